Context: an optimization exercise on an open-source flow, tuned for small area, a short achievable clock period and few clock cycles per item. The choices shown serve that exercise and are no tape-out recipe.
Where RTL was checked, it was by simulation tests only, not by an equivalence proof against the original.
Order is by start time. A run may have started before the one above it ended, and the first run may already hold edits.
The series may have gaps, and a smaller design here may also do less where the tests do not look.
Function not checked in runs 2, 3, 6, 7, 9 to 11 and 23: the RTL went through the layout flow alone.
Power figures rest on the tool's default switching activity, not on a simulated workload.

## flow/run.sh

```bash
#!/bin/bash
# synth_recipe.tcl (not shown) runs the flow's synth.tcl, then flattens the netlist and writes it again
# the make line also repeats each setting of config.mk as NAME=value (left out here)
make -C /OpenROAD-flow-scripts/flow DESIGN_CONFIG=/design/flow/config.mk WORK_HOME=/design/flow/orfs CLKGATE_MAP_FILE= SYNTH_SCRIPT=/design/flow/synth_recipe.tcl finish
```

## flow/config.mk

```make
export PLATFORM = sky130hd
export DESIGN_NAME = g2c1_pie_rx
export DESIGN_NICKNAME = g2c1_pie_rx
export VERILOG_FILES = /design/flow/design.v
export SDC_FILE = /design/flow/constraint.sdc
export NUM_CORES = 4
export LEC_CHECK = 0
export CAP_MARGIN = 20
export CORE_MARGIN = 2
export CORE_UTILIZATION = 40
export PLACE_DENSITY = 0.6
export SLEW_MARGIN = 20
```

## flow/constraint.sdc

```tcl
create_clock -name core_clock -period 10.0 [get_ports {clk}]
set_input_delay 2.0000 -clock core_clock [delete_from_list [all_inputs] [get_ports {clk}]]
set_output_delay 2.0000 -clock core_clock [all_outputs]
set_load 0.01 [all_outputs]
```

## flow/design.v

```verilog
module g2c1_pie_rx (
    input  wire         clk,
    input  wire         rst,           
    input  wire         edge_valid,
    output wire         edge_ready,
    input  wire [31:0]  edge_dur,      
    input  wire         edge_last,     
    input  wire [31:0]  rt_tol,        
    input  wire [31:0]  tr_tol,        
    output wire         res_valid,
    input  wire         res_ready,
    output wire [31:0]  res_flags,
    output wire [31:0]  res_tari,
    output wire [31:0]  res_rtcal,
    output wire [31:0]  res_trcal,
    output wire [31:0]  res_blf,
    output wire [15:0]  res_start,
    output wire [15:0]  res_end,
    output wire [6:0]   res_nbits,
    output wire [63:0]  res_bits,      
    output wire [111:0] res_fields     
);
    localparam [31:0] MAX_SYMBOL = 32'd16384000;    
    localparam [31:0] TARI_MIN   = 32'd409600;      
    localparam [31:0] TARI_MAX   = 32'd1638400;     
    localparam [1:0] P_RT = 2'd0, P_TR = 2'd1, P_DATA = 2'd2;
    localparam [2:0] S_RUN = 3'd0, S_DISP = 3'd1, S_CRC = 3'd2, S_DIV = 3'd3, S_CHK_DIV_START = 3'd6,
                     S_DIVCHK = 3'd4, S_OUT = 3'd5;
    localparam [3:0] E_NOTFOUND = 4'd2, E_SIZE = 4'd3;
    reg [2:0]  state;
    reg [15:0] idx;
    reg        sub_active;
    reg [15:0] sub_start;
    reg [15:0] sub_end;
    reg [1:0]  phase;
    reg        have_prev;
    reg [31:0] prev;
    reg        cal_ok;
    reg        trcal_ok;
    reg [31:0] tari;
    reg [31:0] rtcal;
    reg [31:0] trcal;
    reg [63:0] bits;
    reg [6:0]  nbits;
    reg        bitovf;
    wire        take = edge_valid && edge_ready;
    wire [31:0] d    = edge_dur;
    wire        gap  = (d > MAX_SYMBOL);
    wire        prev_in_tari = (prev >= TARI_MIN) && (prev <= TARI_MAX);
    wire [35:0] rt_lhs  = {3'd0, d, 1'b0} + {3'd0, rt_tol, 1'b0};             
    wire [35:0] rt_5p   = {4'd0, prev} + {2'd0, prev, 2'b00};                
    wire [35:0] rt_3p   = {4'd0, prev} + {3'd0, prev, 1'b0} + {4'd0, rt_tol};  
    wire        in_rt   = (rt_lhs >= rt_5p) && ({4'd0, d} <= rt_3p);
    wire [39:0] tr_lhs  = {8'd0, d} * 40'd10 + {8'd0, tr_tol} * 40'd10;      
    wire [39:0] tr_11r  = {8'd0, rtcal} * 40'd11;                            
    wire [35:0] tr_3r   = {4'd0, rtcal} + {3'd0, rtcal, 1'b0} + {4'd0, tr_tol};
    wire        in_tr   = (tr_lhs >= tr_11r) && ({4'd0, d} <= tr_3r);
    wire        data_bit = ({d, 1'b0} > {1'b0, rtcal});
    reg  [63:0] bits_app;
    always @(*) begin
        bits_app = bits;
        bits_app[63 - nbits[5:0]] = data_bit;
    end
    reg         m_ok;
    reg [3:0]   m_err;
    reg [2:0]   m_type;
    reg [111:0] m_fields;
    always @(*) begin
        m_ok     = 1'b0;
        m_err    = E_NOTFOUND;
        m_type   = 3'd0;
        m_fields = 112'd0;
        if (nbits == 7'd0) begin
            m_err = E_NOTFOUND;
        end else if (bits[63] == 1'b0) begin
            if (nbits < 7'd2) begin
                m_err = E_NOTFOUND;
            end else if (bits[62] == 1'b0) begin
                if (nbits < 7'd4) begin
                    m_err = E_SIZE;
                end else begin
                    m_ok   = 1'b1;
                    m_type = 3'd2;
                    m_fields[15:0] = {14'd0, bits[61:60]};
                end
            end else begin
                if (nbits < 7'd18) begin
                    m_err = E_SIZE;
                end else begin
                    m_ok   = 1'b1;
                    m_type = 3'd3;
                    m_fields[15:0] = bits[61:46];
                end
            end
        end else begin
            if (nbits < 7'd2) begin
                m_err = E_NOTFOUND;
            end else if (bits[62] == 1'b0) begin
                if (nbits < 7'd4) begin
                    m_err = E_NOTFOUND;
                end else if (bits[61:60] == 2'b00) begin
                    if (nbits < 7'd17) begin
                        m_err = E_SIZE;
                    end else begin
                        m_ok   = 1'b1;
                        m_type = 3'd0;
                        m_fields[15:0]   = {15'd0, bits[59]};
                        m_fields[31:16]  = 16'd1 << bits[58:57];
                        m_fields[47:32]  = {15'd0, bits[56]};
                        m_fields[63:48]  = {14'd0, bits[55:54]};
                        m_fields[79:64]  = {14'd0, bits[53:52]};
                        m_fields[95:80]  = {15'd0, bits[51]};
                        m_fields[111:96] = {12'd0, bits[50:47]};
                    end
                end else if (bits[61:60] == 2'b01) begin
                    if (nbits < 7'd9) begin
                        m_err = E_SIZE;
                    end else if (bits[57:55] == 3'b000 || bits[57:55] == 3'b110 ||
                                 bits[57:55] == 3'b011) begin
                        m_ok   = 1'b1;
                        m_type = 3'd1;
                        m_fields[15:0]  = {14'd0, bits[59:58]};
                        m_fields[31:16] = (bits[57:55] == 3'b000) ? 16'd0 :
                                          (bits[57:55] == 3'b110) ? 16'd1 : 16'd2;
                    end else begin
                        m_err = E_NOTFOUND;
                    end
                end else begin
                    m_err = E_NOTFOUND;
                end
            end else begin
                if (nbits < 7'd8) begin
                    m_err = E_NOTFOUND;
                end else if (bits[61:56] == 6'b000000) begin
                    m_ok   = 1'b1;
                    m_type = 3'd4;
                end else begin
                    m_err = E_NOTFOUND;
                end
            end
        end
        if (m_ok) m_err = 4'd0;
    end
    reg         r_ok;
    reg [3:0]   r_err;
    reg [2:0]   r_type;
    reg [111:0] r_fields;
    reg         r_crc_ok;
    reg         r_blf_ok;
    reg [31:0]  r_blf;
    reg [21:0]  crc_sh;
    reg [4:0]   crc;
    reg [5:0]   cnt;
    reg [38:0]  div_num;
    reg [33:0]  div_den;
    reg [33:0]  div_rem;
    reg [38:0]  div_q;
    wire       crc_fb   = crc[4] ^ crc_sh[21];
    wire [4:0] crc_next = {crc[3:0], 1'b0} ^ (crc_fb ? 5'b01001 : 5'b00000);
    wire [34:0] div_trial = {div_rem, div_num[38]};
    wire [35:0] div_diff  = {1'b0, div_trial} - {2'b00, div_den};
    wire        div_ge    = ~div_diff[35];
    assign edge_ready = (state == S_RUN);
    assign res_valid  = (state == S_OUT);
    assign res_flags  = {13'd0, r_type, 4'd0, r_err, 1'b0, 1'b0, r_crc_ok, bitovf,
                         r_blf_ok, r_ok, trcal_ok, cal_ok};
    assign res_tari   = tari;
    assign res_rtcal  = rtcal;
    assign res_trcal  = trcal;
    assign res_blf    = r_blf;
    assign res_start  = sub_start;
    assign res_end    = sub_end;
    assign res_nbits  = nbits;
    assign res_bits   = bits;
    assign res_fields = r_fields;
    always @(posedge clk) begin
        if (rst) begin
            state      <= S_RUN;
            idx        <= 16'd0;
            sub_active <= 1'b0;
            sub_start  <= 16'd0;
            sub_end    <= 16'd0;
            phase      <= P_RT;
            have_prev  <= 1'b0;
            prev       <= 32'd0;
            cal_ok     <= 1'b0;
            trcal_ok   <= 1'b0;
            tari       <= 32'd0;
            rtcal      <= 32'd0;
            trcal      <= 32'd0;
            bits       <= 64'd0;
            nbits      <= 7'd0;
            bitovf     <= 1'b0;
            cnt        <= 6'd0;
        end else begin
            case (state)
                S_RUN: begin
                    if (take) begin
                        idx <= edge_last ? 16'd0 : idx + 16'd1;
                        if (gap) begin
                            if (sub_active) state <= S_DISP;
                        end else begin
                            sub_active <= 1'b1;
                            if (!sub_active) sub_start <= idx;
                            sub_end <= idx + 16'd1;
                            have_prev <= 1'b1;
                            prev      <= d;
                            case (phase)
                                P_RT: begin
                                    if (have_prev && prev_in_tari && in_rt) begin
                                        cal_ok <= 1'b1;
                                        tari   <= prev;
                                        rtcal  <= d;
                                        phase  <= P_TR;
                                    end
                                end
                                P_TR: begin
                                    if (in_tr) begin
                                        trcal_ok <= 1'b1;
                                        trcal    <= d;
                                    end else if (nbits != 7'd64) begin
                                        bits  <= bits_app;
                                        nbits <= nbits + 7'd1;
                                    end else begin
                                        bitovf <= 1'b1;
                                    end
                                    phase <= P_DATA;
                                end
                                default: begin
                                    if (nbits != 7'd64) begin
                                        bits  <= bits_app;
                                        nbits <= nbits + 7'd1;
                                    end else begin
                                        bitovf <= 1'b1;
                                    end
                                end
                            endcase
                            if (edge_last) state <= S_DISP;
                        end
                    end
                end
                S_DISP: begin
                    r_ok     <= m_ok;
                    r_err    <= m_err;
                    r_type   <= m_type;
                    r_fields <= m_fields;
                    r_crc_ok <= 1'b0;
                    r_blf_ok <= 1'b0;
                    r_blf    <= 32'd0;
                    crc_sh   <= bits[63:42];
                    crc      <= 5'b01001;
                    cnt      <= 6'd0;
                    if (m_ok && m_type == 3'd0 && nbits >= 7'd22)
                        state <= S_CRC;
                    else if (m_ok && m_type == 3'd0)
                        state <= S_CHK_DIV_START;
                    else
                        state <= S_OUT;
                end
                S_CRC: begin
                    crc    <= crc_next;
                    crc_sh <= crc_sh << 1;
                    cnt    <= cnt + 6'd1;
                    if (cnt == 6'd21) state <= S_CHK_DIV_START;
                end
                S_CHK_DIV_START: begin
                    r_crc_ok <= (nbits >= 7'd22) && (crc == 5'd0);
                    cnt      <= 6'd0;
                    if (trcal_ok && trcal != 32'd0) begin
                        div_num <= bits[59] ? (39'd1 << 38) : (39'd1 << 35);
                        div_den <= bits[59] ? ({2'b00, trcal} + {1'b0, trcal, 1'b0}) : {2'b00, trcal};
                        div_rem <= 34'd0;
                        div_q   <= 39'd0;
                        state   <= S_DIV;
                    end else begin
                        state <= S_OUT;
                    end
                end
                S_DIV: begin
                    div_rem <= div_ge ? div_diff[33:0] : div_trial[33:0];
                    div_q   <= {div_q[37:0], div_ge};
                    div_num <= {div_num[37:0], 1'b0};
                    cnt     <= cnt + 6'd1;
                    if (cnt == 6'd38) state <= S_DIVCHK;
                end
                S_DIVCHK: begin
                    if (div_q[38:32] == 7'd0) begin
                        r_blf_ok <= 1'b1;
                        r_blf    <= div_q[31:0];
                    end
                    state <= S_OUT;
                end
                S_OUT: begin
                    if (res_ready) begin
                        state      <= S_RUN;
                        sub_active <= 1'b0;
                        phase      <= P_RT;
                        have_prev  <= 1'b0;
                        prev       <= 32'd0;
                        cal_ok     <= 1'b0;
                        trcal_ok   <= 1'b0;
                        tari       <= 32'd0;
                        rtcal      <= 32'd0;
                        trcal      <= 32'd0;
                        bits       <= 64'd0;
                        nbits      <= 7'd0;
                        bitovf     <= 1'b0;
                    end
                end
                default: state <= S_RUN;
            endcase
        end
    end
endmodule
```

==> out/results.ini, run 1 <==
[power]
leakagePower_uw=0.0220
power_switching_uw=1960
p_int_uw=4170
seq_power_share_pct=33.2
powerDensity_nw_per_um2=123
netSwitchingFraction_pct=32.0
pwr-share-comb_pct=29.2
p_clk_share_pct=37.6
vdd_drop_max_mv=0.131

[clock_tree]
cts_root_buffer=clkbuf_16
cts_tree=built
h-tree-depth=2
clk_path_buf_depth=3
clock-sinks=470
path_clk_slew_ns=0.06
clock_latency_ns=0.66
numCtsBuffers=57
cts_resized=0
ctsHoldBuffers=0
postCtsSetupBuffers=0

[sta]
rsz0062_at_grt=false
hold_ws_ns=0.457
slew_headroom_pct=27.5
fin_skew_ns=0.0367
tightest_slew_ns=1.08
fmax_mhz=107
period_share_pct=93.7
setup_viol_count_final=0
hold_violations=0
post-route-min-period_ns=9.37
fin_tns_setup_ns=0
drv_slew=0

[setup_path]
r2r-start=rtcal[0]$_SDFFE_PP0P_
start_kind=input port
endpoint_kind=flip-flop
required_ns=10.52
r2r_end=bits[63]$_SDFFE_PP0P_
timing.critical_path.buf_inv=4
regToRegSetupSlack_ns=2.49
crit_path_max_fanout=45
endpoint=bits[63]$_SDFFE_PP0P_
slowest_stage=clkdlybuf4s50_1
timing.critical_path.mode_cell=a21oi_1
crit_arrival_ns=9.89
crit_path_start=edge_dur[3]
cp_top_family=compound AO/OA/AOI/OAI gates
reg2reg_depth=25
max_stage_delay_ns=0.57
path_depth=37
worstSetupPathType=input port to flip-flop

[global_routing]
overflow=0
grt_util_met2_pct=37.8
use_met3_pct=2.72
grt_pass1_vias=34369
grtUsageTotal_pct=23.2
grt_max_degree=84
busiest_layer=met2
grt_pass1_wl_um=200000
antenna_found_initial=7
use_met1_pct=32.0

[synth]
synth_seq_area_share_pct=26.9
ys_top_cells_by_area=ha_1, edfxtp_1, dfxtp_1
synth_simple_gate_area_share_pct=16.2
synth_compound_area_share_pct=19.6
ys.flop_type=dfxtp_1
synth.area.mux_share_pct=2.45
synthCells=4816
synth_edf_count=208
synthXorXnorAreaFrac_pct=6.10
yosys_warnings=1
synth_top_area_share_pct=17.7
synth_comb_area_leader=adder cells
synth-seq-cells=470
syn_area_per_cell_um2=8.86
yosysTopAreaCell=ha_1
netlist_area_um2=42700
ys_async_sr_fraction_pct=0
synth_cell_type_count=84
yosys.area_share.adder_pct=22.4

[job]
max-cap-violations=0

[die]
io_pins=478
design.core.area_um2=106000
start_util_pct=40.4
die_y_um=331
num_rows=119
die_width_um=331
fp.dieArea_um2=109000

[detailed_routing]
drtAntennaViolNets=0
drtPass1Iterations=5
vias=36508
drt-initial-drc-count=2718
drc_errors=0
drt-wirelength-per-cell_um=19.8
drt-vias-per-instance=5.54
wl_um=131000

[layout]
final_common_cell=ha_1
syn2layout_area_growth_pct=16.8
drive_gt1_share_pct=4.56
nets=5957
final_cell_mix=ha_1, a21oi_1, clkdlybuf4s50_1

[min_path]
hp-class=flip-flop to flip-flop
hold_depth=2

[place]
hpwlAfterDp_um=102000
port_buffers=374
gp_congestion=0.899

[status]
outcome=no timing/DRC/antenna violations

[registers in the layout (all words and copies together) (netlist names), 6 cells and up]
name	cells
bits	64
cnt	6
crc_sh	22
div_den	34
div_q	39
div_rem	34
idx	16
nbits	7
prev	32
r_blf	32
r_fields	30
rtcal	32
sub_end	16
sub_start	16
tari	32
trcal	32
[Yosys cell counts, types with 130 or more instances]
library cell and instances:
a21oi_1 393, a21o_1 191, o21ai_0 179, nand2_1 297, dfxtp_1 262, nor2_1 351, xnor2_1 190, nand3_1 171
and3_1 130, ha_1 604, inv_1 322, edfxtp_1 208
[metal layers]
metal	part of all wire [%]	vias up	routed length, um
met2	46	976	59700
met5	0.0092	-	12
met4	3.4	2	4400
li1	-	18040	-
met1	46	17301	59600
met3	5.2	189	6760
[stage by stage]
step / setup WS (ns) / instances / instance area, um^2 / power [uW] / util [%]
finish: 0.633 / 6595 / 49800 / 6130 / 47.2
global route: 0.156 / 6593 / 49800 / 6480 / 47.2
CTS: 0.815 / 6591 / 49800 / 6170 / 47.2
detailed placement: 0.201 / 6483 / 47700 / 3840 / 45.2
global placement: 0.179 / 6483 / 47700 / 3820 / 45.2
floorplan: 1.23 / 4918 / 43100 / 3390 / -
[logic make-up (layout without fill, tap and decap cells)]
logic type | count (synthesis) | count (layout)
other | 1 | 106
buffers and inverters | 591 | 874
adders and majority gates | 704 | 704
muxes | 102 | 102
AOI/OAI and AO/OA | 1260 | 1260
DFF | 470 | 470
and+or+nand+nor | 1391 | 1391
xor gates and xnor gates | 297 | 297
[tightest hold or removal path: stages, from the launching register on]
cell and delay (ns):
dfxtp_1 0.30, nand2_1 0.05, mux2i_1 0.05
[final cells by class]
| type | instances | area (um^2) |
|---|---|---|
| antenna | 3 | 7.51 |
| clock buffer | 70 | 1520 |
| clock inverter | 38 | 571 |
| fill | 10238 | 55700 |
| inverter | 323 | 1210 |
| multi-input combinational | 3857 | 29000 |
| sequential | 470 | 11500 |
| tap | 1391 | 1740 |
| timing repair buffer | 443 | 4330 |
[worst min path at each step]
stage / from / to / slack [ns]
floorplan: cal_ok$_SDFFE_PP0P_ / cal_ok$_SDFFE_PP0P_ / 0.43
global route: tari[12]$_SDFFE_PP0P_ / tari[12]$_SDFFE_PP0P_ / 0.48
detailed placement: sub_start[14]$_SDFFE_PP0P_ / sub_start[14]$_SDFFE_PP0P_ / 0.45
finish: tari[14]$_SDFFE_PP0P_ / tari[14]$_SDFFE_PP0P_ / 0.46
CTS: tari[14]$_SDFFE_PP0P_ / tari[14]$_SDFFE_PP0P_ / 0.46
global placement: tari[10]$_SDFFE_PP0P_ / tari[10]$_SDFFE_PP0P_ / 0.45
[power groups by stage]
stage               Clock (uW)  Combinational [uW]  Sequential (uW)
floorplan                    0                1310             2090
global placement             0                1740             2080
detailed placement           0                1760             2080
CTS                       2350                1780             2040
global route              2430                2010             2040
finish                    2300                1790             2040
Testbench counts, summed over its fixed seeds: cycles 29,970, items 1,191.
==> inputs of run 2 (changes only) <==
==> flow/design.v (replaced) <==
module g2c1_pie_rx (
    input  wire         clk,
    input  wire         rst,           
    input  wire         edge_valid,
    output wire         edge_ready,
    input  wire [31:0]  edge_dur,      
    input  wire         edge_last,     
    input  wire [31:0]  rt_tol,        
    input  wire [31:0]  tr_tol,        
    output wire         res_valid,
    input  wire         res_ready,
    output wire [31:0]  res_flags,
    output wire [31:0]  res_tari,
    output wire [31:0]  res_rtcal,
    output wire [31:0]  res_trcal,
    output wire [31:0]  res_blf,
    output wire [15:0]  res_start,
    output wire [15:0]  res_end,
    output wire [6:0]   res_nbits,
    output wire [63:0]  res_bits,      
    output wire [111:0] res_fields     
);
    localparam [31:0] MAX_SYMBOL = 32'd16384000;    
    localparam [31:0] TARI_MIN   = 32'd409600;      
    localparam [31:0] TARI_MAX   = 32'd1638400;     
    localparam [1:0] P_RT = 2'd0, P_TR = 2'd1, P_DATA = 2'd2;
    localparam [3:0] E_NOTFOUND = 4'd2, E_SIZE = 4'd3;
    reg        fin;          
    reg        out_v;        
    reg        end_last;     
    reg [15:0] idx;          
    reg [15:0] sub_start;
    reg        act;          
    reg [1:0]  phase;
    reg        p_ok;         
    reg [20:0] prev;         
    reg        cal_ok;
    reg        trcal_ok;
    reg [23:0] rtcal;
    reg [23:0] trcal;
    reg [63:0] bits;
    reg [6:0]  nbits;
    reg        bitovf;
    reg [4:0]  crc;
    reg        dst;          
    reg [26:0] dv_r;         
    reg [33:0] dv_q;         
    wire release_ = out_v && res_ready;
    wire take     = edge_valid && edge_ready;
    wire [31:0] d = edge_dur;
    wire [23:0] d24 = d[23:0];
    wire gap      = (d > MAX_SYMBOL);
    assign edge_ready = !fin;
    wire        rt_big = |rt_tol[31:24];
    wire [23:0] rt24   = rt_tol[23:0];
    wire [23:0] p5h    = ({prev, 2'b00} + {2'b00, prev} + 24'd1) >> 1;    
    wire [22:0] p3     = {prev, 1'b0} + {1'b0, prev};
    wire [25:0] c1s    = {2'b00, d24} + {2'b00, rt24} - {2'b00, p5h};
    wire [25:0] c2s    = {3'b000, p3} + {2'b00, rt24} - {2'b00, d24};
    wire        in_rt  = rt_big || (!c1s[25] && !c2s[25]);
    wire        tr_big = |tr_tol[31:25];
    wire [24:0] tr25   = tr_tol[24:0];
    wire [27:0] r11    = {rtcal, 3'b000} + {3'b000, rtcal, 1'b0} + {4'd0, rtcal};
    wire [25:0] r3     = {1'b0, rtcal, 1'b0} + {2'b00, rtcal};
    wire [25:0] dts    = {2'b00, d24} + {1'b0, tr25};
    wire [30:0] c3s    = {2'b00, dts, 3'b000} + {4'd0, dts, 1'b0} - {3'd0, r11};
    wire [27:0] c4s    = {2'b00, r3} + {3'b000, tr25} - {4'b0000, d24};
    wire        in_tr  = tr_big || (!c3s[30] && !c4s[27]);
    wire        data_bit = ({d24, 1'b0} > {1'b0, rtcal});
    wire        tari_ok  = (d >= TARI_MIN) && (d <= TARI_MAX);
    reg         m_ok;
    reg [3:0]   m_err;
    reg [2:0]   m_type;
    reg [111:0] m_fields;
    always @(*) begin
        m_ok     = 1'b0;
        m_err    = E_NOTFOUND;
        m_type   = 3'd0;
        m_fields = 112'd0;
        if (nbits == 7'd0) begin
            m_err = E_NOTFOUND;
        end else if (bits[63] == 1'b0) begin
            if (nbits < 7'd2) begin
                m_err = E_NOTFOUND;
            end else if (bits[62] == 1'b0) begin
                if (nbits < 7'd4) begin
                    m_err = E_SIZE;
                end else begin
                    m_ok   = 1'b1;
                    m_type = 3'd2;
                    m_fields[15:0] = {14'd0, bits[61:60]};
                end
            end else begin
                if (nbits < 7'd18) begin
                    m_err = E_SIZE;
                end else begin
                    m_ok   = 1'b1;
                    m_type = 3'd3;
                    m_fields[15:0] = bits[61:46];
                end
            end
        end else begin
            if (nbits < 7'd2) begin
                m_err = E_NOTFOUND;
            end else if (bits[62] == 1'b0) begin
                if (nbits < 7'd4) begin
                    m_err = E_NOTFOUND;
                end else if (bits[61:60] == 2'b00) begin
                    if (nbits < 7'd17) begin
                        m_err = E_SIZE;
                    end else begin
                        m_ok   = 1'b1;
                        m_type = 3'd0;
                        m_fields[15:0]   = {15'd0, bits[59]};
                        m_fields[31:16]  = 16'd1 << bits[58:57];
                        m_fields[47:32]  = {15'd0, bits[56]};
                        m_fields[63:48]  = {14'd0, bits[55:54]};
                        m_fields[79:64]  = {14'd0, bits[53:52]};
                        m_fields[95:80]  = {15'd0, bits[51]};
                        m_fields[111:96] = {12'd0, bits[50:47]};
                    end
                end else if (bits[61:60] == 2'b01) begin
                    if (nbits < 7'd9) begin
                        m_err = E_SIZE;
                    end else if (bits[57:55] == 3'b000 || bits[57:55] == 3'b110 ||
                                 bits[57:55] == 3'b011) begin
                        m_ok   = 1'b1;
                        m_type = 3'd1;
                        m_fields[15:0]  = {14'd0, bits[59:58]};
                        m_fields[31:16] = (bits[57:55] == 3'b000) ? 16'd0 :
                                          (bits[57:55] == 3'b110) ? 16'd1 : 16'd2;
                    end else begin
                        m_err = E_NOTFOUND;
                    end
                end else begin
                    m_err = E_NOTFOUND;
                end
            end else begin
                if (nbits < 7'd8) begin
                    m_err = E_NOTFOUND;
                end else if (bits[61:56] == 6'b000000) begin
                    m_ok   = 1'b1;
                    m_type = 3'd4;
                end else begin
                    m_err = E_NOTFOUND;
                end
            end
        end
        if (m_ok) m_err = 4'd0;
    end
    wire        dr     = bits[59];
    wire [25:0] dv_d   = dr ? ({1'b0, trcal, 1'b0} + {2'b00, trcal}) : {2'b00, trcal};
    wire        blf_in = dr ? (trcal >= 24'd22) : (trcal >= 24'd9);
    wire        is_query_pfx = (bits[63:60] == 4'b1000) && (nbits >= 7'd5);
    reg  [25:0] dv_msb;
    reg         seen;
    integer     k;
    always @(*) begin
        seen = 1'b0;
        for (k = 25; k >= 0; k = k - 1) begin
            dv_msb[k] = dv_d[k] && !seen;
            seen = seen || dv_d[k];
        end
    end
    wire        dv_run   = dst && !dv_q[33];
    wire [27:0] dv_diff  = {1'b0, dv_r} - {2'b00, dv_d};
    wire        dv_ge    = !dv_diff[27];
    wire [26:0] dv_rn    = dv_ge ? dv_diff[26:0] : dv_r;
    wire        dv_start = !dst && !fin && trcal_ok && is_query_pfx && blf_in;
    wire        dv_ok    = !dst || dv_q[33] || dv_q[32];
    wire        blf_ok   = m_ok && (m_type == 3'd0) && trcal_ok && blf_in;
    wire        crc_ok   = m_ok && (m_type == 3'd0) && (nbits >= 7'd22) && (crc == 5'd0);
    assign res_valid  = out_v;
    assign res_flags  = {13'd0, m_type, 4'd0, m_err, 1'b0, 1'b0, crc_ok, bitovf,
                         blf_ok, m_ok, trcal_ok, cal_ok};
    assign res_tari   = {11'd0, prev & {21{cal_ok}}};
    assign res_rtcal  = {8'd0, rtcal & {24{cal_ok}}};
    assign res_trcal  = {8'd0, trcal & {24{trcal_ok}}};
    assign res_blf    = dv_q[31:0] & {32{blf_ok}};
    assign res_start  = sub_start;
    assign res_end    = idx;
    assign res_nbits  = nbits;
    assign res_bits   = bits;
    assign res_fields = m_fields;
    wire        run_edge = take && !gap;
    wire        is_bit   = run_edge && ((phase == P_DATA) || (phase == P_TR && !in_tr));
    wire        store    = is_bit && !nbits[6];
    wire        crc_fb   = crc[4] ^ data_bit;
    wire        clr      = rst || release_;
    integer j;
    always @(posedge clk) begin
        if (rst) begin
            fin      <= 1'b0;
            out_v    <= 1'b0;
            end_last <= 1'b0;
            idx      <= 16'd0;
        end else if (release_) begin
            fin   <= 1'b0;
            out_v <= 1'b0;
            idx   <= end_last ? 16'd0 : idx + 16'd1;
        end else if (fin) begin
            if (dv_ok) out_v <= 1'b1;
        end else if (take) begin
            end_last <= edge_last;
            if (gap) begin
                if (act) begin
                    fin   <= 1'b1;
                    out_v <= dv_ok;
                end else begin
                    idx <= edge_last ? 16'd0 : idx + 16'd1;
                end
            end else begin
                idx <= idx + 16'd1;
                if (edge_last) begin
                    fin   <= 1'b1;
                    out_v <= dv_ok;
                end
            end
        end
        if (clr) begin
            act      <= 1'b0;
            phase    <= P_RT;
            p_ok     <= 1'b0;
            cal_ok   <= 1'b0;
            trcal_ok <= 1'b0;
            nbits    <= 7'd0;
            bitovf   <= 1'b0;
            crc      <= 5'b01001;
            dst      <= 1'b0;
        end else begin
            if (run_edge) begin
                act <= 1'b1;
                case (phase)
                    P_RT: begin
                        if (p_ok && in_rt) begin
                            cal_ok <= 1'b1;
                            phase  <= P_TR;
                        end else begin
                            p_ok <= tari_ok;
                        end
                    end
                    P_TR: begin
                        if (in_tr) trcal_ok <= 1'b1;
                        phase <= P_DATA;
                    end
                    default: ;
                endcase
            end
            if (store) begin
                nbits <= nbits + 7'd1;
                if (nbits < 7'd22) crc <= {crc[3:0], 1'b0} ^ (crc_fb ? 5'b01001 : 5'b00000);
            end else if (is_bit) begin
                bitovf <= 1'b1;
            end
            if (dv_start) dst <= 1'b1;
        end
        if (run_edge && !act) sub_start <= idx;
        if (run_edge && phase == P_RT && !(p_ok && in_rt)) prev <= d[20:0];
        if (run_edge && phase == P_RT) rtcal <= d24;
        if (run_edge && phase == P_TR) trcal <= d24;
        for (j = 0; j < 64; j = j + 1) begin
            if (clr) bits[j] <= 1'b0;
            else if (store && nbits[5:0] == 6'd63 - j[5:0]) bits[j] <= data_bit;
        end
        if (dv_start) begin
            dv_r <= {1'b0, dv_msb};
            dv_q <= dr ? {8'd0, dv_msb} >> 6 : {8'd0, dv_msb} >> 3;
        end else if (dv_run) begin
            dv_r <= {dv_rn[25:0], 1'b0};
            dv_q <= {dv_q[32:0], dv_ge};
        end
    end
endmodule
==> run 2 against run 1 <==
Largest cell class unchanged. Via count down 41%. Sequential power down 47%. Critical path type unchanged. Clock-buffer cell count down 22. Non-clock buffer count down 54. Critical endpoint is now bits[59]$_SDFFE_PP0P_. Highest routed layer unchanged. Largest power group unchanged. Still clean on timing, DRC and antenna.
==> out/results.ini, run 2 <==
[synth]
synth_seq_area_share_pct=24.8  ; was 26.9%
yosysTopAreaCell=edfxtp_1  ; was ha_1
netlist_area_um2=25900  ; was 42700 um^2
synth-seq-cells=249  ; was 470
ys.flop_type=edfxtp_1  ; was dfxtp_1
synth_most_common_cell=inv_1  ; was ha_1
synthCells=2858  ; was 4816
synth_edf_count=145  ; was 208
synth_comb_area_leader=adder cells  ; unchanged
ys_top_cells_by_count=inv_1, ha_1, nor2_1  ; was ha_1, a21oi_1, nor2_1
syn_area_per_cell_um2=9.07  ; was 8.86 um^2
synth_top_area_share_pct=16.8  ; was 17.7%
ys_top_cells_by_area=edfxtp_1, fa_1, ha_1  ; was ha_1, edfxtp_1, dfxtp_1
synth.area.mux_share_pct=3.44  ; was 2.45%
yosys.area_share.adder_pct=27.3  ; was 22.4%
synth_compound_area_share_pct=14.9  ; was 19.6%
synthXorXnorAreaFrac_pct=3.08  ; was 6.10%
ys_async_sr_fraction_pct=0  ; unchanged
synth_simple_gate_area_share_pct=15.2  ; was 16.2%
synth_cell_type_count=89  ; was 84
yosys_warnings=1  ; unchanged

[place]
preCtsSetupSlack_ns=0.569  ; was 0.201 ns
hpwlAfterDp_um=60600  ; was 102000 um
gp_congestion=0.908  ; was 0.899
port_buffers=347  ; was 374
dp_cells=4000  ; was 6483

[setup_path]
start_kind=input port  ; unchanged
crit_arrival_ns=9.26  ; was 9.89 ns
required_ns=10.40  ; was 10.52 ns
worstSetupPathType=input port to flip-flop  ; unchanged
r2r-start=trcal[1]$_DFFE_PP_  ; was rtcal[0]$_SDFFE_PP0P_
crit_path_max_fanout=71  ; was 45
endpoint=bits[59]$_SDFFE_PP0P_  ; was bits[63]$_SDFFE_PP0P_
reg2reg_depth=20  ; was 25
r2r_end=dv_r[12]$_DFFE_PP_  ; was bits[63]$_SDFFE_PP0P_
endpoint_kind=flip-flop  ; unchanged
regToRegSetupSlack_ns=3.58  ; was 2.49 ns
crit_path_start=tr_tol[0]  ; was edge_dur[3]

[detailed_routing]
drtPass1Iterations=5  ; unchanged
drtAntennaViolNets=0  ; unchanged
drt-initial-drc-count=1470  ; was 2718
drt-wirelength-per-cell_um=19.0  ; was 19.8 um
drt-vias-per-instance=5.32  ; was 5.54
drc_errors=0  ; unchanged
wl_um=77400  ; was 131000 um
vias=21630  ; was 36508

[clock_tree]
cts_tree=built  ; unchanged
ctsHoldBuffers=0  ; unchanged
cts_resized=0  ; unchanged
clock_latency_ns=0.55  ; was 0.66 ns
h-tree-depth=2  ; unchanged
postCtsSetupBuffers=0  ; unchanged
clock-sinks=249  ; was 470
cts_root_buffer=clkbuf_16  ; unchanged
clk_path_buf_depth=3  ; unchanged
numCtsBuffers=34  ; was 57
path_clk_slew_ns=0.06  ; about the same

[power]
leakagePower_uw=0.0130  ; was 0.0220 uW
vdd_drop_max_mv=0.0803  ; was 0.131 mV
powerDensity_nw_per_um2=97.6  ; was 123 nW/um^2

[sta]
setup_viol_count_final=0  ; unchanged
fmax_mhz=113  ; was 107 MHz
setup_slack_ns=1.15  ; was 0.633 ns
drv_slew=0  ; unchanged
tightest_slew_ns=1.07  ; was 1.08 ns
rsz0062_at_grt=false  ; unchanged
period_share_pct=88.5  ; was 93.7%
post-route-min-period_ns=8.85  ; was 9.37 ns
slew_headroom_pct=27.3  ; was 27.5%
fin_tns_setup_ns=0  ; unchanged
hold_violations=0  ; unchanged
fin_skew_ns=0.0129  ; was 0.0367 ns

[layout]
final_cell_mix=inv_1, clkdlybuf4s50_1, ha_1  ; was ha_1, a21oi_1, clkdlybuf4s50_1
finish.utilization_pct=48.3  ; was 47.2%
regMostFlops=bits  ; unchanged
fill_cells=6109  ; was 10238
largest_reg_flops=64  ; unchanged
reg_top3=bits: 64 flops, dv_q: 34 flops, dv_r: 27 flops  ; was bits: 64 flops, div_q: 39 flops
nets=3738  ; was 5957
instances_no_fill=4066  ; was 6595
syn2layout_area_growth_pct=19.7  ; was 16.8%
final_common_cell=inv_1  ; was ha_1
drive_gt1_share_pct=4.18  ; was 4.56%

[status]
outcome=no timing/DRC/antenna violations  ; unchanged

[die]
io_pins=478  ; unchanged
die_width_um=259  ; was 331 um
die_y_um=259  ; was 331 um
fp.dieArea_um2=66800  ; was 109000 um^2
num_rows=93  ; was 119
start_util_pct=40.3  ; was 40.4%
design.core.area_um2=64200  ; was 106000 um^2

[job]
max-cap-violations=0  ; unchanged

[global_routing]
grt_pass1_vias=21919  ; was 34369
antenna_found_initial=11  ; was 7
grtUsageTotal_pct=22.7  ; was 23.2%
grt_max_degree=72  ; was 84
overflow=0  ; unchanged
grt_pass1_wl_um=122000  ; was 200000 um

[min_path]
hp-class=flip-flop to flip-flop  ; unchanged

[run 2: cell count changes in the layout (fill, tap and decap cells not counted), sizes merged, moves of 115 or more]
| cell | delta |
|---|---|
| ha | -330 |
| a21oi | -262 |
| nand2 | -174 |
| dfxtp | -158 |
| a21o | -143 |
| and3 | -122 |
| xnor2 | -119 |
| o21ai | -115 |
[run 2: layer usage]
layer  track usage [%]  up-vias  wire length [um]
li1                  -    10286                 -
met2              37.6      632             36300
met4              7.79       14              2550
met3              3.02      135              4080
met1              30.5    10563             34400
met5                 0        -                93
[run 2: power by group]
group | switching, uW | leakage [uW] | internal, uW
Clock | 505 | 0.000536 | 710
Combinational | 417 | 0.0103 | 314
Sequential | 1.72 | 0.00217 | 1080
Total | 923 | 0.0130 | 2100
[run 2: area by class of cell]
cell class              instances  area, um^2  area share [%]
diodes                          5        12.5          0.0403
multi-input cells            2102       17100            55.1
clock buffers                  48         976            3.15
inverters                     405        1520            4.90
repair buffers                389        3800            12.3
clock inverters                13         113           0.363
flip-flops and latches        249        6440            20.8
well taps                     855        1070            3.45
[run 2: how the worst min path moves through the flow]
stage	startpoint	to	slack (ns)	cells past startpoint
after floorplan	bitovf$_SDFFE_PP0P_	bitovf$_SDFFE_PP0P_	0.44	2
after global placement	crc[1]$_SDFFE_PP0P_	crc[1]$_SDFFE_PP0P_	0.46	2
after detailed placement	bitovf$_SDFFE_PP0P_	bitovf$_SDFFE_PP0P_	0.46	2
after CTS	bitovf$_SDFFE_PP0P_	bitovf$_SDFFE_PP0P_	0.48	2
after global routing	bitovf$_SDFFE_PP0P_	bitovf$_SDFFE_PP0P_	0.51	2
final	bitovf$_SDFFE_PP0P_	bitovf$_SDFFE_PP0P_	0.47	2
[run 2: per-stage QoR]
stage | total power, uW | cell area, um^2 | hold WS, ns
2_1_floorplan | 1630 | 26400 | 0.438
3_3_place_gp | 1810 | 29900 | 0.460
3_5_place_dp | 1830 | 29900 | 0.461
4_1_cts | 3060 | 31000 | 0.476
5_1_grt | 3210 | 31000 | 0.511
6_report | 3030 | 31000 | 0.469
[run 2: kinds of logic after synthesis]
logic type      Yosys count
flops                   249
mux                      89
xor+xnor                 91
compound gates          555
simple gates            781
other cells               1
buf+inv                 636
fa+ha+maj               456
[run 2: worst max-delay path, stage by stage]
cell and delay (ns):
clkdlybuf4s50_1 0.51, ha_1 0.19, fa_1 0.21, nor2b_1 0.17, o221ai_1 0.20, a2111oi_0 0.84
o211ai_1 0.26, a31oi_1 0.37, a31oi_1 0.21, o31ai_1 0.34, xnor2_1 0.22, inv_1 0.09
fa_1 0.48, inv_1 0.05, fa_1 0.39, ha_1 0.32, a21oi_1 0.16, o21ai_0 0.10
a211o_1 0.30, a221o_1 0.25, a21oi_1 0.18, o211ai_1 0.18, buf_12 0.24, a2111oi_0 0.63
mux2i_1 0.25, nor2_1 0.05
==> inputs of run 3 (changes only) <==
==> flow/design.v (replaced) <==
module g2c1_pie_rx (
    input  wire         clk,
    input  wire         rst,           
    input  wire         edge_valid,
    output wire         edge_ready,
    input  wire [31:0]  edge_dur,      
    input  wire         edge_last,     
    input  wire [31:0]  rt_tol,        
    input  wire [31:0]  tr_tol,        
    output wire         res_valid,
    input  wire         res_ready,
    output wire [31:0]  res_flags,
    output wire [31:0]  res_tari,
    output wire [31:0]  res_rtcal,
    output wire [31:0]  res_trcal,
    output wire [31:0]  res_blf,
    output wire [15:0]  res_start,
    output wire [15:0]  res_end,
    output wire [6:0]   res_nbits,
    output wire [63:0]  res_bits,      
    output wire [111:0] res_fields     
);
    localparam [31:0] MAX_SYMBOL = 32'd16384000;    
    localparam [23:0] TARI_MIN   = 24'd409600;      
    localparam [23:0] TARI_MAX   = 24'd1638400;     
    localparam [1:0] P_RT = 2'd0, P_TR = 2'd1, P_DATA = 2'd2;
    reg        d_v;          
    reg        d_gap;
    reg        d_last;
    reg [23:0] d;
    reg [23:0] rt_q;
    reg        rt_big;
    reg [24:0] tr_q;
    reg        tr_big;
    reg        fin;          
    reg        out_v;        
    reg        end_last;     
    reg [15:0] idx;          
    reg [15:0] sub_start;
    reg        act;          
    reg [1:0]  phase;
    reg        p_ok;         
    reg [20:0] tari;
    reg        cal_ok;
    reg        trcal_ok;
    reg [23:0] rtcal;        
    reg [23:0] trcal;
    reg [63:0] bits;
    reg [6:0]  nbits;
    reg        bitovf;
    reg [4:0]  crc;
    reg        dst;          
    reg [26:0] dv_r;         
    reg [33:0] dv_q;         
    reg        m_ok, m_size, m_crc, m_blf;
    reg [2:0]  m_type;
    reg        o_q, o_qa, o_qr, o_ack;
    wire release_ = out_v && res_ready;
    assign edge_ready = !(d_v && fin);
    always @(posedge clk) begin
        rt_q   <= rt_tol[23:0];
        rt_big <= |rt_tol[31:24];
        tr_q   <= tr_tol[24:0];
        tr_big <= |tr_tol[31:25];
        if (rst)
            d_v <= 1'b0;
        else if (edge_ready)
            d_v <= edge_valid;
        if (edge_ready) begin
            d      <= edge_dur[23:0];
            d_gap  <= (edge_dur > MAX_SYMBOL);
            d_last <= edge_last;
        end
    end
    wire proc  = d_v && !fin;
    wire run   = proc && !d_gap;           
    wire first = run && !act;              
    wire endc  = proc && (d_gap ? act : d_last);
    wire        is_tr   = (phase == P_TR);
    wire        tol_big = is_tr ? tr_big : rt_big;
    wire [24:0] tol     = is_tr ? tr_q : {1'b0, rt_q};
    wire [26:0] e_s  = {3'b000, d} + {2'b00, tol} - {3'b000, rtcal} -
                       (is_tr ? 27'd0 : {3'b000, rtcal});
    wire [30:0] f_s  = {{3{e_s[26]}}, e_s, 1'b0} + (is_tr ? {e_s[26], e_s, 3'b000} : 31'd0) -
                       {7'd0, rtcal};
    wire [27:0] c2x  = {3'b000, rtcal, 1'b0} + {4'b0000, rtcal} + {3'b000, tol} - {4'b0000, d};
    wire        c_ok = tol_big || (!f_s[30] && !c2x[27]);
    wire        data_bit = ({d, 1'b0} > {1'b0, rtcal});
    wire        tari_ok  = (d >= TARI_MIN) && (d <= TARI_MAX);
    wire        dr     = bits[59];
    wire [25:0] dv_d   = dr ? ({1'b0, trcal, 1'b0} + {2'b00, trcal}) : {2'b00, trcal};
    wire        blf_in = dr ? (trcal >= 24'd22) : (trcal >= 24'd9);
    reg  [25:0] dv_msb;
    reg         seen;
    integer     k;
    always @(*) begin
        seen = 1'b0;
        for (k = 25; k >= 0; k = k - 1) begin
            dv_msb[k] = dv_d[k] && !seen;
            seen = seen || dv_d[k];
        end
    end
    wire        dv_run   = dst && !dv_q[33];
    wire [27:0] dv_diff  = {1'b0, dv_r} - {2'b00, dv_d};
    wire        dv_ge    = !dv_diff[27];
    wire [26:0] dv_rn    = dv_ge ? dv_diff[26:0] : dv_r;
    wire        dv_start = act && !dst && !fin && trcal_ok && blf_in &&
                           (bits[63:60] == 4'b1000) && (nbits >= 7'd5);
    wire        dv_ok    = !dst || dv_q[33] || dv_q[32];
    reg        act_n, p_ok_n, cal_ok_n, trcal_ok_n, bitovf_n, dst_n;
    reg [1:0]  phase_n;
    reg [20:0] tari_n;
    reg [23:0] rtcal_n, trcal_n;
    reg [63:0] bits_n;
    reg [6:0]  nbits_n;
    reg [4:0]  crc_n;
    reg        bit_st;       
    reg [5:0]  bit_pos;
    reg        crc_en;
    always @(*) begin
        if (first) begin
            p_ok_n     = 1'b0;
            cal_ok_n   = 1'b0;
            trcal_ok_n = 1'b0;
            bitovf_n   = 1'b0;
            dst_n      = 1'b0;
            phase_n    = P_RT;
            tari_n     = 21'd0;
            trcal_n    = 24'd0;
            bits_n     = 64'd0;
            nbits_n    = 7'd0;
            crc_n      = 5'b01001;
        end else begin
            p_ok_n     = p_ok;
            cal_ok_n   = cal_ok;
            trcal_ok_n = trcal_ok;
            bitovf_n   = bitovf;
            dst_n      = dst || dv_start;
            phase_n    = phase;
            tari_n     = tari;
            trcal_n    = trcal;
            bits_n     = bits;
            nbits_n    = nbits;
            crc_n      = crc;
        end
        rtcal_n = rtcal;
        act_n   = act;
        bit_st  = 1'b0;
        bit_pos = nbits[5:0];
        crc_en  = 1'b0;
        if (run) begin
            act_n  = 1'b1;
            p_ok_n = tari_ok;
            case (phase_n)
                P_RT: begin
                    rtcal_n = d;
                    if (p_ok && c_ok && !first) begin
                        cal_ok_n = 1'b1;
                        tari_n   = rtcal[20:0];
                        phase_n  = P_TR;
                    end
                end
                P_TR: begin
                    phase_n = P_DATA;
                    if (c_ok) begin
                        trcal_ok_n = 1'b1;
                        trcal_n    = d;
                    end else begin
                        bit_st = 1'b1;
                    end
                end
                default: begin
                    if (!nbits[6]) bit_st = 1'b1;
                    else bitovf_n = 1'b1;
                end
            endcase
            if (bit_st) begin
                nbits_n = nbits_n + 7'd1;
                bits_n[~bit_pos] = data_bit;
                if (nbits_n <= 7'd22) crc_n = {crc_n[3:0], 1'b0} ^ ((crc_n[4] ^ data_bit) ? 5'b01001 : 5'b00000);
            end
        end
    end
    wire        dat_st = run && !first && (phase == P_DATA) && !nbits[6];
    reg  [63:0] bits_d;
    reg  [6:0]  nbits_d;
    reg  [4:0]  crc_d;
    always @(*) begin
        bits_d  = first ? 64'd0 : bits;
        nbits_d = first ? 7'd0 : nbits;
        crc_d   = crc;
        if (dat_st) begin
            bits_d[~nbits[5:0]] = data_bit;
            nbits_d = nbits + 7'd1;
            crc_d   = {crc[3:0], 1'b0} ^ ((crc[4] ^ data_bit) ? 5'b01001 : 5'b00000);
        end
    end
    reg        q_n, qa_n, qr_n, ack_n, nak_n, size_n;
    always @(*) begin
        q_n = 1'b0; qa_n = 1'b0; qr_n = 1'b0; ack_n = 1'b0; nak_n = 1'b0; size_n = 1'b0;
        if (nbits_d >= 7'd2) begin
            case (bits_d[63:62])
                2'b00: if (nbits_d >= 7'd4) qr_n = 1'b1; else size_n = 1'b1;
                2'b01: if (nbits_d >= 7'd18) ack_n = 1'b1; else size_n = 1'b1;
                2'b10: if (nbits_d >= 7'd4) begin
                           if (bits_d[61:60] == 2'b00) begin
                               if (nbits_d >= 7'd17) q_n = 1'b1; else size_n = 1'b1;
                           end else if (bits_d[61:60] == 2'b01) begin
                               if (nbits_d < 7'd9) size_n = 1'b1;
                               else if (bits_d[57:55] == 3'b000 || bits_d[57:55] == 3'b110 ||
                                        bits_d[57:55] == 3'b011) qa_n = 1'b1;
                           end
                       end
                default: if (nbits_d >= 7'd8 && bits_d[61:56] == 6'b000000) nak_n = 1'b1;
            endcase
        end
    end
    wire [4:0] crc_f    = (dat_st && nbits < 7'd22) ? crc_d : crc;
    wire       crc_ok_n = (nbits_d >= 7'd22) && (crc_f == 5'd0);
    wire blf_in_n = bits_d[59] ? (trcal >= 24'd22) : (trcal >= 24'd9);
    always @(posedge clk) begin
        if (rst) begin
            fin      <= 1'b0;
            out_v    <= 1'b0;
            act      <= 1'b0;
            end_last <= 1'b0;
            idx      <= 16'd0;
        end else if (release_) begin
            fin   <= 1'b0;
            out_v <= 1'b0;
            act   <= 1'b0;
            idx   <= end_last ? 16'd0 : idx + 16'd1;
        end else if (fin) begin
            if (dv_ok) out_v <= 1'b1;
        end else if (proc) begin
            act      <= act_n;
            end_last <= d_last;
            if (endc) begin
                fin   <= 1'b1;
                out_v <= dv_ok;
            end
            if (d_gap) begin
                if (!act) idx <= d_last ? 16'd0 : idx + 16'd1;
            end else begin
                idx <= idx + 16'd1;
            end
        end
        if (first) sub_start <= idx;
        p_ok     <= p_ok_n;
        cal_ok   <= cal_ok_n;
        trcal_ok <= trcal_ok_n;
        bitovf   <= bitovf_n;
        dst      <= dst_n;
        phase    <= phase_n;
        tari     <= tari_n;
        rtcal    <= rtcal_n;
        trcal    <= trcal_n;
        bits     <= bits_n;
        nbits    <= nbits_n;
        crc      <= crc_n;
        m_ok   <= q_n | qa_n | qr_n | ack_n | nak_n;
        m_size <= size_n;
        m_type <= {nak_n, qr_n | ack_n, qa_n | ack_n};
        o_q    <= q_n;
        o_qa   <= qa_n;
        o_qr   <= qr_n;
        o_ack  <= ack_n;
        m_crc  <= q_n && crc_ok_n;
        m_blf  <= q_n && trcal_ok && blf_in_n;
        if (dv_start) begin
            dv_r <= {1'b0, dv_msb};
            dv_q <= dr ? {8'd0, dv_msb} >> 6 : {8'd0, dv_msb} >> 3;
        end else if (dv_run) begin
            dv_r <= {dv_rn[25:0], 1'b0};
            dv_q <= {dv_q[32:0], dv_ge};
        end
    end
    assign res_valid  = out_v;
    assign res_flags  = {13'd0, m_type, 4'd0, 2'b00, !m_ok, m_size, 1'b0, 1'b0, m_crc, bitovf,
                         m_blf, m_ok, trcal_ok, cal_ok};
    assign res_tari   = {11'd0, tari};
    assign res_rtcal  = {8'd0, rtcal & {24{cal_ok}}};
    assign res_trcal  = {8'd0, trcal};
    assign res_blf    = dv_q[31:0] & {32{m_blf}};
    assign res_start  = sub_start;
    assign res_end    = idx;
    assign res_nbits  = nbits;
    assign res_bits   = bits;
    wire [1:0] qa_updn = (bits[57:55] == 3'b110) ? 2'd1 : (bits[57:55] == 3'b011) ? 2'd2 : 2'd0;
    assign res_fields[15:0]   = ({16{o_ack}} & bits[61:46]) |
                                ({16{o_qr}}  & {14'd0, bits[61:60]}) |
                                ({16{o_qa}}  & {14'd0, bits[59:58]}) |
                                ({16{o_q}}   & {15'd0, bits[59]});
    assign res_fields[31:16]  = ({16{o_q}}  & (16'd1 << bits[58:57])) |
                                ({16{o_qa}} & {14'd0, qa_updn});
    assign res_fields[47:32]  = {15'd0, o_q & bits[56]};
    assign res_fields[63:48]  = {14'd0, {2{o_q}} & bits[55:54]};
    assign res_fields[79:64]  = {14'd0, {2{o_q}} & bits[53:52]};
    assign res_fields[95:80]  = {15'd0, o_q & bits[51]};
    assign res_fields[111:96] = {12'd0, {4{o_q}} & bits[50:47]};
endmodule
==> run 3 against run 2 <==
Still clean on timing, DRC and antenna. Setup slack improved by 0.20 ns. Largest cell class unchanged. Area after synthesis down 4.0%. Utilization up 0.55 points.
==> out/results.ini, run 3 <==
[detailed_routing]
drtAntennaViolNets=0  ; unchanged
drt-vias-per-instance=5.39  ; was 5.32
wl_um=76200  ; was 77400 um
drt-wirelength-per-cell_um=19.3  ; was 19.0 um
drt-initial-drc-count=1326  ; was 1470
vias=21220  ; was 21630
drtPass1Iterations=5  ; unchanged
drc_errors=0  ; unchanged

[power]
vdd_drop_max_mv=0.101  ; was 0.0803 mV
leakagePower_uw=0.0126  ; was 0.0130 uW
powerDensity_nw_per_um2=126  ; was 97.6 nW/um^2

[place]
hpwlAfterDp_um=60000  ; was 60600 um
port_buffers=347  ; unchanged
place_area_um2=28700  ; was 29900 um^2
gp_congestion=0.935  ; was 0.908

[synth]
synth_cell_type_count=94  ; was 89
netlist_area_um2=24900  ; was 25900 um^2
synth_edf_count=127  ; was 145
ys_top_cells_by_area=dfxtp_1, edfxtp_1, ha_1  ; was edfxtp_1, fa_1, ha_1
yosysTopAreaCell=dfxtp_1  ; was edfxtp_1
synth_top_area_share_pct=17.0  ; was 16.8%
synth-seq-cells=338  ; was 249
ys_top_cells_by_count=inv_1, nand2_1, dfxtp_1  ; was inv_1, ha_1, nor2_1
yosys_warnings=1  ; unchanged
syn_area_per_cell_um2=9.00  ; was 9.07 um^2
ys_async_sr_fraction_pct=0  ; unchanged
synth_seq_area_share_pct=32.3  ; was 24.8%
synthCells=2764  ; was 2858
ys.flop_type=dfxtp_1  ; was edfxtp_1
synth_most_common_cell=inv_1  ; unchanged

[setup_path]
endpoint_kind=flip-flop  ; unchanged
required_ns=10.45  ; was 10.40 ns
crit_path_max_fanout=52  ; was 71
start_kind=flip-flop  ; was input port
max_stage_delay_ns=0.67  ; was 0.84 ns
crit_arrival_ns=9.09  ; was 9.26 ns
worstSetupPathType=flip-flop to flip-flop  ; was input port to flip-flop
slowest_stage=nand2b_1  ; was a2111oi_0

[die]
design.core.area_um2=61600  ; was 64200 um^2
die_y_um=253  ; was 259 um
fp.dieArea_um2=64200  ; was 66800 um^2
die_width_um=253  ; was 259 um
num_rows=91  ; was 93
start_util_pct=40.4  ; was 40.3%
io_pins=478  ; unchanged

[clock_tree]
cts_root_buffer=clkbuf_16  ; unchanged
postCtsSetupBuffers=0  ; unchanged
cts_resized=0  ; unchanged
clock-sinks=338  ; was 249
h-tree-depth=2  ; unchanged
clk_path_buf_depth=3  ; unchanged
ctsHoldBuffers=0  ; unchanged
clock_latency_ns=0.58  ; was 0.55 ns
cts_tree=built  ; unchanged
numCtsBuffers=42  ; was 34
path_clk_slew_ns=0.06  ; about the same

[sta]
rsz0062_at_grt=false  ; unchanged
fin_skew_ns=0.0203  ; was 0.0129 ns
hold_violations=0  ; unchanged
post-route-min-period_ns=8.65  ; was 8.85 ns
fin_tns_setup_ns=0  ; unchanged
setup_viol_count_final=0  ; unchanged
tightest_slew_ns=1.13  ; was 1.07 ns
period_share_pct=86.5  ; was 88.5%
slew_headroom_pct=24.5  ; was 27.3%
drv_slew=0  ; unchanged
fmax_mhz=116  ; was 113 MHz

[global_routing]
grtUsageTotal_pct=23.3  ; was 22.7%
grt_pass1_vias=20639  ; was 21919
grt_max_degree=77  ; was 72
antenna_found_initial=2  ; was 11
overflow=0  ; unchanged
grt_pass1_wl_um=117000  ; was 122000 um

[job]
max-cap-violations=0  ; unchanged

[status]
outcome=no timing/DRC/antenna violations  ; unchanged

[layout]
nets=3472  ; was 3738
drive_gt1_share_pct=4.55  ; was 4.18%
reg_top3=bits: 64 flops, dv_q: 34 flops, dv_r: 27 flops  ; unchanged
final_cell_mix=clkdlybuf4s50_1, inv_1, nand2_1  ; was inv_1, clkdlybuf4s50_1, ha_1
regMostFlops=bits  ; unchanged
largest_reg_flops=64  ; unchanged
antenna_cells=0  ; was 5
final_common_cell=clkdlybuf4s50_1  ; was inv_1
syn2layout_area_growth_pct=20.9  ; was 19.7%
postLayoutCellArea_um2=30100  ; was 31000 um^2

[min_path]
hp-class=flip-flop to flip-flop  ; unchanged

## run 3: cell count changes after synthesis, moves of 27 or more
cell       before  now
fa_1          182   95
ha_1          274  210
nor2_1        249  167
nand3_1        57  110
nand2_1       122  217
a2111oi_0      67    7
o31ai_1        16   74
nor3_1         57   26
o311ai_0        5   47
dfxtp_1       104  211
mux2i_1        88   61
inv_1         404  251
o21ai_0        61  125
## run 3: worst max-delay path: cells and delay by family, from the launching register on
| family | cells | cell delay, ns |
|---|---|---|
| compound gates | 16 | 4.19 |
| fa+ha+maj | 5 | 1.73 |
| simple gates | 5 | 1.26 |
| buf+inv | 5 | 0.75 |
| flops | 1 | 0.55 |
## run 3: layout make-up
type	instances	area [um^2]
Inverter	254	953
Sequential cell	338	8040
Clock inverter	17	168
Multi-Input combinational cell	2059	15000
Tap cell	837	1050
Timing Repair Buffer	371	3670
Fill cell	5872	31500
Clock buffer	61	1250
## run 3: routing by layer
metal  vias to the layer above  routed length [um]  part of all wire [%]  track usage [%]
li1                      10192                   -                     -                -
met1                     10256               33700                    44             31.4
met2                       658               35800                    47             38.2
met3                       114                4210                   5.5             3.06
met4                         0                2440                   3.2             8.08
met5                         -                   0                     0                0
## run 3: cell families (layout without fill, tap and decap cells)
group           count (synthesis)  after routing  share of synthesized area, %
buf+inv                       496            703                          9.66
other cells                     1            130                        0.0151
xor+xnor                       77             77                          2.71
mux                            64             64                          2.59
fa+ha+maj                     306            306                          18.2
flops                         338            338                          32.3
simple gates                  849            849                          17.3
compound gates                633            633                          17.2
## run 3: through the flow
step	worst slack (ns)	cells	power, uW	hold WS (ns)	utilization, %
detailed placement	1.50	3859	2270	0.453	46.5
global route	0.847	3937	3990	0.477	48.8
global placement	1.80	3859	2250	0.440	46.5
finish	1.35	3937	3800	0.460	48.8
floorplan	2.77	2893	2080	0.426	-
CTS	1.42	3937	3830	0.461	48.8
## run 3: final timing paths
kind / from / endpoint / slack (ns) / cells past startpoint
setup / recovery: phase[1]$_DFF_P_ / bits[38]$_DFF_P_ / 1.35 / 31
hold / removal: bits[16]$_DFF_P_ / bits[16]$_DFF_P_ / 0.46 / 2
setup reg to reg: phase[1]$_DFF_P_ / bits[38]$_DFF_P_ / 1.35 / 31
hold reg to reg: bits[16]$_DFF_P_ / bits[16]$_DFF_P_ / 0.46 / 2
## run 3: power by group
part | total (uW) | internal, uW | switching [uW]
combinational | 760 | 324 | 436
clock | 1540 | 925 | 618
sequential | 1490 | 1450 | 43.0
==> inputs of run 4 (changes only) <==
--- a/flow/design.v
+++ b/flow/design.v
@@ -26,6 +26,46 @@
     localparam [1:0] P_RT = 2'd0, P_TR = 2'd1, P_DATA = 2'd2;
-    reg        d_v;          
-    reg        d_gap;
-    reg        d_last;
-    reg [23:0] d;
+    function automatic cy32(input [31:0] a, input [31:0] b);
+        reg [31:0] g, p;
+        integer l, i;
+        begin
+            g = a & b;
+            p = a | b;
+            for (l = 1; l < 32; l = l * 2)
+                for (i = 2 * l - 1; i < 32; i = i + 2 * l) begin
+                    g[i] = g[i] | (p[i] & g[i - l]);
+                    p[i] = p[i] & p[i - l];
+                end
+            cy32 = g[31];
+        end
+    endfunction
+    function automatic [31:0] add32(input [31:0] a, input [31:0] b, input ci);
+        reg [31:0] g, p, gg, pp;
+        integer l, i, j;
+        begin
+            g  = a & b;
+            p  = a ^ b;
+            gg = g;
+            pp = p;
+            gg[0] = g[0] | (p[0] & ci);
+            for (l = 1; l < 32; l = l * 2)
+                for (i = 0; i < 32; i = i + 1)
+                    if (((i / l) % 2) == 1) begin
+                        j = (i / l) * l - 1;
+                        gg[i] = gg[i] | (pp[i] & gg[j]);
+                        pp[i] = pp[i] & pp[j];
+                    end
+            add32 = p ^ {gg[30:0], ci};
+        end
+    endfunction
+    function automatic [63:0] csa(input [31:0] a, input [31:0] b, input [31:0] c, input c0);
+        begin
+            csa[31:0]  = a ^ b ^ c;
+            csa[63:32] = {((a & b) | (a & c) | (b & c)), c0};
+        end
+    endfunction
+    reg        b_v, b_gap, b_last;       
+    reg [23:0] b_d;
+    reg        c_v, c_gap, c_last;       
+    reg [23:0] c_d;
+    reg        f_rt, f_tr, f_db, f_tok;  
     reg [23:0] rt_q;
@@ -42,6 +82,6 @@
     reg        p_ok;         
-    reg [20:0] tari;
+    reg [20:0] tari;         
     reg        cal_ok;
     reg        trcal_ok;
-    reg [23:0] rtcal;        
+    reg [23:0] rtcal;
     reg [23:0] trcal;
@@ -52,4 +92,5 @@
     reg        dst;          
-    reg [26:0] dv_r;         
-    reg [33:0] dv_q;         
+    reg [24:0] dv_r;         
+    reg [35:0] dv_q;         
+    reg [1:0]  dv_m3;        
     reg        m_ok, m_size, m_crc, m_blf;
@@ -58,3 +99,27 @@
     wire release_ = out_v && res_ready;
-    assign edge_ready = !(d_v && fin);
+    wire proc     = c_v && !fin;
+    wire c_free   = !c_v || proc;
+    wire b_adv    = b_v && c_free;
+    assign edge_ready = !(b_v && c_v && fin);
+    wire run   = proc && !c_gap;           
+    wire first = run && !act;              
+    wire endc  = proc && (c_gap ? act : c_last);
+    wire [23:0] d = b_d;
+    wire [23:0] x = c_d;
+    wire [63:0] r1a = csa({7'd0, d, 1'b0}, {7'd0, rt_q, 1'b0}, {5'h1f, ~{3'b000, x, 2'b00}}, 1'b1);
+    wire [63:0] r1b = csa(r1a[31:0], r1a[63:32], {5'h1f, ~{3'b000, x}}, 1'b1);
+    wire        c1  = !(r1b[26] ^ r1b[58] ^ cy32({r1b[25:0], 6'd0}, {r1b[57:32], 6'd0}));
+    wire [63:0] r3a = csa({5'd0, d, 3'b000}, {7'd0, d, 1'b0}, {4'd0, tr_q, 3'b000}, 1'b1);
+    wire [63:0] r3b = csa({6'd0, tr_q, 1'b0}, {2'b11, ~{3'b000, x, 3'b000}}, {2'b11, ~{5'b00000, x, 1'b0}}, 1'b1);
+    wire [63:0] r3c = csa(r3a[31:0], r3a[63:32], r3b[31:0], 1'b1);
+    wire [63:0] r3d = csa(r3c[31:0], r3c[63:32], r3b[63:32], 1'b0);
+    wire [63:0] r3e = csa(r3d[31:0], r3d[63:32], {2'b11, ~{6'd0, x}}, 1'b0);
+    wire        c3  = !(r3e[29] ^ r3e[61] ^ cy32({r3e[28:0], 3'd0}, {r3e[60:32], 3'd0}));
+    wire [63:0] r2a = csa({7'd0, x, 1'b0}, {8'd0, x}, {4'hf, ~{4'd0, d}}, 1'b1);
+    wire [63:0] r2r = csa(r2a[31:0], r2a[63:32], {8'd0, rt_q}, 1'b0);
+    wire [63:0] r2t = csa(r2a[31:0], r2a[63:32], {7'd0, tr_q}, 1'b0);
+    wire        c2r = !(r2r[27] ^ r2r[59] ^ cy32({r2r[26:0], 5'd0}, {r2r[58:32], 5'd0}));
+    wire        c2t = !(r2t[27] ^ r2t[59] ^ cy32({r2t[26:0], 5'd0}, {r2t[58:32], 5'd0}));
+    wire [23:0] xb = (phase == P_RT || !act) ? c_d : rtcal;
+    wire        db = cy32({7'd0, d, 1'b0}, {7'h7f, ~{1'b0, xb}});
     always @(posedge clk) begin
@@ -64,31 +129,27 @@
         tr_big <= |tr_tol[31:25];
-        if (rst)
-            d_v <= 1'b0;
-        else if (edge_ready)
-            d_v <= edge_valid;
+        if (rst) begin
+            b_v <= 1'b0;
+            c_v <= 1'b0;
+        end else begin
+            if (edge_ready) b_v <= edge_valid;
+            if (c_free) c_v <= b_v;
+        end
         if (edge_ready) begin
-            d      <= edge_dur[23:0];
-            d_gap  <= (edge_dur > MAX_SYMBOL);
-            d_last <= edge_last;
+            b_d    <= edge_dur[23:0];
+            b_gap  <= (edge_dur > MAX_SYMBOL);
+            b_last <= edge_last;
+        end
+        if (b_adv) begin
+            c_d    <= b_d;
+            c_gap  <= b_gap;
+            c_last <= b_last;
+            f_rt   <= rt_big || (c1 && c2r);
+            f_tr   <= tr_big || (c3 && c2t);
+            f_db   <= db;
+            f_tok  <= (b_d >= TARI_MIN) && (b_d <= TARI_MAX);
         end
     end
-    wire proc  = d_v && !fin;
-    wire run   = proc && !d_gap;           
-    wire first = run && !act;              
-    wire endc  = proc && (d_gap ? act : d_last);
-    wire        is_tr   = (phase == P_TR);
-    wire        tol_big = is_tr ? tr_big : rt_big;
-    wire [24:0] tol     = is_tr ? tr_q : {1'b0, rt_q};
-    wire [26:0] e_s  = {3'b000, d} + {2'b00, tol} - {3'b000, rtcal} -
-                       (is_tr ? 27'd0 : {3'b000, rtcal});
-    wire [30:0] f_s  = {{3{e_s[26]}}, e_s, 1'b0} + (is_tr ? {e_s[26], e_s, 3'b000} : 31'd0) -
-                       {7'd0, rtcal};
-    wire [27:0] c2x  = {3'b000, rtcal, 1'b0} + {4'b0000, rtcal} + {3'b000, tol} - {4'b0000, d};
-    wire        c_ok = tol_big || (!f_s[30] && !c2x[27]);
-    wire        data_bit = ({d, 1'b0} > {1'b0, rtcal});
-    wire        tari_ok  = (d >= TARI_MIN) && (d <= TARI_MAX);
     wire        dr     = bits[59];
-    wire [25:0] dv_d   = dr ? ({1'b0, trcal, 1'b0} + {2'b00, trcal}) : {2'b00, trcal};
     wire        blf_in = dr ? (trcal >= 24'd22) : (trcal >= 24'd9);
-    reg  [25:0] dv_msb;
+    reg  [23:0] dv_msb;
     reg         seen;
@@ -97,15 +158,19 @@
         seen = 1'b0;
-        for (k = 25; k >= 0; k = k - 1) begin
-            dv_msb[k] = dv_d[k] && !seen;
-            seen = seen || dv_d[k];
+        for (k = 23; k >= 0; k = k - 1) begin
+            dv_msb[k] = trcal[k] && !seen;
+            seen = seen || trcal[k];
         end
     end
-    wire        dv_run   = dst && !dv_q[33];
-    wire [27:0] dv_diff  = {1'b0, dv_r} - {2'b00, dv_d};
-    wire        dv_ge    = !dv_diff[27];
-    wire [26:0] dv_rn    = dv_ge ? dv_diff[26:0] : dv_r;
+    wire        dv_run   = dst && !dv_q[35];
+    wire [31:0] dv_diff  = add32({7'd0, dv_r}, ~{8'd0, trcal}, 1'b1);
+    wire        dv_ge    = !dv_diff[31];
+    wire [24:0] dv_rn    = dv_ge ? dv_diff[24:0] : dv_r;
+    wire [2:0]  dv_t3    = {dv_m3, dv_ge};
+    wire        dv_g3    = (dv_t3 >= 3'd3);
+    wire [1:0]  dv_m3n   = dv_g3 ? dv_t3[1:0] - 2'd3 : dv_t3[1:0];
     wire        dv_start = act && !dst && !fin && trcal_ok && blf_in &&
                            (bits[63:60] == 4'b1000) && (nbits >= 7'd5);
-    wire        dv_ok    = !dst || dv_q[33] || dv_q[32];
-    reg        act_n, p_ok_n, cal_ok_n, trcal_ok_n, bitovf_n, dst_n;
+    wire        dv_ok    = !dst || dv_q[35] || dv_q[34];
+    wire        lock = run && !first && (phase == P_RT) && p_ok && f_rt;
+    reg        p_ok_n, cal_ok_n, trcal_ok_n, bitovf_n, dst_n;
     reg [1:0]  phase_n;
@@ -116,5 +181,2 @@
     reg [4:0]  crc_n;
-    reg        bit_st;       
-    reg [5:0]  bit_pos;
-    reg        crc_en;
     always @(*) begin
@@ -127,3 +189,3 @@
             phase_n    = P_RT;
-            tari_n     = 21'd0;
+            rtcal_n    = 24'd0;
             trcal_n    = 24'd0;
@@ -139,3 +201,3 @@
             phase_n    = phase;
-            tari_n     = tari;
+            rtcal_n    = rtcal;
             trcal_n    = trcal;
@@ -145,17 +207,13 @@
         end
-        rtcal_n = rtcal;
-        act_n   = act;
-        bit_st  = 1'b0;
-        bit_pos = nbits[5:0];
-        crc_en  = 1'b0;
+        tari_n = tari;
         if (run) begin
-            act_n  = 1'b1;
-            p_ok_n = tari_ok;
+            p_ok_n = f_tok;
             case (phase_n)
                 P_RT: begin
-                    rtcal_n = d;
-                    if (p_ok && c_ok && !first) begin
+                    if (lock) begin
                         cal_ok_n = 1'b1;
-                        tari_n   = rtcal[20:0];
+                        rtcal_n  = c_d;
                         phase_n  = P_TR;
+                    end else begin
+                        tari_n   = c_d[20:0];
                     end
@@ -163,21 +221,21 @@
                 P_TR: begin
-                    phase_n = P_DATA;
-                    if (c_ok) begin
-                        trcal_ok_n = 1'b1;
-                        trcal_n    = d;
-                    end else begin
-                        bit_st = 1'b1;
-                    end
+                    phase_n    = P_DATA;
+                    trcal_ok_n = f_tr;
+                    if (f_tr) trcal_n = c_d;
+                    nbits_n    = {6'd0, !f_tr};
+                    bits_n[63] = f_db && !f_tr;
+                    if (!f_tr) crc_n = {crc_n[3:0], 1'b0} ^ ((crc_n[4] ^ f_db) ? 5'b01001 : 5'b00000);
                 end
                 default: begin
-                    if (!nbits[6]) bit_st = 1'b1;
-                    else bitovf_n = 1'b1;
+                    if (!nbits[6]) begin
+                        nbits_n = nbits + 7'd1;
+                        bits_n[~nbits[5:0]] = f_db;
+                        if (nbits < 7'd22) crc_n = {crc[3:0], 1'b0} ^ ((crc[4] ^ f_db) ? 5'b01001 : 5'b00000);
+                    end else begin
+                        bitovf_n = 1'b1;
+                    end
                 end
             endcase
-            if (bit_st) begin
-                nbits_n = nbits_n + 7'd1;
-                bits_n[~bit_pos] = data_bit;
-                if (nbits_n <= 7'd22) crc_n = {crc_n[3:0], 1'b0} ^ ((crc_n[4] ^ data_bit) ? 5'b01001 : 5'b00000);
-            end
         end
+        if (endc && !cal_ok_n) tari_n = 21'd0;
     end
@@ -192,5 +250,5 @@
         if (dat_st) begin
-            bits_d[~nbits[5:0]] = data_bit;
+            bits_d[~nbits[5:0]] = f_db;
             nbits_d = nbits + 7'd1;
-            crc_d   = {crc[3:0], 1'b0} ^ ((crc[4] ^ data_bit) ? 5'b01001 : 5'b00000);
+            crc_d   = {crc[3:0], 1'b0} ^ ((crc[4] ^ f_db) ? 5'b01001 : 5'b00000);
         end
@@ -219,3 +277,4 @@
     wire       crc_ok_n = (nbits_d >= 7'd22) && (crc_f == 5'd0);
-    wire blf_in_n = bits_d[59] ? (trcal >= 24'd22) : (trcal >= 24'd9);
+    wire       blf_in_n = bits_d[59] ? (trcal >= 24'd22) : (trcal >= 24'd9);
+    wire       m_blf_n  = q_n && trcal_ok && blf_in_n;
     always @(posedge clk) begin
@@ -235,10 +294,10 @@
         end else if (proc) begin
-            act      <= act_n;
-            end_last <= d_last;
+            if (run) act <= 1'b1;
+            end_last <= c_last;
             if (endc) begin
                 fin   <= 1'b1;
-                out_v <= dv_ok;
+                out_v <= dv_ok || !m_blf_n;
             end
-            if (d_gap) begin
-                if (!act) idx <= d_last ? 16'd0 : idx + 16'd1;
+            if (c_gap) begin
+                if (!act) idx <= c_last ? 16'd0 : idx + 16'd1;
             end else begin
@@ -268,9 +327,13 @@
         m_crc  <= q_n && crc_ok_n;
-        m_blf  <= q_n && trcal_ok && blf_in_n;
-        if (dv_start) begin
-            dv_r <= {1'b0, dv_msb};
-            dv_q <= dr ? {8'd0, dv_msb} >> 6 : {8'd0, dv_msb} >> 3;
+        m_blf  <= m_blf_n;
+        if (endc && !m_blf_n) begin
+            dv_q  <= {1'b1, 35'd0};
+        end else if (dv_start) begin
+            dv_r  <= {1'b0, dv_msb};
+            dv_q  <= dr ? {12'd0, dv_msb} >> 4 : {12'd0, dv_msb} >> 1;
+            dv_m3 <= 2'd0;
         end else if (dv_run) begin
-            dv_r <= {dv_rn[25:0], 1'b0};
-            dv_q <= {dv_q[32:0], dv_ge};
+            dv_r  <= {dv_rn[23:0], 1'b0};
+            dv_q  <= {dv_q[34:0], dr ? dv_g3 : dv_ge};
+            dv_m3 <= dv_m3n;
         end
@@ -281,5 +344,5 @@
     assign res_tari   = {11'd0, tari};
-    assign res_rtcal  = {8'd0, rtcal & {24{cal_ok}}};
+    assign res_rtcal  = {8'd0, rtcal};
     assign res_trcal  = {8'd0, trcal};
-    assign res_blf    = dv_q[31:0] & {32{m_blf}};
+    assign res_blf    = dv_q[31:0];
     assign res_start  = sub_start;
--- a/flow/config.mk
+++ b/flow/config.mk
@@ -9,4 +9,5 @@
 export CORE_MARGIN = 2
-export CORE_UTILIZATION = 40
-export PLACE_DENSITY = 0.6
+export CORE_UTILIZATION = 55
+export PLACE_DENSITY = 0.7
+export SETUP_SLACK_MARGIN = 5
 export SLEW_MARGIN = 20
==> run 4 against run 3 <==
Largest cell class unchanged. Die area down 26%. Highest routed layer unchanged. Combinational power up 130%. Critical path type unchanged. Register-to-register slack improved by 3.9 ns. Critical endpoint is now f_rt$_DFFE_PP_. Global-route usage up 9.1 points.
==> out/results.ini, run 4 <==
[status]
outcome=no timing/DRC/antenna violations  ; unchanged

[synth]
synthCells=2691  ; was 2764
synth_seq_area_share_pct=33.5  ; was 32.3%
ys_top_cells_by_area=dfxtp_1, fa_1, edfxtp_1  ; was dfxtp_1, edfxtp_1, ha_1
yosys_warnings=1  ; unchanged
synth_top_area_share_pct=21.6  ; was 17.0%
synth_most_common_cell=inv_1  ; unchanged
ys_async_sr_fraction_pct=0  ; unchanged
netlist_area_um2=25200  ; was 24900 um^2
synth_cell_type_count=93  ; was 94
synth_edf_count=100  ; was 127
ys.flop_type=dfxtp_1  ; unchanged
yosysTopAreaCell=dfxtp_1  ; unchanged
ys_top_cells_by_count=inv_1, nand2_1, dfxtp_1  ; unchanged
syn_area_per_cell_um2=9.35  ; was 9.00 um^2
synth-seq-cells=371  ; was 338

[setup_path]
timing.critical_path.mode_cell=maj3_1
crit_arrival_ns=5.09  ; was 9.09 ns
regToRegSetupSlack_ns=5.22  ; was 1.35 ns
required_ns=10.32  ; was 10.45 ns
crit_path_max_fanout=5  ; was 52
crit_path_start=c_d[14]$_DFFE_PP_  ; was phase[1]$_DFF_P_
endpoint=f_rt$_DFFE_PP_  ; was bits[38]$_DFF_P_
start_kind=flip-flop  ; unchanged
reg2reg_depth=16  ; was 31
r2r_end=f_rt$_DFFE_PP_  ; was bits[38]$_DFF_P_
endpoint_kind=flip-flop  ; unchanged
path_cells=clkinvlp_4 -> buf_4 -> buf_4 -> fa_1 -> inv_1 -> fa_1 -> nand2b_1 -> o221ai_1 -> o221ai_1 -> maj3_1 -> maj3_1 -> maj3_1 -> maj3_1 -> a31oi_1 -> o21ai_0 -> o21a_1
slowest_stage=fa_1  ; was nand2b_1
max_stage_delay_ns=0.50  ; was 0.67 ns
worstSetupPathType=flip-flop to flip-flop  ; unchanged
r2r-start=c_d[14]$_DFFE_PP_  ; was phase[1]$_DFF_P_

[power]
vdd_drop_max_mv=0.135  ; was 0.101 mV
leakagePower_uw=0.0126  ; about the same
powerDensity_nw_per_um2=172  ; was 126 nW/um^2

[detailed_routing]
drt-wirelength-per-cell_um=21.2  ; was 19.3 um
vias=20707  ; was 21220
drc_errors=0  ; unchanged
drtPass1Iterations=6  ; was 5
wl_um=77200  ; was 76200 um
drt-initial-drc-count=1642  ; was 1326
drtAntennaViolNets=0  ; unchanged
drt-vias-per-instance=5.69  ; was 5.39

[sta]
period_share_pct=47.8  ; was 86.5%
fin_tns_setup_ns=0  ; unchanged
slew_headroom_pct=38.8  ; was 24.5%
fin_skew_ns=0.0237  ; was 0.0203 ns
setup_viol_count_final=0  ; unchanged
hold_violations=0  ; unchanged
post-route-min-period_ns=4.78  ; was 8.65 ns
fmax_mhz=209  ; was 116 MHz
rsz0062_at_grt=false  ; unchanged
hold_ws_ns=0.460  ; about the same
tightest_slew_ns=0.915  ; was 1.13 ns
drv_slew=0  ; unchanged

[clock_tree]
path_clk_slew_ns=0.06  ; about the same
ctsHoldBuffers=0  ; unchanged
h-tree-depth=2  ; unchanged
cts_root_buffer=clkbuf_16  ; unchanged
clock-sinks=371  ; was 338
clock_latency_ns=0.60  ; was 0.58 ns
cts_tree=built  ; unchanged
numCtsBuffers=42  ; unchanged
clk_path_buf_depth=3  ; unchanged

[global_routing]
grt_pass1_wl_um=119000  ; was 117000 um
grtUsageTotal_pct=32.4  ; was 23.3%
grt_max_degree=84  ; was 77
antenna_found_initial=0  ; was 2
grt_pass1_vias=20465  ; was 20639
overflow=0  ; unchanged

[layout]
multi_input_area_um2=14200  ; was 15000 um^2
final_cell_mix=inv_1, clkdlybuf4s50_1, nand2_1  ; was clkdlybuf4s50_1, inv_1, nand2_1
syn2layout_area_growth_pct=20.4  ; was 20.9%
largest_reg_flops=64  ; unchanged
reg_top3=bits: 64 flops, dv_q: 36 flops  ; was bits: 64 flops, dv_q: 34 flops, dv_r: 27 flops
nets=3391  ; was 3472
antenna_cells=0  ; unchanged
final_common_cell=inv_1  ; was clkdlybuf4s50_1
regArea_um2=8430  ; was 8040 um^2
drive_gt1_share_pct=6.59  ; was 4.55%
regMostFlops=bits  ; unchanged
finish.utilization_pct=66.9  ; was 48.8%
fill_cells=3716  ; was 5872

[die]
fp.dieArea_um2=47500  ; was 64200 um^2
num_rows=78  ; was 91
start_util_pct=55.6  ; was 40.4%
design.core.area_um2=45300  ; was 61600 um^2
die_width_um=218  ; was 253 um
die_y_um=218  ; was 253 um
io_pins=478  ; unchanged

[min_path]
hp-class=flip-flop to flip-flop  ; unchanged
min_from=tari[3]$_SDFFE_PP0P_  ; was bits[16]$_DFF_P_

[place]
hpwlAfterDp_um=59200  ; was 60000 um
gp_congestion=0.939  ; was 0.935
port_buffers=347  ; unchanged

[job]
max-cap-violations=0  ; unchanged

-- run 4: cell count changes in the layout (fill, tap and decap cells not counted), moves of 40 or more --
cell      previous run  this run
ha_1               210        51
fa_1                95       235
inv_1              251       357
and2_1             116        35
nand2_1            216       287
dfxtp_1            210       271
buf_4               23        69
o311ai_0            47         3
a21o_1              46         5
nand3_1            110        70
-- run 4: cell families (layout without fill, tap and decap cells) --
kind of cell | Yosys count | count (layout) | synth area share (%)
fa+ha+maj | 323 | 323 | 22.7
xor+xnor | 37 | 37 | 1.29
buf+inv | 650 | 866 | 12.5
simple gates | 718 | 718 | 13.3
other cells | 1 | 131 | 0.0149
compound gates | 556 | 556 | 15.3
mux | 35 | 35 | 1.41
flops | 371 | 371 | 33.5
-- run 4: layout make-up --
cell class,count,area share [%]
multi-input combinational,1800,46.9
inverter,373,4.73
clock buffer,63,4.24
sequential,371,27.8
tap,600,2.48
clock inverter,14,0.624
timing repair buffer,416,13.2
-- run 4: worst min-delay path by stage --
stage / cells after the start / end / slack [ns]
floorplan: 0 / c_gap$_DFFE_PP_ / 0.40
global placement: 2 / end_last$_SDFFE_PP0P_ / 0.44
detailed placement: 2 / tari[0]$_SDFFE_PP0P_ / 0.45
CTS: 2 / tari[3]$_SDFFE_PP0P_ / 0.46
global route: 2 / tari[18]$_SDFFE_PP0P_ / 0.48
finish: 2 / tari[3]$_SDFFE_PP0P_ / 0.46
-- run 4: report_power, final --
group          internal, uW  switching, uW  leakage [uW]
Combinational           798            918       0.00868
Sequential             1680            156       0.00317
Clock                   996            665      0.000725
Total                  3470           1740        0.0126
-- run 4: worst max-delay path: cells and delay by family, from the launching register on --
| family | cells | cell delay, ns |
|---|---|---|
| buf+inv | 4 | 0.57 |
| simple gates | 1 | 0.17 |
| flops | 1 | 0.41 |
| compound gates | 5 | 0.85 |
| fa+ha+maj | 6 | 2.49 |
-- run 4: per-layer routing --
layer	up-vias	track usage [%]	share of wire [%]	routed length, um
li1	9459	-	-	-
met1	10239	43.4	42	32200
met2	876	53.8	48	37100
met3	133	5.22	7.1	5480
met4	0	10.5	3.1	2410
met5	-	0	0	0
-- run 4: metrics by stage --
stage,power (uW),instances,instance area [um^2],worst slack [ns]
detailed placement,3500,3514,28400,4.59
floorplan,3000,2821,25600,5.18
CTS,5190,3615,30100,5.05
global route,5530,3637,30300,4.99
global placement,3460,3514,28400,4.72
finish,5210,3637,30300,5.22
-- run 4: timing repair --
action / CTS / global route
pin swaps: 0 / 16
endpoints found under the hold margin: 0 / 0
setup buffers: 24 / 22
gates resized for setup: 10 / 21
endpoints found under the setup margin: 1 / 5
Testbench counts for the RTL of run 4, summed over its fixed seeds: cycles 21,720, items 1,191.
==> inputs of run 5 (changes only) <==
--- a/flow/design.v
+++ b/flow/design.v
@@ -26,35 +26,2 @@
     localparam [1:0] P_RT = 2'd0, P_TR = 2'd1, P_DATA = 2'd2;
-    function automatic cy32(input [31:0] a, input [31:0] b);
-        reg [31:0] g, p;
-        integer l, i;
-        begin
-            g = a & b;
-            p = a | b;
-            for (l = 1; l < 32; l = l * 2)
-                for (i = 2 * l - 1; i < 32; i = i + 2 * l) begin
-                    g[i] = g[i] | (p[i] & g[i - l]);
-                    p[i] = p[i] & p[i - l];
-                end
-            cy32 = g[31];
-        end
-    endfunction
-    function automatic [31:0] add32(input [31:0] a, input [31:0] b, input ci);
-        reg [31:0] g, p, gg, pp;
-        integer l, i, j;
-        begin
-            g  = a & b;
-            p  = a ^ b;
-            gg = g;
-            pp = p;
-            gg[0] = g[0] | (p[0] & ci);
-            for (l = 1; l < 32; l = l * 2)
-                for (i = 0; i < 32; i = i + 1)
-                    if (((i / l) % 2) == 1) begin
-                        j = (i / l) * l - 1;
-                        gg[i] = gg[i] | (pp[i] & gg[j]);
-                        pp[i] = pp[i] & pp[j];
-                    end
-            add32 = p ^ {gg[30:0], ci};
-        end
-    endfunction
     function automatic [63:0] csa(input [31:0] a, input [31:0] b, input [31:0] c, input c0);
@@ -92,3 +59,4 @@
     reg        dst;          
-    reg [24:0] dv_r;         
+    reg [25:0] dv_x;         
+    reg        dv_pre;       
     reg [35:0] dv_q;         
@@ -110,3 +78,5 @@
     wire [63:0] r1b = csa(r1a[31:0], r1a[63:32], {5'h1f, ~{3'b000, x}}, 1'b1);
-    wire        c1  = !(r1b[26] ^ r1b[58] ^ cy32({r1b[25:0], 6'd0}, {r1b[57:32], 6'd0}));
+    wire        k1;
+    g2c1_pie_rx_cy #(26) u_k1 (.a(r1b[25:0]), .b(r1b[57:32]), .co(k1));
+    wire        c1  = !(r1b[26] ^ r1b[58] ^ k1);
     wire [63:0] r3a = csa({5'd0, d, 3'b000}, {7'd0, d, 1'b0}, {4'd0, tr_q, 3'b000}, 1'b1);
@@ -116,3 +86,5 @@
     wire [63:0] r3e = csa(r3d[31:0], r3d[63:32], {2'b11, ~{6'd0, x}}, 1'b0);
-    wire        c3  = !(r3e[29] ^ r3e[61] ^ cy32({r3e[28:0], 3'd0}, {r3e[60:32], 3'd0}));
+    wire        k3;
+    g2c1_pie_rx_cy #(29) u_k3 (.a(r3e[28:0]), .b(r3e[60:32]), .co(k3));
+    wire        c3  = !(r3e[29] ^ r3e[61] ^ k3);
     wire [63:0] r2a = csa({7'd0, x, 1'b0}, {8'd0, x}, {4'hf, ~{4'd0, d}}, 1'b1);
@@ -120,6 +92,10 @@
     wire [63:0] r2t = csa(r2a[31:0], r2a[63:32], {7'd0, tr_q}, 1'b0);
-    wire        c2r = !(r2r[27] ^ r2r[59] ^ cy32({r2r[26:0], 5'd0}, {r2r[58:32], 5'd0}));
-    wire        c2t = !(r2t[27] ^ r2t[59] ^ cy32({r2t[26:0], 5'd0}, {r2t[58:32], 5'd0}));
+    wire        k2r, k2t;
+    g2c1_pie_rx_cy #(27) u_k2r (.a(r2r[26:0]), .b(r2r[58:32]), .co(k2r));
+    g2c1_pie_rx_cy #(27) u_k2t (.a(r2t[26:0]), .b(r2t[58:32]), .co(k2t));
+    wire        c2r = !(r2r[27] ^ r2r[59] ^ k2r);
+    wire        c2t = !(r2t[27] ^ r2t[59] ^ k2t);
     wire [23:0] xb = (phase == P_RT || !act) ? c_d : rtcal;
-    wire        db = cy32({7'd0, d, 1'b0}, {7'h7f, ~{1'b0, xb}});
+    wire        db;
+    g2c1_pie_rx_cy #(25) u_db (.a({d, 1'b0}), .b(~{1'b0, xb}), .co(db));
     always @(posedge clk) begin
@@ -163,6 +139,12 @@
     end
-    wire        dv_run   = dst && !dv_q[35];
-    wire [31:0] dv_diff  = add32({7'd0, dv_r}, ~{8'd0, trcal}, 1'b1);
-    wire        dv_ge    = !dv_diff[31];
-    wire [24:0] dv_rn    = dv_ge ? dv_diff[24:0] : dv_r;
+    wire        dv_run   = dst && !dv_pre && !dv_q[35];
+    wire        dv_ge    = !dv_x[25];
+    wire        dv_sub   = dv_pre || dv_ge;
+    wire [25:0] dv_xn;
+    g2c1_pie_rx_add #(26) u_dv (
+        .a  (dv_pre ? dv_x : {dv_x[24:0], 1'b0}),
+        .b  (dv_sub ? ~{2'b00, trcal} : {2'b00, trcal}),
+        .ci (dv_sub),
+        .s  (dv_xn)
+    );
     wire [2:0]  dv_t3    = {dv_m3, dv_ge};
@@ -172,3 +154,3 @@
                            (bits[63:60] == 4'b1000) && (nbits >= 7'd5);
-    wire        dv_ok    = !dst || dv_q[35] || dv_q[34];
+    wire        dv_ok    = !dst || dv_q[35] || (dv_q[34] && !dv_pre);
     wire        lock = run && !first && (phase == P_RT) && p_ok && f_rt;
@@ -279,2 +261,3 @@
     wire       m_blf_n  = q_n && trcal_ok && blf_in_n;
+    wire       dv_drop  = endc && (first || !(dst && (nbits >= 7'd17 || (nbits == 7'd16 && dat_st))));
     always @(posedge clk) begin
@@ -298,3 +281,3 @@
                 fin   <= 1'b1;
-                out_v <= dv_ok || !m_blf_n;
+                out_v <= dv_ok || dv_drop;
             end
@@ -328,13 +311,16 @@
         m_blf  <= m_blf_n;
-        if (endc && !m_blf_n) begin
+        if (dv_drop) begin
             dv_q  <= {1'b1, 35'd0};
         end else if (dv_start) begin
-            dv_r  <= {1'b0, dv_msb};
+            dv_x  <= {2'b00, dv_msb};
             dv_q  <= dr ? {12'd0, dv_msb} >> 4 : {12'd0, dv_msb} >> 1;
             dv_m3 <= 2'd0;
-        end else if (dv_run) begin
-            dv_r  <= {dv_rn[23:0], 1'b0};
-            dv_q  <= {dv_q[34:0], dr ? dv_g3 : dv_ge};
-            dv_m3 <= dv_m3n;
+        end else if (dst && (dv_pre || !dv_q[35])) begin
+            dv_x  <= dv_xn;
+            if (!dv_pre) begin
+                dv_q  <= {dv_q[34:0], dr ? dv_g3 : dv_ge};
+                dv_m3 <= dv_m3n;
+            end
         end
+        dv_pre <= dv_start;
     end
@@ -364 +350,50 @@
 endmodule
+module g2c1_pie_rx_cy #(parameter W = 32) (
+    input  wire [W-1:0] a,
+    input  wire [W-1:0] b,
+    output wire         co
+);
+    function automatic cyw(input [W-1:0] x, input [W-1:0] y);
+        reg [W-1:0] g, p;
+        integer s, j;
+        begin
+            g = x & y;
+            p = x | y;
+            for (s = 1; s < W; s = s * 2)
+                for (j = W - 1; j >= s; j = j - 1)
+                    if (((W - 1 - j) % (2 * s)) == 0) begin
+                        g[j] = g[j] | (p[j] & g[j - s]);
+                        p[j] = p[j] & p[j - s];
+                    end
+            cyw = g[W-1];
+        end
+    endfunction
+    assign co = cyw(a, b);
+endmodule
+module g2c1_pie_rx_add #(parameter W = 32) (
+    input  wire [W-1:0] a,
+    input  wire [W-1:0] b,
+    input  wire         ci,
+    output wire [W-1:0] s
+);
+    function automatic [W-1:0] addw(input [W-1:0] x, input [W-1:0] y, input c);
+        reg [W-1:0] g, p, gg, pp;
+        integer l, i, j;
+        begin
+            g  = x & y;
+            p  = x ^ y;
+            gg = g;
+            pp = p;
+            gg[0] = g[0] | (p[0] & c);
+            for (l = 1; l < W; l = l * 2)
+                for (i = 0; i < W; i = i + 1)
+                    if (((i / l) % 2) == 1) begin
+                        j = (i / l) * l - 1;
+                        gg[i] = gg[i] | (pp[i] & gg[j]);
+                        pp[i] = pp[i] & pp[j];
+                    end
+            addw = p ^ {gg[W-2:0], c};
+        end
+    endfunction
+    assign s = addw(a, b, ci);
+endmodule
--- a/flow/config.mk
+++ b/flow/config.mk
@@ -13 +13,3 @@
 export SLEW_MARGIN = 20
+export SYNTH_HIERARCHICAL = 1
+export SYNTH_MINIMUM_KEEP_SIZE = 0
==> run 5 against run 4 <==
Sequential power fell by 4%. Register-to-register slack better by 0.07 ns. Wire length grew 3.2%. Die area is 4.2% higher. Non-clock buffer count down 47. Fmax rose by 1.5%. Utilization is 1.9 points lower. Area after synthesis grew 4.3%. Sequential cell count increased by 2. Critical endpoint is now f_tr$_DFFE_PP_. Largest cell class unchanged.
==> out/results.ini, run 5 <==
[synth]
synth_simple_gate_area_share_pct=13.8  ; was 13.3%
yosys.area_share.adder_pct=20.7  ; was 22.7%
ys_async_sr_fraction_pct=0  ; unchanged
synth-seq-cells=373  ; was 371
synth_comb_area_leader=adder cells  ; unchanged
synth_most_common_cell=inv_1  ; unchanged
ys_top_cells_by_count=inv_1, nand2_1, dfxtp_1  ; unchanged
synthCells=2858  ; was 2691
synth_top_area_share_pct=20.8  ; was 21.6%
ys.flop_type=dfxtp_1  ; unchanged
synthXorXnorAreaFrac_pct=2.20  ; was 1.29%
synth_seq_area_share_pct=32.3  ; was 33.5%
yosysTopAreaCell=dfxtp_1  ; unchanged
synth.area.mux_share_pct=2.29  ; was 1.41%
netlist_area_um2=26200  ; was 25200 um^2
yosys_warnings=12  ; was 1
synth_compound_area_share_pct=16.5  ; was 15.3%
synth_cell_type_count=100  ; was 93
syn_area_per_cell_um2=9.18  ; was 9.35 um^2
synth_edf_count=101  ; was 100
ys_top_cells_by_area=dfxtp_1, fa_1, edfxtp_1  ; unchanged

[sta]
fin_skew_ns=0.0191  ; was 0.0237 ns
rsz0062_at_grt=false  ; unchanged
fmax_mhz=212  ; was 209 MHz
slew_headroom_pct=31.1  ; was 38.8%
fin_tns_setup_ns=0  ; unchanged
drv_slew=0  ; unchanged
post-route-min-period_ns=4.71  ; was 4.78 ns
setup_viol_count_final=0  ; unchanged
period_share_pct=47.1  ; was 47.8%
hold_violations=0  ; unchanged
tightest_slew_ns=1.03  ; was 0.915 ns

[detailed_routing]
drt-initial-drc-count=1879  ; was 1642
drtPass1Iterations=6  ; unchanged
vias=21865  ; was 20707
drc_errors=0  ; unchanged
drtAntennaViolNets=0  ; unchanged
wl_um=79700  ; was 77200 um
drt-wirelength-per-cell_um=21.1  ; was 21.2 um
drt-vias-per-instance=5.78  ; was 5.69

[global_routing]
overflow=0  ; unchanged
grtUsageTotal_pct=31.8  ; was 32.4%
grt_pass1_vias=21576  ; was 20465
grt_pass1_wl_um=123000  ; was 119000 um
grt_max_degree=95  ; was 84
antenna_found_initial=1  ; was 0

[layout]
largest_reg_flops=64  ; unchanged
reg_top3=bits: 64 flops, dv_q: 36 flops, dv_x: 26 flops  ; was bits: 64 flops, dv_q: 36 flops
regMostFlops=bits  ; unchanged
finish.utilization_pct=65.0  ; was 66.9%
syn2layout_area_growth_pct=17.6  ; was 20.4%
nets=3522  ; was 3391
fill_cells=4006  ; was 3716
drive_gt1_share_pct=5.75  ; was 6.59%
final_common_cell=inv_1  ; unchanged
final_cell_mix=inv_1, clkdlybuf4s50_1, nand2_1  ; unchanged

[die]
io_pins=478  ; unchanged
die_width_um=222  ; was 218 um
num_rows=80  ; was 78
design.core.area_um2=47400  ; was 45300 um^2
die_y_um=222  ; was 218 um
fp.dieArea_um2=49500  ; was 47500 um^2
start_util_pct=55.3  ; was 55.6%

[setup_path]
slowest_stage=edfxtp_1  ; was fa_1
timing.critical_path.buf_inv=3  ; was 4
path_cells=inv_1 -> fa_1 -> inv_1 -> fa_1 -> fa_1 -> fa_1 -> inv_1 -> o22ai_1 -> nor3_1 -> o211ai_1 -> or4_1 -> o211ai_1 -> xor2_1 -> a21o_1  ; was clkinvlp_4 -> buf_4 -> buf_4 -> fa_1 -> inv_1 -> fa_1 -> nand2b_1 -> o221ai_1 -> o221ai_1 -> maj3_1 -> maj3_1 -> maj3_1 -> maj3_1 -> a31oi_1 -> o21ai_0 -> o21a_1
required_ns=10.33  ; was 10.32 ns
timing.critical_path.mode_cell=fa_1  ; was maj3_1
crit_path_max_fanout=7  ; was 5
endpoint_kind=flip-flop  ; unchanged
worstSetupPathType=flip-flop to flip-flop  ; unchanged
r2r_end=f_tr$_DFFE_PP_  ; was f_rt$_DFFE_PP_
r2r-start=c_d[12]$_DFFE_PP_  ; was c_d[14]$_DFFE_PP_
reg2reg_depth=14  ; was 16
cp_top_family=adder cells  ; unchanged
regToRegSetupSlack_ns=5.29  ; was 5.22 ns
crit_arrival_ns=5.04  ; was 5.09 ns
start_kind=flip-flop  ; unchanged
max_stage_delay_ns=0.59  ; was 0.50 ns

[place]
hpwlAfterDp_um=61700  ; was 59200 um
gp_congestion=0.913  ; was 0.939
port_buffers=347  ; unchanged

[status]
outcome=no timing/DRC/antenna violations  ; unchanged

[min_path]
hp-class=flip-flop to flip-flop  ; unchanged
hold_end=c_last$_DFFE_PP_  ; was tari[3]$_SDFFE_PP0P_
min_from=b_last$_DFFE_PN_  ; was tari[3]$_SDFFE_PP0P_
hold_depth=0  ; was 2

[clock_tree]
ctsHoldBuffers=0  ; unchanged
clock-sinks=373  ; was 371
h-tree-depth=2  ; unchanged
cts_root_buffer=clkbuf_16  ; unchanged
numCtsBuffers=42  ; unchanged
clk_path_buf_depth=3  ; unchanged
cts_tree=built  ; unchanged
path_clk_slew_ns=0.06  ; about the same
clock_latency_ns=0.59  ; was 0.60 ns

[power]
powerDensity_nw_per_um2=156  ; was 172 nW/um^2
leakagePower_uw=0.0129  ; was 0.0126 uW
total_power_uw=4800  ; was 5210 uW
vdd_drop_max_mv=0.151  ; was 0.135 mV

[job]
max-cap-violations=0  ; unchanged

==> run 5: cell count changes after synthesis, sizes merged, moves of 25 or more <==
| cell | before | now |
|---|---|---|
| o21ai | 119 | 160 |
| nand2 | 287 | 332 |
| o31ai | 42 | 12 |
| maj3 | 37 | 7 |
| nor2b | 29 | 3 |
| xnor2 | 18 | 43 |
==> run 5: per-stage QoR <==
stage	instances	cell area, um^2	worst slack, ns	hold WS [ns]
2_1_floorplan	3004	26800	5.76	0.400
3_3_place_gp	3701	29400	5.35	0.405
3_5_place_dp	3701	29400	5.23	0.411
4_1_cts	3778	30800	5.23	0.424
5_1_grt	3782	30800	5.11	0.447
6_report	3783	30800	5.29	0.423
==> run 5: cell families (layout without fill, tap and decap cells) <==
kind of cell | count (synthesis) | in the layout
mux | 57 | 57
xor+xnor | 66 | 66
other cells | 2 | 149
flops | 373 | 373
simple gates | 779 | 779
buf+inv | 658 | 821
fa+ha+maj | 294 | 294
compound gates | 629 | 629
==> run 5: final cells by class <==
cell class | instances | area (um^2) | share of cell area [%]
clock inverter | 15 | 136 | 0.442
timing repair buffer | 369 | 3640 | 11.8
sequential | 373 | 8480 | 27.5
tap | 615 | 769 | 2.49
antenna | 1 | 2.50 | 0.00811
clock buffer | 62 | 1240 | 4.02
multi-input combinational | 1973 | 15200 | 49.2
inverter | 375 | 1410 | 4.57
==> run 5: power by group <==
group	total (uW)	internal [uW]	switching [uW]
clock network	1570	915	660
registers	1760	1630	129
logic	1470	630	837
total	4800	3180	1630
==> run 5: how the worst max path moves through the flow <==
stage                      start              to  slack [ns]  cells past startpoint
3_3_place_gp      fin$_SDFF_PP0_   m_crc$_DFF_P_        5.35                     10
3_5_place_dp   c_d[23]$_DFFE_PP_  f_tr$_DFFE_PP_        5.23                     14
5_1_grt         c_d[3]$_DFFE_PP_  f_tr$_DFFE_PP_        5.11                     16
6_report       c_d[12]$_DFFE_PP_  f_tr$_DFFE_PP_        5.29                     14
4_1_cts        c_d[23]$_DFFE_PP_  f_tr$_DFFE_PP_        5.23                     14
2_1_floorplan  c_d[23]$_DFFE_PP_  f_tr$_DFFE_PP_        5.76                     14
==> run 5: repair_timing <==
| item | CTS | global route |
|---|---|---|
| setup endpoints to repair | 0 | 2 |
| gates resized for setup | 0 | 1 |
| setup buffers | 0 | 4 |
==> run 5: worst register-to-register path, stage by stage, from the launching register on <==
cell      delay, ns
edfxtp_1       0.59
inv_1          0.26
fa_1           0.57
inv_1          0.05
fa_1           0.55
fa_1           0.44
fa_1           0.44
inv_1          0.11
o22ai_1        0.09
nor3_1         0.37
o211ai_1       0.12
or4_1          0.40
o211ai_1       0.21
xor2_1         0.09
a21o_1         0.18
==> run 5: layer usage <==
layer	up-vias	global-route usage (%)	wire length (um)
met3	153	5.74	5930
li1	9983	-	-
met5	-	0	0
met2	940	51.5	37000
met4	0	10.2	2480
met1	10789	43.5	34300
Testbench counts for the RTL of run 5, summed over its fixed seeds: cycles 21,791, items 1,191.
==> inputs of run 6 (changes only) <==
--- a/flow/design.v
+++ b/flow/design.v
@@ -89,10 +89,11 @@
     wire        c3  = !(r3e[29] ^ r3e[61] ^ k3);
+    wire        lock   = run && !first && (phase == P_RT) && p_ok && f_rt;
+    wire        nx_tr  = run ? lock : (phase == P_TR);
+    wire [24:0] tol    = nx_tr ? tr_q : {1'b0, rt_q};
+    wire        tolbig = nx_tr ? tr_big : rt_big;
     wire [63:0] r2a = csa({7'd0, x, 1'b0}, {8'd0, x}, {4'hf, ~{4'd0, d}}, 1'b1);
-    wire [63:0] r2r = csa(r2a[31:0], r2a[63:32], {8'd0, rt_q}, 1'b0);
-    wire [63:0] r2t = csa(r2a[31:0], r2a[63:32], {7'd0, tr_q}, 1'b0);
-    wire        k2r, k2t;
-    g2c1_pie_rx_cy #(27) u_k2r (.a(r2r[26:0]), .b(r2r[58:32]), .co(k2r));
-    g2c1_pie_rx_cy #(27) u_k2t (.a(r2t[26:0]), .b(r2t[58:32]), .co(k2t));
-    wire        c2r = !(r2r[27] ^ r2r[59] ^ k2r);
-    wire        c2t = !(r2t[27] ^ r2t[59] ^ k2t);
+    wire [63:0] r2b = csa(r2a[31:0], r2a[63:32], {7'd0, tol}, 1'b0);
+    wire        k2;
+    g2c1_pie_rx_cy #(27) u_k2 (.a(r2b[26:0]), .b(r2b[58:32]), .co(k2));
+    wire        c2  = tolbig || !(r2b[27] ^ r2b[59] ^ k2);
     wire [23:0] xb = (phase == P_RT || !act) ? c_d : rtcal;
@@ -121,4 +122,4 @@
             c_last <= b_last;
-            f_rt   <= rt_big || (c1 && c2r);
-            f_tr   <= tr_big || (c3 && c2t);
+            f_rt   <= c2 && (rt_big || c1);
+            f_tr   <= c2 && (tr_big || c3);
             f_db   <= db;
@@ -155,3 +156,2 @@
     wire        dv_ok    = !dst || dv_q[35] || (dv_q[34] && !dv_pre);
-    wire        lock = run && !first && (phase == P_RT) && p_ok && f_rt;
     reg        p_ok_n, cal_ok_n, trcal_ok_n, bitovf_n, dst_n;
==> flow/flow/run.sh (new file) <==
#!/bin/bash
# Layout flow: the standard flow (standard synthesis included), with the
# timing repair aiming at a 4 ns path instead of stopping at the 10 ns clock,
# and the port buffers made of small buffers. The clock and constraints are
# the design's. Each tool's output is in orfs/logs; make's output in flow.log.
set -euo pipefail
bash standard.sh SETUP_SLACK_MARGIN=6.0 "BUFFER_PORTS_ARGS=-buffer_cell sky130_fd_sc_hd__buf_1" finish > flow.log 2>&1
==> flow/standard.sh (new file) <==
#!/bin/bash
# synth_recipe.tcl (not shown) runs the flow's synth.tcl, then flattens the netlist and writes it again
# the make line also repeats each setting of config.mk as NAME=value (left out here)
make -C /OpenROAD-flow-scripts/flow DESIGN_CONFIG=/design/flow/config.mk WORK_HOME=/design/flow/orfs CLKGATE_MAP_FILE= SYNTH_SCRIPT=/design/flow/synth_recipe.tcl "${@:-finish}"
--- a/flow/config.mk
+++ b/flow/config.mk
@@ -11,3 +11,2 @@
 export PLACE_DENSITY = 0.7
-export SETUP_SLACK_MARGIN = 5
 export SLEW_MARGIN = 20
removed: flow/run.sh
==> run 6 against run 5 <==
Still clean on timing, DRC and antenna. Worst hold slack better by 0.0049 ns. Sequential cell count did not move. Utilization shrank 2.1 points. Non-clock buffer count is 64 higher. Sequential power is 3% lower. Clock skew increased by 0.0085 ns. Clock power hardly changed. Fmax rose by 5.2%. Design area decreased by 7.6%. Critical path type unchanged. Critical endpoint unchanged. Largest power group unchanged. Highest routed layer unchanged.
==> out/results.ini, run 6 <==
[status]
outcome=no timing/DRC/antenna violations  ; unchanged

[sta]
fmax_mhz=223  ; was 212 MHz
setup_viol_count_final=0  ; unchanged
post-route-min-period_ns=4.47  ; was 4.71 ns
fin_skew_ns=0.0276  ; was 0.0191 ns
rsz0062_at_grt=true  ; was false
tightest_slew_ns=1.04  ; was 1.03 ns
period_share_pct=44.7  ; was 47.1%
fin_tns_setup_ns=0  ; unchanged
hold_violations=0  ; unchanged
slew_headroom_pct=30.4  ; was 31.1%
drv_slew=0  ; unchanged

[job]
max-cap-violations=0  ; unchanged

[die]
design.core.area_um2=45300  ; was 47400 um^2
num_rows=78  ; was 80
die_y_um=218  ; was 222 um
io_pins=478  ; unchanged
fp.dieArea_um2=47600  ; was 49500 um^2
die_width_um=218  ; was 222 um
start_util_pct=55.7  ; was 55.3%

[layout]
postLayoutCellArea_um2=28500  ; was 30800 um^2
fill_cells=3928  ; was 4006
final_common_cell=buf_1  ; was inv_1
final_cell_mix=buf_1, nand2_1, inv_1  ; was inv_1, clkdlybuf4s50_1, nand2_1
syn2layout_area_growth_pct=13.0  ; was 17.6%
drive_gt1_share_pct=8.84  ; was 5.75%
largest_reg_flops=64  ; unchanged
regMostFlops=bits  ; unchanged
nets=3473  ; was 3522
reg_top3=bits: 64 flops, dv_q: 36 flops, dv_x: 26 flops  ; unchanged

[global_routing]
grt_max_degree=85  ; was 95
antenna_found_initial=1  ; unchanged
grtUsageTotal_pct=31.5  ; was 31.8%
grt_pass1_wl_um=116000  ; was 123000 um
overflow=0  ; unchanged
grt_pass1_vias=20639  ; was 21576

[synth]
synth-seq-cells=373  ; unchanged
netlist_area_um2=25200  ; was 26200 um^2
synth_cell_type_count=104  ; was 100
synthCells=2773  ; was 2858
ys_top_cells_by_area=dfxtp_1, fa_1, edfxtp_1  ; unchanged
synth_seq_area_share_pct=33.6  ; was 32.3%
syn_area_per_cell_um2=9.10  ; was 9.18 um^2
synth_top_area_share_pct=21.6  ; was 20.8%
ys_top_cells_by_count=nand2_1, inv_1, dfxtp_1  ; was inv_1, nand2_1, dfxtp_1
yosysTopAreaCell=dfxtp_1  ; unchanged
ys.flop_type=dfxtp_1  ; unchanged
synth_most_common_cell=nand2_1  ; was inv_1
yosys_warnings=12  ; unchanged
synth_edf_count=101  ; unchanged
ys_async_sr_fraction_pct=0  ; unchanged

[detailed_routing]
vias=21509  ; was 21865
drt-vias-per-instance=5.74  ; was 5.78
drt-wirelength-per-cell_um=20.3  ; was 21.1 um
drtAntennaViolNets=0  ; unchanged
drt-initial-drc-count=1951  ; was 1879
drc_errors=0  ; unchanged
wl_um=76000  ; was 79700 um
drtPass1Iterations=5  ; was 6

[setup_path]
required_ns=10.33  ; about the same
reg2reg_depth=15  ; was 14
endpoint_kind=flip-flop  ; unchanged
crit_path_max_fanout=3  ; was 7
crit_arrival_ns=4.80  ; was 5.04 ns
worstSetupPathType=flip-flop to flip-flop  ; unchanged
regToRegSetupSlack_ns=5.53  ; was 5.29 ns
start_kind=flip-flop  ; unchanged

[place]
place_area_um2=26300  ; was 29400 um^2
hpwlAfterDp_um=55500  ; was 61700 um
gp_congestion=0.915  ; was 0.913
port_buffers=347  ; unchanged

[clock_tree]
ctsHoldBuffers=0  ; unchanged
clock-sinks=373  ; unchanged
cts_root_buffer=clkbuf_16  ; unchanged
clk_path_buf_depth=3  ; unchanged
path_clk_slew_ns=0.07  ; was 0.06 ns
clock_latency_ns=0.59  ; about the same
numCtsBuffers=42  ; unchanged
h-tree-depth=2  ; unchanged
cts_tree=built  ; unchanged

[min_path]
hp-class=flip-flop to flip-flop  ; unchanged
hold_depth=0  ; unchanged

[power]
leakagePower_uw=0.0118  ; was 0.0129 uW
powerDensity_nw_per_um2=162  ; was 156 nW/um^2
vdd_drop_max_mv=0.135  ; was 0.151 mV

run 6: cell count changes after synthesis, sizes merged, moves of 6 or more:
cell / previous run / this run
o211ai: 42 / 29
fa: 235 / 212
nor2b: 3 / 9
inv: 375 / 327
nand2: 332 / 348
nor2: 166 / 157
clkbuf: 81 / 95
nand3: 75 / 85
buf: 202 / 190
a311oi: 27 / 18
run 6: per-stage QoR:
stage | hold WS (ns) | setup slack [ns] | utilization, % | power (uW) | instances
after global placement | 0.413 | 4.44 | 58.1 | 2930 | 3595
after floorplan | 0.400 | 5.80 | - | 2700 | 2914
after detailed placement | 0.411 | 4.27 | 58.1 | 2980 | 3595
after global routing | 0.456 | 5.44 | 62.9 | 4890 | 3745
after CTS | 0.427 | 5.60 | 62.6 | 4630 | 3734
final | 0.428 | 5.53 | 62.9 | 4630 | 3745
run 6: worst max-delay path, stage by stage, from the launching register on:
cell and delay, ns:
edfxtp_1 0.47, inv_2 0.10, fa_1 0.54, inv_1 0.05
fa_1 0.49, fa_1 0.43, fa_1 0.49, inv_1 0.07
a22oi_2 0.20, o32ai_1 0.11, maj3_1 0.37, o21ai_2 0.22
o211ai_1 0.15, xnor2_1 0.30, a21oi_1 0.07, o32a_1 0.17
run 6: per-layer routing:
layer | GRT usage [%] | vias up | part of all wire (%)
met1 | 41.6 | 10434 | 40
met4 | 12.8 | 0 | 4.3
met2 | 51.5 | 1042 | 48
met3 | 5.50 | 186 | 8.3
li1 | - | 9847 | -
met5 | 0 | - | 0
run 6: kinds of logic after synthesis:
group,share of synthesized area [%]
simple gates,14.4
buf+inv,11.8
compound gates,15.8
flops,33.6
fa+ha+maj,19.6
xor+xnor,2.22
mux,2.61
other cells,0.0298
run 6: what timing repair did:
item,CTS,global route
hold endpoints to repair,0,0
endpoints found under the setup margin,70,67
setup buffers,55,8
gates resized for setup,32,21
pin swaps,9,12
cloned,6,2
run 6: final cells by class:
type | count | area [um^2] | share of cell area (%)
timing repair inverter | 1 | 6.26 | 0.0220
antenna | 1 | 2.50 | 0.00878
tap | 600 | 751 | 2.63
sequential | 373 | 8480 | 29.8
clock buffer | 51 | 1190 | 4.18
inverter | 328 | 1240 | 4.36
multi-input combinational | 1931 | 14500 | 51.0
timing repair buffer | 433 | 2060 | 7.21
clock inverter | 27 | 228 | 0.799
run 6: power by group:
| group | switching, uW | leakage [uW] | internal (uW) |
|---|---|---|---|
| registers | 85.5 | 0.00318 | 1620 |
| logic | 810 | 0.00798 | 525 |
| clock network | 678 | 0.000687 | 908 |
| total | 1570 | 0.0118 | 3050 |
run 6: path summary, 6_finish.rpt:
path | start | to
setup / recovery | c_d[19]$_DFFE_PP_ | f_tr$_DFFE_PP_
hold / removal | b_gap$_DFFE_PN_ | c_gap$_DFFE_PP_
setup reg to reg | c_d[19]$_DFFE_PP_ | f_tr$_DFFE_PP_
hold reg to reg | b_gap$_DFFE_PN_ | c_gap$_DFFE_PP_
==> inputs of run 7 (changes only) <==
--- a/flow/design.v
+++ b/flow/design.v
@@ -41,2 +41,3 @@
     reg        tr_big;
+    reg [28:0] tr10;                     
     reg        fin;          
@@ -81,7 +82,6 @@
     wire        c1  = !(r1b[26] ^ r1b[58] ^ k1);
-    wire [63:0] r3a = csa({5'd0, d, 3'b000}, {7'd0, d, 1'b0}, {4'd0, tr_q, 3'b000}, 1'b1);
-    wire [63:0] r3b = csa({6'd0, tr_q, 1'b0}, {2'b11, ~{3'b000, x, 3'b000}}, {2'b11, ~{5'b00000, x, 1'b0}}, 1'b1);
+    wire [63:0] r3a = csa({5'd0, d, 3'b000}, {7'd0, d, 1'b0}, {3'd0, tr10}, 1'b1);
+    wire [63:0] r3b = csa({2'b11, ~{3'b000, x, 3'b000}}, {2'b11, ~{5'b00000, x, 1'b0}}, {2'b11, ~{6'd0, x}}, 1'b1);
     wire [63:0] r3c = csa(r3a[31:0], r3a[63:32], r3b[31:0], 1'b1);
-    wire [63:0] r3d = csa(r3c[31:0], r3c[63:32], r3b[63:32], 1'b0);
-    wire [63:0] r3e = csa(r3d[31:0], r3d[63:32], {2'b11, ~{6'd0, x}}, 1'b0);
+    wire [63:0] r3e = csa(r3c[31:0], r3c[63:32], r3b[63:32], 1'b0);
     wire        k3;
@@ -89,11 +89,10 @@
     wire        c3  = !(r3e[29] ^ r3e[61] ^ k3);
-    wire        lock   = run && !first && (phase == P_RT) && p_ok && f_rt;
-    wire        nx_tr  = run ? lock : (phase == P_TR);
-    wire [24:0] tol    = nx_tr ? tr_q : {1'b0, rt_q};
-    wire        tolbig = nx_tr ? tr_big : rt_big;
     wire [63:0] r2a = csa({7'd0, x, 1'b0}, {8'd0, x}, {4'hf, ~{4'd0, d}}, 1'b1);
-    wire [63:0] r2b = csa(r2a[31:0], r2a[63:32], {7'd0, tol}, 1'b0);
-    wire        k2;
-    g2c1_pie_rx_cy #(27) u_k2 (.a(r2b[26:0]), .b(r2b[58:32]), .co(k2));
-    wire        c2  = tolbig || !(r2b[27] ^ r2b[59] ^ k2);
+    wire [63:0] r2r = csa(r2a[31:0], r2a[63:32], {8'd0, rt_q}, 1'b0);
+    wire [63:0] r2t = csa(r2a[31:0], r2a[63:32], {7'd0, tr_q}, 1'b0);
+    wire        k2r, k2t;
+    g2c1_pie_rx_cy #(27) u_k2r (.a(r2r[26:0]), .b(r2r[58:32]), .co(k2r));
+    g2c1_pie_rx_cy #(27) u_k2t (.a(r2t[26:0]), .b(r2t[58:32]), .co(k2t));
+    wire        c2r = !(r2r[27] ^ r2r[59] ^ k2r);
+    wire        c2t = !(r2t[27] ^ r2t[59] ^ k2t);
     wire [23:0] xb = (phase == P_RT || !act) ? c_d : rtcal;
@@ -101,2 +100,4 @@
     g2c1_pie_rx_cy #(25) u_db (.a({d, 1'b0}), .b(~{1'b0, xb}), .co(db));
+    wire [28:0] tr10_n;
+    g2c1_pie_rx_add #(29) u_tr10 (.a({1'b0, tr_q, 3'b000}), .b({3'b000, tr_q, 1'b0}), .ci(1'b0), .s(tr10_n));
     always @(posedge clk) begin
@@ -105,2 +106,3 @@
         tr_q   <= tr_tol[24:0];
+        tr10   <= tr10_n[28:0];
         tr_big <= |tr_tol[31:25];
@@ -122,4 +124,4 @@
             c_last <= b_last;
-            f_rt   <= c2 && (rt_big || c1);
-            f_tr   <= c2 && (tr_big || c3);
+            f_rt   <= rt_big || (c1 && c2r);
+            f_tr   <= tr_big || (c3 && c2t);
             f_db   <= db;
@@ -156,2 +158,3 @@
     wire        dv_ok    = !dst || dv_q[35] || (dv_q[34] && !dv_pre);
+    wire        lock = run && !first && (phase == P_RT) && p_ok && f_rt;
     reg        p_ok_n, cal_ok_n, trcal_ok_n, bitovf_n, dst_n;
==> run 7 against run 6 <==
Non-clock buffer count grew 9. Utilization shrank 0.37 points. Clock power grew 8%. First-iteration DRC count shrank 1.5%. Final cell count grew 6.5%. Setup slack gained 0.63 ns. Synthesized cell count grew 5.0%. Design area grew 7.2%. Die area grew 7.7%. Power grew 8.4%. Fmax grew 16%. Register-to-register slack gained 0.63 ns. Critical endpoint unchanged. Largest cell class unchanged. Highest routed layer is now met5.
==> out/results.ini, run 7 <==
[status]
outcome=no timing/DRC/antenna violations  ; unchanged

[setup_path]
worstSetupPathType=flip-flop to flip-flop  ; unchanged
timing.critical_path.mode_cell=fa_1  ; unchanged
crit_arrival_ns=4.19  ; was 4.80 ns
start_kind=flip-flop  ; unchanged
path_cells=buf_6 -> fa_1 -> inv_1 -> fa_1 -> fa_1 -> o22ai_1 -> nor3_2 -> o211ai_1 -> or4_1 -> o211ai_1 -> xor2_1 -> a21o_1  ; was inv_2 -> fa_1 -> inv_1 -> fa_1 -> fa_1 -> fa_1 -> inv_1 -> a22oi_2 -> o32ai_1 -> maj3_1 -> o21ai_2 -> o211ai_1 -> xnor2_1 -> a21oi_1 -> o32a_1
slowest_stage=fa_1  ; unchanged
timing.critical_path.buf_inv=2  ; was 3
r2r-start=c_d[20]$_DFFE_PP_  ; was c_d[19]$_DFFE_PP_
endpoint_kind=flip-flop  ; unchanged
max_stage_delay_ns=0.54  ; about the same
path_depth=12  ; was 15
reg2reg_depth=12  ; was 15
required_ns=10.35  ; was 10.33 ns
cp_top_family=adder cells  ; unchanged
regToRegSetupSlack_ns=6.15  ; was 5.53 ns
r2r_end=f_tr$_DFFE_PP_  ; unchanged
crit_path_max_fanout=4  ; was 3

[global_routing]
grt_max_degree=96  ; was 85
overflow=0  ; unchanged
grt_pass1_vias=21832  ; was 20639
grtUsageTotal_pct=30.0  ; was 31.5%
antenna_found_initial=1  ; unchanged
grt_pass1_wl_um=120000  ; was 116000 um

[synth]
yosysTopAreaCell=dfxtp_1  ; unchanged
ys.flop_type=dfxtp_1  ; unchanged
synth.area.mux_share_pct=2.81  ; was 2.61%
synth_compound_area_share_pct=16.6  ; was 15.8%
ys_top_cells_by_count=nand2_1, dfxtp_1, inv_1  ; was nand2_1, inv_1, dfxtp_1
synth_seq_area_share_pct=33.3  ; was 33.6%
synth_comb_area_leader=adder cells  ; unchanged
synth_most_common_cell=nand2_1  ; unchanged
yosys_warnings=13  ; was 12
synth-seq-cells=402  ; was 373
ys_async_sr_fraction_pct=0  ; unchanged
ys_top_cells_by_area=dfxtp_1, fa_1, edfxtp_1  ; unchanged
yosys.area_share.adder_pct=20.0  ; was 19.6%
synth_edf_count=101  ; unchanged
synthXorXnorAreaFrac_pct=2.85  ; was 2.22%
synthCells=2912  ; was 2773
netlist_area_um2=27200  ; was 25200 um^2
synth_top_area_share_pct=22.2  ; was 21.6%
synth_cell_type_count=116  ; was 104
syn_area_per_cell_um2=9.34  ; was 9.10 um^2
synth_simple_gate_area_share_pct=14.0  ; was 14.4%

[sta]
tightest_slew_ns=1.11  ; was 1.04 ns
fin_tns_setup_ns=0  ; unchanged
setup_viol_count_final=0  ; unchanged
hold_violations=0  ; unchanged
setup_slack_ns=6.15  ; was 5.53 ns
period_share_pct=38.5  ; was 44.7%
drv_slew=0  ; unchanged
fmax_mhz=260  ; was 223 MHz
rsz0062_at_grt=true  ; unchanged
fin_skew_ns=0.0189  ; was 0.0276 ns
post-route-min-period_ns=3.85  ; was 4.47 ns
slew_headroom_pct=25.5  ; was 30.4%

[detailed_routing]
vias=22933  ; was 21509
wl_um=79800  ; was 76000 um
drtAntennaViolNets=0  ; unchanged
drt-wirelength-per-cell_um=20.0  ; was 20.3 um
drt-initial-drc-count=1922  ; was 1951
drt-vias-per-instance=5.75  ; was 5.74
drc_errors=0  ; unchanged
drtPass1Iterations=5  ; unchanged

[layout]
syn2layout_area_growth_pct=12.4  ; was 13.0%
antenna_cells=0  ; was 1
reg_top3=bits: 64 flops, dv_q: 36 flops, tr10: 29 flops  ; was bits: 64 flops, dv_q: 36 flops, dv_x: 26 flops
largest_reg_flops=64  ; unchanged
drive_gt1_share_pct=8.46  ; was 8.84%
final_cell_mix=buf_1, nand2_1, dfxtp_1  ; was buf_1, nand2_1, inv_1
finish.utilization_pct=62.6  ; was 62.9%
instances_no_fill=3987  ; was 3745
nets=3685  ; was 3473
final_common_cell=buf_1  ; unchanged
postLayoutCellArea_um2=30600  ; was 28500 um^2
regMostFlops=bits  ; unchanged

[place]
preCtsSetupSlack_ns=5.85  ; was 4.27 ns
hpwlAfterDp_um=60000  ; was 55500 um
place_area_um2=28300  ; was 26300 um^2
gp_congestion=0.927  ; was 0.915
dp_cells=3820  ; was 3595
port_buffers=347  ; unchanged

[clock_tree]
h-tree-depth=2  ; unchanged
clock-sinks=402  ; was 373
ctsHoldBuffers=0  ; unchanged
numCtsBuffers=44  ; was 42
cts_tree=built  ; unchanged
clk_path_buf_depth=3  ; unchanged
path_clk_slew_ns=0.06  ; was 0.07 ns
clock_latency_ns=0.60  ; was 0.59 ns
cts_root_buffer=clkbuf_16  ; unchanged

[die]
start_util_pct=55.7  ; about the same
design.core.area_um2=48800  ; was 45300 um^2
io_pins=478  ; unchanged
die_width_um=226  ; was 218 um
fp.dieArea_um2=51200  ; was 47600 um^2
num_rows=81  ; was 78
die_y_um=226  ; was 218 um

[power]
powerDensity_nw_per_um2=164  ; was 162 nW/um^2
vdd_drop_max_mv=0.144  ; was 0.135 mV
leakagePower_uw=0.0127  ; was 0.0118 uW

[min_path]
hp-class=flip-flop to flip-flop  ; unchanged
hold_end=c_last$_DFFE_PP_  ; was c_gap$_DFFE_PP_
hold_depth=0  ; unchanged
min_from=b_last$_DFFE_PN_  ; was b_gap$_DFFE_PN_

[job]
max-cap-violations=0  ; unchanged

## run 7: routing by layer
layer  vias to the layer above  global-route usage, %  wire length, um
li1                      10513                      -                -
met1                     11242                   39.4            32100
met2                       994                   49.5            38300
met3                       182                   5.14             6310
met4                         2                   11.9             3160
met5                         -                      0                9
## run 7: what timing repair did
| action | 4_1_cts | 5_1_grt |
|---|---|---|
| endpoints found under the setup margin | 5 | 28 |
| pin swaps | 0 | 4 |
| setup buffers | 9 | 74 |
| gates cloned | 0 | 1 |
| gates resized for setup | 2 | 13 |
| hold endpoints to repair | 0 | 0 |
## run 7: report_power, final
part	switching, uW	internal [uW]
clock network	712	1000
logic	808	593
registers	133	1770
total	1650	3360
## run 7: worst max path at each step
stage | startpoint | end | slack (ns)
global route | c_v$_SDFFE_PP0N_ | m_ok$_DFF_P_ | 5.98
CTS | fin$_SDFF_PP0_ | edge_ready | 5.95
floorplan | dv_pre$_DFF_P_ | dv_x[24]$_SDFFCE_PP0P_ | 6.16
global placement | fin$_SDFF_PP0_ | m_ok$_DFF_P_ | 6.01
finish | c_d[20]$_DFFE_PP_ | f_tr$_DFFE_PP_ | 6.15
detailed placement | fin$_SDFF_PP0_ | m_ok$_DFF_P_ | 5.85
## run 7: worst register-to-register path, stage by stage, from the launching register on
cell and delay [ns]:
edfxtp_1 0.50, buf_6 0.17, fa_1 0.48, inv_1 0.06, fa_1 0.45, fa_1 0.54
o22ai_1 0.10, nor3_2 0.28, o211ai_1 0.12, or4_1 0.41, o211ai_1 0.21, xor2_1 0.10
a21o_1 0.19
## run 7: metrics by stage
step / hold slack [ns] / total power, uW
after CTS: 0.433 / 4970
after global placement: 0.406 / 3210
after detailed placement: 0.420 / 3260
after floorplan: 0.400 / 2940
final: 0.429 / 5020
after global routing: 0.437 / 5260
## run 7: final cells by class
type | count | area (um^2)
fill | 4234 | 18300
multi-input combinational | 2096 | 16000
sequential | 402 | 9060
timing repair buffer | 442 | 2080
clock buffer | 66 | 1370
inverter | 301 | 1130
tap | 664 | 831
clock inverter | 16 | 143
## run 7: logic make-up (layout without fill, tap and decap cells)
group | after synthesis | in the layout
AOI/OAI and AO/OA | 683 | 683
xor gates and xnor gates | 85 | 85
adders and majority gates | 304 | 304
buffers and inverters | 573 | 825
DFF | 402 | 402
muxes | 73 | 73
other | 2 | 160
and+or+nand+nor | 790 | 791
==> inputs of run 8 (changes only) <==
--- a/flow/design.v
+++ b/flow/design.v
@@ -41,3 +41,2 @@
     reg        tr_big;
-    reg [28:0] tr10;                     
     reg        fin;          
@@ -82,6 +81,7 @@
     wire        c1  = !(r1b[26] ^ r1b[58] ^ k1);
-    wire [63:0] r3a = csa({5'd0, d, 3'b000}, {7'd0, d, 1'b0}, {3'd0, tr10}, 1'b1);
-    wire [63:0] r3b = csa({2'b11, ~{3'b000, x, 3'b000}}, {2'b11, ~{5'b00000, x, 1'b0}}, {2'b11, ~{6'd0, x}}, 1'b1);
+    wire [63:0] r3a = csa({5'd0, d, 3'b000}, {7'd0, d, 1'b0}, {4'd0, tr_q, 3'b000}, 1'b1);
+    wire [63:0] r3b = csa({6'd0, tr_q, 1'b0}, {2'b11, ~{3'b000, x, 3'b000}}, {2'b11, ~{5'b00000, x, 1'b0}}, 1'b1);
     wire [63:0] r3c = csa(r3a[31:0], r3a[63:32], r3b[31:0], 1'b1);
-    wire [63:0] r3e = csa(r3c[31:0], r3c[63:32], r3b[63:32], 1'b0);
+    wire [63:0] r3d = csa(r3c[31:0], r3c[63:32], r3b[63:32], 1'b0);
+    wire [63:0] r3e = csa(r3d[31:0], r3d[63:32], {2'b11, ~{6'd0, x}}, 1'b0);
     wire        k3;
@@ -100,4 +100,2 @@
     g2c1_pie_rx_cy #(25) u_db (.a({d, 1'b0}), .b(~{1'b0, xb}), .co(db));
-    wire [28:0] tr10_n;
-    g2c1_pie_rx_add #(29) u_tr10 (.a({1'b0, tr_q, 3'b000}), .b({3'b000, tr_q, 1'b0}), .ci(1'b0), .s(tr10_n));
     always @(posedge clk) begin
@@ -106,3 +104,2 @@
         tr_q   <= tr_tol[24:0];
-        tr10   <= tr10_n[28:0];
         tr_big <= |tr_tol[31:25];
==> run 8 against run 7 <==
Still clean on timing, DRC and antenna. Sequential share of layout area fell by 0.64 points. First-iteration DRC count rose by 5.4%. Clock power fell by 9%. Synthesized cell count fell by 1.9%. Setup slack got worse by 0.38 ns. Die area fell by 3.5%. Final cell count fell by 3.6%. Fmax fell by 9.0%. Critical endpoint unchanged. Largest cell class unchanged. Largest power group unchanged. Highest routed layer is now met4.
==> out/results.ini, run 8 <==
[status]
outcome=no timing/DRC/antenna violations  ; unchanged

[setup_path]
r2r-start=c_d[3]$_DFFE_PP_  ; was c_d[20]$_DFFE_PP_
slowest_stage=fa_1  ; unchanged
crit_arrival_ns=4.55  ; was 4.19 ns
timing.critical_path.buf_inv=5  ; was 2
cp_top_family=adder cells  ; unchanged
crit_path_max_fanout=3  ; was 4
reg2reg_depth=16  ; was 12
regToRegSetupSlack_ns=5.77  ; was 6.15 ns
worstSetupPathType=flip-flop to flip-flop  ; unchanged
endpoint_kind=flip-flop  ; unchanged
start_kind=flip-flop  ; unchanged
r2r_end=f_tr$_DFFE_PP_  ; unchanged
max_stage_delay_ns=0.53  ; was 0.54 ns
required_ns=10.32  ; was 10.35 ns
path_cells=inv_2 -> fa_1 -> inv_1 -> fa_1 -> inv_1 -> fa_1 -> inv_1 -> fa_1 -> inv_1 -> a22oi_2 -> nand2_1 -> o211ai_1 -> and3_1 -> o211ai_1 -> xor2_1 -> a21o_1  ; was buf_6 -> fa_1 -> inv_1 -> fa_1 -> fa_1 -> o22ai_1 -> nor3_2 -> o211ai_1 -> or4_1 -> o211ai_1 -> xor2_1 -> a21o_1

[power]
vdd_drop_max_mv=0.139  ; was 0.144 mV
leakagePower_uw=0.0123  ; was 0.0127 uW
powerDensity_nw_per_um2=162  ; was 164 nW/um^2

[die]
design.core.area_um2=47400  ; was 48800 um^2
io_pins=478  ; unchanged
start_util_pct=55.3  ; was 55.7%
die_width_um=222  ; was 226 um
num_rows=80  ; was 81
die_y_um=222  ; was 226 um
fp.dieArea_um2=49500  ; was 51200 um^2

[detailed_routing]
drtPass1Iterations=6  ; was 5
drt-initial-drc-count=2026  ; was 1922
drtAntennaViolNets=0  ; unchanged
drc_errors=0  ; unchanged
drt-wirelength-per-cell_um=20.5  ; was 20.0 um
wl_um=78900  ; was 79800 um
vias=22237  ; was 22933
drt-vias-per-instance=5.78  ; was 5.75

[layout]
largest_reg_flops=64  ; unchanged
syn2layout_area_growth_pct=11.5  ; was 12.4%
nets=3584  ; was 3685
reg_top3=bits: 64 flops, dv_q: 36 flops, dv_x: 26 flops  ; was bits: 64 flops, dv_q: 36 flops, tr10: 29 flops
drive_gt1_share_pct=8.83  ; was 8.46%
final_cell_mix=inv_1, buf_1, nand2_1  ; was buf_1, nand2_1, dfxtp_1
instances_no_fill=3844  ; was 3987
antenna_cells=0  ; unchanged
postLayoutCellArea_um2=29200  ; was 30600 um^2
finish.utilization_pct=61.6  ; was 62.6%
final_common_cell=inv_1  ; was buf_1
regMostFlops=bits  ; unchanged
fill_cells=4086  ; was 4234

[min_path]
hp-class=flip-flop to flip-flop  ; unchanged
min_from=b_gap$_DFFE_PN_  ; was b_last$_DFFE_PN_
hold_depth=0  ; unchanged
hold_end=c_gap$_DFFE_PP_  ; was c_last$_DFFE_PP_

[sta]
tightest_slew_ns=1.14  ; was 1.11 ns
fmax_mhz=236  ; was 260 MHz
hold_violations=0  ; unchanged
fin_tns_setup_ns=0  ; unchanged
rsz0062_at_grt=true  ; unchanged
drv_slew=0  ; unchanged
slew_headroom_pct=24.1  ; was 25.5%
period_share_pct=42.3  ; was 38.5%
post-route-min-period_ns=4.23  ; was 3.85 ns
setup_viol_count_final=0  ; unchanged
fin_skew_ns=0.0195  ; was 0.0189 ns

[synth]
netlist_area_um2=26200  ; was 27200 um^2
synth_top_area_share_pct=20.8  ; was 22.2%
synthCells=2858  ; was 2912
yosysTopAreaCell=dfxtp_1  ; unchanged
ys_top_cells_by_area=dfxtp_1, fa_1, edfxtp_1  ; unchanged
syn_area_per_cell_um2=9.18  ; was 9.34 um^2
ys_top_cells_by_count=inv_1, nand2_1, dfxtp_1  ; was nand2_1, dfxtp_1, inv_1
ys.flop_type=dfxtp_1  ; unchanged
synth_cell_type_count=100  ; was 116
synth_seq_area_share_pct=32.3  ; was 33.3%
ys_async_sr_fraction_pct=0  ; unchanged
synth_most_common_cell=inv_1  ; was nand2_1
synth-seq-cells=373  ; was 402
synth_edf_count=101  ; unchanged
yosys_warnings=12  ; was 13

[clock_tree]
clock-sinks=373  ; was 402
path_clk_slew_ns=0.06  ; about the same
ctsHoldBuffers=0  ; unchanged
clk_path_buf_depth=3  ; unchanged
h-tree-depth=2  ; unchanged
numCtsBuffers=42  ; was 44
cts_root_buffer=clkbuf_16  ; unchanged
clock_latency_ns=0.58  ; was 0.60 ns
cts_tree=built  ; unchanged

[place]
dp_cells=3700  ; was 3820
hpwlAfterDp_um=58800  ; was 60000 um
gp_congestion=0.944  ; was 0.927
port_buffers=347  ; unchanged
place_area_um2=27300  ; was 28300 um^2

[global_routing]
grtUsageTotal_pct=31.1  ; was 30.0%
overflow=0  ; unchanged
antenna_found_initial=0  ; was 1
grt_max_degree=95  ; was 96
grt_pass1_wl_um=120000  ; about the same
grt_pass1_vias=21236  ; was 21832

[job]
max-cap-violations=0  ; unchanged

run 8: changes by cell type after synthesis, sizes merged, moves of 14 or more:
| cell | change |
|---|---|
| ha | -27 |
| mux2i | -14 |
| inv | +74 |
| a311oi | +22 |
| o211ai | -23 |
| xnor2 | -17 |
| nand2 | +15 |
| a21oi | -29 |
| fa | +17 |
| a32o | +25 |
| dfxtp | -29 |
run 8: kinds of logic (layout without fill, tap and decap cells):
logic type,after synthesis,count (layout),share of synthesized area [%]
fa+ha+maj,294,294,20.7
xor+xnor,66,66,2.20
compound gates,629,630,16.5
mux,57,57,2.29
flops,373,373,32.3
buf+inv,658,881,12.2
simple gates,779,780,13.8
other cells,2,148,0.0286
run 8: how the worst max path moves through the flow:
stage                                  from             end  depth (start not counted)
final                      c_d[3]$_DFFE_PP_  f_tr$_DFFE_PP_                         16
after floorplan           c_d[18]$_DFFE_PP_  f_tr$_DFFE_PP_                         14
after detailed placement     fin$_SDFF_PP0_   m_crc$_DFF_P_                          9
after global placement       fin$_SDFF_PP0_   m_crc$_DFF_P_                         10
after CTS                  c_d[3]$_DFFE_PP_  f_tr$_DFFE_PP_                         16
after global routing      c_d[21]$_DFFE_PP_  f_tr$_DFFE_PP_                         14
run 8: power breakdown:
group	total, uW	leakage (uW)	switching [uW]	internal [uW]
Combinational	1440	0.00840	879	565
Sequential	1740	0.00321	106	1630
Clock	1550	0.000685	656	898
run 8: per-layer routing:
| metal | track usage [%] | wire, um |
|---|---|---|
| met1 | 43.4 | 33500 |
| met2 | 48.2 | 35500 |
| met3 | 5.82 | 6770 |
| met4 | 11.8 | 3140 |
| met5 | 0 | 0 |
run 8: timing repair:
action	CTS	global route
hold endpoints to repair	0	0
pin swaps	6	4
resized for setup	14	15
gates cloned	1	2
endpoints found under the setup margin	39	38
setup buffers	60	4
run 8: metrics by stage:
stage / setup slack (ns) / power [uW] / hold slack, ns
3_3_place_gp: 5.33 / 3090 / 0.405
2_1_floorplan: 5.98 / 2830 / 0.400
5_1_grt: 5.66 / 4990 / 0.429
4_1_cts: 5.86 / 4720 / 0.421
6_report: 5.77 / 4740 / 0.418
3_5_place_dp: 5.27 / 3140 / 0.407
run 8: final cells by class:
type,instances,area (um^2),area share [%]
Inverter,375,1420,4.86
Tap cell,615,769,2.63
Multi-Input combinational cell,1975,15300,52.2
Clock buffer,66,1310,4.46
Timing Repair inverter,1,5.00,0.0171
Clock inverter,11,66.3,0.227
Timing Repair Buffer,428,1930,6.60
Sequential cell,373,8480,29.0
run 8: worst reg2reg max path, cell delays in order, from the launching register on:
cell      delay [ns]
edfxtp_1        0.40
inv_2           0.09
fa_1            0.53
inv_1           0.05
fa_1            0.53
inv_1           0.05
fa_1            0.48
inv_1           0.06
fa_1            0.51
inv_1           0.07
a22oi_2         0.15
nand2_1         0.11
o211ai_1        0.22
and3_1          0.25
o211ai_1        0.13
xor2_1          0.18
a21o_1          0.17
Testbench counts for the RTL of run 8, summed over its fixed seeds: cycles 21,791, items 1,191.
==> inputs of run 9 (changes only) <==
--- a/flow/design.v
+++ b/flow/design.v
@@ -41,2 +41,3 @@
     reg        tr_big;
+    reg [28:0] tr10;                     
     reg        fin;          
@@ -81,7 +82,6 @@
     wire        c1  = !(r1b[26] ^ r1b[58] ^ k1);
-    wire [63:0] r3a = csa({5'd0, d, 3'b000}, {7'd0, d, 1'b0}, {4'd0, tr_q, 3'b000}, 1'b1);
-    wire [63:0] r3b = csa({6'd0, tr_q, 1'b0}, {2'b11, ~{3'b000, x, 3'b000}}, {2'b11, ~{5'b00000, x, 1'b0}}, 1'b1);
+    wire [63:0] r3a = csa({5'd0, d, 3'b000}, {7'd0, d, 1'b0}, {3'd0, tr10}, 1'b1);
+    wire [63:0] r3b = csa({2'b11, ~{3'b000, x, 3'b000}}, {2'b11, ~{5'b00000, x, 1'b0}}, {2'b11, ~{6'd0, x}}, 1'b1);
     wire [63:0] r3c = csa(r3a[31:0], r3a[63:32], r3b[31:0], 1'b1);
-    wire [63:0] r3d = csa(r3c[31:0], r3c[63:32], r3b[63:32], 1'b0);
-    wire [63:0] r3e = csa(r3d[31:0], r3d[63:32], {2'b11, ~{6'd0, x}}, 1'b0);
+    wire [63:0] r3e = csa(r3c[31:0], r3c[63:32], r3b[63:32], 1'b0);
     wire        k3;
@@ -100,2 +100,4 @@
     g2c1_pie_rx_cy #(25) u_db (.a({d, 1'b0}), .b(~{1'b0, xb}), .co(db));
+    wire [28:0] tr10_n;
+    g2c1_pie_rx_add #(29) u_tr10 (.a({1'b0, tr_q, 3'b000}), .b({3'b000, tr_q, 1'b0}), .ci(1'b0), .s(tr10_n));
     always @(posedge clk) begin
@@ -104,2 +106,3 @@
         tr_q   <= tr_tol[24:0];
+        tr10   <= tr10_n[28:0];
         tr_big <= |tr_tol[31:25];
==> flow/flow/run.sh (replaced) <==
#!/bin/bash
# Layout flow: the standard flow (standard synthesis included), with the
# timing repair aiming at a 3.7 ns path instead of stopping at the 10 ns clock,
# and the port buffers made of small buffers. The clock and constraints are
# the design's. Each tool's output is in orfs/logs; make's output in flow.log.
set -euo pipefail
bash standard.sh SETUP_SLACK_MARGIN=6.3 "BUFFER_PORTS_ARGS=-buffer_cell sky130_fd_sc_hd__buf_1" finish > flow.log 2>&1
==> run 9 against run 8 <==
Global-route usage shrank 0.80 points. Register-to-register slack better by 0.46 ns. Clock skew grew 0.0073 ns. Setup slack better by 0.46 ns. Fmax rose by 12%. Clock-buffer cell count decreased by 2. Combinational power barely moved. First-iteration DRC count fell by 9.3%. Largest cell class unchanged.
==> out/results.ini, run 9 <==
[clock_tree]
path_clk_slew_ns=0.06  ; about the same
clock_latency_ns=0.61  ; was 0.58 ns
clock-sinks=402  ; was 373
h-tree-depth=2  ; unchanged
cts_tree=built  ; unchanged
clk_path_buf_depth=3  ; unchanged
cts_root_buffer=clkbuf_16  ; unchanged
ctsHoldBuffers=0  ; unchanged
numCtsBuffers=46  ; was 42

[global_routing]
grt_max_degree=95  ; unchanged
grtUsageTotal_pct=30.3  ; was 31.1%
grt_pass1_vias=22032  ; was 21236
antenna_found_initial=0  ; unchanged
overflow=0  ; unchanged
grt_pass1_wl_um=121000  ; was 120000 um

[synth]
synth_most_common_cell=nand2_1  ; was inv_1
synth_seq_area_share_pct=33.3  ; was 32.3%
synth_edf_count=101  ; unchanged
ys_async_sr_fraction_pct=0  ; unchanged
syn_area_per_cell_um2=9.34  ; was 9.18 um^2
synth_cell_type_count=116  ; was 100
yosysTopAreaCell=dfxtp_1  ; unchanged
ys.flop_type=dfxtp_1  ; unchanged
synth-seq-cells=402  ; was 373
yosys_warnings=13  ; was 12
synthCells=2912  ; was 2858
synth_top_area_share_pct=22.2  ; was 20.8%
ys_top_cells_by_area=dfxtp_1, fa_1, edfxtp_1  ; unchanged
ys_top_cells_by_count=nand2_1, dfxtp_1, inv_1  ; was inv_1, nand2_1, dfxtp_1
netlist_area_um2=27200  ; was 26200 um^2

[min_path]
hold_end=c_last$_DFFE_PP_  ; was c_gap$_DFFE_PP_
hp-class=flip-flop to flip-flop  ; unchanged
hold_depth=0  ; unchanged
min_from=b_last$_DFFE_PN_  ; was b_gap$_DFFE_PN_

[sta]
post-route-min-period_ns=3.77  ; was 4.23 ns
fmax_mhz=265  ; was 236 MHz
fin_tns_setup_ns=0  ; unchanged
fin_skew_ns=0.0268  ; was 0.0195 ns
period_share_pct=37.7  ; was 42.3%
drv_slew=0  ; unchanged
hold_violations=0  ; unchanged
tightest_slew_ns=1.03  ; was 1.14 ns
setup_viol_count_final=0  ; unchanged
rsz0062_at_grt=true  ; unchanged
slew_headroom_pct=30.9  ; was 24.1%

[detailed_routing]
drt-wirelength-per-cell_um=19.7  ; was 20.5 um
drt-vias-per-instance=5.73  ; was 5.78
drc_errors=0  ; unchanged
drtPass1Iterations=5  ; was 6
vias=23018  ; was 22237
wl_um=79400  ; was 78900 um
drt-initial-drc-count=1837  ; was 2026
drtAntennaViolNets=0  ; unchanged

[layout]
final_cell_mix=buf_1, nand2_1, dfxtp_1  ; was inv_1, buf_1, nand2_1
final_common_cell=buf_1  ; was inv_1
regMostFlops=bits  ; unchanged
reg_top3=bits: 64 flops, dv_q: 36 flops, tr10: 29 flops  ; was bits: 64 flops, dv_q: 36 flops, dv_x: 26 flops
antenna_cells=0  ; unchanged
finish.utilization_pct=63.4  ; was 61.6%
largest_reg_flops=64  ; unchanged
nets=3717  ; was 3584
syn2layout_area_growth_pct=13.9  ; was 11.5%
drive_gt1_share_pct=10.5  ; was 8.83%

[setup_path]
crit_path_max_fanout=4  ; was 3
slowest_stage=fa_2  ; was fa_1
endpoint_kind=flip-flop  ; unchanged
timing.critical_path.buf_inv=1  ; was 5
cp_top_family=adder cells  ; unchanged
required_ns=10.34  ; was 10.32 ns
r2r-start=c_d[22]$_DFFE_PP_  ; was c_d[3]$_DFFE_PP_
max_stage_delay_ns=0.59  ; was 0.53 ns
start_kind=flip-flop  ; unchanged
worstSetupPathType=flip-flop to flip-flop  ; unchanged
r2r_end=f_tr$_DFFE_PP_  ; unchanged
crit_path_start=c_d[22]$_DFFE_PP_  ; was c_d[3]$_DFFE_PP_
regToRegSetupSlack_ns=6.23  ; was 5.77 ns
crit_arrival_ns=4.12  ; was 4.55 ns
path_cells=fa_1 -> inv_1 -> fa_1 -> fa_2 -> o22ai_2 -> nor3_2 -> o211ai_1 -> or4_1 -> o211ai_1 -> xor2_1 -> a21o_1  ; was inv_2 -> fa_1 -> inv_1 -> fa_1 -> inv_1 -> fa_1 -> inv_1 -> fa_1 -> inv_1 -> a22oi_2 -> nand2_1 -> o211ai_1 -> and3_1 -> o211ai_1 -> xor2_1 -> a21o_1
reg2reg_depth=11  ; was 16

[place]
gp_congestion=0.929  ; was 0.944
port_buffers=347  ; unchanged
hpwlAfterDp_um=59300  ; was 58800 um

[power]
vdd_drop_max_mv=0.111  ; was 0.139 mV
leakagePower_uw=0.0129  ; was 0.0123 uW
powerDensity_nw_per_um2=163  ; was 162 nW/um^2

[die]
die_y_um=226  ; was 222 um
fp.dieArea_um2=51200  ; was 49500 um^2
num_rows=81  ; was 80
start_util_pct=55.7  ; was 55.3%
io_pins=478  ; unchanged
die_width_um=226  ; was 222 um
design.core.area_um2=48800  ; was 47400 um^2

[job]
max-cap-violations=0  ; unchanged

[status]
outcome=no timing/DRC/antenna violations  ; unchanged

[run 9: logic make-up (layout without fill, tap and decap cells)]
family | Yosys count | after routing | share of synthesized area, %
and+or+nand+nor | 790 | 791 | 14.0
AOI/OAI and AO/OA | 683 | 683 | 16.6
buffers and inverters | 573 | 858 | 10.5
DFF | 402 | 402 | 33.3
adders and majority gates | 304 | 304 | 20.0
xor gates and xnor gates | 85 | 85 | 2.85
muxes | 73 | 73 | 2.81
other | 2 | 160 | 0.0276
[run 9: worst register-to-register path, cell delays in order (launching register included)]
cell	delay, ns
edfxtp_1	0.49
fa_1	0.55
inv_1	0.06
fa_1	0.48
fa_2	0.59
o22ai_2	0.08
nor3_2	0.25
o211ai_1	0.12
or4_1	0.41
o211ai_1	0.24
xor2_1	0.10
a21o_1	0.18
[run 9: worst max path at each step]
stage	slack, ns	to	cells past startpoint
global placement	5.50	m_ok$_DFF_P_	11
CTS	6.28	f_tr$_DFFE_PP_	11
floorplan	6.34	dv_x[24]$_SDFFCE_PP0P_	17
finish	6.23	f_tr$_DFFE_PP_	11
global route	6.12	f_tr$_DFFE_PP_	10
detailed placement	5.37	m_ok$_DFF_P_	11
[run 9: cell type report]
type	count	area [um^2]
clock buffers	64	1320
clock inverters	21	184
fillers	4147	17900
inverters	301	1140
multi-input cells	2096	16100
flip-flops and latches	402	9070
well taps	664	831
repair buffers	472	2350
[run 9: stage by stage]
stage / cells / power, uW / setup WS [ns] / hold slack (ns) / cell area [um^2]
CTS: 3992 / 4990 / 6.28 / 0.420 / 30600
global placement: 3819 / 3200 / 5.50 / 0.407 / 28300
global route: 4020 / 5300 / 6.12 / 0.423 / 31000
floorplan: 3070 / 2940 / 6.34 / 0.400 / 27800
finish: 4020 / 5040 / 6.23 / 0.423 / 31000
detailed placement: 3819 / 3260 / 5.37 / 0.407 / 28300
[run 9: timing repair]
| action | 4_1_cts | 5_1_grt |
|---|---|---|
| cloned | 1 | 1 |
| setup endpoints to repair | 87 | 62 |
| pin swaps | 24 | 18 |
| setup buffers | 87 | 25 |
| resized for setup | 28 | 41 |
[run 9: report_power, final]
part | switching, uW | total, uW | leakage (uW) | internal [uW]
logic | 834 | 1460 | 0.00870 | 625
clock network | 725 | 1690 | 0.000734 | 963
registers | 124 | 1890 | 0.00342 | 1770
total | 1680 | 5040 | 0.0129 | 3360
[run 9: per-layer routing]
layer / track usage [%] / vias up / wire (um)
met3: 5.46 / 233 / 6680
met2: 49.1 / 1049 / 37300
met5: 0 / - / 0
met1: 39.4 / 11157 / 31600
met4: 14.3 / 0 / 3870
li1: - / 10579 / -
==> inputs of run 10 (changes only) <==
==> flow/flow/run.sh (replaced) <==
#!/bin/bash
# Layout flow: the standard flow (standard synthesis included), with the
# timing repair aiming at a 3.4 ns path instead of stopping at the 10 ns clock,
# and the port buffers made of small buffers. The clock and constraints are
# the design's. Each tool's output is in orfs/logs; make's output in flow.log.
set -euo pipefail
bash standard.sh SETUP_SLACK_MARGIN=6.6 "BUFFER_PORTS_ARGS=-buffer_cell sky130_fd_sc_hd__buf_1" finish > flow.log 2>&1
==> run 10 against run 9 <==
Clock power about the same. Setup slack got worse by 0.086 ns. Die area did not move. Synthesized cell count stayed put. Clock skew fell by 0.0043 ns. Combinational power about the same. Area after synthesis stayed put. Design area grew 1.8%. Power rose by 0.19%. Global-route usage up 0.68 points. Register-to-register slack got worse by 0.09 ns. Critical path type unchanged. Critical endpoint unchanged. Largest cell class unchanged.
==> out/results.ini, run 10 <==
[status]
outcome=no timing/DRC/antenna violations  ; unchanged

[power]
power_switching_uw=1690  ; was 1680 uW
p_clk_share_pct=33.5  ; about the same
netSwitchingFraction_pct=33.5  ; was 33.4%
total_power_uw=5050  ; was 5040 uW
p_int_uw=3360  ; about the same
vdd_drop_max_mv=0.160  ; was 0.111 mV
seq_power_share_pct=37.4  ; was 37.6%
leakagePower_uw=0.0131  ; was 0.0129 uW
pwr-share-comb_pct=29.1  ; was 28.9%
powerDensity_nw_per_um2=160  ; was 163 nW/um^2

[detailed_routing]
drtAntennaViolNets=0  ; unchanged
drt-wirelength-per-cell_um=20.3  ; was 19.7 um
wl_um=81800  ; was 79400 um
drc_errors=0  ; unchanged
drt-initial-drc-count=1868  ; was 1837
drt-vias-per-instance=5.72  ; was 5.73
vias=23086  ; was 23018
drtPass1Iterations=6  ; was 5

[clock_tree]
numCtsBuffers=45  ; was 46
cts_tree=built  ; unchanged
clock_latency_ns=0.61  ; about the same
cts_root_buffer=clkbuf_16  ; unchanged
clock-sinks=402  ; unchanged
h-tree-depth=2  ; unchanged
ctsHoldBuffers=0  ; unchanged
path_clk_slew_ns=0.06  ; about the same
clk_path_buf_depth=3  ; unchanged

[synth]
ys_top_cells_by_area=dfxtp_1, fa_1, edfxtp_1  ; unchanged
ys_async_sr_fraction_pct=0  ; unchanged
synth_seq_area_share_pct=33.3  ; unchanged
synth_top_area_share_pct=22.2  ; unchanged
synth_most_common_cell=nand2_1  ; unchanged
ys_top_cells_by_count=nand2_1, dfxtp_1, inv_1  ; unchanged
synth_cell_type_count=116  ; unchanged
ys.flop_type=dfxtp_1  ; unchanged
yosysTopAreaCell=dfxtp_1  ; unchanged
netlist_area_um2=27200  ; unchanged
yosys_warnings=13  ; unchanged
syn_area_per_cell_um2=9.34  ; unchanged
synth_edf_count=101  ; unchanged
synth-seq-cells=402  ; unchanged
synthCells=2912  ; unchanged

[place]
gp_congestion=0.922  ; was 0.929
place_area_um2=28300  ; about the same
port_buffers=347  ; unchanged
hpwlAfterDp_um=59400  ; was 59300 um

[layout]
finish.utilization_pct=64.6  ; was 63.4%
final_cell_mix=buf_1, nand2_1, inv_1  ; was buf_1, nand2_1, dfxtp_1
final_common_cell=buf_1  ; unchanged
largest_reg_flops=64  ; unchanged
nets=3731  ; was 3717
syn2layout_area_growth_pct=15.9  ; was 13.9%
regMostFlops=bits  ; unchanged
postLayoutCellArea_um2=31500  ; was 31000 um^2
antenna_cells=0  ; unchanged
fill_cells=4104  ; was 4147
drive_gt1_share_pct=13.0  ; was 10.5%
reg_top3=bits: 64 flops, dv_q: 36 flops, tr10: 29 flops  ; unchanged

[sta]
hold_violations=0  ; unchanged
rsz0062_at_grt=true  ; unchanged
fin_tns_setup_ns=0  ; unchanged
period_share_pct=38.6  ; was 37.7%
post-route-min-period_ns=3.86  ; was 3.77 ns
slew_headroom_pct=28.4  ; was 30.9%
setup_viol_count_final=0  ; unchanged
fmax_mhz=259  ; was 265 MHz
hold_ws_ns=0.419  ; was 0.423 ns
tightest_slew_ns=1.07  ; was 1.03 ns
drv_slew=0  ; unchanged
fin_skew_ns=0.0225  ; was 0.0268 ns

[setup_path]
timing.critical_path.mode_cell=fa_1
crit_arrival_ns=4.21  ; was 4.12 ns
cp_top_family=adder cells  ; unchanged
slowest_stage=fa_1  ; was fa_2
required_ns=10.35  ; was 10.34 ns
start_kind=flip-flop  ; unchanged
r2r-start=b_d[21]$_DFFE_PN_  ; was c_d[22]$_DFFE_PP_
endpoint_kind=flip-flop  ; unchanged
timing.critical_path.buf_inv=0  ; was 1
crit_path_start=b_d[21]$_DFFE_PN_  ; was c_d[22]$_DFFE_PP_
crit_path_max_fanout=3  ; was 4
path_cells=fa_1 -> fa_1 -> fa_1 -> o22ai_2 -> nor3_2 -> o211ai_1 -> or4_1 -> o211ai_1 -> xor2_1 -> a21o_1  ; was fa_1 -> inv_1 -> fa_1 -> fa_2 -> o22ai_2 -> nor3_2 -> o211ai_1 -> or4_1 -> o211ai_1 -> xor2_1 -> a21o_1
max_stage_delay_ns=0.60  ; was 0.59 ns
worstSetupPathType=flip-flop to flip-flop  ; unchanged

[die]
io_pins=478  ; unchanged
design.core.area_um2=48800  ; unchanged
fp.dieArea_um2=51200  ; unchanged
die_y_um=226  ; unchanged
num_rows=81  ; unchanged
die_width_um=226  ; unchanged
start_util_pct=55.7  ; unchanged

[job]
max-cap-violations=0  ; unchanged

[global_routing]
grt_max_degree=96  ; was 95
grt_pass1_vias=22455  ; was 22032
grt_pass1_wl_um=123000  ; was 121000 um
antenna_found_initial=0  ; unchanged
grtUsageTotal_pct=31.0  ; was 30.3%
overflow=0  ; unchanged

[min_path]
hp-class=flip-flop to flip-flop  ; unchanged
min_from=b_gap$_DFFE_PN_  ; was b_last$_DFFE_PN_

[run 10: power groups by stage]
stage	sequential [uW]	combinational (uW)	clock, uW
after floorplan	1890	1060	0
after global placement	1940	1270	0
after detailed placement	1940	1320	0
after CTS	1880	1410	1720
after global routing	1900	1630	1780
final	1890	1470	1690
[run 10: stage by stage]
step	instances	worst slack, ns
2_1_floorplan	3070	6.46
3_3_place_gp	3816	5.94
3_5_place_dp	3816	5.81
4_1_cts	4012	6.23
5_1_grt	4033	6.06
6_report	4033	6.14
[run 10: per-layer routing]
layer / vias to the layer above / GRT usage [%] / wire length (um)
met1: 11251 / 39.9 / 32700
met3: 205 / 5.60 / 6560
met5: - / 0 / 0
met4: 0 / 13.4 / 3610
li1: 10614 / - / -
met2: 1016 / 51.1 / 38900
[run 10: cell type report]
class	count	area, um^2	share of cell area (%)
multi-input combinational	2098	16200	51.5
sequential	402	9140	29.0
timing repair buffer	485	2690	8.52
clock buffer	62	1290	4.10
inverter	301	1140	3.61
tap	664	831	2.63
clock inverter	21	220	0.698
[run 10: final timing paths]
check / endpoint / slack (ns) / depth (start not counted)
worst max-delay path: f_tr$_DFFE_PP_ / 6.14 / 10
worst min-delay path: c_gap$_DFFE_PP_ / 0.42 / 0
worst max register to register: f_tr$_DFFE_PP_ / 6.14 / 10
worst min register to register: c_gap$_DFFE_PP_ / 0.42 / 0
[run 10: what timing repair did]
item / 4_1_cts / 5_1_grt
pin swaps: 33 / 9
resized for setup: 120 / 73
endpoints found under the setup margin: 131 / 43
endpoints found under the hold margin: 0 / 0
gates cloned: 3 / 4
setup buffers: 110 / 15
[run 10: kinds of logic (layout without fill, tap and decap cells)]
kind of cell	count (synthesis)	after routing	synth area share (%)
fa+ha+maj	304	304	20.0
simple gates	790	792	14.0
other cells	2	160	0.0276
flops	402	402	33.3
buf+inv	573	869	10.5
compound gates	683	684	16.6
mux	73	73	2.81
xor+xnor	85	85	2.85
==> inputs of run 11 (changes only) <==
==> flow/flow/run.sh (replaced) <==
#!/bin/bash
# Layout flow: the standard flow (standard synthesis included), with the
# timing repair aiming at a 3.7 ns path instead of stopping at the 10 ns clock,
# and the port buffers made of small buffers. The clock and constraints are
# the design's. Each tool's output is in orfs/logs; make's output in flow.log.
set -euo pipefail
bash standard.sh SETUP_SLACK_MARGIN=6.3 "BUFFER_PORTS_ARGS=-buffer_cell sky130_fd_sc_hd__buf_1" finish > flow.log 2>&1
--- a/flow/config.mk
+++ b/flow/config.mk
@@ -10,2 +10,3 @@
 export CORE_UTILIZATION = 55
+export CTS_BUF_LIST = sky130_fd_sc_hd__clkbuf_8
 export PLACE_DENSITY = 0.7
==> run 11 against run 10 <==
Area after synthesis is the same. Power shrank 2.1%. Clock-buffer cell count grew 23. Sequential cell count is the same. Synthesized cell count is the same. Die area is the same. Sequential share of layout area grew 0.39 points. Utilization shrank 1.3 points. Critical path depth grew 2. Via count is essentially flat. Largest cell class unchanged.
==> out/results.ini, run 11 <==
[setup_path]
path_depth=12  ; was 10
start_kind=flip-flop  ; unchanged
crit_arrival_ns=4.19  ; was 4.21 ns
reg2reg_depth=12  ; was 10
path_cells=buf_6 -> fa_1 -> inv_2 -> fa_1 -> fa_2 -> a31oi_4 -> nor2_4 -> o211ai_1 -> or4_1 -> o211ai_1 -> xor2_1 -> a21o_1  ; was fa_1 -> fa_1 -> fa_1 -> o22ai_2 -> nor3_2 -> o211ai_1 -> or4_1 -> o211ai_1 -> xor2_1 -> a21o_1
required_ns=10.42  ; was 10.35 ns
timing.critical_path.buf_inv=2  ; was 0
regToRegSetupSlack_ns=6.23  ; was 6.14 ns
slowest_stage=fa_2  ; was fa_1
r2r-start=c_d[12]$_DFFE_PP_  ; was b_d[21]$_DFFE_PN_
worstSetupPathType=flip-flop to flip-flop  ; unchanged
r2r_end=f_tr$_DFFE_PP_  ; unchanged
crit_path_start=c_d[12]$_DFFE_PP_  ; was b_d[21]$_DFFE_PN_
endpoint_kind=flip-flop  ; unchanged
crit_path_max_fanout=3  ; unchanged
endpoint=f_tr$_DFFE_PP_  ; unchanged
max_stage_delay_ns=0.61  ; was 0.60 ns
cp_top_family=adder cells  ; unchanged

[layout]
instances_no_fill=4061  ; was 4033
drive_gt1_share_pct=11.2  ; was 13.0%
fill_cells=4189  ; was 4104
final_cell_mix=buf_1, nand2_1, inv_1  ; unchanged
antenna_cells=0  ; unchanged
final_common_cell=buf_1  ; unchanged
nets=3739  ; was 3731
reg_top3=bits: 64 flops, dv_q: 36 flops, tr10: 29 flops  ; unchanged
syn2layout_area_growth_pct=13.5  ; was 15.9%
multi_input_area_um2=16100  ; was 16200 um^2
largest_reg_flops=64  ; unchanged
regMostFlops=bits  ; unchanged
regArea_um2=9070  ; was 9140 um^2
finish.utilization_pct=63.2  ; was 64.6%

[synth]
netlist_area_um2=27200  ; unchanged
yosys_warnings=13  ; unchanged
synth_seq_area_share_pct=33.3  ; unchanged
yosysTopAreaCell=dfxtp_1  ; unchanged
synth-seq-cells=402  ; unchanged
synth_edf_count=101  ; unchanged
synth_top_area_share_pct=22.2  ; unchanged
synth_cell_type_count=116  ; unchanged
ys_top_cells_by_count=nand2_1, dfxtp_1, inv_1  ; unchanged
syn_area_per_cell_um2=9.34  ; unchanged
ys_top_cells_by_area=dfxtp_1, fa_1, edfxtp_1  ; unchanged
synthCells=2912  ; unchanged
synth_most_common_cell=nand2_1  ; unchanged
ys_async_sr_fraction_pct=0  ; unchanged
ys.flop_type=dfxtp_1  ; unchanged

[global_routing]
antenna_found_initial=1  ; was 0
grt_pass1_wl_um=121000  ; was 123000 um
grt_max_degree=95  ; was 96
grt_pass1_vias=22254  ; was 22455
overflow=0  ; unchanged
grtUsageTotal_pct=30.4  ; was 31.0%

[power]
leakagePower_uw=0.0129  ; was 0.0131 uW
netSwitchingFraction_pct=34.2  ; was 33.5%
seq_power_share_pct=38.3  ; was 37.4%
powerDensity_nw_per_um2=160  ; about the same
pwr-share-comb_pct=29.9  ; was 29.1%
p_clk_share_pct=31.8  ; was 33.5%
power_switching_uw=1690  ; about the same
p_int_uw=3250  ; was 3360 uW
vdd_drop_max_mv=0.118  ; was 0.160 mV

[clock_tree]
cts_root_buffer=clkbuf_8  ; was clkbuf_16
cts_tree=built  ; unchanged
numCtsBuffers=72  ; was 45
h-tree-depth=3  ; was 2
clock-sinks=402  ; unchanged
path_clk_slew_ns=0.06  ; about the same
clk_path_buf_depth=3  ; unchanged
clock_latency_ns=0.67  ; was 0.61 ns

[detailed_routing]
wl_um=79800  ; was 81800 um
drtPass1Iterations=5  ; was 6
drt-wirelength-per-cell_um=19.6  ; was 20.3 um
drtAntennaViolNets=0  ; unchanged
drc_errors=0  ; unchanged
drt-vias-per-instance=5.69  ; was 5.72
drt-initial-drc-count=1610  ; was 1868
vias=23089  ; was 23086

[die]
io_pins=478  ; unchanged
fp.dieArea_um2=51200  ; unchanged
num_rows=81  ; unchanged
design.core.area_um2=48800  ; unchanged
die_width_um=226  ; unchanged
start_util_pct=55.7  ; unchanged
die_y_um=226  ; unchanged

[place]
preCtsSetupSlack_ns=5.37  ; was 5.81 ns
gp_congestion=0.929  ; was 0.922
hpwlAfterDp_um=59300  ; was 59400 um
port_buffers=347  ; unchanged
dp_cells=3819  ; was 3816

[sta]
hold_violations=0  ; unchanged
hold_ws_ns=0.423  ; was 0.419 ns
fin_skew_ns=0.0258  ; was 0.0225 ns
fin_tns_setup_ns=0  ; unchanged
tightest_slew_ns=1.04  ; was 1.07 ns
setup_viol_count_final=0  ; unchanged
period_share_pct=37.7  ; was 38.6%
fmax_mhz=265  ; was 259 MHz
slew_headroom_pct=30.6  ; was 28.4%
post-route-min-period_ns=3.77  ; was 3.86 ns
drv_slew=0  ; unchanged
rsz0062_at_grt=true  ; unchanged
setup_slack_ns=6.23  ; was 6.14 ns

[status]
outcome=no timing/DRC/antenna violations  ; unchanged

[job]
max-cap-violations=0  ; unchanged

[min_path]
hp-class=flip-flop to flip-flop  ; unchanged

## run 11: repair_timing
item,in CTS,in global routing
endpoints found under the setup margin,87,38
gates resized for setup,25,43
pin swaps,11,13
gates cloned,1,1
setup buffers,93,15
hold buffers,0,0
## run 11: worst min-delay path by stage
stage	start	to	cells past startpoint
2_1_floorplan	b_gap$_DFFE_PN_	c_gap$_DFFE_PP_	0
3_3_place_gp	b_last$_DFFE_PN_	c_last$_DFFE_PP_	0
3_5_place_dp	b_last$_DFFE_PN_	c_last$_DFFE_PP_	0
4_1_cts	b_last$_DFFE_PN_	c_last$_DFFE_PP_	0
5_1_grt	b_last$_DFFE_PN_	c_last$_DFFE_PP_	0
6_report	b_last$_DFFE_PN_	c_last$_DFFE_PP_	0
## run 11: layout make-up
class | count | area share (%)
flip-flops and latches | 402 | 29.4
clock buffers | 85 | 3.79
clock inverters | 45 | 0.916
repair buffers | 468 | 7.46
well taps | 664 | 2.69
multi-input cells | 2096 | 52.1
inverters | 301 | 3.68
## run 11: power groups by stage
stage	clock network, uW	logic, uW	registers, uW
4_1_cts	1600	1390	1890
3_5_place_dp	0	1310	1940
6_report	1570	1480	1890
5_1_grt	1670	1650	1900
3_3_place_gp	0	1260	1940
2_1_floorplan	0	1060	1890
## run 11: per-layer routing
| layer | part of all wire, % | track usage (%) | vias to the layer above |
|---|---|---|---|
| li1 | - | - | 10636 |
| met1 | 40 | 38.9 | 11181 |
| met2 | 47 | 49.1 | 1058 |
| met3 | 8.5 | 6.19 | 214 |
| met4 | 4.7 | 15.4 | 0 |
| met5 | 0 | 0 | - |
## run 11: worst register-to-register path: cells and delay by family (launching register included)
kind / cells / cell delay (ns)
AOI/OAI and AO/OA: 4 / 0.62
xor gates and xnor gates: 1 / 0.10
adders and majority gates: 3 / 1.66
buffers and inverters: 2 / 0.19
DFF: 1 / 0.42
and+or+nand+nor: 2 / 0.55
## run 11: cells by family after synthesis
kind of cell               Yosys count  share of synthesized area [%]
and+or+nand+nor                    790                           14.0
xor gates and xnor gates            85                           2.85
adders and majority gates          304                           20.0
AOI/OAI and AO/OA                  683                           16.6
other                                2                         0.0276
DFF                                402                           33.3
buffers and inverters              573                           10.5
muxes                               73                           2.81
## run 11: metrics by stage
| step | total power [uW] | instance area [um^2] |
|---|---|---|
| floorplan | 2940 | 27800 |
| global placement | 3200 | 28300 |
| detailed placement | 3260 | 28300 |
| CTS | 4880 | 30600 |
| global route | 5220 | 30900 |
| finish | 4940 | 30900 |
==> inputs of run 12 (changes only) <==
--- a/flow/design.v
+++ b/flow/design.v
@@ -74,3 +74,4 @@
     wire first = run && !act;              
-    wire endc  = proc && (c_gap ? act : c_last);
+    wire eg    = run && !c_last && b_v && b_gap;
+    wire endc  = (proc && (c_gap ? act : c_last)) || eg;
     wire [23:0] d = b_d;
@@ -113,3 +114,3 @@
             if (edge_ready) b_v <= edge_valid;
-            if (c_free) c_v <= b_v;
+            if (c_free) c_v <= b_v && !eg;
         end
@@ -281,3 +282,3 @@
             if (run) act <= 1'b1;
-            end_last <= c_last;
+            end_last <= eg ? b_last : c_last;
             if (endc) begin
--- a/flow/config.mk
+++ b/flow/config.mk
@@ -10,3 +10,2 @@
 export CORE_UTILIZATION = 55
-export CTS_BUF_LIST = sky130_fd_sc_hd__clkbuf_8
 export PLACE_DENSITY = 0.7
==> run 12 against run 11 <==
Wire length up 1.8%. Combinational power down 5%. Critical endpoint unchanged. First-iteration DRC count up 30%. Highest routed layer is now met5.
==> out/results.ini, run 12 <==
[power]
leakagePower_uw=0.0130  ; was 0.0129 uW
total_power_uw=5030  ; was 4940 uW
vdd_drop_max_mv=0.134  ; was 0.118 mV
powerDensity_nw_per_um2=162  ; was 160 nW/um^2

[place]
hpwlAfterDp_um=59900  ; was 59300 um
gp_congestion=0.958  ; was 0.929
port_buffers=347  ; unchanged

[synth]
ys.flop_type=dfxtp_1  ; unchanged
yosysTopAreaCell=dfxtp_1  ; unchanged
yosys_warnings=13  ; unchanged
synthCells=2968  ; was 2912
syn_area_per_cell_um2=9.19  ; was 9.34 um^2
netlist_area_um2=27300  ; was 27200 um^2
synth_cell_type_count=107  ; was 116
ys_top_cells_by_count=nand2_1, dfxtp_1, inv_1  ; unchanged
synth_top_area_share_pct=22.1  ; was 22.2%
synth_most_common_cell=nand2_1  ; unchanged
synth_seq_area_share_pct=33.2  ; was 33.3%
synth-seq-cells=402  ; unchanged
ys_top_cells_by_area=dfxtp_1, fa_1, edfxtp_1  ; unchanged
ys_async_sr_fraction_pct=0  ; unchanged
synth_edf_count=101  ; unchanged

[sta]
slew_headroom_pct=36.6  ; was 30.6%
fin_skew_ns=0.0270  ; was 0.0258 ns
hold_violations=0  ; unchanged
fin_tns_setup_ns=0  ; unchanged
post-route-min-period_ns=3.89  ; was 3.77 ns
period_share_pct=38.9  ; was 37.7%
fmax_mhz=257  ; was 265 MHz
setup_viol_count_final=0  ; unchanged
tightest_slew_ns=0.946  ; was 1.04 ns
rsz0062_at_grt=true  ; unchanged
drv_slew=0  ; unchanged

[global_routing]
grtUsageTotal_pct=30.7  ; was 30.4%
grt_max_degree=92  ; was 95
grt_pass1_wl_um=122000  ; was 121000 um
antenna_found_initial=1  ; unchanged
overflow=0  ; unchanged
grt_pass1_vias=22216  ; was 22254

[setup_path]
max_stage_delay_ns=0.58  ; was 0.61 ns
worstSetupPathType=flip-flop to flip-flop  ; unchanged
required_ns=10.34  ; was 10.42 ns
path_cells=fa_1 -> inv_1 -> fa_1 -> fa_1 -> o22ai_1 -> o32ai_1 -> maj3_1 -> o21ai_1 -> o211ai_1 -> xor2_1 -> a21o_1  ; was buf_6 -> fa_1 -> inv_2 -> fa_1 -> fa_2 -> a31oi_4 -> nor2_4 -> o211ai_1 -> or4_1 -> o211ai_1 -> xor2_1 -> a21o_1
crit_arrival_ns=4.23  ; was 4.19 ns
timing.critical_path.mode_cell=fa_1
slowest_stage=fa_1  ; was fa_2
endpoint_kind=flip-flop  ; unchanged
crit_path_start=c_d[20]$_DFFE_PP_  ; was c_d[12]$_DFFE_PP_
start_kind=flip-flop  ; unchanged
crit_path_max_fanout=4  ; was 3
r2r-start=c_d[20]$_DFFE_PP_  ; was c_d[12]$_DFFE_PP_

[job]
max-cap-violations=0  ; unchanged

[layout]
syn2layout_area_growth_pct=13.7  ; was 13.5%
nets=3752  ; was 3739
reg_top3=bits: 64 flops, dv_q: 36 flops, tr10: 29 flops  ; unchanged
largest_reg_flops=64  ; unchanged
final_common_cell=buf_1  ; unchanged
final_cell_mix=buf_1, nand2_1, inv_1  ; unchanged
regArea_um2=9070  ; about the same
drive_gt1_share_pct=9.70  ; was 11.2%
multi_input_area_um2=16100  ; about the same
regMostFlops=bits  ; unchanged
fill_cells=4157  ; was 4189
antenna_cells=0  ; unchanged

[die]
fp.dieArea_um2=51400  ; was 51200 um^2
die_y_um=227  ; was 226 um
io_pins=478  ; unchanged
design.core.area_um2=49000  ; was 48800 um^2
start_util_pct=55.7  ; about the same
num_rows=81  ; unchanged
die_width_um=227  ; was 226 um

[clock_tree]
path_clk_slew_ns=0.06  ; about the same
clk_path_buf_depth=3  ; unchanged
clock_latency_ns=0.60  ; was 0.67 ns
h-tree-depth=2  ; was 3
clock-sinks=402  ; unchanged
cts_root_buffer=clkbuf_16  ; was clkbuf_8
cts_tree=built  ; unchanged
numCtsBuffers=45  ; was 72

[detailed_routing]
drt-wirelength-per-cell_um=20.0  ; was 19.6 um
vias=23292  ; was 23089
drc_errors=0  ; unchanged
wl_um=81200  ; was 79800 um
drtPass1Iterations=6  ; was 5
drt-initial-drc-count=2095  ; was 1610
drtAntennaViolNets=0  ; unchanged
drt-vias-per-instance=5.74  ; was 5.69

[min_path]
hp-class=flip-flop to flip-flop  ; unchanged
min_from=b_last$_DFFE_PN_  ; unchanged

[status]
outcome=no timing/DRC/antenna violations  ; unchanged

==> run 12: cell types whose count changed after synthesis, sizes merged, moves of 10 or more <==
| cell | change |
|---|---|
| a22oi | +10 |
| a311oi | +16 |
| a31oi | +14 |
| buf | -13 |
| clkbuf | +30 |
| mux2i | -14 |
| nand3 | +10 |
| o211ai | -10 |
==> run 12: stage by stage <==
step | setup slack, ns | cell area, um^2 | hold slack [ns] | utilization, % | std cells
2_1_floorplan | 6.34 | 27900 | 0.418 | - | 3126
3_3_place_gp | 5.96 | 28400 | 0.435 | 58.1 | 3867
3_5_place_dp | 5.86 | 28400 | 0.434 | 58.1 | 3867
4_1_cts | 6.13 | 30500 | 0.439 | 62.3 | 4011
5_1_grt | 5.97 | 31000 | 0.468 | 63.3 | 4055
6_report | 6.11 | 31000 | 0.439 | 63.3 | 4055
==> run 12: final cells by class <==
type                    count  share of cell area (%)
repair inverters            1                  0.0161
inverters                 302                    3.68
well taps                 664                    2.68
flip-flops and latches    402                    29.2
multi-input cells        2134                    52.0
clock inverters            19                   0.597
repair buffers            468                    7.40
clock buffers              65                    4.38
==> run 12: final timing paths <==
path,endpoint,slack [ns],depth (start not counted)
max,f_tr$_DFFE_PP_,6.11,11
min,c_last$_DFFE_PP_,0.44,0
max reg2reg,f_tr$_DFFE_PP_,6.11,11
min reg2reg,c_last$_DFFE_PP_,0.44,0
==> run 12: cells by family (layout without fill, tap and decap cells) <==
kind of cell | count (synthesis) | in the layout | synth area share, %
simple gates | 840 | 841 | 14.7
buf+inv | 591 | 855 | 10.6
other cells | 2 | 160 | 0.0275
fa+ha+maj | 304 | 304 | 19.9
mux | 57 | 57 | 2.21
flops | 402 | 402 | 33.2
compound gates | 686 | 686 | 16.7
xor+xnor | 86 | 86 | 2.76
==> run 12: repair_timing <==
action,in CTS,in global routing
endpoints found under the hold margin,0,0
setup endpoints to repair,143,114
gates cloned,1,3
pin swaps,1,23
hold buffers,0,0
gates resized for setup,15,47
setup buffers,59,41
==> run 12: layer usage <==
layer / wire length, um / global-route usage, % / part of all wire [%]
met1: 33000 / 41.4 / 41
met2: 38300 / 49.6 / 47
met3: 7030 / 4.96 / 8.7
met4: 2860 / 11.5 / 3.5
met5: 12 / 0 / 0.015
==> run 12: critical path, delay by kind of cell, from the launching register on <==
kind,cells,cell delay [ns]
DFF,1,0.49
buffers and inverters,1,0.06
adders and majority gates,4,1.95
AOI/OAI and AO/OA,5,0.99
xor gates and xnor gates,1,0.17
==> run 12: where the power goes <==
part | switching, uW | internal (uW) | total, uW
Combinational | 809 | 598 | 1410
Clock | 705 | 1020 | 1730
Sequential | 120 | 1770 | 1890
Testbench counts for the RTL of run 12, summed over its fixed seeds: cycles 21,124, items 1,191.
==> inputs of run 13 (changes only) <==
--- a/flow/config.mk
+++ b/flow/config.mk
@@ -10,2 +10,4 @@
 export CORE_UTILIZATION = 55
+export CTS_CLUSTER_DIAMETER = 100
+export CTS_CLUSTER_SIZE = 30
 export PLACE_DENSITY = 0.7
==> run 13 against run 12 <==
Critical path depth stayed put. Setup slack is essentially flat. Clock power decreased by 39%. Synthesized cell count did not move. Area after synthesis did not move. Sequential power barely moved. Worst hold slack better by 0.022 ns. First-iteration DRC count is 3.1% lower. Sequential share of layout area increased by 0.91 points. Utilization shrank 1.9 points. Critical endpoint unchanged. Largest cell class unchanged. Highest routed layer unchanged.
==> out/results.ini, run 13 <==
[sta]
slew_headroom_pct=34.8  ; was 36.6%
rsz0062_at_grt=true  ; unchanged
fin_tns_setup_ns=0  ; unchanged
fin_skew_ns=0.0312  ; was 0.0270 ns
hold_violations=0  ; unchanged
setup_viol_count_final=0  ; unchanged
drv_slew=0  ; unchanged
fmax_mhz=257  ; about the same
tightest_slew_ns=0.973  ; was 0.946 ns
period_share_pct=38.9  ; about the same
hold_ws_ns=0.461  ; was 0.439 ns
post-route-min-period_ns=3.89  ; about the same

[detailed_routing]
drtPass1Iterations=6  ; unchanged
drt-vias-per-instance=5.75  ; was 5.74
vias=23012  ; was 23292
drtAntennaViolNets=0  ; unchanged
wl_um=79800  ; was 81200 um
drt-wirelength-per-cell_um=20.0  ; about the same
drc_errors=0  ; unchanged
drt-initial-drc-count=2030  ; was 2095

[layout]
syn2layout_area_growth_pct=10.3  ; was 13.7%
instances_no_fill=3999  ; was 4055
final_common_cell=buf_1  ; unchanged
nets=3719  ; was 3752
largest_reg_flops=64  ; unchanged
final_cell_mix=buf_1, nand2_1, inv_1  ; unchanged
fill_cells=4270  ; was 4157
regArea_um2=9070  ; about the same
regMostFlops=bits  ; unchanged
reg_top3=bits: 64 flops, dv_q: 36 flops, tr10: 29 flops  ; unchanged
multi_input_area_um2=16100  ; about the same
drive_gt1_share_pct=8.37  ; was 9.70%

[global_routing]
antenna_found_initial=1  ; unchanged
grtUsageTotal_pct=30.1  ; was 30.7%
grt_pass1_wl_um=120000  ; was 122000 um
grt_pass1_vias=21868  ; was 22216
overflow=0  ; unchanged
grt_max_degree=92  ; unchanged

[clock_tree]
path_clk_slew_ns=0.11  ; was 0.06 ns
cts_root_buffer=clkbuf_16  ; unchanged
numCtsBuffers=20  ; was 45
clock_latency_ns=0.58  ; was 0.60 ns
clock-sinks=402  ; unchanged
cts_tree=built  ; unchanged
h-tree-depth=1  ; was 2
clk_path_buf_depth=3  ; unchanged
ctsHoldBuffers=0  ; unchanged

[synth]
ys_top_cells_by_area=dfxtp_1, fa_1, edfxtp_1  ; unchanged
netlist_area_um2=27300  ; unchanged
synth_most_common_cell=nand2_1  ; unchanged
ys_async_sr_fraction_pct=0  ; unchanged
synth_edf_count=101  ; unchanged
yosys_warnings=13  ; unchanged
ys_top_cells_by_count=nand2_1, dfxtp_1, inv_1  ; unchanged
syn_area_per_cell_um2=9.19  ; unchanged
ys.flop_type=dfxtp_1  ; unchanged
yosysTopAreaCell=dfxtp_1  ; unchanged
synth_seq_area_share_pct=33.2  ; unchanged
synthCells=2968  ; unchanged
synth_top_area_share_pct=22.1  ; unchanged
synth-seq-cells=402  ; unchanged
synth_cell_type_count=107  ; unchanged

[setup_path]
regToRegSetupSlack_ns=6.11  ; about the same
r2r_end=f_tr$_DFFE_PP_  ; unchanged
reg2reg_depth=11  ; unchanged
required_ns=10.35  ; was 10.34 ns
crit_arrival_ns=4.24  ; was 4.23 ns
worstSetupPathType=flip-flop to flip-flop  ; unchanged
r2r-start=c_d[20]$_DFFE_PP_  ; unchanged
start_kind=flip-flop  ; unchanged
crit_path_max_fanout=4  ; unchanged
endpoint_kind=flip-flop  ; unchanged

[min_path]
hp-class=flip-flop to flip-flop  ; unchanged
hold_depth=2  ; was 0
min_from=bits[36]$_DFF_P_  ; was b_last$_DFFE_PN_
hold_end=bits[36]$_DFF_P_  ; was c_last$_DFFE_PP_

[status]
outcome=no timing/DRC/antenna violations  ; unchanged

[place]
port_buffers=347  ; unchanged
hpwlAfterDp_um=59900  ; unchanged
dp_cells=3867  ; unchanged
gp_congestion=0.958  ; unchanged

[power]
netSwitchingFraction_pct=35.4  ; was 32.5%
seq_power_share_pct=43.6  ; was 37.6%
pwr-share-comb_pct=32.3  ; was 28.0%
leakagePower_uw=0.0125  ; was 0.0130 uW
p_clk_share_pct=24.1  ; was 34.4%
vdd_drop_max_mv=0.189  ; was 0.134 mV
powerDensity_nw_per_um2=144  ; was 162 nW/um^2
p_int_uw=2800  ; was 3400 uW
power_switching_uw=1540  ; was 1640 uW

[die]
design.core.area_um2=49000  ; unchanged
io_pins=478  ; unchanged
die_width_um=227  ; unchanged
num_rows=81  ; unchanged
die_y_um=227  ; unchanged
start_util_pct=55.7  ; unchanged
fp.dieArea_um2=51400  ; unchanged

[job]
max-cap-violations=0  ; unchanged

## run 13: cell counts after synthesis
No cell type changed its count.
## run 13: cell type report
type / count / share of cell area, %
clock buffer: 27 / 1.93
sequential: 402 / 30.2
inverter: 302 / 3.78
clock inverter: 8 / 0.412
timing repair inverter: 1 / 0.0166
antenna: 1 / 0.00832
multi-input combinational: 2134 / 53.5
tap: 664 / 2.76
timing repair buffer: 460 / 7.40
## run 13: logic make-up (layout without fill, tap and decap cells)
logic type	after synthesis	in the layout	synth area share, %
buf+inv	591	798	10.6
other cells	2	161	0.0275
mux	57	57	2.21
fa+ha+maj	304	304	19.9
flops	402	402	33.2
simple gates	840	841	14.7
xor+xnor	86	86	2.76
compound gates	686	686	16.7
## run 13: power groups by stage
stage	clock network (uW)	logic, uW	registers (uW)
global route	1120	1560	1900
global placement	0	1220	1940
finish	1050	1400	1890
floorplan	0	1030	1890
CTS	1060	1320	1890
detailed placement	0	1280	1940
## run 13: critical path, cell delays in order, from the launching register on
cell and delay (ns):
edfxtp_1 0.50, fa_1 0.58, inv_1 0.06, fa_1 0.55, fa_1 0.45, o22ai_1 0.26
o32ai_1 0.17, maj3_1 0.37, o21ai_1 0.22, o211ai_1 0.17, xor2_1 0.16, a21o_1 0.19
## run 13: worst max path at each step
stage / end / start / cells after the start
final: f_tr$_DFFE_PP_ / c_d[20]$_DFFE_PP_ / 11
after CTS: f_tr$_DFFE_PP_ / b_d[20]$_DFFE_PN_ / 10
after floorplan: dv_x[24]$_SDFFCE_PP0P_ / dv_pre$_DFF_P_ / 17
after global placement: f_tr$_DFFE_PP_ / c_d[11]$_DFFE_PP_ / 11
after detailed placement: f_tr$_DFFE_PP_ / c_d[23]$_DFFE_PP_ / 11
after global routing: f_tr$_DFFE_PP_ / c_d[12]$_DFFE_PP_ / 11
## run 13: per-layer routing
layer / routed length, um / vias to the layer above / part of all wire, % / GRT usage, %
met1: 32900 / 11169 / 41 / 41.6
met5: 13 / - / 0.016 / 0
met3: 6470 / 153 / 8.1 / 3.71
met2: 37600 / 1033 / 47 / 48.5
met4: 2850 / 2 / 3.6 / 11.2
li1: - / 10655 / - / -
## run 13: stage by stage
| step | setup WS [ns] | utilization [%] | power [uW] | cell area, um^2 |
|---|---|---|---|---|
| after floorplan | 6.34 | - | 2930 | 27900 |
| after global placement | 5.96 | 58.1 | 3160 | 28400 |
| after detailed placement | 5.86 | 58.1 | 3220 | 28400 |
| after CTS | 6.10 | 60.5 | 4280 | 29600 |
| after global routing | 6.00 | 61.5 | 4580 | 30100 |
| final | 6.11 | 61.5 | 4340 | 30100 |
## run 13: timing repair
| action | in CTS | in global routing |
|---|---|---|
| setup buffers | 53 | 39 |
| gates cloned | 1 | 3 |
| endpoints found under the setup margin | 140 | 112 |
| pin swaps | 1 | 18 |
| gates resized for setup | 18 | 44 |
==> inputs of run 14 (changes only) <==
--- a/flow/config.mk
+++ b/flow/config.mk
@@ -11,3 +11,3 @@
 export CTS_CLUSTER_DIAMETER = 100
-export CTS_CLUSTER_SIZE = 30
+export CTS_CLUSTER_SIZE = 24
 export PLACE_DENSITY = 0.7
==> run 14 against run 13 <==
Synthesized cell count unchanged. Area after synthesis unchanged. Clock skew increased by 0.0050 ns. Still clean. Final cell count about the same. Clock-buffer cell count increased by 5. Global-route usage about the same. Highest routed layer unchanged. Power decreased by 1.7%. Critical endpoint unchanged. Clock power about the same.
==> out/results.ini, run 14 <==
[synth]
synth_top_area_share_pct=22.1  ; unchanged
yosys_warnings=13  ; unchanged
synth_cell_type_count=107  ; unchanged
ys_top_cells_by_count=nand2_1, dfxtp_1, inv_1  ; unchanged
ys_top_cells_by_area=dfxtp_1, fa_1, edfxtp_1  ; unchanged
synth_most_common_cell=nand2_1  ; unchanged
synth_edf_count=101  ; unchanged
syn_area_per_cell_um2=9.19  ; unchanged
ys.flop_type=dfxtp_1  ; unchanged
synth-seq-cells=402  ; unchanged
ys_async_sr_fraction_pct=0  ; unchanged
netlist_area_um2=27300  ; unchanged
synthCells=2968  ; unchanged
yosysTopAreaCell=dfxtp_1  ; unchanged
synth_seq_area_share_pct=33.2  ; unchanged

[power]
leakagePower_uw=0.0125  ; about the same
vdd_drop_max_mv=0.166  ; was 0.189 mV
powerDensity_nw_per_um2=142  ; was 144 nW/um^2

[detailed_routing]
drt-vias-per-instance=5.74  ; was 5.75
drt-wirelength-per-cell_um=19.9  ; was 20.0 um
drtPass1Iterations=6  ; unchanged
wl_um=79700  ; was 79800 um
drtAntennaViolNets=0  ; unchanged
drt-initial-drc-count=2105  ; was 2030
vias=22937  ; was 23012
drc_errors=0  ; unchanged

[setup_path]
start_kind=flip-flop  ; unchanged
required_ns=10.35  ; about the same
worstSetupPathType=flip-flop to flip-flop  ; unchanged
crit_path_max_fanout=4  ; unchanged
endpoint_kind=flip-flop  ; unchanged
crit_arrival_ns=4.26  ; was 4.24 ns
crit_path_start=c_d[12]$_DFFE_PP_  ; was c_d[20]$_DFFE_PP_
r2r-start=c_d[12]$_DFFE_PP_  ; was c_d[20]$_DFFE_PP_

[die]
num_rows=81  ; unchanged
fp.dieArea_um2=51400  ; unchanged
die_width_um=227  ; unchanged
design.core.area_um2=49000  ; unchanged
die_y_um=227  ; unchanged
io_pins=478  ; unchanged
start_util_pct=55.7  ; unchanged

[job]
max-cap-violations=0  ; unchanged

[clock_tree]
path_clk_slew_ns=0.10  ; was 0.11 ns
cts_root_buffer=clkbuf_16  ; unchanged
cts_tree=built  ; unchanged
clk_path_buf_depth=3  ; unchanged
h-tree-depth=1  ; unchanged
clock-sinks=402  ; unchanged
numCtsBuffers=22  ; was 20
clock_latency_ns=0.59  ; was 0.58 ns

[status]
outcome=no timing/DRC/antenna violations  ; unchanged

[place]
gp_congestion=0.958  ; unchanged
dp_cells=3867  ; unchanged
port_buffers=347  ; unchanged
hpwlAfterDp_um=59900  ; unchanged

[layout]
finish.utilization_pct=61.3  ; was 61.5%
syn2layout_area_growth_pct=9.93  ; was 10.3%
largest_reg_flops=64  ; unchanged
instances_no_fill=3998  ; was 3999
nets=3716  ; was 3719
drive_gt1_share_pct=7.95  ; was 8.37%
final_common_cell=buf_1  ; unchanged
regMostFlops=bits  ; unchanged
reg_top3=bits: 64 flops, dv_q: 36 flops, tr10: 29 flops  ; unchanged
final_cell_mix=buf_1, nand2_1, inv_1  ; unchanged

[global_routing]
grt_pass1_vias=21866  ; was 21868
grt_max_degree=92  ; unchanged
grt_pass1_wl_um=121000  ; was 120000 um
overflow=0  ; unchanged
grtUsageTotal_pct=30.1  ; about the same
antenna_found_initial=1  ; unchanged

[sta]
post-route-min-period_ns=3.91  ; was 3.89 ns
fmax_mhz=256  ; was 257 MHz
fin_skew_ns=0.0362  ; was 0.0312 ns
tightest_slew_ns=0.951  ; was 0.973 ns
period_share_pct=39.1  ; was 38.9%
fin_tns_setup_ns=0  ; unchanged
rsz0062_at_grt=true  ; unchanged
hold_violations=0  ; unchanged
drv_slew=0  ; unchanged
slew_headroom_pct=36.3  ; was 34.8%
hold_ws_ns=0.458  ; was 0.461 ns
setup_viol_count_final=0  ; unchanged

[min_path]
min_from=bits[36]$_DFF_P_  ; unchanged
hp-class=flip-flop to flip-flop  ; unchanged

-- run 14: cell counts after synthesis --
No cell type changed its count.
-- run 14: worst max-delay path, stage by stage (launching register included) --
cell and delay (ns):
edfxtp_1 0.53, buf_6 0.18, fa_1 0.50, inv_1 0.06
fa_1 0.44, fa_1 0.55, a211oi_1 0.09, nor3_1 0.29
o211ai_1 0.12, or4_1 0.42, o211ai_1 0.25, xor2_1 0.10
a21o_1 0.19
-- run 14: kinds of logic (layout without fill, tap and decap cells) --
group,Yosys count,after routing,share of synthesized area (%)
AO/OA/AOI/OAI,686,686,16.7
adder cells (fa/ha/maj),304,304,19.9
buffers and inverters,591,797,10.6
AND/OR/NAND/NOR,840,841,14.7
XOR/XNOR,86,86,2.76
flip-flops,402,402,33.2
other,2,161,0.0275
multiplexers,57,57,2.21
-- run 14: report_power, final --
part / internal (uW) / total (uW) / leakage [uW] / switching [uW]
Sequential: 1770 / 1890 / 0.00345 / 122
Clock: 440 / 1020 / 0.000328 / 582
Combinational: 574 / 1350 / 0.00869 / 780
-- run 14: what timing repair did --
item                                    in CTS  in global routing
hold buffers                                 0                  0
setup buffers                               55                 32
endpoints found under the hold margin        0                  0
gates resized for setup                     17                 38
gates cloned                                 1                  3
endpoints found under the setup margin     144                115
pin swaps                                    1                 15
-- run 14: metal layers --
layer  track usage (%)  vias to the layer above  part of all wire (%)
met4              10.4                        2                   3.4
li1                  -                    10659                     -
met2              48.8                     1031                    47
met3              4.07                      145                   8.4
met5                 0                        -                 0.016
met1              41.4                    11100                    42
-- run 14: path summary, 6_finish.rpt --
check,end,slack [ns],depth (start not counted)
setup / recovery,f_tr$_DFFE_PP_,6.09,12
hold / removal,bits[36]$_DFF_P_,0.46,2
setup reg to reg,f_tr$_DFFE_PP_,6.09,12
hold reg to reg,bits[36]$_DFF_P_,0.46,2
-- run 14: per-stage QoR --
step / power, uW / setup slack [ns] / cell area, um^2
2_1_floorplan: 2930 / 6.34 / 27900
3_3_place_gp: 3160 / 5.96 / 28400
3_5_place_dp: 3220 / 5.86 / 28400
4_1_cts: 4250 / 6.07 / 29600
5_1_grt: 4510 / 5.94 / 30000
6_report: 4270 / 6.09 / 30000
-- run 14: final cells by class --
cell class	count	area (um^2)
well taps	664	831
diodes	1	2.50
multi-input cells	2134	16100
clock inverters	7	63.8
repair inverters	1	5.00
clock buffers	32	609
inverters	302	1140
repair buffers	455	2190
fillers	4292	19000
flip-flops and latches	402	9070
==> inputs of run 15 (changes only) <==
--- a/flow/config.mk
+++ b/flow/config.mk
@@ -9,6 +9,6 @@
 export CORE_MARGIN = 2
-export CORE_UTILIZATION = 55
+export CORE_UTILIZATION = 65
 export CTS_CLUSTER_DIAMETER = 100
 export CTS_CLUSTER_SIZE = 24
-export PLACE_DENSITY = 0.7
+export PLACE_DENSITY = 0.75
 export SLEW_MARGIN = 20
==> run 15 against run 14 <==
Still clean. First-iteration DRC count rose by 2.1%. Setup slack improved by 0.022 ns. Sequential share of layout area rose by 0.17 points. Critical path depth fell by 1. Utilization rose by 10 points. Largest cell class unchanged.
==> out/results.ini, run 15 <==
[status]
outcome=no timing/DRC/antenna violations  ; unchanged

[setup_path]
crit_path_max_fanout=5  ; was 4
endpoint_kind=flip-flop  ; unchanged
timing.critical_path.buf_inv=1  ; was 2
path_cells=fa_1 -> inv_1 -> fa_1 -> fa_1 -> nor2_1 -> nor3_2 -> o211ai_1 -> or4_1 -> o211ai_1 -> xor2_1 -> a21o_1  ; was buf_6 -> fa_1 -> inv_1 -> fa_1 -> fa_1 -> a211oi_1 -> nor3_1 -> o211ai_1 -> or4_1 -> o211ai_1 -> xor2_1 -> a21o_1
reg2reg_depth=11  ; was 12
start_kind=flip-flop  ; unchanged
crit_path_start=c_d[13]$_DFFE_PP_  ; was c_d[12]$_DFFE_PP_
slowest_stage=fa_1  ; unchanged
required_ns=10.34  ; was 10.35 ns
worstSetupPathType=flip-flop to flip-flop  ; unchanged
timing.critical_path.mode_cell=fa_1  ; unchanged
regToRegSetupSlack_ns=6.11  ; was 6.09 ns
max_stage_delay_ns=0.56  ; was 0.55 ns
cp_top_family=adder cells  ; unchanged
crit_arrival_ns=4.23  ; was 4.26 ns
r2r_end=f_tr$_DFFE_PP_  ; unchanged
r2r-start=c_d[13]$_DFFE_PP_  ; was c_d[12]$_DFFE_PP_

[layout]
antenna_cells=0  ; was 1
syn2layout_area_growth_pct=9.34  ; was 9.93%
nets=3717  ; was 3716
final_cell_mix=buf_1, nand2_1, inv_1  ; unchanged
drive_gt1_share_pct=7.68  ; was 7.95%
reg_top3=bits: 64 flops, dv_q: 36 flops, tr10: 29 flops  ; unchanged
postLayoutCellArea_um2=29800  ; was 30000 um^2
regMostFlops=bits  ; unchanged
instances_no_fill=3871  ; was 3998
final_common_cell=buf_1  ; unchanged
largest_reg_flops=64  ; unchanged

[detailed_routing]
vias=23274  ; was 22937
drc_errors=0  ; unchanged
drtAntennaViolNets=0  ; unchanged
drtPass1Iterations=5  ; was 6
drt-initial-drc-count=2150  ; was 2105
drt-wirelength-per-cell_um=20.3  ; was 19.9 um
drt-vias-per-instance=6.01  ; was 5.74
wl_um=78600  ; was 79700 um

[synth]
synth_comb_area_leader=adder cells  ; unchanged
synth-seq-cells=402  ; unchanged
synth_top_area_share_pct=22.1  ; unchanged
synth_edf_count=101  ; unchanged
yosysTopAreaCell=dfxtp_1  ; unchanged
synthCells=2968  ; unchanged
synth_simple_gate_area_share_pct=14.7  ; unchanged
yosys.area_share.adder_pct=19.9  ; unchanged
ys_top_cells_by_area=dfxtp_1, fa_1, edfxtp_1  ; unchanged
synth.area.mux_share_pct=2.21  ; unchanged
synth_cell_type_count=107  ; unchanged
ys_top_cells_by_count=nand2_1, dfxtp_1, inv_1  ; unchanged
synth_seq_area_share_pct=33.2  ; unchanged
ys_async_sr_fraction_pct=0  ; unchanged
syn_area_per_cell_um2=9.19  ; unchanged
synth_most_common_cell=nand2_1  ; unchanged
ys.flop_type=dfxtp_1  ; unchanged
yosys_warnings=13  ; unchanged
synthXorXnorAreaFrac_pct=2.76  ; unchanged
netlist_area_um2=27300  ; unchanged
synth_compound_area_share_pct=16.7  ; unchanged

[global_routing]
grt_pass1_wl_um=123000  ; was 121000 um
overflow=0  ; unchanged
grtUsageTotal_pct=35.4  ; was 30.1%
grt_pass1_vias=22544  ; was 21866
antenna_found_initial=2  ; was 1
grt_max_degree=80  ; was 92

[clock_tree]
clk_path_buf_depth=3  ; unchanged
clock_latency_ns=0.57  ; was 0.59 ns
ctsHoldBuffers=0  ; unchanged
numCtsBuffers=20  ; was 22
path_clk_slew_ns=0.11  ; was 0.10 ns
clock-sinks=402  ; unchanged
cts_root_buffer=clkbuf_16  ; unchanged
cts_tree=built  ; unchanged
h-tree-depth=1  ; unchanged

[power]
vdd_drop_max_mv=0.166  ; about the same
leakagePower_uw=0.0125  ; about the same
powerDensity_nw_per_um2=142  ; about the same

[die]
die_y_um=209  ; was 227 um
fp.dieArea_um2=43600  ; was 51400 um^2
io_pins=478  ; unchanged
design.core.area_um2=41700  ; was 49000 um^2
die_width_um=209  ; was 227 um
start_util_pct=65.5  ; was 55.7%
num_rows=75  ; was 81

[place]
place_area_um2=28300  ; was 28400 um^2
gp_congestion=0.923  ; was 0.958
port_buffers=347  ; unchanged
hpwlAfterDp_um=59000  ; was 59900 um
dp_cells=3740  ; was 3867

[sta]
fmax_mhz=257  ; was 256 MHz
period_share_pct=38.9  ; was 39.1%
hold_violations=0  ; unchanged
drv_slew=0  ; unchanged
post-route-min-period_ns=3.89  ; was 3.91 ns
setup_viol_count_final=0  ; unchanged
fin_skew_ns=0.0221  ; was 0.0362 ns
slew_headroom_pct=34.1  ; was 36.3%
tightest_slew_ns=0.985  ; was 0.951 ns
rsz0062_at_grt=true  ; unchanged
fin_tns_setup_ns=0  ; unchanged

[job]
max-cap-violations=0  ; unchanged

[min_path]
hold_depth=2  ; unchanged
min_from=tari[7]$_SDFFE_PP0P_  ; was bits[36]$_DFF_P_
hp-class=flip-flop to flip-flop  ; unchanged
hold_end=tari[7]$_SDFFE_PP0P_  ; was bits[36]$_DFF_P_

==> run 15: cells by family after synthesis <==
kind of cell,Yosys count
xor+xnor,86
fa+ha+maj,304
flops,402
compound gates,686
simple gates,840
mux,57
buf+inv,591
other cells,2
==> run 15: through the flow <==
stage               hold slack (ns)  utilization, %  worst slack [ns]  power (uW)
finish                        0.460            71.6              6.11        4220
global route                  0.473            71.6              5.95        4470
CTS                           0.460            70.8              6.15        4190
detailed placement            0.448            67.9              5.63        3220
global placement              0.441            67.9              5.72        3160
floorplan                     0.418               -              6.34        2930
==> run 15: power breakdown <==
part	internal, uW	total (uW)	switching [uW]
clock	398	943	545
sequential	1770	1890	120
combinational	589	1390	802
==> run 15: worst max path at each step <==
| stage | endpoint | slack (ns) | cells after the start |
|---|---|---|---|
| after floorplan | dv_x[24]$_SDFFCE_PP0P_ | 6.34 | 17 |
| after global placement | dv_x[23]$_DFFE_PP_ | 5.72 | 9 |
| after detailed placement | dv_q[33]$_SDFFE_PP0P_ | 5.63 | 8 |
| after CTS | f_tr$_DFFE_PP_ | 6.15 | 12 |
| after global routing | f_tr$_DFFE_PP_ | 5.95 | 11 |
| final | f_tr$_DFFE_PP_ | 6.11 | 11 |
==> run 15: worst min-delay path, delay by kind of cell, from the launching register on <==
kind	cells	cell delay, ns
flops	1	0.32
compound gates	1	0.06
simple gates	1	0.05
==> run 15: area by class of cell <==
cell class	count	area, um^2
Sequential cell	402	9070
Multi-Input combinational cell	2135	16100
Clock buffer	34	574
Fill cell	3258	11800
Tap cell	539	674
Inverter	302	1130
Clock inverter	1	8.76
Timing Repair Buffer	458	2250
==> run 15: timing repair <==
item / in CTS / in global routing
setup buffers: 73 / 18
pin swaps: 4 / 4
gates resized for setup: 20 / 30
gates cloned: 2 / 1
setup endpoints to repair: 84 / 60
==> run 15: routing by layer <==
metal / GRT usage (%) / wire [um] / vias up
li1: - / - / 10671
met1: 47.5 / 31300 / 11280
met2: 58.4 / 37300 / 1139
met5: 0 / 24 / -
met3: 5.35 / 6670 / 180
met4: 13.6 / 3260 / 4
==> inputs of run 16 (changes only) <==
--- a/flow/design.v
+++ b/flow/design.v
@@ -81,3 +81,3 @@
     wire        k1;
-    g2c1_pie_rx_cy #(26) u_k1 (.a(r1b[25:0]), .b(r1b[57:32]), .co(k1));
+    g2c1_pie_rx_cyc #(25) u_k1 (.a(r1b[25:1]), .b(r1b[57:33]), .ci(r1b[0]), .co(k1));
     wire        c1  = !(r1b[26] ^ r1b[58] ^ k1);
@@ -88,3 +88,3 @@
     wire        k3;
-    g2c1_pie_rx_cy #(29) u_k3 (.a(r3e[28:0]), .b(r3e[60:32]), .co(k3));
+    g2c1_pie_rx_cy #(28) u_k3 (.a(r3e[28:1]), .b(r3e[60:33]), .co(k3));
     wire        c3  = !(r3e[29] ^ r3e[61] ^ k3);
@@ -94,4 +94,4 @@
     wire        k2r, k2t;
-    g2c1_pie_rx_cy #(27) u_k2r (.a(r2r[26:0]), .b(r2r[58:32]), .co(k2r));
-    g2c1_pie_rx_cy #(27) u_k2t (.a(r2t[26:0]), .b(r2t[58:32]), .co(k2t));
+    g2c1_pie_rx_cy #(26) u_k2r (.a(r2r[26:1]), .b(r2r[58:33]), .co(k2r));
+    g2c1_pie_rx_cy #(26) u_k2t (.a(r2t[26:1]), .b(r2t[58:33]), .co(k2t));
     wire        c2r = !(r2r[27] ^ r2r[59] ^ k2r);
@@ -99,6 +99,7 @@
     wire [23:0] xb = (phase == P_RT || !act) ? c_d : rtcal;
-    wire        db;
-    g2c1_pie_rx_cy #(25) u_db (.a({d, 1'b0}), .b(~{1'b0, xb}), .co(db));
+    wire        db_c;
+    g2c1_pie_rx_cy #(23) u_db (.a(d[22:0]), .b(~xb[23:1]), .co(db_c));
+    wire        db = d[23] || db_c;
     wire [28:0] tr10_n;
-    g2c1_pie_rx_add #(29) u_tr10 (.a({1'b0, tr_q, 3'b000}), .b({3'b000, tr_q, 1'b0}), .ci(1'b0), .s(tr10_n));
+    assign      tr10_n = {1'b0, tr_q, 3'b000} + {3'b000, tr_q, 1'b0};
     always @(posedge clk) begin
@@ -403 +404,25 @@
 endmodule
+module g2c1_pie_rx_cyc #(parameter W = 32) (
+    input  wire [W-1:0] a,
+    input  wire [W-1:0] b,
+    input  wire         ci,
+    output wire         co
+);
+    function automatic cyw(input [W-1:0] x, input [W-1:0] y, input c);
+        reg [W-1:0] g, p;
+        integer s, j;
+        begin
+            g = x & y;
+            p = x | y;
+            g[0] = g[0] | (p[0] & c);
+            for (s = 1; s < W; s = s * 2)
+                for (j = W - 1; j >= s; j = j - 1)
+                    if (((W - 1 - j) % (2 * s)) == 0) begin
+                        g[j] = g[j] | (p[j] & g[j - s]);
+                        p[j] = p[j] & p[j - s];
+                    end
+            cyw = g[W-1];
+        end
+    endfunction
+    assign co = cyw(a, b, ci);
+endmodule
--- a/flow/config.mk
+++ b/flow/config.mk
@@ -9,6 +9,6 @@
 export CORE_MARGIN = 2
-export CORE_UTILIZATION = 65
+export CORE_UTILIZATION = 55
 export CTS_CLUSTER_DIAMETER = 100
 export CTS_CLUSTER_SIZE = 24
-export PLACE_DENSITY = 0.75
+export PLACE_DENSITY = 0.7
 export SLEW_MARGIN = 20
==> run 16 against run 15 <==
Design area is essentially flat. Final cell count rose by 1.2%. Global-route usage decreased by 4.8 points. Combinational power grew 15%. Utilization decreased by 9.3 points. Worst hold slack got worse by 0.0039 ns. Critical endpoint unchanged. Setup slack better by 0.079 ns. Via count decreased by 1.4%. Critical path type unchanged. Die area increased by 16%. Still clean on timing, DRC and antenna. Critical path depth unchanged.
==> out/results.ini, run 16 <==
[synth]
synth_edf_count=101  ; unchanged
synth-seq-cells=401  ; was 402
synth_most_common_cell=nand2_1  ; unchanged
synth_top_area_share_pct=22.5  ; was 22.1%
yosysTopAreaCell=dfxtp_1  ; unchanged
netlist_area_um2=26700  ; was 27300 um^2
synthCells=2903  ; was 2968
ys_top_cells_by_count=nand2_1, dfxtp_1, inv_1  ; unchanged
syn_area_per_cell_um2=9.21  ; was 9.19 um^2
synth_cell_type_count=103  ; was 107
synth_seq_area_share_pct=33.8  ; was 33.2%
yosys_warnings=12  ; was 13
ys_top_cells_by_area=dfxtp_1, fa_1, edfxtp_1  ; unchanged
ys.flop_type=dfxtp_1  ; unchanged
ys_async_sr_fraction_pct=0  ; unchanged

[detailed_routing]
vias=22956  ; was 23274
wl_um=80000  ; was 78600 um
drt-vias-per-instance=5.86  ; was 6.01
drc_errors=0  ; unchanged
drt-initial-drc-count=1912  ; was 2150
drtPass1Iterations=7  ; was 5
drtAntennaViolNets=0  ; unchanged
drt-wirelength-per-cell_um=20.4  ; was 20.3 um

[job]
max-cap-violations=0  ; unchanged

[status]
outcome=no timing/DRC/antenna violations  ; unchanged

[sta]
fmax_mhz=263  ; was 257 MHz
rsz0062_at_grt=true  ; unchanged
fin_tns_setup_ns=0  ; unchanged
fin_skew_ns=0.0223  ; was 0.0221 ns
setup_viol_count_final=0  ; unchanged
post-route-min-period_ns=3.81  ; was 3.89 ns
period_share_pct=38.1  ; was 38.9%
slew_headroom_pct=32.6  ; was 34.1%
drv_slew=0  ; unchanged
tightest_slew_ns=1.01  ; was 0.985 ns
hold_violations=0  ; unchanged
hold_ws_ns=0.456  ; was 0.460 ns

[clock_tree]
h-tree-depth=1  ; unchanged
cts_root_buffer=clkbuf_16  ; unchanged
path_clk_slew_ns=0.11  ; about the same
numCtsBuffers=22  ; was 20
clock-sinks=401  ; was 402
clock_latency_ns=0.58  ; was 0.57 ns
clk_path_buf_depth=3  ; unchanged
cts_tree=built  ; unchanged

[setup_path]
r2r-start=c_d[9]$_DFFE_PP_  ; was c_d[13]$_DFFE_PP_
r2r_end=f_tr$_DFFE_PP_  ; unchanged
reg2reg_depth=11  ; unchanged
max_stage_delay_ns=0.56  ; about the same
crit_arrival_ns=4.15  ; was 4.23 ns
regToRegSetupSlack_ns=6.19  ; was 6.11 ns
slowest_stage=fa_1  ; unchanged
timing.critical_path.mode_cell=fa_1  ; unchanged
start_kind=flip-flop  ; unchanged
required_ns=10.34  ; about the same
crit_path_max_fanout=5  ; unchanged
path_cells=fa_1 -> inv_1 -> fa_1 -> fa_1 -> or2_0 -> maj3_1 -> o211ai_1 -> a211o_1 -> o311ai_2 -> xor2_1 -> a21o_1  ; was fa_1 -> inv_1 -> fa_1 -> fa_1 -> nor2_1 -> nor3_2 -> o211ai_1 -> or4_1 -> o211ai_1 -> xor2_1 -> a21o_1
endpoint_kind=flip-flop  ; unchanged
worstSetupPathType=flip-flop to flip-flop  ; unchanged

[layout]
nets=3677  ; was 3717
fill_cells=4056  ; was 3258
regArea_um2=9050  ; was 9070 um^2
drive_gt1_share_pct=9.48  ; was 7.68%
multi_input_area_um2=15600  ; was 16100 um^2
syn2layout_area_growth_pct=11.4  ; was 9.34%
final_common_cell=buf_1  ; unchanged
final_cell_mix=buf_1, nand2_1, dfxtp_1  ; was buf_1, nand2_1, inv_1
reg_top3=bits: 64 flops, dv_q: 36 flops, tr10: 28 flops  ; was bits: 64 flops, dv_q: 36 flops, tr10: 29 flops
finish.utilization_pct=62.3  ; was 71.6%
largest_reg_flops=64  ; unchanged
antenna_cells=0  ; unchanged
regMostFlops=bits  ; unchanged

[die]
io_pins=478  ; unchanged
die_width_um=225  ; was 209 um
design.core.area_um2=47800  ; was 41700 um^2
num_rows=80  ; was 75
fp.dieArea_um2=50400  ; was 43600 um^2
die_y_um=225  ; was 209 um
start_util_pct=55.9  ; was 65.5%

[power]
vdd_drop_max_mv=0.198  ; was 0.166 mV
powerDensity_nw_per_um2=153  ; was 142 nW/um^2
leakagePower_uw=0.0122  ; was 0.0125 uW

[min_path]
hold_end=tr10[1]$_DFF_P_  ; was tari[7]$_SDFFE_PP0P_
hp-class=flip-flop to flip-flop  ; unchanged
hold_depth=0  ; was 2
min_from=tr_q[0]$_DFF_P_  ; was tari[7]$_SDFFE_PP0P_

[global_routing]
grtUsageTotal_pct=30.6  ; was 35.4%
grt_max_degree=67  ; was 80
grt_pass1_vias=22005  ; was 22544
grt_pass1_wl_um=121000  ; was 123000 um
antenna_found_initial=0  ; was 2
overflow=0  ; unchanged

[place]
gp_congestion=0.946  ; was 0.923
hpwlAfterDp_um=60200  ; was 59000 um
port_buffers=347  ; unchanged

==> run 16: worst max path at each step <==
stage	startpoint	end	slack, ns	depth (start not counted)
floorplan	dv_pre$_DFF_P_	dv_x[23]$_DFFE_PP_	6.29	16
global placement	c_gap$_DFFE_PP_	m_ok$_DFF_P_	5.76	10
detailed placement	c_gap$_DFFE_PP_	m_ok$_DFF_P_	5.56	10
CTS	c_d[12]$_DFFE_PP_	f_tr$_DFFE_PP_	6.20	11
global route	c_d[6]$_DFFE_PP_	f_tr$_DFFE_PP_	6.07	12
finish	c_d[9]$_DFFE_PP_	f_tr$_DFFE_PP_	6.19	11
==> run 16: report_power, final <==
part	switching, uW	leakage [uW]	internal (uW)
Sequential	158	0.00342	1770
Clock	583	0.000332	445
Combinational	933	0.00849	664
Total	1670	0.0122	2880
==> run 16: cell type report <==
cell class	count	area share, %
clock inverters	6	0.214
multi-input cells	2074	52.4
flip-flops and latches	401	30.4
well taps	615	2.58
inverters	285	3.63
repair buffers	505	8.72
repair inverters	1	0.0168
clock buffers	31	2.07
==> run 16: through the flow <==
| step | instances | instance area, um^2 | total power, uW | setup slack, ns |
|---|---|---|---|---|
| final | 3918 | 29800 | 4560 | 6.19 |
| after global routing | 3918 | 29800 | 4800 | 6.07 |
| after CTS | 3883 | 29300 | 4480 | 6.20 |
| after detailed placement | 3736 | 27800 | 3440 | 5.56 |
| after global placement | 3736 | 27800 | 3380 | 5.76 |
| after floorplan | 3040 | 27300 | 3070 | 6.29 |
==> run 16: metal layers <==
layer	global-route usage (%)	vias up	wire length (um)
met5	0	-	0
met4	11.1	0	3100
met3	4.39	169	6320
met2	51.9	1076	38700
met1	40.1	11206	31900
li1	-	10505	-
==> run 16: timing repair <==
item                       in CTS  in global routing
pin swaps                       9                 13
setup buffers                 109                 32
gates resized for setup        23                 48
gates cloned                    1                  3
hold buffers                    0                  0
setup endpoints to repair      97                 78
==> run 16: worst max-delay path, delay by kind of cell (launching register included) <==
family                   cells  cell delay, ns
AND/OR/NAND/NOR              1            0.22
flip-flops                   1            0.54
adder cells (fa/ha/maj)      4            1.91
XOR/XNOR                     1            0.20
AO/OA/AOI/OAI                4            0.67
buffers and inverters        1            0.05
==> run 16: cell families (layout without fill, tap and decap cells) <==
| family | Yosys count | count (layout) | share of synthesized area (%) |
|---|---|---|---|
| AND/OR/NAND/NOR | 830 | 830 | 14.6 |
| AO/OA/AOI/OAI | 668 | 669 | 16.4 |
| buffers and inverters | 566 | 828 | 10.4 |
| flip-flops | 401 | 401 | 33.8 |
| adder cells (fa/ha/maj) | 300 | 300 | 19.9 |
| XOR/XNOR | 82 | 82 | 2.69 |
| multiplexers | 54 | 54 | 2.14 |
| other | 2 | 139 | 0.0281 |
Testbench counts for the RTL of run 16, summed over its fixed seeds: cycles 21,124, items 1,191.
==> inputs of run 17 (changes only) <==
==> flow/flow/run.sh (replaced) <==
#!/bin/bash
# Layout flow: the standard flow (standard synthesis included), with the
# timing repair aiming at a 3.55 ns path instead of stopping at the 10 ns clock,
# and the port buffers made of small buffers. The clock and constraints are
# the design's. Each tool's output is in orfs/logs; make's output in flow.log.
set -euo pipefail
bash standard.sh SETUP_SLACK_MARGIN=6.45 "BUFFER_PORTS_ARGS=-buffer_cell sky130_fd_sc_hd__buf_1" finish > flow.log 2>&1
==> run 17 against run 16 <==
Still clean on timing, DRC and antenna. Power grew 0.40%. Global-route usage is 0.53 points higher. Design area is 0.33% higher. Worst hold slack improved by 0.0073 ns. Utilization up 0.21 points. Fmax rose by 0.39%. Register-to-register slack about the same. Setup slack better by 0.015 ns. Synthesized cell count is the same. First-iteration DRC count rose by 5.9%. Clock skew increased by 0.0059 ns. Critical path type unchanged.
==> out/results.ini, run 17 <==
[sta]
post-route-min-period_ns=3.79  ; was 3.81 ns
setup_viol_count_final=0  ; unchanged
period_share_pct=37.9  ; was 38.1%
hold_violations=0  ; unchanged
fmax_mhz=264  ; was 263 MHz
tightest_slew_ns=1.04  ; was 1.01 ns
drv_slew=0  ; unchanged
fin_tns_setup_ns=0  ; unchanged
rsz0062_at_grt=true  ; unchanged
fin_skew_ns=0.0283  ; was 0.0223 ns
slew_headroom_pct=30.0  ; was 32.6%

[clock_tree]
clk_path_buf_depth=3  ; unchanged
numCtsBuffers=22  ; unchanged
cts_tree=built  ; unchanged
h-tree-depth=1  ; unchanged
path_clk_slew_ns=0.10  ; was 0.11 ns
cts_root_buffer=clkbuf_16  ; unchanged
clock-sinks=401  ; unchanged
clock_latency_ns=0.58  ; about the same

[detailed_routing]
wl_um=80800  ; was 80000 um
drtPass1Iterations=6  ; was 7
drt-wirelength-per-cell_um=20.7  ; was 20.4 um
drtAntennaViolNets=0  ; unchanged
drt-met1-wl_um=31700  ; was 31900 um
wl_met2_um=38900  ; was 38700 um
dr.max_layer_used=met4  ; unchanged
drt-initial-drc-count=2025  ; was 1912
dr_wl_met3_um=6960  ; was 6320 um
drt-vias-per-instance=5.87  ; was 5.86
drc_errors=0  ; unchanged
vias=22953  ; was 22956

[place]
port_buffers=347  ; unchanged
gp_congestion=0.918  ; was 0.946
hpwlAfterDp_um=60000  ; was 60200 um

[job]
max-cap-violations=0  ; unchanged

[die]
die_y_um=225  ; unchanged
die_width_um=225  ; unchanged
num_rows=80  ; unchanged
design.core.area_um2=47800  ; unchanged
start_util_pct=55.9  ; unchanged
io_pins=478  ; unchanged
fp.dieArea_um2=50400  ; unchanged

[layout]
regMostFlops=bits  ; unchanged
largest_reg_flops=64  ; unchanged
finish.utilization_pct=62.5  ; was 62.3%
syn2layout_area_growth_pct=11.8  ; was 11.4%
reg_top3=bits: 64 flops, dv_q: 36 flops, tr10: 28 flops  ; unchanged
antenna_cells=0  ; unchanged
nets=3665  ; was 3677
final_cell_mix=buf_1, nand2_1, dfxtp_1  ; unchanged
drive_gt1_share_pct=9.69  ; was 9.48%
final_common_cell=buf_1  ; unchanged

[setup_path]
crit_arrival_ns=4.12  ; was 4.15 ns
worstSetupPathType=flip-flop to flip-flop  ; unchanged
start_kind=flip-flop  ; unchanged
crit_path_max_fanout=3  ; was 5
endpoint_kind=flip-flop  ; unchanged
required_ns=10.33  ; was 10.34 ns

[synth]
synthCells=2903  ; unchanged
synth_top_area_share_pct=22.5  ; unchanged
ys_top_cells_by_count=nand2_1, dfxtp_1, inv_1  ; unchanged
ys.flop_type=dfxtp_1  ; unchanged
yosys_warnings=12  ; unchanged
synth_seq_area_share_pct=33.8  ; unchanged
syn_area_per_cell_um2=9.21  ; unchanged
synth-seq-cells=401  ; unchanged
yosysTopAreaCell=dfxtp_1  ; unchanged
ys_async_sr_fraction_pct=0  ; unchanged
synth_cell_type_count=103  ; unchanged
ys_top_cells_by_area=dfxtp_1, fa_1, edfxtp_1  ; unchanged
netlist_area_um2=26700  ; unchanged
synth_edf_count=101  ; unchanged
synth_most_common_cell=nand2_1  ; unchanged

[min_path]
hp-class=flip-flop to flip-flop  ; unchanged

[power]
vdd_drop_max_mv=0.163  ; was 0.198 mV
powerDensity_nw_per_um2=153  ; about the same
leakagePower_uw=0.0123  ; was 0.0122 uW

[global_routing]
antenna_found_initial=0  ; unchanged
grt_max_degree=71  ; was 67
grtUsageTotal_pct=31.2  ; was 30.6%
overflow=0  ; unchanged
grt_pass1_vias=22194  ; was 22005
grt_pass1_wl_um=123000  ; was 121000 um

[status]
outcome=no timing/DRC/antenna violations  ; unchanged

## run 17: cell counts after synthesis
Identical to the previous run, type by type.
## run 17: routing by layer
layer / up-vias / global-route usage, %
li1: 10492 / -
met4: 0 / 11.8
met3: 168 / 5.29
met5: - / 0
met1: 11162 / 40.8
met2: 1131 / 52.0
## run 17: final cells by class
cell class                      instances  area [um^2]
Multi-Input combinational cell       2073        15700
Fill cell                            4138        17900
Clock inverter                          6         77.6
Timing Repair Buffer                  495         2590
Sequential cell                       401         9070
Inverter                              285         1080
Clock buffer                           32          631
Tap cell                              615          769
## run 17: final timing paths
kind	slack, ns	from	endpoint	cells after the start
worst max-delay path	6.21	c_d[14]$_DFFE_PP_	f_tr$_DFFE_PP_	12
worst min register to register	0.46	tari[0]$_SDFFE_PP0P_	tari[0]$_SDFFE_PP0P_	2
worst max register to register	6.21	c_d[14]$_DFFE_PP_	f_tr$_DFFE_PP_	12
worst min-delay path	0.46	tari[0]$_SDFFE_PP0P_	tari[0]$_SDFFE_PP0P_	2
## run 17: power by group
part	total (uW)	internal [uW]	switching, uW
sequential	1930	1780	157
combinational	1590	663	932
clock	1050	469	580
total	4580	2910	1670
## run 17: through the flow
stage                     cells  hold WS, ns  area (um^2)  total power, uW  setup WS [ns]
after floorplan            3040        0.347        27300             3070           6.33
after global placement     3737        0.443        27800             3380           5.89
after detailed placement   3737        0.439        27800             3430           5.83
after CTS                  3888        0.443        29600             4530           6.26
after global routing       3907        0.461        29900             4820           6.05
final                      3907        0.464        29900             4580           6.21
## run 17: kinds of logic after synthesis
family | synth area share [%]
compound gates | 16.4
xor+xnor | 2.69
fa+ha+maj | 19.9
buf+inv | 10.4
flops | 33.8
mux | 2.14
other cells | 0.0281
simple gates | 14.6
## run 17: repair_timing
| item | CTS | global route |
|---|---|---|
| setup endpoints to repair | 139 | 59 |
| hold buffers | 0 | 0 |
| cloned | 2 | 2 |
| setup buffers | 111 | 17 |
| resized for setup | 63 | 36 |
| pin swaps | 21 | 7 |
## run 17: critical path, cell delays in order (launching register included)
cell and delay [ns]:
edfxtp_1 0.45, buf_4 0.18, fa_1 0.54, inv_1 0.06
fa_1 0.45, fa_1 0.53, o22ai_1 0.12, o32ai_2 0.25
a211oi_1 0.11, or4_1 0.48, o311ai_1 0.10, xor2_1 0.12
a21o_1 0.18
==> inputs of run 18 (changes only) <==
--- a/flow/design.v
+++ b/flow/design.v
@@ -36,2 +36,3 @@
     reg [23:0] c_d;
+    reg [27:0] c_x11;                    
     reg        f_rt, f_tr, f_db, f_tok;  
@@ -84,5 +85,3 @@
     wire [63:0] r3a = csa({5'd0, d, 3'b000}, {7'd0, d, 1'b0}, {3'd0, tr10}, 1'b1);
-    wire [63:0] r3b = csa({2'b11, ~{3'b000, x, 3'b000}}, {2'b11, ~{5'b00000, x, 1'b0}}, {2'b11, ~{6'd0, x}}, 1'b1);
-    wire [63:0] r3c = csa(r3a[31:0], r3a[63:32], r3b[31:0], 1'b1);
-    wire [63:0] r3e = csa(r3c[31:0], r3c[63:32], r3b[63:32], 1'b0);
+    wire [63:0] r3e = csa(r3a[31:0], r3a[63:32], ~{4'd0, c_x11}, 1'b0);
     wire        k3;
@@ -124,2 +123,3 @@
             c_d    <= b_d;
+            c_x11  <= {1'b0, b_d, 3'b000} + {3'b000, b_d, 1'b0} + {4'd0, b_d};
             c_gap  <= b_gap;
@@ -230,3 +230,2 @@
     reg  [63:0] bits_d;
-    reg  [6:0]  nbits_d;
     reg  [4:0]  crc_d;
@@ -234,3 +233,2 @@
         bits_d  = first ? 64'd0 : bits;
-        nbits_d = first ? 7'd0 : nbits;
         crc_d   = crc;
@@ -238,3 +236,2 @@
             bits_d[~nbits[5:0]] = f_db;
-            nbits_d = nbits + 7'd1;
             crc_d   = {crc[3:0], 1'b0} ^ ((crc[4] ^ f_db) ? 5'b01001 : 5'b00000);
@@ -242,2 +239,12 @@
     end
+    function automatic nge(input [6:0] n, input st, input fst, input [6:0] k);
+        nge = !fst && (st ? (n >= k - 7'd1) : (n >= k));
+    endfunction
+    wire n_ge2  = nge(nbits, dat_st, first, 7'd2);
+    wire n_ge4  = nge(nbits, dat_st, first, 7'd4);
+    wire n_ge8  = nge(nbits, dat_st, first, 7'd8);
+    wire n_ge9  = nge(nbits, dat_st, first, 7'd9);
+    wire n_ge17 = nge(nbits, dat_st, first, 7'd17);
+    wire n_ge18 = nge(nbits, dat_st, first, 7'd18);
+    wire n_ge22 = nge(nbits, dat_st, first, 7'd22);
     reg        q_n, qa_n, qr_n, ack_n, nak_n, size_n;
@@ -245,11 +252,11 @@
         q_n = 1'b0; qa_n = 1'b0; qr_n = 1'b0; ack_n = 1'b0; nak_n = 1'b0; size_n = 1'b0;
-        if (nbits_d >= 7'd2) begin
+        if (n_ge2) begin
             case (bits_d[63:62])
-                2'b00: if (nbits_d >= 7'd4) qr_n = 1'b1; else size_n = 1'b1;
-                2'b01: if (nbits_d >= 7'd18) ack_n = 1'b1; else size_n = 1'b1;
-                2'b10: if (nbits_d >= 7'd4) begin
+                2'b00: if (n_ge4) qr_n = 1'b1; else size_n = 1'b1;
+                2'b01: if (n_ge18) ack_n = 1'b1; else size_n = 1'b1;
+                2'b10: if (n_ge4) begin
                            if (bits_d[61:60] == 2'b00) begin
-                               if (nbits_d >= 7'd17) q_n = 1'b1; else size_n = 1'b1;
+                               if (n_ge17) q_n = 1'b1; else size_n = 1'b1;
                            end else if (bits_d[61:60] == 2'b01) begin
-                               if (nbits_d < 7'd9) size_n = 1'b1;
+                               if (!n_ge9) size_n = 1'b1;
                                else if (bits_d[57:55] == 3'b000 || bits_d[57:55] == 3'b110 ||
@@ -258,3 +265,3 @@
                        end
-                default: if (nbits_d >= 7'd8 && bits_d[61:56] == 6'b000000) nak_n = 1'b1;
+                default: if (n_ge8 && bits_d[61:56] == 6'b000000) nak_n = 1'b1;
             endcase
@@ -263,3 +270,3 @@
     wire [4:0] crc_f    = (dat_st && nbits < 7'd22) ? crc_d : crc;
-    wire       crc_ok_n = (nbits_d >= 7'd22) && (crc_f == 5'd0);
+    wire       crc_ok_n = n_ge22 && (crc_f == 5'd0);
     wire       blf_in_n = bits_d[59] ? (trcal >= 24'd22) : (trcal >= 24'd9);
==> flow/flow/run.sh (replaced) <==
#!/bin/bash
# Layout flow: the standard flow (standard synthesis included), with the
# timing repair aiming at a 3.7 ns path instead of stopping at the 10 ns clock,
# and the port buffers made of small buffers. The clock and constraints are
# the design's. Each tool's output is in orfs/logs; make's output in flow.log.
set -euo pipefail
bash standard.sh SETUP_SLACK_MARGIN=6.3 "BUFFER_PORTS_ARGS=-buffer_cell sky130_fd_sc_hd__buf_1" finish > flow.log 2>&1
==> run 18 against run 17 <==
Die area up 5.6%. Area after synthesis up 5.7%. Clock power barely moved. Critical endpoint is now edge_ready. Largest cell class unchanged.
==> out/results.ini, run 18 <==
[status]
outcome=no timing/DRC/antenna violations  ; unchanged

[die]
fp.dieArea_um2=53200  ; was 50400 um^2
die_y_um=231  ; was 225 um
io_pins=478  ; unchanged
die_width_um=231  ; was 225 um
start_util_pct=55.3  ; was 55.9%
design.core.area_um2=51100  ; was 47800 um^2
num_rows=83  ; was 80

[synth]
yosys_warnings=12  ; unchanged
ys.flop_type=dfxtp_1  ; unchanged
synth-seq-cells=428  ; was 401
synth_cell_type_count=103  ; unchanged
netlist_area_um2=28300  ; was 26700 um^2
synth_seq_area_share_pct=34.9  ; was 33.8%
ys_top_cells_by_count=inv_1, nand2_1, dfxtp_1  ; was nand2_1, dfxtp_1, inv_1
syn_area_per_cell_um2=9.30  ; was 9.21 um^2
synth_top_area_share_pct=21.3  ; was 22.5%
yosysTopAreaCell=dfxtp_1  ; unchanged
synthCells=3040  ; was 2903
synth_edf_count=128  ; was 101
synth_most_common_cell=inv_1  ; was nand2_1
ys_async_sr_fraction_pct=0  ; unchanged
ys_top_cells_by_area=dfxtp_1, edfxtp_1, fa_1  ; was dfxtp_1, fa_1, edfxtp_1

[setup_path]
slowest_stage=dfxtp_1  ; was fa_1
r2r-start=dv_x[25]$_SDFFCE_PP0P_  ; was c_d[14]$_DFFE_PP_
endpoint_kind=primary output  ; was flip-flop
path_cells=nand3_1 -> buf_6 -> buf_1  ; was buf_4 -> fa_1 -> inv_1 -> fa_1 -> fa_1 -> o22ai_1 -> o32ai_2 -> a211oi_1 -> or4_1 -> o311ai_1 -> xor2_1 -> a21o_1
required_ns=8.00  ; was 10.33 ns
worstSetupPathType=flip-flop to primary output  ; was flip-flop to flip-flop
max_stage_delay_ns=0.55  ; was 0.54 ns
crit_path_max_fanout=28  ; was 3
r2r_end=dv_x[15]$_DFFE_PP_  ; was f_tr$_DFFE_PP_
reg2reg_depth=18  ; was 12
start_kind=flip-flop  ; unchanged
regToRegSetupSlack_ns=6.42  ; was 6.21 ns
crit_arrival_ns=1.65  ; was 4.12 ns

[place]
hpwlAfterDp_um=60500  ; was 60000 um
port_buffers=347  ; unchanged
gp_congestion=0.956  ; was 0.918

[sta]
slew_headroom_pct=35.6  ; was 30.0%
period_share_pct=36.5  ; was 37.9%
hold_ws_ns=0.398  ; was 0.464 ns
fin_tns_setup_ns=0  ; unchanged
hold_violations=0  ; unchanged
fin_skew_ns=0.0197  ; was 0.0283 ns
tightest_slew_ns=0.961  ; was 1.04 ns
rsz0062_at_grt=true  ; unchanged
fmax_mhz=274  ; was 264 MHz
post-route-min-period_ns=3.65  ; was 3.79 ns
setup_viol_count_final=0  ; unchanged
drv_slew=0  ; unchanged

[layout]
finish.utilization_pct=60.3  ; was 62.5%
antenna_cells=0  ; unchanged
drive_gt1_share_pct=7.52  ; was 9.69%
nets=3735  ; was 3665
multi_input_area_um2=16100  ; was 15700 um^2
reg_top3=bits: 64 flops, dv_q: 36 flops  ; was bits: 64 flops, dv_q: 36 flops, tr10: 28 flops
regArea_um2=9860  ; was 9070 um^2
final_common_cell=buf_1  ; unchanged
final_cell_mix=buf_1, inv_1, nand2_1  ; was buf_1, nand2_1, dfxtp_1
regMostFlops=bits  ; unchanged
fill_cells=4515  ; was 4138
syn2layout_area_growth_pct=9.01  ; was 11.8%
largest_reg_flops=64  ; unchanged

[clock_tree]
ctsHoldBuffers=0  ; unchanged
clock_latency_ns=0.58  ; about the same
clock-sinks=428  ; was 401
h-tree-depth=1  ; unchanged
clk_path_buf_depth=3  ; unchanged
path_clk_slew_ns=0.10  ; about the same
cts_root_buffer=clkbuf_16  ; unchanged
cts_tree=built  ; unchanged
numCtsBuffers=23  ; was 22

[global_routing]
grtUsageTotal_pct=29.2  ; was 31.2%
antenna_found_initial=0  ; unchanged
grt_pass1_vias=22542  ; was 22194
grt_max_degree=63  ; was 71
grt_pass1_wl_um=123000  ; about the same
overflow=0  ; unchanged

[job]
max-cap-violations=0  ; unchanged

[power]
vdd_drop_max_mv=0.121  ; was 0.163 mV
p_int_uw=2860  ; was 2910 uW
netSwitchingFraction_pct=33.7  ; was 36.5%
seq_power_share_pct=46.6  ; was 42.2%
p_clk_share_pct=24.7  ; was 22.9%
power_switching_uw=1450  ; was 1670 uW
leakagePower_uw=0.0127  ; was 0.0123 uW
powerDensity_nw_per_um2=140  ; was 153 nW/um^2
pwr-share-comb_pct=28.7  ; was 34.8%
total_power_uw=4310  ; was 4580 uW

[detailed_routing]
drt-initial-drc-count=1818  ; was 2025
drtAntennaViolNets=0  ; unchanged
drtPass1Iterations=5  ; was 6
drt-wirelength-per-cell_um=19.7  ; was 20.7 um
vias=23356  ; was 22953
wl_um=79700  ; was 80800 um
drt-vias-per-instance=5.77  ; was 5.87
drc_errors=0  ; unchanged

[min_path]
hold_depth=0  ; was 2
min_from=tr_q[0]$_DFF_P_  ; was tari[0]$_SDFFE_PP0P_
hp-class=flip-flop to flip-flop  ; unchanged
hold_end=tr10[1]$_DFF_P_  ; was tari[0]$_SDFFE_PP0P_

==> run 18: how the worst max path moves through the flow <==
| stage | start | to | slack, ns |
|---|---|---|---|
| after floorplan | b_v$_SDFFE_PP0N_ | c_d[10]$_DFFE_PP_ | 6.39 |
| final | fin$_SDFF_PP0_ | edge_ready | 6.35 |
| after global routing | dv_x[25]$_SDFFCE_PP0P_ | dv_x[15]$_DFFE_PP_ | 6.20 |
| after global placement | fin$_SDFF_PP0_ | dv_x[15]$_DFFE_PP_ | 5.43 |
| after detailed placement | fin$_SDFF_PP0_ | dv_x[15]$_DFFE_PP_ | 5.16 |
| after CTS | b_d[4]$_DFFE_PN_ | f_tr$_DFFE_PP_ | 6.28 |
==> run 18: metrics by stage <==
stage | area, um^2 | setup slack [ns] | instances
CTS | 30500 | 6.28 | 4020
detailed placement | 29400 | 5.16 | 3950
global placement | 29400 | 5.43 | 3950
global route | 30800 | 6.20 | 4046
finish | 30800 | 6.35 | 4046
floorplan | 28800 | 6.39 | 3176
==> run 18: final cells by class <==
type                    instances  area share, %
clock buffers                  34           2.00
clock inverters                 5          0.203
inverters                     330           4.05
multi-input cells            2137           52.4
flip-flops and latches        428           32.0
well taps                     680           2.76
repair buffers                431           6.60
repair inverters                1         0.0162
==> run 18: metal layers <==
| metal | up-vias | routed length, um | global-route usage (%) |
|---|---|---|---|
| li1 | 10881 | - | - |
| met1 | 11347 | 33400 | 39.9 |
| met2 | 970 | 37100 | 47.7 |
| met3 | 158 | 6150 | 3.82 |
| met4 | 0 | 3060 | 10.4 |
| met5 | - | 0 | 0 |
==> run 18: logic make-up after synthesis <==
kind of cell / after synthesis / share of synthesized area, %
xor gates and xnor gates: 100 / 3.10
other: 2 / 0.0266
muxes: 62 / 2.32
AOI/OAI and AO/OA: 721 / 17.3
DFF: 428 / 34.9
and+or+nand+nor: 819 / 13.7
buffers and inverters: 612 / 10.6
adders and majority gates: 296 / 18.1
==> run 18: worst max-delay path: cells and delay by family, from the launching register on <==
family	cells	cell delay, ns
flip-flops	1	0.55
buffers and inverters	2	0.37
AND/OR/NAND/NOR	1	0.15
==> run 18: what timing repair did <==
| item | in CTS | in global routing |
|---|---|---|
| cloned | 1 | 2 |
| endpoints found under the setup margin | 98 | 84 |
| pin swaps | 0 | 8 |
| gates resized for setup | 23 | 30 |
| setup buffers | 30 | 24 |
==> run 18: power groups by stage <==
stage                     Sequential (uW)  Combinational (uW)  Clock [uW]
after floorplan                      2030                 944           0
after global placement               2060                1110           0
after detailed placement             2060                1160           0
after CTS                            2010                1200        1080
after global routing                 2020                1400        1140
final                                2010                1240        1070
Testbench counts for the RTL of run 18, summed over its fixed seeds: cycles 21,124, items 1,191.
==> inputs of run 19 (changes only) <==
==> flow/flow/run.sh (replaced) <==
#!/bin/bash
# Layout flow: the standard flow (standard synthesis included), with the
# timing repair aiming at a 3.4 ns path instead of stopping at the 10 ns clock,
# and the port buffers made of small buffers. The clock and constraints are
# the design's. Each tool's output is in orfs/logs; make's output in flow.log.
set -euo pipefail
bash standard.sh SETUP_SLACK_MARGIN=6.6 "BUFFER_PORTS_ARGS=-buffer_cell sky130_fd_sc_hd__buf_1" finish > flow.log 2>&1
==> run 19 against run 18 <==
Clock skew up 0.0066 ns. Sequential share of layout area shrank 1.1 points. Area after synthesis stayed put. Fmax rose by 4.0%. Still clean. Final cell count grew 1.8%. Synthesized cell count is the same. Utilization increased by 2.6 points. Sequential power about the same. Power rose by 3.2%. Setup slack gained 0.14 ns. Via count is 2.3% higher. Clock-buffer cell count did not move.
==> out/results.ini, run 19 <==
[status]
outcome=no timing/DRC/antenna violations  ; unchanged

[global_routing]
grt_pass1_vias=22694  ; was 22542
overflow=0  ; unchanged
grt_pass1_wl_um=124000  ; was 123000 um
grt_max_degree=99  ; was 63
antenna_found_initial=0  ; unchanged
grtUsageTotal_pct=29.4  ; was 29.2%

[detailed_routing]
wl_um=81900  ; was 79700 um
drtAntennaViolNets=0  ; unchanged
drt-wirelength-per-cell_um=19.9  ; was 19.7 um
drc_errors=0  ; unchanged
vias=23887  ; was 23356
drt-initial-drc-count=2106  ; was 1818
drt-vias-per-instance=5.80  ; was 5.77
drtPass1Iterations=6  ; was 5

[setup_path]
regToRegSetupSlack_ns=6.56  ; was 6.42 ns
crit_path_max_fanout=4  ; was 28
r2r_end=f_rt$_DFFE_PP_  ; was dv_x[15]$_DFFE_PP_
endpoint_kind=primary output  ; unchanged
max_stage_delay_ns=0.40  ; was 0.55 ns
worstSetupPathType=flip-flop to primary output  ; unchanged
required_ns=8.00  ; about the same
start_kind=flip-flop  ; unchanged
r2r-start=b_d[21]$_DFFE_PN_  ; was dv_x[25]$_SDFFCE_PP0P_
path_cells=buf_4 -> nand2_4 -> mux2i_1 -> buf_2  ; was nand3_1 -> buf_6 -> buf_1
crit_arrival_ns=1.51  ; was 1.65 ns
crit_path_start=o_q$_DFF_P_  ; was fin$_SDFF_PP0_
slowest_stage=dfxtp_4  ; was dfxtp_1
reg2reg_depth=11  ; was 18

[min_path]
hold_depth=0  ; unchanged
min_from=tr_q[1]$_DFF_P_  ; was tr_q[0]$_DFF_P_
hp-class=flip-flop to flip-flop  ; unchanged
hold_end=tr10[2]$_DFF_P_  ; was tr10[1]$_DFF_P_

[layout]
regArea_um2=9920  ; was 9860 um^2
syn2layout_area_growth_pct=13.7  ; was 9.01%
final_common_cell=nand2_1  ; was buf_1
antenna_cells=0  ; unchanged
instances_no_fill=4120  ; was 4046
multi_input_area_um2=16400  ; was 16100 um^2
reg_top3=bits: 64 flops, dv_q: 36 flops  ; unchanged
fill_cells=4298  ; was 4515
final_cell_mix=nand2_1, inv_1, buf_1  ; was buf_1, inv_1, nand2_1
drive_gt1_share_pct=12.9  ; was 7.52%
postLayoutCellArea_um2=32100  ; was 30800 um^2
largest_reg_flops=64  ; unchanged
regMostFlops=bits  ; unchanged
nets=3808  ; was 3735

[synth]
netlist_area_um2=28300  ; unchanged
ys_top_cells_by_count=inv_1, nand2_1, dfxtp_1  ; unchanged
synth_simple_gate_area_share_pct=13.7  ; unchanged
synthXorXnorAreaFrac_pct=3.10  ; unchanged
yosys.area_share.adder_pct=18.1  ; unchanged
ys_top_cells_by_area=dfxtp_1, edfxtp_1, fa_1  ; unchanged
yosys_warnings=12  ; unchanged
synthCells=3040  ; unchanged
synth_cell_type_count=103  ; unchanged
ys.flop_type=dfxtp_1  ; unchanged
synth_top_area_share_pct=21.3  ; unchanged
synth_seq_area_share_pct=34.9  ; unchanged
yosysTopAreaCell=dfxtp_1  ; unchanged
ys_async_sr_fraction_pct=0  ; unchanged
synth_edf_count=128  ; unchanged
synth.area.mux_share_pct=2.32  ; unchanged
synth_compound_area_share_pct=17.3  ; unchanged
syn_area_per_cell_um2=9.30  ; unchanged
synth_most_common_cell=inv_1  ; unchanged
synth_comb_area_leader=adder cells  ; unchanged
synth-seq-cells=428  ; unchanged

[clock_tree]
path_clk_slew_ns=0.10  ; about the same
clock-sinks=428  ; unchanged
clock_latency_ns=0.59  ; was 0.58 ns
h-tree-depth=1  ; unchanged
cts_root_buffer=clkbuf_16  ; unchanged
numCtsBuffers=24  ; was 23
clk_path_buf_depth=3  ; unchanged
cts_tree=built  ; unchanged

[power]
powerDensity_nw_per_um2=138  ; was 140 nW/um^2
leakagePower_uw=0.0134  ; was 0.0127 uW
vdd_drop_max_mv=0.131  ; was 0.121 mV

[sta]
slew_headroom_pct=41.0  ; was 35.6%
period_share_pct=35.1  ; was 36.5%
tightest_slew_ns=0.883  ; was 0.961 ns
fin_tns_setup_ns=0  ; unchanged
hold_violations=0  ; unchanged
setup_viol_count_final=0  ; unchanged
post-route-min-period_ns=3.51  ; was 3.65 ns
rsz0062_at_grt=true  ; unchanged
fin_skew_ns=0.0262  ; was 0.0197 ns
fmax_mhz=285  ; was 274 MHz
drv_slew=0  ; unchanged

[die]
die_y_um=231  ; unchanged
design.core.area_um2=51100  ; unchanged
fp.dieArea_um2=53200  ; unchanged
io_pins=478  ; unchanged
start_util_pct=55.3  ; unchanged
die_width_um=231  ; unchanged
num_rows=83  ; unchanged

[place]
port_buffers=347  ; unchanged
place_area_um2=29400  ; about the same
dp_cells=3942  ; was 3950
gp_congestion=0.946  ; was 0.956
hpwlAfterDp_um=60000  ; was 60500 um

[job]
max-cap-violations=0  ; unchanged

[run 19: how the worst max path moves through the flow]
stage / endpoint / cells after the start
after floorplan: f_rt$_DFFE_PP_ / 10
after global placement: dv_x[23]$_DFFE_PP_ / 15
after detailed placement: dv_x[23]$_DFFE_PP_ / 15
after CTS: res_fields[1] / 3
after global routing: res_fields[1] / 3
final: res_fields[17] / 4
[run 19: final cells by class]
cell class	count	share of cell area (%)
clock buffer	34	2.08
clock inverter	7	0.300
inverter	330	3.89
multi-input combinational	2138	51.1
sequential	428	30.9
tap	680	2.65
timing repair buffer	502	9.09
timing repair inverter	1	0.0156
[run 19: critical path, delay by kind of cell, from the launching register on]
kind,cells,cell delay (ns)
buffers and inverters,2,0.30
and+or+nand+nor,1,0.05
DFF,1,0.40
muxes,1,0.18
[run 19: timing repair]
item / in CTS / in global routing
endpoints found under the setup margin: 182 / 147
pin swaps: 20 / 31
cloned: 7 / 3
gates resized for setup: 144 / 98
setup buffers: 99 / 28
hold buffers: 0 / 0
[run 19: cell families (layout without fill, tap and decap cells)]
kind of cell / count (synthesis) / count (layout)
compound gates: 721 / 722
xor+xnor: 100 / 100
fa+ha+maj: 296 / 296
buf+inv: 612 / 874
flops: 428 / 428
mux: 62 / 62
other cells: 2 / 138
simple gates: 819 / 820
[run 19: where the power goes]
group / internal, uW / switching, uW
Clock: 488 / 631
Combinational: 559 / 766
Sequential: 1900 / 104
Total: 2950 / 1500
[run 19: routing by layer]
metal / up-vias / track usage, % / wire length [um]
met5: - / 0 / 0
met1: 11622 / 39.7 / 33500
met4: 0 / 10.7 / 3150
met2: 1035 / 48.8 / 39000
met3: 191 / 3.74 / 6220
li1: 11039 / - / -
[run 19: stage by stage]
step / setup WS [ns] / total power [uW] / utilization [%] / hold WS (ns)
after floorplan: 6.60 / 2980 / - / 0.347
after global placement: 5.95 / 3170 / 57.6 / 0.386
after detailed placement: 5.85 / 3230 / 57.6 / 0.393
after CTS: 6.47 / 4410 / 61.7 / 0.405
after global routing: 6.44 / 4690 / 62.9 / 0.423
final: 6.49 / 4450 / 62.9 / 0.405
==> inputs of run 20 (changes only) <==
==> flow/flow/run.sh (replaced) <==
#!/bin/bash
# Layout flow: the standard flow (standard synthesis included), with the
# timing repair aiming at a 3.5 ns path instead of stopping at the 10 ns clock,
# and the port buffers made of small buffers. The clock and constraints are
# the design's. Each tool's output is in orfs/logs; make's output in flow.log.
set -euo pipefail
bash standard.sh SETUP_SLACK_MARGIN=6.5 "BUFFER_PORTS_ARGS=-buffer_cell sky130_fd_sc_hd__buf_1" finish > flow.log 2>&1
==> run 20 against run 19 <==
Combinational power hardly changed. Sequential cell count stayed put. Largest cell class unchanged. Die area stayed put. First-iteration DRC count is 8.3% lower. Area after synthesis stayed put. Clock skew is 0.0036 ns lower. Still clean on timing, DRC and antenna. Non-clock buffer count is 19 lower. Clock power hardly changed. Fmax is 0.95% lower. Via count hardly changed. Global-route usage is 0.45 points higher. Setup slack worse by 0.034 ns.
==> out/results.ini, run 20 <==
[synth]
synth-seq-cells=428  ; unchanged
synth_top_area_share_pct=21.3  ; unchanged
synth_most_common_cell=inv_1  ; unchanged
yosysTopAreaCell=dfxtp_1  ; unchanged
ys_async_sr_fraction_pct=0  ; unchanged
synth_edf_count=128  ; unchanged
synthCells=3040  ; unchanged
synth_cell_type_count=103  ; unchanged
ys_top_cells_by_area=dfxtp_1, edfxtp_1, fa_1  ; unchanged
yosys_warnings=12  ; unchanged
ys_top_cells_by_count=inv_1, nand2_1, dfxtp_1  ; unchanged
netlist_area_um2=28300  ; unchanged
synth_seq_area_share_pct=34.9  ; unchanged
syn_area_per_cell_um2=9.30  ; unchanged
ys.flop_type=dfxtp_1  ; unchanged

[setup_path]
start_kind=flip-flop  ; unchanged
worstSetupPathType=flip-flop to primary output  ; unchanged
endpoint_kind=primary output  ; unchanged
path_cells=a222oi_1 -> inv_1 -> buf_1  ; was buf_4 -> nand2_4 -> mux2i_1 -> buf_2
max_stage_delay_ns=0.35  ; was 0.40 ns
required_ns=8.00  ; about the same
slowest_stage=dfxtp_2  ; was dfxtp_4
crit_path_max_fanout=4  ; unchanged
crit_arrival_ns=1.55  ; was 1.51 ns

[sta]
fin_skew_ns=0.0227  ; was 0.0262 ns
setup_viol_count_final=0  ; unchanged
fin_tns_setup_ns=0  ; unchanged
drv_slew=0  ; unchanged
rsz0062_at_grt=true  ; unchanged
post-route-min-period_ns=3.55  ; was 3.51 ns
fmax_mhz=282  ; was 285 MHz
slew_headroom_pct=37.3  ; was 41.0%
period_share_pct=35.5  ; was 35.1%
hold_violations=0  ; unchanged
tightest_slew_ns=0.938  ; was 0.883 ns

[layout]
nets=3789  ; was 3808
final_common_cell=buf_1  ; was nand2_1
instances_no_fill=4101  ; was 4120
final_cell_mix=buf_1, nand2_1, inv_1  ; was nand2_1, inv_1, buf_1
fill_cells=4317  ; was 4298
reg_top3=bits: 64 flops, dv_q: 36 flops  ; unchanged
multi_input_area_um2=16400  ; about the same
regArea_um2=9900  ; was 9920 um^2
syn2layout_area_growth_pct=12.3  ; was 13.7%
largest_reg_flops=64  ; unchanged
antenna_cells=0  ; unchanged
drive_gt1_share_pct=11.0  ; was 12.9%
regMostFlops=bits  ; unchanged

[global_routing]
overflow=0  ; unchanged
grt_max_degree=64  ; was 99
antenna_found_initial=1  ; was 0
grt_pass1_wl_um=126000  ; was 124000 um
grt_pass1_vias=22763  ; was 22694
grtUsageTotal_pct=29.9  ; was 29.4%

[detailed_routing]
drt-initial-drc-count=1932  ; was 2106
drtPass1Iterations=8  ; was 6
wl_um=83200  ; was 81900 um
drtAntennaViolNets=0  ; unchanged
drt-wirelength-per-cell_um=20.3  ; was 19.9 um
drc_errors=0  ; unchanged
vias=23902  ; was 23887
drt-vias-per-instance=5.83  ; was 5.80

[clock_tree]
cts_tree=built  ; unchanged
cts_root_buffer=clkbuf_16  ; unchanged
clock_latency_ns=0.60  ; was 0.59 ns
clk_path_buf_depth=3  ; unchanged
numCtsBuffers=23  ; was 24
ctsHoldBuffers=0  ; unchanged
path_clk_slew_ns=0.10  ; about the same
clock-sinks=428  ; unchanged
h-tree-depth=1  ; unchanged

[power]
vdd_drop_max_mv=0.173  ; was 0.131 mV
seq_power_share_pct=45.1  ; about the same
p_clk_share_pct=24.7  ; was 25.1%
netSwitchingFraction_pct=34.0  ; was 33.7%
powerDensity_nw_per_um2=141  ; was 138 nW/um^2
p_int_uw=2940  ; was 2950 uW
power_switching_uw=1520  ; was 1500 uW
leakagePower_uw=0.0131  ; was 0.0134 uW
pwr-share-comb_pct=30.2  ; was 29.8%

[min_path]
hp-class=flip-flop to flip-flop  ; unchanged

[die]
io_pins=478  ; unchanged
die_width_um=231  ; unchanged
die_y_um=231  ; unchanged
design.core.area_um2=51100  ; unchanged
fp.dieArea_um2=53200  ; unchanged
num_rows=83  ; unchanged
start_util_pct=55.3  ; unchanged

[place]
gp_congestion=0.943  ; was 0.946
dp_cells=3947  ; was 3942
hpwlAfterDp_um=60900  ; was 60000 um
port_buffers=347  ; unchanged

[job]
max-cap-violations=0  ; unchanged

[status]
outcome=no timing/DRC/antenna violations  ; unchanged

## run 20: cell counts after synthesis
Identical to the previous run, type by type.
## run 20: layer usage
metal	vias to the layer above	global-route usage (%)	wire length (um)	share of wire [%]
met3	167	4.50	6710	8.1
met4	2	10.3	3030	3.6
li1	10999	-	-	-
met1	11720	40.5	34200	41
met5	-	0	18	0.022
met2	1014	49.0	39200	47
## run 20: final cells by class
class | count | area share, %
Multi-Input combinational cell | 2138 | 51.7
Sequential cell | 428 | 31.2
Timing Repair Buffer | 483 | 8.14
Inverter | 330 | 3.96
Tap cell | 680 | 2.68
Clock buffer | 34 | 2.08
Clock inverter | 6 | 0.205
Timing Repair inverter | 2 | 0.0315
## run 20: kinds of logic (layout without fill, tap and decap cells)
logic type	count (synthesis)	after routing	synth area share, %
other cells	2	138	0.0266
mux	62	62	2.32
xor+xnor	100	100	3.10
buf+inv	612	855	10.6
simple gates	819	821	13.7
flops	428	428	34.9
compound gates	721	721	17.3
fa+ha+maj	296	296	18.1
## run 20: final timing paths
kind,startpoint,endpoint,slack (ns),depth (start not counted)
setup reg to reg,b_d[7]$_DFFE_PN_,c_x11[25]$_DFFE_PP_,6.54,11
hold / removal,tr_q[1]$_DFF_P_,tr10[2]$_DFF_P_,0.40,0
setup / recovery,bits[47]$_DFF_P_,res_fields[1],6.45,3
hold reg to reg,tr_q[1]$_DFF_P_,tr10[2]$_DFF_P_,0.40,0
## run 20: worst max-delay path, delay by kind of cell, from the launching register on
family / cells / cell delay, ns
compound gates: 1 / 0.35
buf+inv: 2 / 0.25
flops: 1 / 0.35
## run 20: metrics by stage
stage	utilization, %	worst slack [ns]	instance area (um^2)	hold WS (ns)	total power, uW
3_5_place_dp	57.6	5.40	29400	0.387	3230
6_report	62.1	6.45	31700	0.398	4460
5_1_grt	62.1	6.36	31700	0.418	4710
4_1_cts	60.3	6.43	30800	0.404	4360
2_1_floorplan	-	6.51	28800	0.347	2980
3_3_place_gp	57.6	5.61	29400	0.387	3180
## run 20: repair_timing
item                       4_1_cts  5_1_grt
setup endpoints to repair      200       83
resized for setup               62      113
pin swaps                        7       39
gates cloned                     5        2
setup buffers                   48       59
hold endpoints to repair         0        0
## run 20: power groups by stage
stage	logic (uW)	registers, uW	clock network (uW)
2_1_floorplan	944	2030	0
3_3_place_gp	1110	2060	0
3_5_place_dp	1170	2070	0
4_1_cts	1230	2010	1120
5_1_grt	1510	2020	1180
6_report	1350	2010	1100
==> inputs of run 21 (changes only) <==
--- a/flow/design.v
+++ b/flow/design.v
@@ -146,6 +146,6 @@
     wire        dv_ge    = !dv_x[25];
-    wire        dv_sub   = dv_pre || dv_ge;
+    wire        dv_sub   = dv_ge;
     wire [25:0] dv_xn;
     g2c1_pie_rx_add #(26) u_dv (
-        .a  (dv_pre ? dv_x : {dv_x[24:0], 1'b0}),
+        .a  ({dv_x[24:0], 1'b0}),
         .b  (dv_sub ? ~{2'b00, trcal} : {2'b00, trcal}),
@@ -326,3 +326,3 @@
         end else if (dv_start) begin
-            dv_x  <= {2'b00, dv_msb};
+            dv_x  <= {3'b000, dv_msb[23:1]};
             dv_q  <= dr ? {12'd0, dv_msb} >> 4 : {12'd0, dv_msb} >> 1;
==> run 21 against run 20 <==
Clock-buffer cell count is the same. Sequential share of layout area grew 0.84 points. Largest cell class unchanged. Largest power group unchanged. Non-clock buffer count shrank 11. Combinational power is essentially flat. Utilization shrank 0.38 points. Clock power shrank 5%. Power shrank 1.6%. Global-route usage shrank 0.34 points. Clock skew shrank 0.0078 ns. Highest routed layer is now met4. Setup slack lost 0.11 ns. Final cell count shrank 1.5%. Worst hold slack lost 0.0037 ns.
==> out/results.ini, run 21 <==
[global_routing]
grtUsageTotal_pct=29.5  ; was 29.9%
grt_max_degree=96  ; was 64
overflow=0  ; unchanged
grt_pass1_wl_um=122000  ; was 126000 um
grt_pass1_vias=22447  ; was 22763
antenna_found_initial=0  ; was 1

[synth]
synth_seq_area_share_pct=35.6  ; was 34.9%
synth_top_area_share_pct=21.7  ; was 21.3%
synth_most_common_cell=inv_1  ; unchanged
syn_area_per_cell_um2=9.23  ; was 9.30 um^2
ys_async_sr_fraction_pct=0  ; unchanged
ys.flop_type=dfxtp_1  ; unchanged
yosysTopAreaCell=dfxtp_1  ; unchanged
netlist_area_um2=27700  ; was 28300 um^2
synth_edf_count=128  ; unchanged
synth-seq-cells=428  ; unchanged
yosys_warnings=12  ; unchanged
ys_top_cells_by_count=inv_1, nand2_1, dfxtp_1  ; unchanged
ys_top_cells_by_area=dfxtp_1, edfxtp_1, fa_1  ; unchanged
synthCells=3000  ; was 3040
synth_cell_type_count=102  ; was 103

[layout]
reg_top3=bits: 64 flops, dv_q: 36 flops  ; unchanged
syn2layout_area_growth_pct=11.3  ; was 12.3%
final_common_cell=buf_1  ; unchanged
largest_reg_flops=64  ; unchanged
fill_cells=4336  ; was 4317
antenna_cells=0  ; unchanged
finish.utilization_pct=61.7  ; was 62.1%
nets=3736  ; was 3789
final_cell_mix=buf_1, inv_1, nand2_1  ; was buf_1, nand2_1, inv_1
drive_gt1_share_pct=8.58  ; was 11.0%
regMostFlops=bits  ; unchanged

[job]
max-cap-violations=0  ; unchanged

[sta]
tightest_slew_ns=1.05  ; was 0.938 ns
post-route-min-period_ns=3.65  ; was 3.55 ns
slew_headroom_pct=29.5  ; was 37.3%
rsz0062_at_grt=true  ; unchanged
drv_slew=0  ; unchanged
setup_viol_count_final=0  ; unchanged
fin_tns_setup_ns=0  ; unchanged
hold_ws_ns=0.394  ; was 0.398 ns
period_share_pct=36.5  ; was 35.5%
hold_violations=0  ; unchanged
fin_skew_ns=0.0149  ; was 0.0227 ns
fmax_mhz=274  ; was 282 MHz

[detailed_routing]
drtPass1Iterations=5  ; was 8
drt-wirelength-per-cell_um=19.7  ; was 20.3 um
wl_um=79500  ; was 83200 um
drt-vias-per-instance=5.77  ; was 5.83
drtAntennaViolNets=0  ; unchanged
drt-initial-drc-count=1850  ; was 1932
vias=23289  ; was 23902
drc_errors=0  ; unchanged

[clock_tree]
path_clk_slew_ns=0.10  ; about the same
clock-sinks=428  ; unchanged
clk_path_buf_depth=3  ; unchanged
cts_tree=built  ; unchanged
numCtsBuffers=22  ; was 23
h-tree-depth=1  ; unchanged
cts_root_buffer=clkbuf_16  ; unchanged
clock_latency_ns=0.58  ; was 0.60 ns

[place]
gp_congestion=0.957  ; was 0.943
hpwlAfterDp_um=59000  ; was 60900 um
port_buffers=347  ; unchanged

[setup_path]
required_ns=10.33  ; was 8.00 ns
cp_top_family=compound AO/OA/AOI/OAI gates  ; was flip-flops
path_depth=8  ; was 3
max_stage_delay_ns=0.88  ; was 0.35 ns
crit_path_max_fanout=26  ; was 4
slowest_stage=o21ai_4  ; was dfxtp_2
crit_arrival_ns=3.99  ; was 1.55 ns
reg2reg_depth=8  ; was 11
path_cells=o21ai_4 -> mux2i_1 -> a22o_2 -> a221oi_2 -> a211oi_1 -> o41ai_1 -> o311ai_1 -> or2_2  ; was a222oi_1 -> inv_1 -> buf_1
endpoint_kind=flip-flop  ; was primary output
timing.critical_path.buf_inv=0  ; was 2
worstSetupPathType=flip-flop to flip-flop  ; was flip-flop to primary output
start_kind=flip-flop  ; unchanged

[die]
io_pins=478  ; unchanged
start_util_pct=55.4  ; was 55.3%
die_width_um=228  ; was 231 um
fp.dieArea_um2=52200  ; was 53200 um^2
num_rows=82  ; was 83
die_y_um=228  ; was 231 um
design.core.area_um2=50000  ; was 51100 um^2

[power]
leakagePower_uw=0.0127  ; was 0.0131 uW
powerDensity_nw_per_um2=142  ; was 141 nW/um^2
total_power_uw=4390  ; was 4460 uW
vdd_drop_max_mv=0.148  ; was 0.173 mV

[status]
outcome=no timing/DRC/antenna violations  ; unchanged

[min_path]
hp-class=flip-flop to flip-flop  ; unchanged
hold_depth=0  ; unchanged

==> run 21: changes by cell type after synthesis, moves of 9 or more <==
cell      delta
inv_1       -13
mux2_2      -25
a21oi_2      -9
o31ai_1     +11
o211ai_1    +21
a32o_1      -24
nand2_1     -19
o21ai_0     +34
==> run 21: through the flow <==
stage,instances,worst slack (ns),instance area [um^2]
after global placement,3885,5.95,28800
after detailed placement,3885,5.75,28800
final,4039,6.35,30800
after global routing,4039,6.21,30800
after CTS,4007,6.40,30300
after floorplan,3137,6.57,28200
==> run 21: final cells by class <==
cell class | instances | area, um^2 | area share (%)
inverters | 318 | 1200 | 3.89
repair buffers | 472 | 2460 | 7.98
flip-flops and latches | 428 | 9880 | 32.0
multi-input cells | 2110 | 15800 | 51.2
clock buffers | 34 | 617 | 2.00
repair inverters | 1 | 5.00 | 0.0162
well taps | 672 | 841 | 2.73
clock inverters | 4 | 50.0 | 0.162
==> run 21: path summary, 6_finish.rpt <==
path                     end              from  slack (ns)
min reg2reg  tr10[2]$_DFF_P_   tr_q[1]$_DFF_P_        0.39
max reg2reg   f_db$_DFFE_PP_  phase[1]$_DFF_P_        6.35
min          tr10[2]$_DFF_P_   tr_q[1]$_DFF_P_        0.39
max           f_db$_DFFE_PP_  phase[1]$_DFF_P_        6.35
==> run 21: kinds of logic after synthesis <==
logic type	synth area share (%)
other	0.0271
flip-flops	35.6
adder cells (fa/ha/maj)	18.4
AND/OR/NAND/NOR	13.6
buffers and inverters	10.5
XOR/XNOR	3.16
multiplexers	1.09
AO/OA/AOI/OAI	17.6
==> run 21: layer usage <==
layer	wire length, um	GRT usage [%]	share of wire (%)	up-vias
li1	-	-	-	10811
met1	32800	39.9	41	11279
met2	37500	49.1	47	1022
met3	6030	3.37	7.6	177
met4	3180	11.0	4.0	0
met5	0	0	0	-
==> run 21: repair_timing <==
item                                    in CTS  in global routing
endpoints found under the setup margin     139                 85
hold buffers                                 0                  0
setup buffers                               80                 32
pin swaps                                    1                 27
gates cloned                                 4                  0
gates resized for setup                     42                 61
==> run 21: report_power, final <==
| group | leakage (uW) | internal (uW) | switching, uW | total [uW] |
|---|---|---|---|---|
| sequential | 0.00367 | 1920 | 114 | 2030 |
| clock | 0.000326 | 450 | 590 | 1040 |
| combinational | 0.00872 | 556 | 768 | 1320 |
Testbench counts for the RTL of run 21, summed over its fixed seeds: cycles 21,124, items 1,191.
==> inputs of run 22 (changes only) <==
==> flow/flow/run.sh (replaced) <==
#!/bin/bash
# Layout flow: the standard flow (standard synthesis included), with the
# timing repair aiming at a 3.5 ns path instead of stopping at the 10 ns clock,
# the port buffers made of small buffers, and one tie cell per constant value
# (not one per constant pin). The clock and constraints are the design's.
# Each tool's output is in orfs/logs; make's output in flow.log.
set -euo pipefail
bash standard.sh SETUP_SLACK_MARGIN=6.5 "BUFFER_PORTS_ARGS=-buffer_cell sky130_fd_sc_hd__buf_1" SKIP_REPAIR_TIE_FANOUT=1 finish > flow.log 2>&1
==> run 22 against run 21 <==
Still clean on timing, DRC and antenna. Power fell by 0.27%. Design area fell by 0.98%. Clock skew rose by 0.042 ns. Clock-buffer cell count fell by 2. Critical endpoint is now res_fields[1]. Largest power group unchanged.
==> out/results.ini, run 22 <==
[status]
outcome=no timing/DRC/antenna violations  ; unchanged

[setup_path]
path_depth=4  ; was 8
start_kind=flip-flop  ; unchanged
required_ns=8.00  ; was 10.33 ns
endpoint_kind=primary output  ; was flip-flop
slowest_stage=dfxtp_4  ; was o21ai_4
timing.critical_path.buf_inv=3  ; was 0
r2r-start=b_d[3]$_DFFE_PN_  ; was phase[1]$_DFF_P_
worstSetupPathType=flip-flop to primary output  ; was flip-flop to flip-flop
regToRegSetupSlack_ns=6.54  ; was 6.35 ns
crit_path_start=bits[59]$_DFF_P_  ; was phase[1]$_DFF_P_
endpoint=res_fields[1]  ; was f_db$_DFFE_PP_
path_cells=buf_12 -> a222oi_1 -> inv_1 -> buf_2  ; was o21ai_4 -> mux2i_1 -> a22o_2 -> a221oi_2 -> a211oi_1 -> o41ai_1 -> o311ai_1 -> or2_2
r2r_end=f_rt$_DFFE_PP_  ; was f_db$_DFFE_PP_
max_stage_delay_ns=0.36  ; was 0.88 ns
reg2reg_depth=11  ; was 8
crit_path_max_fanout=3  ; was 26
cp_top_family=flip-flops  ; was compound AO/OA/AOI/OAI gates
crit_arrival_ns=1.55  ; was 3.99 ns

[sta]
rsz0062_at_grt=true  ; unchanged
setup_slack_ns=6.45  ; was 6.35 ns
fmax_mhz=281  ; was 274 MHz
fin_tns_setup_ns=0  ; unchanged
slew_headroom_pct=39.7  ; was 29.5%
drv_slew=0  ; unchanged
fin_skew_ns=0.0571  ; was 0.0149 ns
hold_violations=0  ; unchanged
period_share_pct=35.5  ; was 36.5%
post-route-min-period_ns=3.55  ; was 3.65 ns
setup_viol_count_final=0  ; unchanged
tightest_slew_ns=0.897  ; was 1.05 ns

[min_path]
hp-class=flip-flop to flip-flop  ; unchanged

[layout]
syn2layout_area_growth_pct=10.2  ; was 11.3%
reg_top3=bits: 64 flops, dv_q: 36 flops  ; unchanged
fill_cells=4330  ; was 4336
antenna_cells=0  ; unchanged
final_common_cell=buf_1  ; unchanged
largest_reg_flops=64  ; unchanged
nets=3626  ; was 3736
drive_gt1_share_pct=9.52  ; was 8.58%
regMostFlops=bits  ; unchanged
final_cell_mix=buf_1, inv_1, nand2_1  ; unchanged

[power]
pwr-share-comb_pct=30.5  ; was 30.1%
p_clk_share_pct=23.1  ; was 23.7%
vdd_drop_max_mv=0.126  ; was 0.148 mV
leakagePower_uw=0.0124  ; was 0.0127 uW
total_power_uw=4380  ; was 4390 uW
power_switching_uw=1490  ; was 1470 uW
powerDensity_nw_per_um2=143  ; was 142 nW/um^2
p_int_uw=2890  ; was 2920 uW
netSwitchingFraction_pct=34.1  ; was 33.5%
seq_power_share_pct=46.4  ; was 46.2%

[synth]
synth_top_area_share_pct=21.7  ; unchanged
synth-seq-cells=428  ; unchanged
synth_seq_area_share_pct=35.6  ; unchanged
synth_edf_count=128  ; unchanged
netlist_area_um2=27700  ; unchanged
synthCells=3000  ; unchanged
ys_top_cells_by_count=inv_1, nand2_1, dfxtp_1  ; unchanged
synth_most_common_cell=inv_1  ; unchanged
ys_async_sr_fraction_pct=0  ; unchanged
syn_area_per_cell_um2=9.23  ; unchanged
ys.flop_type=dfxtp_1  ; unchanged
ys_top_cells_by_area=dfxtp_1, edfxtp_1, fa_1  ; unchanged
synth_cell_type_count=102  ; unchanged
yosysTopAreaCell=dfxtp_1  ; unchanged
yosys_warnings=12  ; unchanged

[die]
num_rows=82  ; unchanged
design.core.area_um2=50000  ; unchanged
die_width_um=228  ; unchanged
fp.dieArea_um2=52200  ; unchanged
die_y_um=228  ; unchanged
io_pins=478  ; unchanged
start_util_pct=55.4  ; unchanged

[clock_tree]
numCtsBuffers=22  ; unchanged
clock-sinks=428  ; unchanged
clk_path_buf_depth=3  ; unchanged
clock_latency_ns=0.61  ; was 0.58 ns
h-tree-depth=1  ; unchanged
path_clk_slew_ns=0.10  ; about the same
cts_tree=built  ; unchanged
cts_root_buffer=clkbuf_16  ; unchanged

[place]
gp_congestion=0.939  ; was 0.957
preCtsSetupSlack_ns=5.97  ; was 5.75 ns
port_buffers=347  ; unchanged
hpwlAfterDp_um=60800  ; was 59000 um

[job]
max-cap-violations=0  ; unchanged

[global_routing]
overflow=0  ; unchanged
grt_pass1_vias=22207  ; was 22447
antenna_found_initial=1  ; was 0
grt_max_degree=132  ; was 96
grtUsageTotal_pct=30.2  ; was 29.5%
grt_pass1_wl_um=125000  ; was 122000 um

[detailed_routing]
drtPass1Iterations=6  ; was 5
drt-vias-per-instance=5.87  ; was 5.77
wl_um=81200  ; was 79500 um
drtAntennaViolNets=0  ; unchanged
drt-wirelength-per-cell_um=20.7  ; was 19.7 um
drc_errors=0  ; unchanged
drt-initial-drc-count=2431  ; was 1850
vias=23043  ; was 23289

run 22: cell counts after synthesis:
Identical to the previous run, type by type.
run 22: timing repair:
| item | CTS | global route |
|---|---|---|
| pin swaps | 1 | 28 |
| hold buffers | 0 | 0 |
| setup buffers | 75 | 62 |
| resized for setup | 38 | 65 |
| setup endpoints to repair | 101 | 74 |
| cloned | 3 | 1 |
run 22: cells by family (layout without fill, tap and decap cells):
| group | after synthesis | in the layout | share of synthesized area (%) |
|---|---|---|---|
| AOI/OAI and AO/OA | 745 | 746 | 17.6 |
| and+or+nand+nor | 799 | 799 | 13.6 |
| buffers and inverters | 600 | 855 | 10.5 |
| DFF | 428 | 428 | 35.6 |
| other | 2 | 2 | 0.0271 |
| adders and majority gates | 296 | 296 | 18.4 |
| muxes | 30 | 30 | 1.09 |
| xor gates and xnor gates | 100 | 100 | 3.16 |
run 22: layout make-up:
cell class	instances	area [um^2]	share of cell area (%)
clock buffers	32	588	1.93
clock inverters	5	51.3	0.168
inverters	318	1200	3.92
multi-input cells	1973	15300	50.0
flip-flops and latches	428	9880	32.4
well taps	672	841	2.75
repair buffers	500	2710	8.86
run 22: through the flow:
stage	area, um^2	hold slack [ns]	util, %	cells
2_1_floorplan	27700	0.347	-	3000
3_3_place_gp	28300	0.386	56.6	3750
3_5_place_dp	28300	0.389	56.6	3750
4_1_cts	29700	0.406	59.5	3865
5_1_grt	30500	0.418	61.1	3928
6_report	30500	0.404	61.1	3928
run 22: power by group through the flow:
stage,Clock (uW),Combinational (uW),Sequential (uW)
4_1_cts,1030,1230,2040
2_1_floorplan,0,957,2050
3_3_place_gp,0,1130,2100
3_5_place_dp,0,1170,2100
5_1_grt,1090,1490,2050
6_report,1010,1340,2030
run 22: layer usage:
layer / wire length, um / global-route usage, %
met1: 34000 / 41.9
met2: 38300 / 49.3
met3: 6360 / 4.54
met4: 2550 / 8.76
met5: 0 / 0
run 22: worst min-delay path by stage:
stage	slack (ns)	cells after the start	to	from
2_1_floorplan	0.35	0	tr10[1]$_DFF_P_	tr_q[0]$_DFF_P_
3_3_place_gp	0.39	0	tr10[2]$_DFF_P_	tr_q[1]$_DFF_P_
3_5_place_dp	0.39	0	tr10[1]$_DFF_P_	tr_q[0]$_DFF_P_
4_1_cts	0.41	0	tr10[1]$_DFF_P_	tr_q[0]$_DFF_P_
5_1_grt	0.42	0	tr10[2]$_DFF_P_	tr_q[1]$_DFF_P_
6_report	0.40	0	tr10[2]$_DFF_P_	tr_q[1]$_DFF_P_
==> inputs of run 23 (changes only) <==
--- a/flow/design.v
+++ b/flow/design.v
@@ -68,2 +68,4 @@
     reg        o_q, o_qa, o_qr, o_ack;
+    reg [1:0]  o_f0;                     
+    reg [3:0]  o_f1;                     
     wire release_ = out_v && res_ready;
@@ -321,2 +323,6 @@
         o_ack  <= ack_n;
+        o_f0   <= {(ack_n & bits_d[47]) | (qr_n & bits_d[61]) | (qa_n & bits_d[59]),
+                   (ack_n & bits_d[46]) | (qr_n & bits_d[60]) | (qa_n & bits_d[58]) | (q_n & bits_d[59])};
+        o_f1   <= ({4{q_n}} & (4'd1 << bits_d[58:57])) |
+                  {2'b00, qa_n & (bits_d[57:55] == 3'b011), qa_n & (bits_d[57:55] == 3'b110)};
         m_crc  <= q_n && crc_ok_n;
@@ -349,9 +355,4 @@
     assign res_bits   = bits;
-    wire [1:0] qa_updn = (bits[57:55] == 3'b110) ? 2'd1 : (bits[57:55] == 3'b011) ? 2'd2 : 2'd0;
-    assign res_fields[15:0]   = ({16{o_ack}} & bits[61:46]) |
-                                ({16{o_qr}}  & {14'd0, bits[61:60]}) |
-                                ({16{o_qa}}  & {14'd0, bits[59:58]}) |
-                                ({16{o_q}}   & {15'd0, bits[59]});
-    assign res_fields[31:16]  = ({16{o_q}}  & (16'd1 << bits[58:57])) |
-                                ({16{o_qa}} & {14'd0, qa_updn});
+    assign res_fields[15:0]   = {{14{o_ack}} & bits[61:48], o_f0};
+    assign res_fields[31:16]  = {12'd0, o_f1};
     assign res_fields[47:32]  = {15'd0, o_q & bits[56]};
==> run 23 against run 22 <==
Fmax is 0.55% lower. Largest cell class unchanged. Critical path depth rose by 8. Critical path type is now flip-flop to flip-flop. Still clean on timing, DRC and antenna. Non-clock buffer count down 49. Register-to-register slack lost 0.11 ns. Synthesized cell count is 0.33% higher.
==> out/results.ini, run 23 <==
[layout]
reg_top3=bits: 64 flops, dv_q: 36 flops  ; unchanged
nets=3584  ; was 3626
final_common_cell=buf_1  ; unchanged
fill_cells=4323  ; was 4330
postLayoutCellArea_um2=30500  ; about the same
final_cell_mix=buf_1, inv_1, dfxtp_1  ; was buf_1, inv_1, nand2_1
drive_gt1_share_pct=8.96  ; was 9.52%
multi_input_area_um2=15500  ; was 15300 um^2
antenna_cells=0  ; unchanged
syn2layout_area_growth_pct=8.94  ; was 10.2%
regArea_um2=9950  ; was 9880 um^2
regMostFlops=bits  ; unchanged
largest_reg_flops=64  ; unchanged

[synth]
yosysTopAreaCell=dfxtp_1  ; unchanged
synth_most_common_cell=inv_1  ; unchanged
syn_area_per_cell_um2=9.29  ; was 9.23 um^2
netlist_area_um2=28000  ; was 27700 um^2
ys_top_cells_by_count=inv_1, dfxtp_1, nand2_1  ; was inv_1, nand2_1, dfxtp_1
synth_top_area_share_pct=21.8  ; was 21.7%
ys_top_cells_by_area=dfxtp_1, edfxtp_1, fa_1  ; unchanged
synth_edf_count=128  ; unchanged
synth_cell_type_count=105  ; was 102
synthCells=3010  ; was 3000
ys_async_sr_fraction_pct=0  ; unchanged
yosys_warnings=12  ; unchanged
synth_seq_area_share_pct=35.5  ; was 35.6%
synth-seq-cells=432  ; was 428
ys.flop_type=dfxtp_1  ; unchanged

[setup_path]
slowest_stage=edfxtp_1  ; was dfxtp_4
crit_path_max_fanout=4  ; was 3
start_kind=flip-flop  ; unchanged
path_cells=buf_4 -> ha_1 -> ha_1 -> fa_2 -> a211oi_2 -> nor2_2 -> a2111oi_4 -> o41ai_4 -> a31o_2 -> a21oi_2 -> o31ai_1 -> xnor2_1  ; was buf_12 -> a222oi_1 -> inv_1 -> buf_2
worstSetupPathType=flip-flop to flip-flop  ; was flip-flop to primary output
crit_arrival_ns=3.92  ; was 1.55 ns
max_stage_delay_ns=0.50  ; was 0.36 ns
timing.critical_path.mode_cell=ha_1
regToRegSetupSlack_ns=6.43  ; was 6.54 ns
endpoint_kind=flip-flop  ; was primary output
required_ns=10.34  ; was 8.00 ns

[clock_tree]
path_clk_slew_ns=0.10  ; about the same
clock_latency_ns=0.58  ; was 0.61 ns
ctsHoldBuffers=0  ; unchanged
cts_tree=built  ; unchanged
numCtsBuffers=23  ; was 22
clock-sinks=432  ; was 428
clk_path_buf_depth=3  ; unchanged
cts_root_buffer=clkbuf_16  ; unchanged
h-tree-depth=1  ; unchanged

[power]
seq_power_share_pct=45.3  ; was 46.4%
leakagePower_uw=0.0121  ; was 0.0124 uW
powerDensity_nw_per_um2=147  ; was 143 nW/um^2
p_clk_share_pct=23.5  ; was 23.1%
power_switching_uw=1540  ; was 1490 uW
pwr-share-comb_pct=31.2  ; was 30.5%
netSwitchingFraction_pct=34.4  ; was 34.1%
p_int_uw=2950  ; was 2890 uW
vdd_drop_max_mv=0.113  ; was 0.126 mV

[die]
num_rows=82  ; unchanged
io_pins=478  ; unchanged
start_util_pct=55.8  ; was 55.4%
die_y_um=230  ; was 228 um
fp.dieArea_um2=52700  ; was 52200 um^2
design.core.area_um2=50200  ; was 50000 um^2
die_width_um=230  ; was 228 um

[place]
port_buffers=347  ; unchanged
gp_congestion=0.972  ; was 0.939
place_area_um2=28500  ; was 28300 um^2
hpwlAfterDp_um=59400  ; was 60800 um

[sta]
fin_skew_ns=0.0249  ; was 0.0571 ns
period_share_pct=35.7  ; was 35.5%
setup_viol_count_final=0  ; unchanged
slew_headroom_pct=32.7  ; was 39.7%
hold_violations=0  ; unchanged
post-route-min-period_ns=3.57  ; was 3.55 ns
rsz0062_at_grt=true  ; unchanged
tightest_slew_ns=1.01  ; was 0.897 ns
fin_tns_setup_ns=0  ; unchanged
hold_ws_ns=0.406  ; was 0.404 ns
drv_slew=0  ; unchanged
fmax_mhz=280  ; was 281 MHz

[detailed_routing]
drt-wirelength-per-cell_um=20.7  ; about the same
drc_errors=0  ; unchanged
vias=23152  ; was 23043
wl_um=80300  ; was 81200 um
drt-initial-drc-count=2128  ; was 2431
drt-vias-per-instance=5.96  ; was 5.87
drtAntennaViolNets=0  ; unchanged
drtPass1Iterations=5  ; was 6

[global_routing]
overflow=0  ; unchanged
use_met1_pct=41.2  ; was 41.9%
grtUsageTotal_pct=29.7  ; was 30.2%
grt_util_met2_pct=48.7  ; was 49.3%
grt_max_degree=132  ; unchanged
grt_pass1_vias=22581  ; was 22207
antenna_found_initial=1  ; unchanged
use_met3_pct=3.30  ; was 4.54%
busiest_layer=met2  ; unchanged
grt_pass1_wl_um=124000  ; was 125000 um

[min_path]
hp-class=flip-flop to flip-flop  ; unchanged

[job]
max-cap-violations=0  ; unchanged

[status]
outcome=no timing/DRC/antenna violations  ; unchanged

## run 23: cell count changes after synthesis, sizes merged, moves of 6 or more
cell	previous run	this run
or3	19	12
mux2i	28	34
clkbuf	93	82
o21ai	201	191
a211oi	20	27
a22oi	27	40
nor2	177	164
a311oi	28	5
a21oi	155	166
buf	189	205
nand3	68	82
nand2	305	282
## run 23: cell type report
type	instances	area share (%)
Clock buffer	34	2.09
Clock inverter	5	0.160
Tap cell	672	2.76
Timing Repair Buffer	451	7.41
Inverter	318	3.94
Multi-Input combinational cell	1975	51.0
Sequential cell	432	32.6
## run 23: logic make-up after synthesis
logic type	after synthesis	synth area share [%]
AOI/OAI and AO/OA	759	17.7
xor gates and xnor gates	99	3.10
adders and majority gates	296	18.3
DFF	432	35.5
muxes	35	1.26
other	2	0.0268
and+or+nand+nor	782	13.6
buffers and inverters	605	10.6
## run 23: critical path, delay by kind of cell, from the launching register on
| family | cells | cell delay, ns |
|---|---|---|
| AOI/OAI and AO/OA | 6 | 1.43 |
| xor gates and xnor gates | 1 | 0.13 |
| adders and majority gates | 3 | 0.98 |
| buffers and inverters | 1 | 0.19 |
| DFF | 1 | 0.50 |
| and+or+nand+nor | 1 | 0.12 |
## run 23: path summary, 6_finish.rpt
check	start	endpoint	depth (start not counted)
min	tr_q[0]$_DFF_P_	tr10[1]$_DFF_P_	0
max reg2reg	b_d[2]$_DFFE_PN_	c_x11[26]$_DFFE_PP_	12
max	b_d[2]$_DFFE_PN_	c_x11[26]$_DFFE_PP_	12
min reg2reg	tr_q[0]$_DFF_P_	tr10[1]$_DFF_P_	0
## run 23: routing by layer
metal / routed length, um / up-vias
li1: - / 10662
met1: 34000 / 11356
met2: 37700 / 978
met3: 6020 / 156
met4: 2710 / 0
met5: 0 / -
## run 23: per-stage QoR
step / total power (uW) / std cells / util [%] / setup WS, ns
after floorplan: 3030 / 3010 / - / 6.37
after global placement: 3260 / 3759 / 56.9 / 5.26
after detailed placement: 3310 / 3759 / 56.9 / 5.09
after CTS: 4410 / 3869 / 59.7 / 6.46
after global routing: 4740 / 3887 / 60.7 / 6.38
final: 4490 / 3887 / 60.7 / 6.43
## run 23: power groups by stage
stage	sequential [uW]	clock, uW	combinational (uW)
after global placement	2090	0	1170
after global routing	2050	1130	1560
after floorplan	2050	0	981
after detailed placement	2090	0	1220
final	2040	1060	1400
after CTS	2030	1070	1300
## run 23: repair_timing
item                                    4_1_cts  5_1_grt
gates resized for setup                      48       99
cloned                                        1        2
endpoints found under the setup margin      239      119
setup buffers                                70       16
pin swaps                                    18       46

[re-timing with driven ports]
The flow's constraints put no driver on any port. The routed layouts listed below were extracted and timed again, unchanged, in two steps.
Step 1 assumes that a clkbuf_16 drives the clock port and a buf_2 every other input.
Step 2 adds t to the input delays and takes it off the output delays; t is the mean of the earliest and latest rising clock arrival at the registers after step 1. Input paths then give back, and output paths get back, about the clock's delay inside the block.
Three values: no drivers, after step 1, after step 2; two values: the first two.
run | shift t [ns] | setup WS [ns] | worst register clock-pin slew, ns | worst data-port slew with drivers (ns)
run 1 | 0.716 | 0.633 / 0.669 / -0.047 | 0.07 / 0.07 | 0.13
run 2 | 0.585 | 1.148 / 1.161 / 0.577 | 0.06 / 0.06 | 0.10
run 3 | 0.635 | 1.352 / 1.352 / 1.352 | 0.07 / 0.07 | 0.08
run 4 | 0.651 | 5.222 / 5.222 / 5.222 | 0.07 / 0.07 | 0.10
run 5 | 0.638 | 5.292 / 5.292 / 5.292 | 0.07 / 0.07 | 0.10
run 6 | 0.641 | 5.526 / 5.526 / 5.526 | 0.07 / 0.07 | 0.09
run 7 | 0.648 | 6.152 / 6.152 / 6.026 | 0.07 / 0.07 | 0.05
run 8 | 0.638 | 5.769 / 5.769 / 5.716 | 0.07 / 0.07 | 0.09
run 9 | 0.649 | 6.225 / 6.225 / 6.037 | 0.06 / 0.06 | 0.05
run 10 | 0.652 | 6.139 / 6.139 / 6.088 | 0.07 / 0.07 | 0.05
run 11 | 0.708 | 6.229 / 6.229 / 6.037 | 0.07 / 0.07 | 0.05
run 12 | 0.649 | 6.113 / 6.113 / 5.999 | 0.07 / 0.07 | 0.09
run 13 | 0.621 | 6.112 / 6.112 / 6.032 | 0.12 / 0.12 | 0.09
run 14 | 0.630 | 6.090 / 6.090 / 5.991 | 0.10 / 0.10 | 0.08
run 15 | 0.623 | 6.112 / 6.112 / 5.976 | 0.11 / 0.11 | 0.08
run 16 | 0.623 | 6.191 / 6.191 / 6.115 | 0.11 / 0.11 | 0.07
run 17 | 0.619 | 6.206 / 6.206 / 6.094 | 0.10 / 0.10 | 0.07
run 18 | 0.629 | 6.347 / 6.289 / 6.050 | 0.10 / 0.10 | 0.05
run 19 | 0.641 | 6.488 / 6.426 / 6.217 | 0.11 / 0.11 | 0.06
run 20 | 0.650 | 6.455 / 6.394 / 6.134 | 0.11 / 0.11 | 0.05
run 21 | 0.631 | 6.347 / 6.347 / 6.091 | 0.11 / 0.11 | 0.05
run 22 | 0.637 | 6.445 / 6.384 / 6.200 | 0.11 / 0.11 | 0.07
run 23 | 0.630 | 6.425 / 6.425 / 6.126 | 0.11 / 0.11 | 0.06
With both steps, setup timing fails in run 1, where it was met with ideal ports. The setup slack of run 1, which loses most, moves by +0.036 ns with the drivers and by -0.680 ns with both steps.
